From an optimization exercise on the open Yosys and OpenROAD flow, aimed at small area, a short achievable clock period and few clock cycles per item; shortcuts taken in it are not production practice. At most, simulation tests tie the RTL to the original design; equivalence was not proved. The runs stand in the order in which they began. Some may have run side by side, so a run need not build on the results above it, and the first need not be the original design. Some runs may be left out. An edit can pass the tests and still lose a function that they never use. No functional check of the RTL was part of runs 1 and 2.

--- flow/run.sh ---
#!/bin/bash
# synth_recipe.tcl (not shown) runs the flow's synth.tcl, then flattens the netlist and writes it again
# the make line also repeats each setting of config.mk as NAME=value (left out here)
make -C /OpenROAD-flow-scripts/flow DESIGN_CONFIG=/design/flow/config.mk WORK_HOME=/design/flow/orfs CLKGATE_MAP_FILE= SYNTH_SCRIPT=/design/flow/synth_recipe.tcl finish
--- flow/config.mk ---
export PLATFORM = sky130hd
export DESIGN_NAME = ectf17_sc
export DESIGN_NICKNAME = ectf17_sc
export VERILOG_FILES = /design/flow/design.v
export SDC_FILE = /design/flow/constraint.sdc
export NUM_CORES = 4
export LEC_CHECK = 0
export ABC_CLOCK_PERIOD_IN_PS = 5000
export CAP_MARGIN = 20
export CORE_MARGIN = 2
export CORE_UTILIZATION = 40
export PLACE_DENSITY = 0.6
export SETUP_SLACK_MARGIN = 5
export SLEW_MARGIN = 20
--- flow/constraint.sdc ---
create_clock -name core_clock -period 10.0 [get_ports {clk}]
set_input_delay 2.0000 -clock core_clock [delete_from_list [all_inputs] [get_ports {clk}]]
set_output_delay 2.0000 -clock core_clock [all_outputs]
set_load 0.01 [all_outputs]
--- flow/design.v ---
module sha256_kh #(
    parameter PB = 0                  
) (
    input  wire         clk,
    input  wire         start,        
    input  wire [16:0]  ph,           
    input  wire         k0,           
    input  wire         k1,           
    input  wire         n0,           
    input  wire         n1,           
    input  wire         n9,           
    input  wire         n14,          
    input  wire [31:0]  kn,           
    input  wire [31:0]  hkw_init,     
    input  wire [31:0]  kw0,          
    input  wire [31:0]  kw1,          
    input  wire         wload,        
    input  wire [127:0] wval,
    input  wire         whold,        
    output wire [31:0]  a_new,
    output wire [31:0]  a_q,
    output wire [31:0]  b_q,
    output wire [31:0]  c_q,
    output wire [31:0]  w0_q,
    output wire [31:0]  w1_q
);
    localparam [31:0] IV0 = 32'h6a09e667, IV1 = 32'hbb67ae85,
                      IV2 = 32'h3c6ef372, IV3 = 32'ha54ff53a,
                      IV4 = 32'h510e527f, IV5 = 32'h9b05688c,
                      IV6 = 32'h1f83d9ab;
    localparam [127:0] DOM = PB ? 128'h101112131415161718191a1b1c1d1e1f
                                : 128'h000102030405060708090a0b0c0d0e0f;
    function [31:0] wc;
        input integer i;
        begin
            case (i)
                5'd4:  wc = DOM[127:96];
                5'd5:  wc = DOM[95:64];
                5'd6:  wc = DOM[63:32];
                5'd7:  wc = DOM[31:0];
                5'd8:  wc = 32'h80000000;
                5'd15: wc = 32'd256;
                default: wc = 32'd0;
            endcase
        end
    endfunction
    function [31:0] csa_s;
        input [31:0] x, y, z;
        csa_s = x ^ y ^ z;
    endfunction
    function [31:0] csa_c;
        input [31:0] x, y, z;
        csa_c = {((x[30:0] & y[30:0]) | (x[30:0] & z[30:0]) | (y[30:0] & z[30:0])), 1'b0};
    endfunction
    reg [31:0] a, b, c, d, e, f, g, hkw;
    reg [31:0] w [0:15];
    reg [31:0] c0, c1, c9;
    integer j;
    always @(*) begin
        c0 = 32'd0; c1 = 32'd0; c9 = 32'd0;
        for (j = 4; j <= 15; j = j + 1) c0 = c0 | (ph[j] ? wc(j) : 32'd0);
        for (j = 3; j <= 14; j = j + 1) c1 = c1 | (ph[j] ? wc(j + 1) : 32'd0);
        for (j = 0; j <= 6;  j = j + 1) c9 = c9 | (ph[j] ? wc(j + 9) : 32'd0);
    end
    wire [31:0] wt   = (k0 ? kw0 : 32'd0) | c0 | (n0 ? w[0] : 32'd0);
    wire [31:0] wt1  = (k1 ? kw1 : 32'd0) | c1 | (n1 ? w[1] : 32'd0);
    wire [31:0] wt9  = c9 | (n9 ? w[9] : 32'd0);
    wire [31:0] wt14 = (ph[1] ? 32'd256 : 32'd0) | (n14 ? w[14] : 32'd0);
    wire [31:0] s1  = {e[5:0], e[31:6]} ^ {e[10:0], e[31:11]} ^ {e[24:0], e[31:25]};
    wire [31:0] ch  = (e & f) ^ (~e & g);
    wire [31:0] s0  = {a[1:0], a[31:2]} ^ {a[12:0], a[31:13]} ^ {a[21:0], a[31:22]};
    wire [31:0] maj = (a & b) ^ (a & c) ^ (b & c);
    wire [31:0] x1s = csa_s(s1, ch, hkw);
    wire [31:0] x1c = csa_c(s1, ch, hkw);
    wire [31:0] e2s = csa_s(x1s, x1c, d);
    wire [31:0] e2c = csa_c(x1s, x1c, d);
    wire [31:0] a2s = csa_s(x1s, x1c, s0);
    wire [31:0] a2c = csa_c(x1s, x1c, s0);
    wire [31:0] a3s = csa_s(a2s, a2c, maj);
    wire [31:0] a3c = csa_c(a2s, a2c, maj);
    wire [31:0] e_new = e2s + e2c;
    assign      a_new = a3s + a3c;
    wire [31:0] hks = csa_s(g, kn, wt1);
    wire [31:0] hkc = csa_c(g, kn, wt1);
    wire [31:0] hkw_next = hks + hkc;
    wire [31:0] ss0 = {wt1[6:0], wt1[31:7]} ^ {wt1[17:0], wt1[31:18]} ^ (wt1 >> 3);
    wire [31:0] ss1 = {wt14[16:0], wt14[31:17]} ^ {wt14[18:0], wt14[31:19]} ^ (wt14 >> 10);
    wire [31:0] m1s = csa_s(ss0, ss1, wt9);
    wire [31:0] m1c = csa_c(ss0, ss1, wt9);
    wire [31:0] m2s = csa_s(m1s, m1c, wt);
    wire [31:0] m2c = csa_c(m1s, m1c, wt);
    wire [31:0] wnew = m2s + m2c;
    integer i;
    always @(posedge clk) begin
        if (start) begin
            a <= IV0; b <= IV1; c <= IV2; d <= IV3;
            e <= IV4; f <= IV5; g <= IV6; hkw <= hkw_init;
        end else begin
            a <= a_new; b <= a; c <= b; d <= c;
            e <= e_new; f <= e; g <= f; hkw <= hkw_next;
        end
        for (i = 4; i < 15; i = i + 1)
            w[i] <= w[i + 1];
        w[15] <= wnew;
        if (wload) begin
            w[0] <= wval[127:96];
            w[1] <= wval[95:64];
            w[2] <= wval[63:32];
            w[3] <= wval[31:0];
        end else if (!whold) begin
            for (i = 0; i < 4; i = i + 1)
                w[i] <= w[i + 1];
        end
    end
    assign a_q  = a;
    assign b_q  = b;
    assign c_q  = c;
    assign w0_q = w[0];
    assign w1_q = w[1];
endmodule
module ectf17_sc (
    input  wire         clk,
    input  wire         rst,
    input  wire         cmd_valid,
    output wire         cmd_ready,
    input  wire [1:0]   cmd_op,
    input  wire [127:0] cmd_data,
    output reg          rsp_valid,
    output wire [127:0] rsp_data
);
    localparam [1:0] OP_LOAD = 2'd0, OP_CRYPT = 2'd1, OP_ADV = 2'd2, OP_MASK = 2'd3;
    localparam [31:0] IV0 = 32'h6a09e667, IV1 = 32'hbb67ae85,
                      IV2 = 32'h3c6ef372, IV3 = 32'ha54ff53a,
                      IV7 = 32'h5be0cd19;
    localparam [2047:0] KTAB = {
        32'hc67178f2, 32'hbef9a3f7, 32'ha4506ceb, 32'h90befffa,
        32'h8cc70208, 32'h84c87814, 32'h78a5636f, 32'h748f82ee,
        32'h682e6ff3, 32'h5b9cca4f, 32'h4ed8aa4a, 32'h391c0cb3,
        32'h34b0bcb5, 32'h2748774c, 32'h1e376c08, 32'h19a4c116,
        32'h106aa070, 32'hf40e3585, 32'hd6990624, 32'hd192e819,
        32'hc76c51a3, 32'hc24b8b70, 32'ha81a664b, 32'ha2bfe8a1,
        32'h92722c85, 32'h81c2c92e, 32'h766a0abb, 32'h650a7354,
        32'h53380d13, 32'h4d2c6dfc, 32'h2e1b2138, 32'h27b70a85,
        32'h14292967, 32'h06ca6351, 32'hd5a79147, 32'hc6e00bf3,
        32'hbf597fc7, 32'hb00327c8, 32'ha831c66d, 32'h983e5152,
        32'h76f988da, 32'h5cb0a9dc, 32'h4a7484aa, 32'h2de92c6f,
        32'h240ca1cc, 32'h0fc19dc6, 32'hefbe4786, 32'he49b69c1,
        32'hc19bf174, 32'h9bdc06a7, 32'h80deb1fe, 32'h72be5d74,
        32'h550c7dc3, 32'h243185be, 32'h12835b01, 32'hd807aa98,
        32'hab1c5ed5, 32'h923f82a4, 32'h59f111f1, 32'h3956c25b,
        32'he9b5dba5, 32'hb5c0fbcf, 32'h71374491, 32'h428a2f98};
    reg         busy;         
    reg         pend;         
    reg  [5:0]  t;            
    reg  [16:0] ph;           
    reg         k0, k1, n0, n1, n9, n14;
    reg         lastr;        
    reg [127:0] mreg;         
    wire idle = !busy && !pend;
    assign cmd_ready = idle || (cmd_op == OP_LOAD);
    wire accept   = cmd_valid && cmd_ready;
    wire do_load  = accept && (cmd_op == OP_LOAD);
    wire do_crypt = accept && (cmd_op == OP_CRYPT);
    wire do_step  = accept && (cmd_op == OP_CRYPT || cmd_op == OP_ADV);
    wire start    = pend || do_step;
    wire last     = busy && lastr;
    reg [31:0] kn;
    always @(*) begin
        case (t)
            6'd62:   kn = KTAB[63*32 +: 32] + IV0;
            6'd63:   kn = 32'd0;
            default: kn = KTAB[{t + 6'd1, 5'd0} +: 32];
        endcase
    end
    wire [31:0] aw0, aw1;
    wire [31:0] a_an, a_aq, a_bq, a_cq;
    wire [31:0] m_an, m_aq, m_bq, m_cq;
    wire [31:0] hkw_init = aw0 + (IV7 + KTAB[31:0]);
    wire [127:0] adv_dig  = {a_an, a_aq + IV1, a_bq + IV2, a_cq + IV3};
    wire [127:0] mask_dig = {m_an, m_aq + IV1, m_bq + IV2, m_cq + IV3};
    wire         kload = rst || do_load || last;
    wire [127:0] kval  = rst ? 128'd0 : do_load ? cmd_data : adv_dig;
    sha256_kh #(.PB(0)) u_adv (
        .clk(clk), .start(start), .ph(ph), .k0(k0), .k1(k1), .n0(n0), .n1(n1), .n9(n9), .n14(n14), .kn(kn), .hkw_init(hkw_init),
        .kw0(aw0), .kw1(aw1), .wload(kload), .wval(kval), .whold(!busy),
        .a_new(a_an), .a_q(a_aq), .b_q(a_bq), .c_q(a_cq), .w0_q(aw0), .w1_q(aw1));
    sha256_kh #(.PB(1)) u_mask (
        .clk(clk), .start(start), .ph(ph), .k0(k0), .k1(k1), .n0(n0), .n1(n1), .n9(n9), .n14(n14), .kn(kn), .hkw_init(hkw_init),
        .kw0(aw0), .kw1(aw1), .wload(1'b0), .wval(128'd0), .whold(1'b0),
        .a_new(m_an), .a_q(m_aq), .b_q(m_bq), .c_q(m_cq), .w0_q(), .w1_q());
    always @(posedge clk) begin
        if (rst) begin
            busy      <= 1'b0;
            pend      <= 1'b1;
            rsp_valid <= 1'b0;
        end else begin
            rsp_valid <= accept && cmd_op[0];         
            if (do_load) begin
                busy <= 1'b0;
                pend <= 1'b1;
            end else if (start) begin
                busy <= 1'b1;
                pend <= 1'b0;
            end else if (last) begin
                busy <= 1'b0;
            end
        end
        if (start) begin
            t     <= 6'd0;
            ph    <= 17'd1;
            k0    <= 1'b1;
            k1    <= 1'b1;
            n0    <= 1'b0;
            n1    <= 1'b0;
            n9    <= 1'b0;
            n14   <= 1'b0;
            lastr <= 1'b0;
        end else begin
            t     <= t + 6'd1;
            ph    <= {ph[15:0], 1'b0};
            if (ph[3])  k0  <= 1'b0;
            if (ph[2])  k1  <= 1'b0;
            if (ph[15]) n0  <= 1'b1;
            if (ph[14]) n1  <= 1'b1;
            if (ph[6])  n9  <= 1'b1;
            if (ph[1])  n14 <= 1'b1;
            lastr <= (t == 6'd62);
        end
        if (last)
            mreg <= mask_dig;
        else if (do_crypt)
            mreg <= mreg ^ cmd_data;
    end
    assign rsp_data = mreg;
endmodule
==> metrics.md, run 1 <==
| Metric | Value |
|---|---|
| Post-synth EDFFs | 256 |
| CTS tree | done |
| Critical Path Sink Type | flip-flop |
| Initial Util | roughly 40% |
| DRC | 0 |
| Yosys top cell area share | between 30% and 40% |
| Top-count cell post-synth | dfxtp_1 |
| Syn nets | 8904 |
| Gr ovfl total | 0 |
| Slew @ Worst Pin | around 1.2 ns |
| GRT Resource Usage Total | 30.7% |
| Critical path's largest stage delay | roughly 0.56 ns |
| Yosys warning count | 5 |
| Skew final | 0.0522 ns |
| Nets | 9316 |
| Avg Inst Size Synth | 10.1 um2 |
| Worst Path Class, Setup | reg -> reg |
| Final hold viol count | 0 |
| Routed WL | 331000 um |
| Final Cycle Share | 54.9% |
| Vias in the first global route | 60300 |
| Area Overhead vs Synth | 22.9% |
| Worst skew pair latency | around 0.86 ns |
| DIE HEIGHT | 457 um |
| # hold bufs at CTS | 0 |
| Synth Instances | 8086 |
| Clk sinks | 1696 |
| Seq cells post-synth | 1696 |
| Vias | 63100 |
| Core area | just over 200000 um2 |
| Cell Area, Placed | 87400 um2 |
| Critical path peak fanout | 6 |
| Register area | roughly 37000 um2 |
| Synth Cell Area | 82000 um2 |
| Drt pass-1 iters | 8 |
| CTS buffer count | 178 |
| Die X | 457 um |
| Synth top area cells | dfxtp_1 35%, fa_1 9.9%, edfxtp_1 9.4% |
| Unrepaired setup endpoints after global routing | yes |
| Share of layout cells above drive strength 1 | between 10% and 20% |
| TNS Setup | 0 ns |
| Setup slack after layout | between 4 and 5 ns |
| Row cnt | around 170 |
| Worst-path clk slew | 0.07 ns |
| Post-synthesis async set-or-reset flop share | 0% |
| Final setup fails | 0 |
| Clock tree buffer depth | 3 |
| Count of pins over their slew limit | 0 |
| Worst Hold Class | reg -> reg |
| DR WL/cell | ~29 um |
| Post-DP HPWL | 249000 um |
| Commonest cells post-synth | 1440 x dfxtp_1, 689 x nand2_1, 644 x xnor2_1, 495 x nor2_1, 470 x inv_1 |
| Multi-input combinational cell area | approximately 46000 um2 |
| Crit-path leading delay family | compound AO/OA/AOI/OAI gates |
| Die area | 209000 um2 |
| Cell taking the most area after synthesis | dfxtp_1 |
| Fin crit period | 5.49 ns |
| FMAX | 182 MHz |
| Port buffer count | 262 |
| DRT iter0 DRCs | 7263 |
| Pin count of the biggest net entering global routing | 221 |
| Status | finished clean |
| Placed cell count | 10700 |
| Distinct cells, synth | 88 |
| Worst slew margin | 22.8% |
| Fillers | 18500 |
| Critical-path cell list | ha_4 > buf_6 > nand3_4 > xnor2_4 > buf_12 > mux2i_1 > a31oi_2 > o211ai_1 > a31oi_4 > fa_1 > inv_2 > ha_4 > o211ai_1 > a21oi_4 > o41a_1 > a22oi_2 > o211ai_1 > a21oi_2 > nor3_2 > a2111oi_4 > a2111o_1 > o211ai_1 |
| Via density per instance | 5.56 |
| Post-route insts no fill | 11300 |
| Crit path buffers/inverters | 3 |
| H-tree depth | 4 |
| I/O pins | 263 |
| Post-route ant nets | 0 |
| Initial antenna violation count | 11 |
| Arr. time, crit path | 6.17 ns |
| Top cell by count, worst path | o211ai_1 |
| Pre-CTS setup slack | 2.44 ns |
| Post-route cell area | 101000 um2 |
| Max cap viols | 0 |
| Worst path required time | around 11 ns |
| Worst path slowest cell | o211ai_1 |
| Sequential share of the synthesized area | 44.6% |
| Placer Congestion | around 1.0 |
| Ys flop type | dfxtp_1 |
| Root Driver | clkbuf_16 |
| Critical Path Source Type | flip-flop |
| First-pass GRT wire length | 456000 um |
[path summary, 6_finish.rpt]
path         cells past startpoint  slack [ns]             start          endpoint
min reg2reg                      0        0.29  u_mask.w[11][29]  u_mask.w[10][29]
max                             22        4.51              t[1]     u_adv.hkw[31]
max reg2reg                     22        4.51              t[1]     u_adv.hkw[31]
min                              0        0.29  u_mask.w[11][29]  u_mask.w[10][29]
[kinds of logic (layout without fill, tap and decap cells)]
logic type / count (synthesis) / in the layout / synth area share, %
other cells: 0 / 8 / 0
xor+xnor: 1040 / 1043 / 11.1
mux: 68 / 68 / 0.921
simple gates: 1969 / 1969 / 11.3
flops: 1696 / 1696 / 44.6
compound gates: 1655 / 1655 / 13.0
buf+inv: 910 / 1472 / 4.17
fa+ha+maj: 748 / 748 / 14.9
[cell usage in the layout, fill, tap and decap left out, types with 40 or more instances in the layout]
cell type        count
buf_6               51
edfxtp_1           256
nor2_1             463
clkdlybuf4s50_1    258
clkbuf_16          182
a21o_1             149
nand2_1            660
clkbuf_1            43
a21oi_2             69
buf_4              297
nand3_1             75
xnor2_2             51
nand2b_1           217
o21a_1              57
o21ai_1             78
ha_1               216
xnor2_1            580
o21ai_0            344
ha_4                40
dfxtp_1           1367
a211oi_1            56
xor2_1             373
nor3_1              79
o211ai_1            63
fa_2                45
fa_1               361
maj3_1              62
and2_1             204
mux2i_1             43
a311oi_1            56
inv_1              443
a21oi_1            310
a31oi_1             52
[routing by layer]
layer | routed length, um | GRT usage, %
met4 | 23000 | 18.0
met2 | 140000 | 45.2
met3 | 30500 | 6.58
met1 | 137000 | 41.6
met5 | 46 | 0
[stage by stage]
step	util, %	hold slack (ns)
4_1_cts	48.3	0.282
5_1_grt	49.3	0.295
6_report	49.3	0.292
2_1_floorplan	-	0.310
3_3_place_gp	42.8	0.310
3_5_place_dp	42.8	0.312
[worst register-to-register path, cell delays in order, from the launching register on]
cell and delay (ns):
dfxtp_4 0.40, ha_4 0.19, buf_6 0.11, nand3_4 0.09, xnor2_4 0.26, buf_12 0.17, mux2i_1 0.24, a31oi_2 0.06
o211ai_1 0.56, a31oi_4 0.23, fa_1 0.56, inv_2 0.05, ha_4 0.21, o211ai_1 0.28, a21oi_4 0.07, o41a_1 0.37
a22oi_2 0.27, o211ai_1 0.20, a21oi_2 0.22, nor3_2 0.08, a2111oi_4 0.42, a2111o_1 0.21, o211ai_1 0.08
[final cells by class]
cell class	count	area share [%]
Timing Repair Buffer	667	6.72
Antenna cell	8	0.0199
Inverter	472	1.82
Tap cell	2688	3.34
Sequential cell	1696	36.4
Clock inverter	85	1.19
Clock buffer	248	5.00
Multi-Input combinational cell	5483	45.5
[registers in the layout, indices dropped and copies added, names as in the netlist, 32 cells and up]
register and flops:
u_adv.w 512, u_mask.w 512, mreg 128, u_adv.a 32, u_adv.b 32, u_adv.c 32, u_adv.d 32, u_adv.e 32
u_adv.f 32, u_adv.g 32, u_adv.hkw 32, u_mask.a 32, u_mask.b 32, u_mask.c 32, u_mask.d 32, u_mask.e 32
u_mask.f 32, u_mask.g 32, u_mask.hkw 32
[what timing repair did]
item                       in CTS  in global routing
pin swaps                     251                205
gates resized for setup       610                323
setup endpoints to repair     191                124
cloned                         19                  0
setup buffers                 231                 71
Power of run 1 is left out: the tool's default activity adds up to more than one toggle a clock period on the data nets, which glitch-free logic cannot reach.
==> run 2, diff against run 1 <==
--- a/flow/design.v
+++ b/flow/design.v
@@ -16,13 +16,16 @@
     input  wire [31:0]  kw1,          
     input  wire         wload,        
     input  wire [127:0] wval,
+    input  wire         wxor,         
+    input  wire [127:0] wx,
     input  wire         whold,        
     output wire [31:0]  a_new,
     output wire [31:0]  a_q,
     output wire [31:0]  b_q,
     output wire [31:0]  c_q,
     output wire [31:0]  w0_q,
-    output wire [31:0]  w1_q
+    output wire [31:0]  w1_q,
+    output wire [127:0] w03_q
 );
     localparam [31:0] IV0 = 32'h6a09e667, IV1 = 32'hbb67ae85,
                       IV2 = 32'h3c6ef372, IV3 = 32'ha54ff53a,
@@ -107,6 +110,11 @@
             w[1] <= wval[95:64];
             w[2] <= wval[63:32];
             w[3] <= wval[31:0];
+        end else if (wxor) begin
+            w[0] <= w[0] ^ wx[127:96];
+            w[1] <= w[1] ^ wx[95:64];
+            w[2] <= w[2] ^ wx[63:32];
+            w[3] <= w[3] ^ wx[31:0];
         end else if (!whold) begin
             for (i = 0; i < 4; i = i + 1)
                 w[i] <= w[i + 1];
@@ -117,6 +125,7 @@
     assign c_q  = c;
     assign w0_q = w[0];
     assign w1_q = w[1];
+    assign w03_q = {w[0], w[1], w[2], w[3]};
 endmodule
 module ectf17_sc (
     input  wire         clk,
@@ -155,7 +164,6 @@
     reg  [16:0] ph;           
     reg         k0, k1, n0, n1, n9, n14;
     reg         lastr;        
-    reg [127:0] mreg;         
     wire idle = !busy && !pend;
     assign cmd_ready = idle || (cmd_op == OP_LOAD);
     wire accept   = cmd_valid && cmd_ready;
@@ -182,12 +190,12 @@
     wire [127:0] kval  = rst ? 128'd0 : do_load ? cmd_data : adv_dig;
     sha256_kh #(.PB(0)) u_adv (
         .clk(clk), .start(start), .ph(ph), .k0(k0), .k1(k1), .n0(n0), .n1(n1), .n9(n9), .n14(n14), .kn(kn), .hkw_init(hkw_init),
-        .kw0(aw0), .kw1(aw1), .wload(kload), .wval(kval), .whold(!busy),
-        .a_new(a_an), .a_q(a_aq), .b_q(a_bq), .c_q(a_cq), .w0_q(aw0), .w1_q(aw1));
+        .kw0(aw0), .kw1(aw1), .wload(kload), .wval(kval), .wxor(1'b0), .wx(128'd0), .whold(!busy),
+        .a_new(a_an), .a_q(a_aq), .b_q(a_bq), .c_q(a_cq), .w0_q(aw0), .w1_q(aw1), .w03_q());
     sha256_kh #(.PB(1)) u_mask (
         .clk(clk), .start(start), .ph(ph), .k0(k0), .k1(k1), .n0(n0), .n1(n1), .n9(n9), .n14(n14), .kn(kn), .hkw_init(hkw_init),
-        .kw0(aw0), .kw1(aw1), .wload(1'b0), .wval(128'd0), .whold(1'b0),
-        .a_new(m_an), .a_q(m_aq), .b_q(m_bq), .c_q(m_cq), .w0_q(), .w1_q());
+        .kw0(aw0), .kw1(aw1), .wload(last), .wval(mask_dig), .wxor(do_crypt), .wx(cmd_data), .whold(!busy),
+        .a_new(m_an), .a_q(m_aq), .b_q(m_bq), .c_q(m_cq), .w0_q(), .w1_q(), .w03_q(rsp_data));
     always @(posedge clk) begin
         if (rst) begin
             busy      <= 1'b0;
@@ -226,10 +234,5 @@
             if (ph[1])  n14 <= 1'b1;
             lastr <= (t == 6'd62);
         end
-        if (last)
-            mreg <= mask_dig;
-        else if (do_crypt)
-            mreg <= mreg ^ cmd_data;
-    end
-    assign rsp_data = mreg;
+    end
 endmodule
==> metrics.md, run 2 <==
| Metric | Value |
|---|---|
| Cell taking the most area after synthesis | dfxtp_1 (unchanged) |
| Fin util | 49.1% (was 49.3%) |
| Count of pins over their slew limit | 0 (unchanged) |
| Skew final | 0.0723 ns (was 0.0522 ns) |
| Row cnt | 165 (was 166) |
| H-tree depth | 4 (unchanged) |
| Core area | 202000 um2 (was 204000 um2) |
| Root Driver | clkbuf_16 (unchanged) |
| Commonest cells post-synth | 1312 x dfxtp_1, 755 x xnor2_1, 726 x nand2_1, 510 x o21ai_0, 460 x nor2_1 (was 1440 x dfxtp_1, 689 x nand2_1, 644 x xnor2_1, 495 x nor2_1, 470 x inv_1) |
| GRT Resource Usage Total | 36.2% (was 30.7%) |
| Fillers | 18600 (was 18500) |
| Clk sinks | 1568 (was 1696) |
| Hold Slack | 0.295 ns (was 0.292 ns) |
| Synth Instances | 8192 (was 8086) |
| Critical Path Source Type | flip-flop (unchanged) |
| Initial Util | 40.1% (about the same) |
| Gr ovfl total | 0 (unchanged) |
| Die X | 454 um (was 457 um) |
| Critical path peak fanout | 17 (was 6) |
| Synth Cell Area | 80900 um2 (was 82000 um2) |
| CTS buffer count | 168 (was 178) |
| Clock tree buffer depth | 3 (unchanged) |
| Area Overhead vs Synth | 22.3% (was 22.9%) |
| Fin crit period | 5.20 ns (was 5.49 ns) |
| Distinct cells, synth | 107 (was 88) |
| Most common cell after layout, fill and taps aside | dfxtp_1 (unchanged) |
| # hold bufs at CTS | 0 (unchanged) |
| Die area | 206000 um2 (was 209000 um2) |
| Flop2flop setup slack | 4.80 ns (was 4.51 ns) |
| CTS tree | done (unchanged) |
| First-pass GRT wire length | 513000 um (was 456000 um) |
| DIE HEIGHT | 454 um (was 457 um) |
| Pre-CTS setup slack | 2.56 ns (was 2.44 ns) |
| Via density per instance | 5.82 (was 5.56) |
| Critical Path Sink Type | flip-flop (unchanged) |
| Arr. time, crit path | 5.91 ns (was 6.17 ns) |
| Final setup fails | 0 (unchanged) |
| Syn nets | 9008 (was 8904) |
| Initial antenna violation count | 52 (was 11) |
| DRC | 0 (unchanged) |
| Final hold viol count | 0 (unchanged) |
| Nets | 9373 (was 9316) |
| Worst-path clk slew | 0.06 ns (was 0.07 ns) |
| Register area | 34100 um2 (was 36700 um2) |
| Unrepaired setup endpoints after global routing | yes (unchanged) |
| Yosys top cell area share | 32.5% (was 35.2%) |
| Multi-input combinational cell area | 47300 um2 (was 45800 um2) |
| Slew @ Worst Pin | 1.33 ns (was 1.16 ns) |
| Sequential share of the synthesized area | 42.0% (was 44.6%) |
| Most frequent cells in the layout | 1233 x dfxtp_1, 706 x nand2_1, 688 x xnor2_1, 423 x inv_1, 423 x nor2_1 (was 1367 x dfxtp_1, 660 x nand2_1, 580 x xnor2_1, 463 x nor2_1, 443 x inv_1) |
| DR WL/cell | 33.5 um (was 29.1 um) |
| Final Cycle Share | 52.0% (was 54.9%) |
| Post-synthesis async set-or-reset flop share | 0% (unchanged) |
| Hold Path Origin | u_adv.w[7][11] (was u_mask.w[11][29]) |
| R2r worst-path depth | 20 (was 22) |
| Hold EP | u_adv.w[6][11] (was u_mask.w[10][29]) |
| RR Startpoint | t[3] (was t[1]) |
| Worst Hold Class | reg -> reg (unchanged) |
| Max cap viols | 0 (unchanged) |
| Synth top area cells | dfxtp_1 32%, fa_1 10%, edfxtp_1 9.5% (was dfxtp_1 35%, fa_1 9.9%, edfxtp_1 9.4%) |
| Worst skew pair latency | 0.86 ns (about the same) |
| Worst Path Class, Setup | reg -> reg (unchanged) |
| Drt pass-1 iters | 10 (was 8) |
| Vias | 66500 (was 63100) |
| Hold Crit Depth | 0 (unchanged) |
| Avg Inst Size Synth | 9.88 um2 (was 10.1 um2) |
| Worst reg2reg path endpoint | u_mask.hkw[31] (was u_adv.hkw[31]) |
| Top-count cell post-synth | dfxtp_1 (unchanged) |
| Post-route ant nets | 0 (unchanged) |
| Worst path required time | 10.70 ns (was 10.68 ns) |
| Placer Congestion | 1.05 (was 1.02) |
| TNS Setup | 0 ns (unchanged) |
| Status | finished clean (unchanged) |
| Ys flop type | dfxtp_1 (unchanged) |
| Setup slack after layout | 4.80 ns (was 4.51 ns) |
| Routed WL | 382000 um (was 331000 um) |
| Post-DP HPWL | 293000 um (was 249000 um) |
| Pin count of the biggest net entering global routing | 207 (was 221) |
| Largest regs | u_adv.w (512), u_mask.w (512) (was u_adv.w (512), u_mask.w (512), mreg (128)) |
| Share of layout cells above drive strength 1 | 16.1% (was 16.3%) |
| Worst slew margin | 10.7% (was 22.8%) |
| Vias in the first global route | 63500 (was 60300) |
| Port buffer count | 262 (unchanged) |
| I/O pins | 263 (unchanged) |
| Yosys warning count | 5 (unchanged) |
| Seq cells post-synth | 1568 (was 1696) |
| Post-synth EDFFs | 256 (unchanged) |
| FMAX | 192 MHz (was 182 MHz) |
| DRT iter0 DRCs | 8400 (was 7263) |
## run 2: changes by cell type after synthesis, moves of 35 or more
| cell | delta |
|---|---|
| xor2_1 | -112 |
| nor2_1 | -35 |
| o211ai_1 | +104 |
| o21ai_0 | +107 |
| xnor2_1 | +111 |
| nand2_1 | +37 |
| dfxtp_1 | -128 |
## run 2: cells by family (layout without fill, tap and decap cells)
kind of cell               after synthesis  in the layout  synth area share [%]
and+or+nand+nor                       2052           2055                  12.0
AOI/OAI and AO/OA                     1806           1806                  14.4
DFF                                   1568           1568                  42.0
xor gates and xnor gates              1043           1043                  11.4
buffers and inverters                  915           1422                  4.27
adders and majority gates              742            742                  15.1
muxes                                   66             66                 0.917
other                                    0             42                     0
## run 2: worst max-delay path, cell delays in order (launching register included)
cell and delay (ns):
dfxtp_4 0.39, buf_12 0.16, inv_1 0.06, buf_6 0.17, xnor2_4 0.20, buf_12 0.16, bufbuf_16 0.28, a211oi_2 0.34
nor2_1 0.06, mux4_2 0.53, a21oi_4 0.32, fa_1 0.49, ha_4 0.24, a21o_1 0.16, a21o_1 0.21, a221oi_4 0.35
o311ai_4 0.18, a41o_1 0.25, a21oi_2 0.15, mux2i_1 0.20, nand4_1 0.11
## run 2: routing by layer
metal	global-route usage [%]	wire length [um]
met3	11.5	41700
met4	23.1	29600
met1	45.7	148000
met5	1.52	584
met2	53.1	162000
## run 2: worst max-delay path by stage
stage | start | endpoint | slack [ns] | cells after the start
finish | t[3] | u_mask.hkw[31] | 4.80 | 20
global route | t[0] | u_adv.hkw[27] | 4.65 | 25
CTS | ph[6] | u_mask.w[15][28] | 4.91 | 18
detailed placement | t[0] | u_adv.hkw[31] | 2.56 | 22
global placement | t[0] | u_adv.hkw[31] | 2.56 | 22
floorplan | t[0] | u_mask.hkw[23] | 4.98 | 28
## run 2: stage by stage
step                area [um2]  instances
finish                   99000      11400
CTS                      96600      11300
global route             98900      11400
floorplan                81100       8192
detailed placement       86300      10800
global placement         86300      10800
## run 2: area by class of cell
cell class | count | share of cell area [%]
multi-input combinational | 5712 | 47.8
sequential | 1568 | 34.5
timing repair buffer | 655 | 6.56
clock buffer | 229 | 4.81
tap | 2672 | 3.38
inverter | 451 | 1.75
clock inverter | 86 | 1.14
antenna | 42 | 0.106
timing repair inverter | 1 | 0.00885
## run 2: repair_timing
action | 4_1_cts | 5_1_grt
pin swaps | 195 | 201
setup buffers | 176 | 91
gates cloned | 17 | 0
setup endpoints to repair | 203 | 130
gates resized for setup | 591 | 370
Power of run 2 is left out for the same reason.
==> run 3, diff against run 2 <==
--- a/flow/design.v
+++ b/flow/design.v
@@ -6,14 +6,19 @@
     input  wire [16:0]  ph,           
     input  wire         k0,           
     input  wire         k1,           
+    input  wire         k2,           
     input  wire         n0,           
     input  wire         n1,           
+    input  wire         n2,           
     input  wire         n9,           
     input  wire         n14,          
     input  wire [31:0]  kn,           
-    input  wire [31:0]  hkw_init,     
+    input  wire [31:0]  a_init,       
+    input  wire [31:0]  e_init,
+    input  wire [31:0]  hkw_init,
     input  wire [31:0]  kw0,          
-    input  wire [31:0]  kw1,          
+    input  wire [31:0]  kw1,
+    input  wire [31:0]  kw2,
     input  wire         wload,        
     input  wire [127:0] wval,
     input  wire         wxor,         
@@ -25,24 +30,24 @@
     output wire [31:0]  c_q,
     output wire [31:0]  w0_q,
     output wire [31:0]  w1_q,
+    output wire [31:0]  w2_q,
     output wire [127:0] w03_q
 );
     localparam [31:0] IV0 = 32'h6a09e667, IV1 = 32'hbb67ae85,
-                      IV2 = 32'h3c6ef372, IV3 = 32'ha54ff53a,
-                      IV4 = 32'h510e527f, IV5 = 32'h9b05688c,
-                      IV6 = 32'h1f83d9ab;
+                      IV2 = 32'h3c6ef372, IV4 = 32'h510e527f,
+                      IV5 = 32'h9b05688c;
     localparam [127:0] DOM = PB ? 128'h101112131415161718191a1b1c1d1e1f
                                 : 128'h000102030405060708090a0b0c0d0e0f;
     function [31:0] wc;
         input integer i;
         begin
             case (i)
-                5'd4:  wc = DOM[127:96];
-                5'd5:  wc = DOM[95:64];
-                5'd6:  wc = DOM[63:32];
-                5'd7:  wc = DOM[31:0];
-                5'd8:  wc = 32'h80000000;
-                5'd15: wc = 32'd256;
+                4:  wc = DOM[127:96];
+                5:  wc = DOM[95:64];
+                6:  wc = DOM[63:32];
+                7:  wc = DOM[31:0];
+                8:  wc = 32'h80000000;
+                15: wc = 32'd256;
                 default: wc = 32'd0;
             endcase
         end
@@ -57,18 +62,20 @@
     endfunction
     reg [31:0] a, b, c, d, e, f, g, hkw;
     reg [31:0] w [0:15];
-    reg [31:0] c0, c1, c9;
+    reg [31:0] c0, c1, c2, c9;
     integer j;
     always @(*) begin
-        c0 = 32'd0; c1 = 32'd0; c9 = 32'd0;
+        c0 = 32'd0; c1 = 32'd0; c2 = 32'd0; c9 = 32'd0;
         for (j = 4; j <= 15; j = j + 1) c0 = c0 | (ph[j] ? wc(j) : 32'd0);
         for (j = 3; j <= 14; j = j + 1) c1 = c1 | (ph[j] ? wc(j + 1) : 32'd0);
+        for (j = 2; j <= 13; j = j + 1) c2 = c2 | (ph[j] ? wc(j + 2) : 32'd0);
         for (j = 0; j <= 6;  j = j + 1) c9 = c9 | (ph[j] ? wc(j + 9) : 32'd0);
     end
-    wire [31:0] wt   = (k0 ? kw0 : 32'd0) | c0 | (n0 ? w[0] : 32'd0);
-    wire [31:0] wt1  = (k1 ? kw1 : 32'd0) | c1 | (n1 ? w[1] : 32'd0);
-    wire [31:0] wt9  = c9 | (n9 ? w[9] : 32'd0);
-    wire [31:0] wt14 = (ph[1] ? 32'd256 : 32'd0) | (n14 ? w[14] : 32'd0);
+    wire [31:0] ws   = (k0 ? kw0 : 32'd0) | c0 | (n0 ? w[0] : 32'd0);
+    wire [31:0] ws1  = (k1 ? kw1 : 32'd0) | c1 | (n1 ? w[1] : 32'd0);
+    wire [31:0] ws2  = (k2 ? kw2 : 32'd0) | c2 | (n2 ? w[2] : 32'd0);
+    wire [31:0] ws9  = c9 | (n9 ? w[9] : 32'd0);
+    wire [31:0] ws14 = (ph[1] ? 32'd256 : 32'd0) | (n14 ? w[14] : 32'd0);
     wire [31:0] s1  = {e[5:0], e[31:6]} ^ {e[10:0], e[31:11]} ^ {e[24:0], e[31:25]};
     wire [31:0] ch  = (e & f) ^ (~e & g);
     wire [31:0] s0  = {a[1:0], a[31:2]} ^ {a[12:0], a[31:13]} ^ {a[21:0], a[31:22]};
@@ -83,21 +90,21 @@
     wire [31:0] a3c = csa_c(a2s, a2c, maj);
     wire [31:0] e_new = e2s + e2c;
     assign      a_new = a3s + a3c;
-    wire [31:0] hks = csa_s(g, kn, wt1);
-    wire [31:0] hkc = csa_c(g, kn, wt1);
+    wire [31:0] hks = csa_s(g, kn, ws2);
+    wire [31:0] hkc = csa_c(g, kn, ws2);
     wire [31:0] hkw_next = hks + hkc;
-    wire [31:0] ss0 = {wt1[6:0], wt1[31:7]} ^ {wt1[17:0], wt1[31:18]} ^ (wt1 >> 3);
-    wire [31:0] ss1 = {wt14[16:0], wt14[31:17]} ^ {wt14[18:0], wt14[31:19]} ^ (wt14 >> 10);
-    wire [31:0] m1s = csa_s(ss0, ss1, wt9);
-    wire [31:0] m1c = csa_c(ss0, ss1, wt9);
-    wire [31:0] m2s = csa_s(m1s, m1c, wt);
-    wire [31:0] m2c = csa_c(m1s, m1c, wt);
+    wire [31:0] ss0 = {ws1[6:0], ws1[31:7]} ^ {ws1[17:0], ws1[31:18]} ^ (ws1 >> 3);
+    wire [31:0] ss1 = {ws14[16:0], ws14[31:17]} ^ {ws14[18:0], ws14[31:19]} ^ (ws14 >> 10);
+    wire [31:0] m1s = csa_s(ss0, ss1, ws9);
+    wire [31:0] m1c = csa_c(ss0, ss1, ws9);
+    wire [31:0] m2s = csa_s(m1s, m1c, ws);
+    wire [31:0] m2c = csa_c(m1s, m1c, ws);
     wire [31:0] wnew = m2s + m2c;
     integer i;
     always @(posedge clk) begin
         if (start) begin
-            a <= IV0; b <= IV1; c <= IV2; d <= IV3;
-            e <= IV4; f <= IV5; g <= IV6; hkw <= hkw_init;
+            a <= a_init; b <= IV0; c <= IV1; d <= IV2;
+            e <= e_init; f <= IV4; g <= IV5; hkw <= hkw_init;
         end else begin
             a <= a_new; b <= a; c <= b; d <= c;
             e <= e_new; f <= e; g <= f; hkw <= hkw_next;
@@ -120,11 +127,12 @@
                 w[i] <= w[i + 1];
         end
     end
-    assign a_q  = a;
-    assign b_q  = b;
-    assign c_q  = c;
-    assign w0_q = w[0];
-    assign w1_q = w[1];
+    assign a_q   = a;
+    assign b_q   = b;
+    assign c_q   = c;
+    assign w0_q  = w[0];
+    assign w1_q  = w[1];
+    assign w2_q  = w[2];
     assign w03_q = {w[0], w[1], w[2], w[3]};
 endmodule
 module ectf17_sc (
@@ -139,8 +147,8 @@
 );
     localparam [1:0] OP_LOAD = 2'd0, OP_CRYPT = 2'd1, OP_ADV = 2'd2, OP_MASK = 2'd3;
     localparam [31:0] IV0 = 32'h6a09e667, IV1 = 32'hbb67ae85,
-                      IV2 = 32'h3c6ef372, IV3 = 32'ha54ff53a,
-                      IV7 = 32'h5be0cd19;
+                      IV2 = 32'h3c6ef372, IV3 = 32'ha54ff53a;
+    localparam [31:0] CA = 32'hfc08884d, CE = 32'h98c7e2a2, CH = 32'h90bb1e3c;
     localparam [2047:0] KTAB = {
         32'hc67178f2, 32'hbef9a3f7, 32'ha4506ceb, 32'h90befffa,
         32'h8cc70208, 32'h84c87814, 32'h78a5636f, 32'h748f82ee,
@@ -160,9 +168,9 @@
         32'he9b5dba5, 32'hb5c0fbcf, 32'h71374491, 32'h428a2f98};
     reg         busy;         
     reg         pend;         
-    reg  [5:0]  t;            
+    reg  [5:0]  s;            
     reg  [16:0] ph;           
-    reg         k0, k1, n0, n1, n9, n14;
+    reg         k0, k1, k2, n0, n1, n2, n9, n14;
     reg         lastr;        
     wire idle = !busy && !pend;
     assign cmd_ready = idle || (cmd_op == OP_LOAD);
@@ -174,28 +182,39 @@
     wire last     = busy && lastr;
     reg [31:0] kn;
     always @(*) begin
-        case (t)
-            6'd62:   kn = KTAB[63*32 +: 32] + IV0;
+        case (s)
+            6'd61:   kn = KTAB[63*32 +: 32] + IV0;
+            6'd62,
             6'd63:   kn = 32'd0;
-            default: kn = KTAB[{t + 6'd1, 5'd0} +: 32];
+            default: kn = KTAB[{s + 6'd2, 5'd0} +: 32];
         endcase
     end
-    wire [31:0] aw0, aw1;
+    wire [31:0] aw0, aw1, aw2;
     wire [31:0] a_an, a_aq, a_bq, a_cq;
     wire [31:0] m_an, m_aq, m_bq, m_cq;
-    wire [31:0] hkw_init = aw0 + (IV7 + KTAB[31:0]);
+    wire [31:0] a_init   = aw0 + CA;
+    wire [31:0] e_init   = aw0 + CE;
+    wire [31:0] hkw_init = aw1 + CH;
     wire [127:0] adv_dig  = {a_an, a_aq + IV1, a_bq + IV2, a_cq + IV3};
     wire [127:0] mask_dig = {m_an, m_aq + IV1, m_bq + IV2, m_cq + IV3};
     wire         kload = rst || do_load || last;
     wire [127:0] kval  = rst ? 128'd0 : do_load ? cmd_data : adv_dig;
     sha256_kh #(.PB(0)) u_adv (
-        .clk(clk), .start(start), .ph(ph), .k0(k0), .k1(k1), .n0(n0), .n1(n1), .n9(n9), .n14(n14), .kn(kn), .hkw_init(hkw_init),
-        .kw0(aw0), .kw1(aw1), .wload(kload), .wval(kval), .wxor(1'b0), .wx(128'd0), .whold(!busy),
-        .a_new(a_an), .a_q(a_aq), .b_q(a_bq), .c_q(a_cq), .w0_q(aw0), .w1_q(aw1), .w03_q());
+        .clk(clk), .start(start), .ph(ph), .k0(k0), .k1(k1), .k2(k2),
+        .n0(n0), .n1(n1), .n2(n2), .n9(n9), .n14(n14), .kn(kn),
+        .a_init(a_init), .e_init(e_init), .hkw_init(hkw_init),
+        .kw0(aw0), .kw1(aw1), .kw2(aw2),
+        .wload(kload), .wval(kval), .wxor(1'b0), .wx(128'd0), .whold(!busy),
+        .a_new(a_an), .a_q(a_aq), .b_q(a_bq), .c_q(a_cq),
+        .w0_q(aw0), .w1_q(aw1), .w2_q(aw2), .w03_q());
     sha256_kh #(.PB(1)) u_mask (
-        .clk(clk), .start(start), .ph(ph), .k0(k0), .k1(k1), .n0(n0), .n1(n1), .n9(n9), .n14(n14), .kn(kn), .hkw_init(hkw_init),
-        .kw0(aw0), .kw1(aw1), .wload(last), .wval(mask_dig), .wxor(do_crypt), .wx(cmd_data), .whold(!busy),
-        .a_new(m_an), .a_q(m_aq), .b_q(m_bq), .c_q(m_cq), .w0_q(), .w1_q(), .w03_q(rsp_data));
+        .clk(clk), .start(start), .ph(ph), .k0(k0), .k1(k1), .k2(k2),
+        .n0(n0), .n1(n1), .n2(n2), .n9(n9), .n14(n14), .kn(kn),
+        .a_init(a_init), .e_init(e_init), .hkw_init(hkw_init),
+        .kw0(aw0), .kw1(aw1), .kw2(aw2),
+        .wload(last), .wval(mask_dig), .wxor(do_crypt), .wx(cmd_data), .whold(!busy),
+        .a_new(m_an), .a_q(m_aq), .b_q(m_bq), .c_q(m_cq),
+        .w0_q(), .w1_q(), .w2_q(), .w03_q(rsp_data));
     always @(posedge clk) begin
         if (rst) begin
             busy      <= 1'b0;
@@ -214,25 +233,29 @@
             end
         end
         if (start) begin
-            t     <= 6'd0;
+            s     <= 6'd0;
             ph    <= 17'd1;
             k0    <= 1'b1;
             k1    <= 1'b1;
+            k2    <= 1'b1;
             n0    <= 1'b0;
             n1    <= 1'b0;
+            n2    <= 1'b0;
             n9    <= 1'b0;
             n14   <= 1'b0;
             lastr <= 1'b0;
         end else begin
-            t     <= t + 6'd1;
+            s     <= s + 6'd1;
             ph    <= {ph[15:0], 1'b0};
             if (ph[3])  k0  <= 1'b0;
             if (ph[2])  k1  <= 1'b0;
+            if (ph[1])  k2  <= 1'b0;
             if (ph[15]) n0  <= 1'b1;
             if (ph[14]) n1  <= 1'b1;
+            if (ph[13]) n2  <= 1'b1;
             if (ph[6])  n9  <= 1'b1;
             if (ph[1])  n14 <= 1'b1;
-            lastr <= (t == 6'd62);
+            lastr <= (s == 6'd61);
         end
     end
 endmodule
==> metrics.md, run 3 <==
| Metric | Value |
|---|---|
| Gr ovfl total | 0 (unchanged) |
| Worst reg2reg path endpoint | u_mask.hkw[31] (unchanged) |
| Final Cycle Share | 52.3% (was 52.0%) |
| Most common cell after layout, fill and taps aside | dfxtp_1 (unchanged) |
| Synth Cell Area | 83300 um2 (was 80900 um2) |
| Core area | 207000 um2 (was 202000 um2) |
| Worst path slowest cell | fa_1 (was mux4_2) |
| Commonest cells post-synth | 1314 x dfxtp_1, 769 x xnor2_1, 745 x nand2_1, 511 x o21ai_0, 489 x nor2_1 (was 1312 x dfxtp_1, 755 x xnor2_1, 726 x nand2_1, 510 x o21ai_0, 460 x nor2_1) |
| Placer Congestion | 1.09 (was 1.05) |
| Cell taking the most area after synthesis | dfxtp_1 (unchanged) |
| Yosys warning count | 5 (unchanged) |
| Arr. time, crit path | 5.98 ns (was 5.91 ns) |
| Clk sinks | 1570 (was 1568) |
| Fillers | 19200 (was 18600) |
| Post-DP HPWL | 344000 um (was 293000 um) |
| Ys flop type | dfxtp_1 (unchanged) |
| DRC | 0 (unchanged) |
| Multi-input combinational cell area | 49800 um2 (was 47300 um2) |
| Die X | 460 um (was 454 um) |
| Worst Path Class, Setup | reg -> reg (unchanged) |
| Critical-path cell list | clkinvlp_4 > ha_4 > buf_12 > buf_16 > buf_4 > o21ai_0 > o211ai_1 > o311ai_4 > fa_1 > inv_1 > ha_1 > o21a_1 > nor2_1 > a211o_1 > a2111oi_4 > nor2_2 > a21oi_2 > a311oi_2 > a2111o_1 > o211ai_1 (was buf_12 > inv_1 > buf_6 > xnor2_4 > buf_12 > bufbuf_16 > a211oi_2 > nor2_1 > mux4_2 > a21oi_4 > fa_1 > ha_4 > a21o_1 > a21o_1 > a221oi_4 > o311ai_4 > a41o_1 > a21oi_2 > mux2i_1 > nand4_1) |
| Root Driver | clkbuf_16 (unchanged) |
| Critical Path Sink Type | flip-flop (unchanged) |
| Crit. Startpoint | s[1] (was t[3]) |
| DRT iter0 DRCs | 10100 (was 8400) |
| Distinct cells, synth | 90 (was 107) |
| Critical path's largest stage delay | 0.54 ns (was 0.53 ns) |
| Avg Inst Size Synth | 9.76 um2 (was 9.88 um2) |
| Setup slack after layout | 4.77 ns (was 4.80 ns) |
| Via density per instance | 6.05 (was 5.82) |
| RR Startpoint | s[1] (was t[3]) |
| Worst Hold Class | reg -> reg (unchanged) |
| FMAX | 191 MHz (was 192 MHz) |
| Port buffer count | 262 (unchanged) |
| DR WL/cell | 36.8 um (was 33.5 um) |
| R2r worst-path depth | 20 (unchanged) |
| Post-route ant nets | 0 (unchanged) |
| Nets | 9751 (was 9373) |
| Post-synthesis async set-or-reset flop share | 0% (unchanged) |
| Slew @ Worst Pin | 1.34 ns (was 1.33 ns) |
| Hold Crit Depth | 0 (unchanged) |
| Clock tree buffer depth | 3 (unchanged) |
| Sequential share of the synthesized area | 40.8% (was 42.0%) |
| Worst-path clk slew | 0.07 ns (was 0.06 ns) |
| Unrepaired setup endpoints after global routing | yes (unchanged) |
| Register area | 34200 um2 (was 34100 um2) |
| Worst skew pair latency | 0.89 ns (was 0.86 ns) |
| Status | finished clean (unchanged) |
| Largest regs | u_adv.w (512), u_mask.w (512) (unchanged) |
| Die area | 212000 um2 (was 206000 um2) |
| Synth Instances | 8534 (was 8192) |
| Worst slew margin | 10.5% (was 10.7%) |
| GRT Resource Usage Total | 40.4% (was 36.2%) |
| # hold bufs at CTS | 0 (unchanged) |
| Top cell by count, worst path | o211ai_1 |
| Fin crit period | 5.23 ns (was 5.20 ns) |
| Worst setup path end | u_mask.hkw[31] (unchanged) |
| Final hold viol count | 0 (unchanged) |
| Critical Path Source Type | flip-flop (unchanged) |
| Vias in the first global route | 67100 (was 63500) |
| Max cap viols | 0 (unchanged) |
| Area Overhead vs Synth | 23.1% (was 22.3%) |
| Pin count of the biggest net entering global routing | 166 (was 207) |
| CTS tree | done (unchanged) |
| Syn nets | 9354 (was 9008) |
| Drt pass-1 iters | 9 (was 10) |
| I/O pins | 263 (unchanged) |
| Worst path required time | 10.75 ns (was 10.70 ns) |
| Routed WL | 439000 um (was 382000 um) |
| Post-synth EDFFs | 256 (unchanged) |
| Pre-CTS setup slack | 2.94 ns (was 2.56 ns) |
| Share of layout cells above drive strength 1 | 17.0% (was 16.1%) |
| First-pass GRT wire length | 582000 um (was 513000 um) |
| DIE HEIGHT | 460 um (was 454 um) |
| Most frequent cells in the layout | 1244 x dfxtp_1, 711 x nand2_1, 706 x xnor2_1, 445 x nor2_1, 430 x o21ai_0 (was 1233 x dfxtp_1, 706 x nand2_1, 688 x xnor2_1, 423 x inv_1, 423 x nor2_1) |
| Vias | 72000 (was 66500) |
| Skew final | 0.0782 ns (was 0.0723 ns) |
| Initial Util | 40.2% (was 40.1%) |
| Yosys top cell area share | 31.6% (was 32.5%) |
| H-tree depth | 4 (unchanged) |
| Flop2flop setup slack | 4.77 ns (was 4.80 ns) |
| CTS buffer count | 170 (was 168) |
| TNS Setup | 0 ns (unchanged) |
| Top-count cell post-synth | dfxtp_1 (unchanged) |
| Final setup fails | 0 (unchanged) |
| Synth top area cells | dfxtp_1 32%, fa_1 9.8%, edfxtp_1 9.2% (was dfxtp_1 32%, fa_1 10%, edfxtp_1 9.5%) |
| Count of pins over their slew limit | 0 (unchanged) |
| Critical path peak fanout | 6 (was 17) |
| Initial antenna violation count | 61 (was 52) |
| Row cnt | 167 (was 165) |
| Seq cells post-synth | 1570 (was 1568) |
run 3: cell count changes after synthesis, sizes merged, moves of 19 or more:
cell | before | now
a21o | 137 | 182
nand2b | 236 | 198
nor2 | 461 | 489
a21oi | 384 | 473
o21ai | 546 | 515
inv | 450 | 375
clkbuf | 416 | 478
nand2 | 726 | 745
run 3: kinds of logic after synthesis:
family | count (synthesis) | share of synthesized area (%)
AOI/OAI and AO/OA | 2024 | 15.9
xor gates and xnor gates | 1064 | 11.2
adders and majority gates | 763 | 14.9
buffers and inverters | 913 | 4.13
DFF | 1570 | 40.8
muxes | 76 | 0.993
and+or+nand+nor | 2124 | 12.1
run 3: per-layer routing:
| layer | up-vias | global-route usage, % | part of all wire [%] |
|---|---|---|---|
| met5 | - | 0 | 0.056 |
| met4 | 38 | 32.7 | 10 |
| met3 | 1328 | 10.8 | 11 |
| li1 | 30100 | - | - |
| met1 | 35600 | 51.3 | 38 |
| met2 | 4863 | 57.5 | 41 |
run 3: worst min path at each step:
stage	start	endpoint	slack [ns]
2_1_floorplan	u_adv.w[11][0]	u_adv.w[10][0]	0.31
3_3_place_gp	u_mask.w[8][31]	u_mask.w[7][31]	0.31
3_5_place_dp	u_adv.w[11][16]	u_adv.w[10][16]	0.31
4_1_cts	u_adv.w[10][24]	u_adv.w[9][24]	0.27
5_1_grt	u_adv.w[15][21]	u_adv.w[14][21]	0.29
6_report	u_adv.w[10][24]	u_adv.w[9][24]	0.28
run 3: layout make-up:
type                       count  share of cell area (%)
antenna                       45                   0.110
clock buffer                 234                    4.80
clock inverter                77                    1.03
inverter                     377                    1.42
multi-input combinational   6055                    48.6
sequential                  1570                    33.3
tap                         2788                    3.40
timing repair buffer         757                    7.29
run 3: what timing repair did:
action	4_1_cts	5_1_grt
endpoints found under the setup margin	203	125
resized for setup	652	336
gates cloned	23	2
pin swaps	227	203
setup buffers	234	100
run 3: worst max-delay path, delay by kind of cell (launching register included):
kind            cells  cell delay, ns
fa+ha+maj           3            1.32
buf+inv             5            0.62
simple gates        2            0.13
compound gates     10            2.63
flops               1            0.39
run 3: per-stage QoR:
step | instance area [um2] | util [%] | cells | hold WS [ns]
6_report | 103000 | 49.5 | 11900 | 0.280
5_1_grt | 102000 | 49.5 | 11900 | 0.289
4_1_cts | 100000 | 48.4 | 11800 | 0.269
3_5_place_dp | 88700 | 42.8 | 11200 | 0.312
3_3_place_gp | 88700 | 42.8 | 11200 | 0.309
2_1_floorplan | 83500 | - | 8534 | 0.310
Testbench counts for the RTL of run 3, summed over its fixed seeds: cycles 33,352, items 512.
Power of run 3 is left out for the same reason.
==> run 4, diff against run 3 <==
==> flow/design.v (replaced) <==
module sha256_kh #(
    parameter PB = 0                  
) (
    input  wire         clk,
    input  wire         start,        
    input  wire [16:0]  ph,           
    input  wire         k0,           
    input  wire         k1,           
    input  wire         n0,           
    input  wire         n1,           
    input  wire         n9,           
    input  wire         n14,          
    input  wire [31:0]  kn,           
    input  wire [31:0]  hkw_init,     
    input  wire [31:0]  kw0,          
    input  wire [31:0]  kw1,          
    input  wire         wload,        
    input  wire [127:0] wval,
    input  wire         dload,        
    input  wire [95:0]  dval,
    input  wire         fload,        
    input  wire [31:0]  fval,
    input  wire         wxor,         
    input  wire [127:0] wx,
    input  wire         whold,        
    output wire [31:0]  a_new,
    output wire [31:0]  a_q,
    output wire [31:0]  b_q,
    output wire [31:0]  c_q,
    output wire [31:0]  w0_q,
    output wire [31:0]  w1_q,
    output wire [127:0] w03_q
);
    localparam [31:0] IV0 = 32'h6a09e667, IV1 = 32'hbb67ae85,
                      IV2 = 32'h3c6ef372, IV3 = 32'ha54ff53a,
                      IV4 = 32'h510e527f, IV5 = 32'h9b05688c,
                      IV6 = 32'h1f83d9ab;
    localparam [127:0] DOM = PB ? 128'h101112131415161718191a1b1c1d1e1f
                                : 128'h000102030405060708090a0b0c0d0e0f;
    function [31:0] wc;
        input integer i;
        begin
            case (i)
                5'd4:  wc = DOM[127:96];
                5'd5:  wc = DOM[95:64];
                5'd6:  wc = DOM[63:32];
                5'd7:  wc = DOM[31:0];
                5'd8:  wc = 32'h80000000;
                5'd15: wc = 32'd256;
                default: wc = 32'd0;
            endcase
        end
    endfunction
    function [31:0] csa_s;
        input [31:0] x, y, z;
        csa_s = x ^ y ^ z;
    endfunction
    function [31:0] csa_c;
        input [31:0] x, y, z;
        csa_c = {((x[30:0] & y[30:0]) | (x[30:0] & z[30:0]) | (y[30:0] & z[30:0])), 1'b0};
    endfunction
    reg [31:0] a, b, c, d, e, f, g, hkw;
    reg [31:0] w [0:15];
    reg [31:0] c0, c1, c9;
    integer j;
    always @(*) begin
        c0 = 32'd0; c1 = 32'd0; c9 = 32'd0;
        for (j = 4; j <= 15; j = j + 1) c0 = c0 | (ph[j] ? wc(j) : 32'd0);
        for (j = 3; j <= 14; j = j + 1) c1 = c1 | (ph[j] ? wc(j + 1) : 32'd0);
        for (j = 0; j <= 6;  j = j + 1) c9 = c9 | (ph[j] ? wc(j + 9) : 32'd0);
    end
    wire [31:0] wt   = (k0 ? kw0 : 32'd0) | c0 | (n0 ? w[0] : 32'd0);
    wire [31:0] wt1  = (k1 ? kw1 : 32'd0) | c1 | (n1 ? w[1] : 32'd0);
    wire [31:0] wt9  = c9 | (n9 ? w[9] : 32'd0);
    wire [31:0] wt14 = (ph[1] ? 32'd256 : 32'd0) | (n14 ? w[14] : 32'd0);
    wire [31:0] s1  = {e[5:0], e[31:6]} ^ {e[10:0], e[31:11]} ^ {e[24:0], e[31:25]};
    wire [31:0] ch  = (e & f) ^ (~e & g);
    wire [31:0] s0  = {a[1:0], a[31:2]} ^ {a[12:0], a[31:13]} ^ {a[21:0], a[31:22]};
    wire [31:0] maj = (a & b) ^ (a & c) ^ (b & c);
    wire [31:0] x1s = csa_s(s1, ch, hkw);
    wire [31:0] x1c = csa_c(s1, ch, hkw);
    wire [31:0] e2s = csa_s(x1s, x1c, d);
    wire [31:0] e2c = csa_c(x1s, x1c, d);
    wire [31:0] a2s = csa_s(x1s, x1c, s0);
    wire [31:0] a2c = csa_c(x1s, x1c, s0);
    wire [31:0] a3s = csa_s(a2s, a2c, maj);
    wire [31:0] a3c = csa_c(a2s, a2c, maj);
    wire [31:0] e_new = e2s + e2c;
    assign      a_new = a3s + a3c;
    wire [31:0] hks = csa_s(g, kn, wt1);
    wire [31:0] hkc = csa_c(g, kn, wt1);
    wire [31:0] hkw_next = hks + hkc;
    wire [31:0] ss0 = {wt1[6:0], wt1[31:7]} ^ {wt1[17:0], wt1[31:18]} ^ (wt1 >> 3);
    wire [31:0] ss1 = {wt14[16:0], wt14[31:17]} ^ {wt14[18:0], wt14[31:19]} ^ (wt14 >> 10);
    wire [31:0] m1s = csa_s(ss0, ss1, wt9);
    wire [31:0] m1c = csa_c(ss0, ss1, wt9);
    wire [31:0] m2s = csa_s(m1s, m1c, wt);
    wire [31:0] m2c = csa_c(m1s, m1c, wt);
    wire [31:0] wnew = m2s + m2c;
    integer i;
    always @(posedge clk) begin
        if (start) begin
            a <= IV0; b <= IV1; c <= IV2; d <= IV3;
            e <= IV4; f <= IV5; g <= IV6; hkw <= hkw_init;
        end else begin
            a <= a_new; b <= a; c <= b; d <= c;
            e <= e_new; f <= e; g <= f; hkw <= hkw_next;
        end
        for (i = 4; i < 15; i = i + 1)
            w[i] <= w[i + 1];
        w[15] <= wnew;
        if (wload) begin
            w[0] <= wval[127:96];
            w[1] <= wval[95:64];
            w[2] <= wval[63:32];
            w[3] <= wval[31:0];
        end else begin
            if (fload)
                w[0] <= fval;
            else if (wxor)
                w[0] <= w[0] ^ wx[127:96];
            else if (!whold)
                w[0] <= w[1];
            if (dload) begin
                w[1] <= dval[95:64];
                w[2] <= dval[63:32];
                w[3] <= dval[31:0];
            end else if (wxor) begin
                w[1] <= w[1] ^ wx[95:64];
                w[2] <= w[2] ^ wx[63:32];
                w[3] <= w[3] ^ wx[31:0];
            end else if (!whold) begin
                w[1] <= w[2];
                w[2] <= w[3];
                w[3] <= w[4];
            end
        end
    end
    assign a_q  = a;
    assign b_q  = b;
    assign c_q  = c;
    assign w0_q = w[0];
    assign w1_q = w[1];
    assign w03_q = {w[0], w[1], w[2], w[3]};
endmodule
module ectf17_sc (
    input  wire         clk,
    input  wire         rst,
    input  wire         cmd_valid,
    output wire         cmd_ready,
    input  wire [1:0]   cmd_op,
    input  wire [127:0] cmd_data,
    output reg          rsp_valid,
    output wire [127:0] rsp_data
);
    localparam [1:0] OP_LOAD = 2'd0, OP_CRYPT = 2'd1, OP_ADV = 2'd2, OP_MASK = 2'd3;
    localparam [31:0] IV0 = 32'h6a09e667, IV1 = 32'hbb67ae85,
                      IV2 = 32'h3c6ef372, IV3 = 32'ha54ff53a,
                      IV7 = 32'h5be0cd19;
    localparam [2047:0] KTAB = {
        32'hc67178f2, 32'hbef9a3f7, 32'ha4506ceb, 32'h90befffa,
        32'h8cc70208, 32'h84c87814, 32'h78a5636f, 32'h748f82ee,
        32'h682e6ff3, 32'h5b9cca4f, 32'h4ed8aa4a, 32'h391c0cb3,
        32'h34b0bcb5, 32'h2748774c, 32'h1e376c08, 32'h19a4c116,
        32'h106aa070, 32'hf40e3585, 32'hd6990624, 32'hd192e819,
        32'hc76c51a3, 32'hc24b8b70, 32'ha81a664b, 32'ha2bfe8a1,
        32'h92722c85, 32'h81c2c92e, 32'h766a0abb, 32'h650a7354,
        32'h53380d13, 32'h4d2c6dfc, 32'h2e1b2138, 32'h27b70a85,
        32'h14292967, 32'h06ca6351, 32'hd5a79147, 32'hc6e00bf3,
        32'hbf597fc7, 32'hb00327c8, 32'ha831c66d, 32'h983e5152,
        32'h76f988da, 32'h5cb0a9dc, 32'h4a7484aa, 32'h2de92c6f,
        32'h240ca1cc, 32'h0fc19dc6, 32'hefbe4786, 32'he49b69c1,
        32'hc19bf174, 32'h9bdc06a7, 32'h80deb1fe, 32'h72be5d74,
        32'h550c7dc3, 32'h243185be, 32'h12835b01, 32'hd807aa98,
        32'hab1c5ed5, 32'h923f82a4, 32'h59f111f1, 32'h3956c25b,
        32'he9b5dba5, 32'hb5c0fbcf, 32'h71374491, 32'h428a2f98};
    reg         busy;         
    reg         pend;         
    reg  [5:0]  t;            
    reg  [16:0] ph;           
    reg         k0, k1, n0, n1, n9, n14;
    reg         lastr;        
    reg         fresh;        
    reg  [31:0] kreg;         
    wire idle = !busy && !pend;
    assign cmd_ready = idle || (cmd_op == OP_LOAD);
    wire accept   = cmd_valid && cmd_ready;
    wire do_load  = accept && (cmd_op == OP_LOAD);
    wire do_crypt = accept && (cmd_op == OP_CRYPT);
    wire do_step  = accept && (cmd_op == OP_CRYPT || cmd_op == OP_ADV);
    wire start    = pend || do_step;
    wire last     = busy && lastr;
    reg [31:0] kn2;
    always @(*) begin
        case (t)
            6'd61:   kn2 = KTAB[63*32 +: 32] + IV0;
            6'd62,
            6'd63:   kn2 = 32'd0;
            default: kn2 = KTAB[{t + 6'd2, 5'd0} +: 32];
        endcase
    end
    wire [31:0] aw0, aw1;
    wire [31:0] a_an, a_aq, a_bq, a_cq;
    wire [31:0] m_an, m_aq, m_bq, m_cq;
    wire [31:0] key0     = fresh ? a_aq : aw0;
    wire [31:0] hkw_init = key0 + (IV7 + KTAB[31:0]);
    wire [95:0] adv_dig  = {a_aq + IV1, a_bq + IV2, a_cq + IV3};
    wire [95:0] mask_dig = {m_aq + IV1, m_bq + IV2, m_cq + IV3};
    wire         kload = rst || do_load;
    wire [127:0] kval  = rst ? 128'd0 : cmd_data;
    sha256_kh #(.PB(0)) u_adv (
        .clk(clk), .start(start), .ph(ph), .k0(k0), .k1(k1), .n0(n0), .n1(n1), .n9(n9), .n14(n14), .kn(kreg), .hkw_init(hkw_init),
        .kw0(aw0), .kw1(aw1), .wload(kload), .wval(kval), .dload(last), .dval(adv_dig),
        .fload(fresh), .fval(a_aq), .wxor(1'b0), .wx(128'd0), .whold(!busy),
        .a_new(a_an), .a_q(a_aq), .b_q(a_bq), .c_q(a_cq), .w0_q(aw0), .w1_q(aw1), .w03_q());
    sha256_kh #(.PB(1)) u_mask (
        .clk(clk), .start(start), .ph(ph), .k0(k0), .k1(k1), .n0(n0), .n1(n1), .n9(n9), .n14(n14), .kn(kreg), .hkw_init(hkw_init),
        .kw0(aw0), .kw1(aw1), .wload(1'b0), .wval(128'd0), .dload(last), .dval(mask_dig),
        .fload(fresh), .fval(m_aq ^ (do_crypt ? cmd_data[127:96] : 32'd0)),
        .wxor(do_crypt), .wx(cmd_data), .whold(!busy),
        .a_new(m_an), .a_q(m_aq), .b_q(m_bq), .c_q(m_cq), .w0_q(), .w1_q(), .w03_q(rsp_data));
    always @(posedge clk) begin
        if (rst) begin
            busy      <= 1'b0;
            pend      <= 1'b1;
            rsp_valid <= 1'b0;
            fresh     <= 1'b0;
        end else begin
            fresh     <= last && !do_load;
            rsp_valid <= accept && cmd_op[0];         
            if (do_load) begin
                busy <= 1'b0;
                pend <= 1'b1;
            end else if (start) begin
                busy <= 1'b1;
                pend <= 1'b0;
            end else if (last) begin
                busy <= 1'b0;
            end
        end
        if (start) begin
            kreg  <= KTAB[63:32];
            t     <= 6'd0;
            ph    <= 17'd1;
            k0    <= 1'b1;
            k1    <= 1'b1;
            n0    <= 1'b0;
            n1    <= 1'b0;
            n9    <= 1'b0;
            n14   <= 1'b0;
            lastr <= 1'b0;
        end else begin
            kreg  <= kn2;
            t     <= t + 6'd1;
            ph    <= {ph[15:0], 1'b0};
            if (ph[3])  k0  <= 1'b0;
            if (ph[2])  k1  <= 1'b0;
            if (ph[15]) n0  <= 1'b1;
            if (ph[14]) n1  <= 1'b1;
            if (ph[6])  n9  <= 1'b1;
            if (ph[1])  n14 <= 1'b1;
            lastr <= (t == 6'd62);
        end
    end
endmodule
==> metrics.md, run 4 <==
| Metric | Value |
|---|---|
| Fillers | 19200 (about the same) |
| Yosys warning count | 5 (unchanged) |
| Drt pass-1 iters | 7 (was 9) |
| Worst slew margin | 22.6% (was 10.5%) |
| Post-route insts no fill | 11300 (was 11900) |
| Worst-path clk slew | 0.07 ns (about the same) |
| # hold bufs at CTS | 0 (unchanged) |
| Worst Hold Class | reg -> reg (unchanged) |
| Setup slack after layout | 4.97 ns (was 4.77 ns) |
| Placer Congestion | 1.01 (was 1.09) |
| TNS Setup | 0 ns (unchanged) |
| Pin count of the biggest net entering global routing | 167 (was 166) |
| DRC | 0 (unchanged) |
| Largest regs | u_adv.w (512), u_mask.w (512) (unchanged) |
| Syn nets | 9096 (was 9354) |
| Area Overhead vs Synth | 16.1% (was 23.1%) |
| Critical path's largest stage delay | 0.50 ns (was 0.54 ns) |
| Placed cell count | 10900 (was 11200) |
| Critical-path cell list | or2_4 > buf_16 > a21oi_4 > xnor2_2 > xnor2_2 > fa_1 > inv_1 > fa_1 > ha_2 > fa_2 > a21o_1 > a221oi_4 > o21a_2 > o31a_4 > o21ai_2 > a41o_1 > or4b_1 > a31oi_2 > xnor2_1 (was clkinvlp_4 > ha_4 > buf_12 > buf_16 > buf_4 > o21ai_0 > o211ai_1 > o311ai_4 > fa_1 > inv_1 > ha_1 > o21a_1 > nor2_1 > a211o_1 > a2111oi_4 > nor2_2 > a21oi_2 > a311oi_2 > a2111o_1 > o211ai_1) |
| Top-count cell post-synth | dfxtp_1 (unchanged) |
| Most common cell after layout, fill and taps aside | dfxtp_1 (unchanged) |
| H-tree depth | 4 (unchanged) |
| Critical path peak fanout | 20 (was 6) |
| Clk sinks | 1601 (was 1570) |
| Seq cells post-synth | 1601 (was 1570) |
| Yosys top cell area share | 32.9% (was 31.6%) |
| Distinct cells, synth | 102 (was 90) |
| DR WL/cell | 33.3 um (was 36.8 um) |
| Sequential share of the synthesized area | 42.2% (was 40.8%) |
| Worst path required time | 10.74 ns (was 10.75 ns) |
| Avg Inst Size Synth | 9.93 um2 (was 9.76 um2) |
| Final Cycle Share | 50.3% (was 52.3%) |
| Cell taking the most area after synthesis | dfxtp_1 (unchanged) |
| Clock tree buffer depth | 3 (unchanged) |
| Final hold viol count | 0 (unchanged) |
| Unrepaired setup endpoints after global routing | yes (unchanged) |
| Max cap viols | 0 (unchanged) |
| CTS tree | done (unchanged) |
| Synth top area cells | dfxtp_1 33%, fa_1 11%, edfxtp_1 9.4% (was dfxtp_1 32%, fa_1 9.8%, edfxtp_1 9.2%) |
| Die X | 457 um (was 460 um) |
| Crit path buffers/inverters | 2 (was 5) |
| Synth Cell Area | 81900 um2 (was 83300 um2) |
| Initial antenna violation count | 56 (was 61) |
| Nets | 9290 (was 9751) |
| Row cnt | 166 (was 167) |
| Post-synthesis async set-or-reset flop share | 0% (unchanged) |
| Root Driver | clkbuf_16 (unchanged) |
| Skew final | 0.0769 ns (was 0.0782 ns) |
| Critical Path Source Type | flip-flop (unchanged) |
| Ys flop type | dfxtp_1 (unchanged) |
| Hold Crit Depth | 0 (unchanged) |
| Count of pins over their slew limit | 0 (unchanged) |
| Die area | 208000 um2 (was 212000 um2) |
| Post-DP HPWL | 297000 um (was 344000 um) |
| Final setup fails | 0 (unchanged) |
| Synth Instances | 8249 (was 8534) |
| Worst path slowest cell | or4b_1 (was fa_1) |
| CTS buffer count | 173 (was 170) |
| Arr. time, crit path | 5.77 ns (was 5.98 ns) |
| R2r worst-path depth | 19 (was 20) |
| Vias | 64000 (was 72000) |
| Most frequent cells in the layout | 1291 x dfxtp_1, 762 x nand2_1, 757 x xnor2_1, 538 x inv_1, 444 x o21ai_0 (was 1244 x dfxtp_1, 711 x nand2_1, 706 x xnor2_1, 445 x nor2_1, 430 x o21ai_0) |
| Routed WL | 376000 um (was 439000 um) |
| Fin crit period | 5.03 ns (was 5.23 ns) |
| Post-route ant nets | 0 (unchanged) |
| Commonest cells post-synth | 1345 x dfxtp_1, 791 x xnor2_1, 766 x nand2_1, 552 x inv_1, 454 x o21ai_0 (was 1314 x dfxtp_1, 769 x xnor2_1, 745 x nand2_1, 511 x o21ai_0, 489 x nor2_1) |
| Post-synth EDFFs | 256 (unchanged) |
| I/O pins | 263 (unchanged) |
| Pre-CTS setup slack | 4.11 ns (was 2.94 ns) |
| First-pass GRT wire length | 507000 um (was 582000 um) |
| Crit-path leading delay family | adder cells (was compound AO/OA/AOI/OAI gates) |
| Critical path depth in cells | 19 (was 20) |
| Core area | 204000 um2 (was 207000 um2) |
| Initial Util | 40.1% (was 40.2%) |
| Vias in the first global route | 61600 (was 67100) |
| Slew @ Worst Pin | 1.15 ns (was 1.34 ns) |
| DIE HEIGHT | 457 um (was 460 um) |
| Critical Path Sink Type | flip-flop (unchanged) |
| FMAX | 199 MHz (was 191 MHz) |
| GRT Resource Usage Total | 35.2% (was 40.4%) |
| Worst Path Class, Setup | reg -> reg (unchanged) |
| Status | finished clean (unchanged) |
| Share of layout cells above drive strength 1 | 8.95% (was 17.0%) |
| Gr ovfl total | 0 (unchanged) |
| Via density per instance | 5.66 (was 6.05) |
| Worst skew pair latency | 0.88 ns (was 0.89 ns) |
| Port buffer count | 262 (unchanged) |
| DRT iter0 DRCs | 8128 (was 10100) |
[run 4: changes by cell type after synthesis, moves of 41 or more]
cell,delta
mux2i_1,+52
clkbuf_1,-77
xor2_1,-56
inv_1,+177
o21ai_0,-57
a311oi_1,-41
a211oi_1,-51
o211ai_1,-46
a21oi_1,-127
o21ai_1,+197
nor2_1,-149
[run 4: path summary, 6_finish.rpt]
path / startpoint / endpoint / slack, ns
max: n1 / u_adv.w[15][31] / 4.97
max reg2reg: n1 / u_adv.w[15][31] / 4.97
min reg2reg: u_adv.w[7][20] / u_adv.w[6][20] / 0.29
min: u_adv.w[7][20] / u_adv.w[6][20] / 0.29
[run 4: stage by stage]
step / utilization [%] / area, um2 / hold slack, ns
6_report: 46.6 / 95100 / 0.295
5_1_grt: 46.6 / 95100 / 0.295
4_1_cts: 46.2 / 94200 / 0.289
3_5_place_dp: 42.8 / 87400 / 0.312
3_3_place_gp: 42.8 / 87400 / 0.310
2_1_floorplan: - / 82000 / 0.310
[run 4: repair_timing]
action	4_1_cts	5_1_grt
endpoints found under the setup margin	85	72
setup buffers	25	41
resized for setup	151	110
pin swaps	24	51
cloned	2	0
[run 4: kinds of logic after synthesis]
group / count (synthesis) / synth area share (%)
muxes: 117 / 1.48
DFF: 1601 / 42.2
and+or+nand+nor: 1948 / 11.4
buffers and inverters: 1002 / 4.62
adders and majority gates: 767 / 15.5
xor gates and xnor gates: 1030 / 11.0
AOI/OAI and AO/OA: 1784 / 13.7
[run 4: worst reg2reg max path: cells and delay by family, from the launching register on]
family	cells	cell delay, ns
compound gates	8	1.56
xor+xnor	3	0.39
fa+ha+maj	4	1.57
buf+inv	2	0.26
flops	1	0.32
simple gates	2	0.82
[run 4: area by class of cell]
class,instances,area (um2),area share [%]
antenna,23,57.6,0.0605
clock buffer,232,4860,5.11
clock inverter,90,1130,1.19
inverter,556,2140,2.25
multi-input combinational,5647,44600,46.9
sequential,1601,34700,36.5
tap,2688,3360,3.54
timing repair buffer,464,4290,4.51
[run 4: per-layer routing]
metal | part of all wire [%] | up-vias | track usage (%)
met5 | 0.038 | - | 0
met4 | 7.9 | 20 | 22.4
met3 | 8.6 | 814 | 6.80
met2 | 44 | 3267 | 54.5
met1 | 39 | 31800 | 45.1
li1 | - | 28100 | -
Testbench counts for the RTL of run 4, summed over its fixed seeds: cycles 33,872, items 512.
Power of run 4 is left out for the same reason.
==> run 5, diff against run 4 <==
--- a/flow/design.v
+++ b/flow/design.v
@@ -14,12 +14,12 @@
     input  wire [31:0]  hkw_init,     
     input  wire [31:0]  kw0,          
     input  wire [31:0]  kw1,          
+    input  wire         q61,          
+    input  wire         q62,          
+    input  wire         q63,          
+    input  wire         fresh,        
     input  wire         wload,        
     input  wire [127:0] wval,
-    input  wire         dload,        
-    input  wire [95:0]  dval,
-    input  wire         fload,        
-    input  wire [31:0]  fval,
     input  wire         wxor,         
     input  wire [127:0] wx,
     input  wire         whold,        
@@ -69,10 +69,13 @@
         for (j = 3; j <= 14; j = j + 1) c1 = c1 | (ph[j] ? wc(j + 1) : 32'd0);
         for (j = 0; j <= 6;  j = j + 1) c9 = c9 | (ph[j] ? wc(j + 9) : 32'd0);
     end
-    wire [31:0] wt   = (k0 ? kw0 : 32'd0) | c0 | (n0 ? w[0] : 32'd0);
+    wire        tail = q61 | q62 | q63;
+    wire [31:0] wt   = (k0 ? kw0 : 32'd0) | c0 | ((n0 && !tail) ? w[0] : 32'd0) | (tail ? a : 32'd0);
     wire [31:0] wt1  = (k1 ? kw1 : 32'd0) | c1 | (n1 ? w[1] : 32'd0);
-    wire [31:0] wt9  = c9 | (n9 ? w[9] : 32'd0);
-    wire [31:0] wt14 = (ph[1] ? 32'd256 : 32'd0) | (n14 ? w[14] : 32'd0);
+    wire [31:0] wt9  = c9 | ((n9 && !tail) ? w[9] : 32'd0) |
+                       (q61 ? IV3 : 32'd0) | (q62 ? IV2 : 32'd0) | (q63 ? IV1 : 32'd0);
+    wire [31:0] wt14 = (ph[1] ? 32'd256 : 32'd0) | ((n14 && !tail) ? w[14] : 32'd0);
+    wire [31:0] wt1s = tail ? 32'd0 : wt1;
     wire [31:0] s1  = {e[5:0], e[31:6]} ^ {e[10:0], e[31:11]} ^ {e[24:0], e[31:25]};
     wire [31:0] ch  = (e & f) ^ (~e & g);
     wire [31:0] s0  = {a[1:0], a[31:2]} ^ {a[12:0], a[31:13]} ^ {a[21:0], a[31:22]};
@@ -90,7 +93,7 @@
     wire [31:0] hks = csa_s(g, kn, wt1);
     wire [31:0] hkc = csa_c(g, kn, wt1);
     wire [31:0] hkw_next = hks + hkc;
-    wire [31:0] ss0 = {wt1[6:0], wt1[31:7]} ^ {wt1[17:0], wt1[31:18]} ^ (wt1 >> 3);
+    wire [31:0] ss0 = {wt1s[6:0], wt1s[31:7]} ^ {wt1s[17:0], wt1s[31:18]} ^ (wt1s >> 3);
     wire [31:0] ss1 = {wt14[16:0], wt14[31:17]} ^ {wt14[18:0], wt14[31:19]} ^ (wt14 >> 10);
     wire [31:0] m1s = csa_s(ss0, ss1, wt9);
     wire [31:0] m1c = csa_c(ss0, ss1, wt9);
@@ -114,26 +117,14 @@
             w[1] <= wval[95:64];
             w[2] <= wval[63:32];
             w[3] <= wval[31:0];
-        end else begin
-            if (fload)
-                w[0] <= fval;
-            else if (wxor)
-                w[0] <= w[0] ^ wx[127:96];
-            else if (!whold)
-                w[0] <= w[1];
-            if (dload) begin
-                w[1] <= dval[95:64];
-                w[2] <= dval[63:32];
-                w[3] <= dval[31:0];
-            end else if (wxor) begin
-                w[1] <= w[1] ^ wx[95:64];
-                w[2] <= w[2] ^ wx[63:32];
-                w[3] <= w[3] ^ wx[31:0];
-            end else if (!whold) begin
-                w[1] <= w[2];
-                w[2] <= w[3];
-                w[3] <= w[4];
-            end
+        end else if (fresh || wxor) begin
+            w[0] <= (fresh ? a     : w[0]) ^ (wxor ? wx[127:96] : 32'd0);
+            w[1] <= (fresh ? w[15] : w[1]) ^ (wxor ? wx[95:64]  : 32'd0);
+            w[2] <= (fresh ? w[14] : w[2]) ^ (wxor ? wx[63:32]  : 32'd0);
+            w[3] <= (fresh ? w[13] : w[3]) ^ (wxor ? wx[31:0]   : 32'd0);
+        end else if (!whold) begin
+            for (i = 0; i < 4; i = i + 1)
+                w[i] <= w[i + 1];
         end
     end
     assign a_q  = a;
@@ -180,6 +171,7 @@
     reg  [16:0] ph;           
     reg         k0, k1, n0, n1, n9, n14;
     reg         lastr;        
+    reg         q61, q62;     
     reg         fresh;        
     reg  [31:0] kreg;         
     wire idle = !busy && !pend;
@@ -204,20 +196,17 @@
     wire [31:0] m_an, m_aq, m_bq, m_cq;
     wire [31:0] key0     = fresh ? a_aq : aw0;
     wire [31:0] hkw_init = key0 + (IV7 + KTAB[31:0]);
-    wire [95:0] adv_dig  = {a_aq + IV1, a_bq + IV2, a_cq + IV3};
-    wire [95:0] mask_dig = {m_aq + IV1, m_bq + IV2, m_cq + IV3};
     wire         kload = rst || do_load;
     wire [127:0] kval  = rst ? 128'd0 : cmd_data;
     sha256_kh #(.PB(0)) u_adv (
         .clk(clk), .start(start), .ph(ph), .k0(k0), .k1(k1), .n0(n0), .n1(n1), .n9(n9), .n14(n14), .kn(kreg), .hkw_init(hkw_init),
-        .kw0(aw0), .kw1(aw1), .wload(kload), .wval(kval), .dload(last), .dval(adv_dig),
-        .fload(fresh), .fval(a_aq), .wxor(1'b0), .wx(128'd0), .whold(!busy),
+        .kw0(aw0), .kw1(aw1), .q61(q61), .q62(q62), .q63(last), .fresh(fresh),
+        .wload(kload), .wval(kval), .wxor(1'b0), .wx(128'd0), .whold(!busy),
         .a_new(a_an), .a_q(a_aq), .b_q(a_bq), .c_q(a_cq), .w0_q(aw0), .w1_q(aw1), .w03_q());
     sha256_kh #(.PB(1)) u_mask (
         .clk(clk), .start(start), .ph(ph), .k0(k0), .k1(k1), .n0(n0), .n1(n1), .n9(n9), .n14(n14), .kn(kreg), .hkw_init(hkw_init),
-        .kw0(aw0), .kw1(aw1), .wload(1'b0), .wval(128'd0), .dload(last), .dval(mask_dig),
-        .fload(fresh), .fval(m_aq ^ (do_crypt ? cmd_data[127:96] : 32'd0)),
-        .wxor(do_crypt), .wx(cmd_data), .whold(!busy),
+        .kw0(aw0), .kw1(aw1), .q61(q61), .q62(q62), .q63(last), .fresh(fresh),
+        .wload(1'b0), .wval(128'd0), .wxor(do_crypt), .wx(cmd_data), .whold(!busy),
         .a_new(m_an), .a_q(m_aq), .b_q(m_bq), .c_q(m_cq), .w0_q(), .w1_q(), .w03_q(rsp_data));
     always @(posedge clk) begin
         if (rst) begin
@@ -240,6 +229,8 @@
         end
         if (start) begin
             kreg  <= KTAB[63:32];
+            q61   <= 1'b0;
+            q62   <= 1'b0;
             t     <= 6'd0;
             ph    <= 17'd1;
             k0    <= 1'b1;
@@ -251,6 +242,8 @@
             lastr <= 1'b0;
         end else begin
             kreg  <= kn2;
+            q61   <= busy && (t == 6'd60);
+            q62   <= busy && (t == 6'd61);
             t     <= t + 6'd1;
             ph    <= {ph[15:0], 1'b0};
             if (ph[3])  k0  <= 1'b0;
--- a/flow/config.mk
+++ b/flow/config.mk
@@ -5,10 +5,11 @@
 export SDC_FILE = /design/flow/constraint.sdc
 export NUM_CORES = 4
 export LEC_CHECK = 0
-export ABC_CLOCK_PERIOD_IN_PS = 5000
 export CAP_MARGIN = 20
 export CORE_MARGIN = 2
 export CORE_UTILIZATION = 40
+export CTS_CLUSTER_DIAMETER = 80
+export CTS_CLUSTER_SIZE = 20
 export PLACE_DENSITY = 0.6
 export SETUP_SLACK_MARGIN = 5
 export SLEW_MARGIN = 20
==> metrics.md, run 5 <==
| Metric | Value |
|---|---|
| I/O pins | 263 (unchanged) |
| Root Driver | clkbuf_16 (unchanged) |
| Initial antenna violation count | 41 (was 56) |
| Worst-path clk slew | 0.10 ns (was 0.07 ns) |
| Arr. time, crit path | 6.31 ns (was 5.77 ns) |
| Clock tree buffer depth | 3 (unchanged) |
| Status | finished clean (unchanged) |
| First-pass GRT wire length | 457000 um (was 507000 um) |
| Die area | 206000 um2 (was 208000 um2) |
| Final Cycle Share | 55.8% (was 50.3%) |
| Worst Hold Class | reg -> reg (unchanged) |
| Count of pins over their slew limit | 0 (unchanged) |
| Post-DP HPWL | 256000 um (was 297000 um) |
| Max cap viols | 0 (unchanged) |
| Worst path required time | 10.73 ns (was 10.74 ns) |
| DRC | 0 (unchanged) |
| GRT Resource Usage Total | 31.5% (was 35.2%) |
| Worst setup path end | u_mask.w[15][28] (was u_adv.w[15][31]) |
| Critical Path Source Type | flip-flop (unchanged) |
| Via density per instance | 5.49 (was 5.66) |
| Share of layout cells above drive strength 1 | 8.89% (was 8.95%) |
| Top-count cell post-synth | dfxtp_1 (unchanged) |
| TNS Setup | 0 ns (unchanged) |
| Crit path buffers/inverters | 3 (was 2) |
| Placer Congestion | 1.04 (was 1.01) |
| Critical path's largest stage delay | 0.46 ns (was 0.50 ns) |
| Synth Instances | 8195 (was 8249) |
| Pin count of the biggest net entering global routing | 181 (was 167) |
| CTS buffer count | 112 (was 173) |
| R2r worst-path depth | 22 (was 19) |
| Core area | 202000 um2 (was 204000 um2) |
| Worst skew pair latency | 0.87 ns (was 0.88 ns) |
| Critical Path Sink Type | flip-flop (unchanged) |
| Sequential share of the synthesized area | 42.7% (was 42.2%) |
| Worst slew margin | 25.0% (was 22.6%) |
| Clk sinks | 1603 (was 1601) |
| Yosys top cell area share | 33.2% (was 32.9%) |
| DRT iter0 DRCs | 6191 (was 8128) |
| Vias in the first global route | 59200 (was 61600) |
| Fillers | 19000 (was 19200) |
| Cell taking the most area after synthesis | dfxtp_1 (unchanged) |
| Fin crit period | 5.58 ns (was 5.03 ns) |
| Critical-path cell list | or2_4 > or3_4 > buf_4 > a221o_1 > xnor2_1 > xnor2_1 > nand2_1 > fa_1 > inv_1 > fa_1 > ha_4 > a21o_1 > a21o_1 > a21o_1 > a2111oi_4 > nor2_2 > a41oi_4 > a311oi_4 > a221oi_4 > buf_12 > or4b_1 > nand4_1 (was or2_4 > buf_16 > a21oi_4 > xnor2_2 > xnor2_2 > fa_1 > inv_1 > fa_1 > ha_2 > fa_2 > a21o_1 > a221oi_4 > o21a_2 > o31a_4 > o21ai_2 > a41o_1 > or4b_1 > a31oi_2 > xnor2_1) |
| H-tree depth | 3 (was 4) |
| Routed WL | 333000 um (was 376000 um) |
| Vias | 61200 (was 64000) |
| Worst reg2reg path endpoint | u_mask.w[15][28] (was u_adv.w[15][31]) |
| DR WL/cell | 29.9 um (was 33.3 um) |
| Critical path depth in cells | 22 (was 19) |
| Yosys warning count | 5 (unchanged) |
| Row cnt | 165 (was 166) |
| Cell Area, Placed | 86400 um2 (was 87400 um2) |
| Most frequent cells in the layout | 1293 x dfxtp_1, 924 x nand2_1, 766 x xnor2_1, 606 x o21ai_0, 578 x inv_1 (was 1291 x dfxtp_1, 762 x nand2_1, 757 x xnor2_1, 538 x inv_1, 444 x o21ai_0) |
| RR Startpoint | ph[5] (was n1) |
| Post-synth EDFFs | 256 (unchanged) |
| Port buffer count | 262 (unchanged) |
| Largest regs | u_adv.w (512), u_mask.w (512) (unchanged) |
| CTS tree | done (unchanged) |
| Syn nets | 9036 (was 9096) |
| Post-route ant nets | 0 (unchanged) |
| Worst path slowest cell | fa_1 (was or4b_1) |
| Initial Util | 40.2% (was 40.1%) |
| Area Overhead vs Synth | 14.9% (was 16.1%) |
| FMAX | 179 MHz (was 199 MHz) |
| Synth Cell Area | 81100 um2 (was 81900 um2) |
| Commonest cells post-synth | 1347 x dfxtp_1, 932 x nand2_1, 801 x xnor2_1, 615 x o21ai_0, 591 x inv_1 (was 1345 x dfxtp_1, 791 x xnor2_1, 766 x nand2_1, 552 x inv_1, 454 x o21ai_0) |
| Critical path peak fanout | 4 (was 20) |
| DIE HEIGHT | 454 um (was 457 um) |
| Synth top area cells | dfxtp_1 33%, fa_1 11%, edfxtp_1 9.5% (was dfxtp_1 33%, fa_1 11%, edfxtp_1 9.4%) |
| Ys flop type | dfxtp_1 (unchanged) |
| Post-route cell area | 93200 um2 (was 95100 um2) |
| Avg Inst Size Synth | 9.90 um2 (was 9.93 um2) |
| Crit-path leading delay family | compound AO/OA/AOI/OAI gates (was adder cells) |
| Final hold viol count | 0 (unchanged) |
| Gr ovfl total | 0 (unchanged) |
| Seq cells post-synth | 1603 (was 1601) |
| Crit. Startpoint | ph[5] (was n1) |
| Skew final | 0.114 ns (was 0.0769 ns) |
| Unrepaired setup endpoints after global routing | yes (unchanged) |
| Die X | 454 um (was 457 um) |
| Worst Path Class, Setup | reg -> reg (unchanged) |
| Distinct cells, synth | 93 (was 102) |
| Nets | 9189 (was 9290) |
| Top cell by count, worst path | a21o_1 |
| Flop2flop setup slack | 4.42 ns (was 4.97 ns) |
| Drt pass-1 iters | 7 (unchanged) |
| Final setup fails | 0 (unchanged) |
| # hold bufs at CTS | 0 (unchanged) |
| Most common cell after layout, fill and taps aside | dfxtp_1 (unchanged) |
| Hold Slack | 0.310 ns (was 0.295 ns) |
| Slew @ Worst Pin | 1.12 ns (was 1.15 ns) |
| Post-synthesis async set-or-reset flop share | 0% (unchanged) |
-- run 5: area by class of cell --
cell class	instances	area, um2	share of cell area [%]
timing repair buffer	498	4730	5.08
inverter	592	2220	2.39
clock inverter	50	792	0.850
tap	2672	3340	3.59
sequential	1603	34800	37.3
antenna	18	45.0	0.0483
clock buffer	160	3030	3.25
multi-input combinational	5541	44300	47.5
-- run 5: through the flow --
step / setup WS (ns) / instances / utilization, %
2_1_floorplan: 4.63 / 8195 / -
3_3_place_gp: 2.89 / 10800 / 42.8
3_5_place_dp: 2.95 / 10800 / 42.8
4_1_cts: 4.53 / 11100 / 45.6
5_1_grt: 4.31 / 11100 / 46.2
6_report: 4.42 / 11100 / 46.2
-- run 5: how the worst min path moves through the flow --
| stage | startpoint | endpoint | slack (ns) | cells after the start |
|---|---|---|---|---|
| after global placement | u_mask.w[11][4] | u_mask.w[10][4] | 0.31 | 0 |
| after floorplan | u_adv.w[11][0] | u_adv.w[10][0] | 0.31 | 0 |
| after detailed placement | u_adv.w[7][4] | u_adv.w[6][4] | 0.31 | 0 |
| after CTS | u_mask.w[6][15] | u_mask.w[5][15] | 0.30 | 0 |
| final | u_adv.w[11][11] | u_adv.w[10][11] | 0.31 | 0 |
| after global routing | u_mask.w[6][15] | u_mask.w[5][15] | 0.31 | 0 |
-- run 5: cell families (layout without fill, tap and decap cells) --
family | count (synthesis) | count (layout) | share of synthesized area, %
buf+inv | 1056 | 1300 | 4.92
flops | 1603 | 1603 | 42.7
xor+xnor | 999 | 999 | 10.8
mux | 204 | 204 | 2.56
other cells | 0 | 18 | 0
fa+ha+maj | 756 | 756 | 15.6
compound gates | 1554 | 1554 | 11.9
simple gates | 2023 | 2028 | 11.6
-- run 5: metal layers --
| metal | track usage (%) | vias up | wire, um | share of wire [%] |
|---|---|---|---|---|
| li1 | - | 27400 | - | - |
| met1 | 40.2 | 30100 | 135000 | 41 |
| met2 | 48.0 | 2825 | 145000 | 43 |
| met3 | 5.75 | 854 | 24000 | 7.2 |
| met4 | 22.6 | 12 | 29100 | 8.7 |
| met5 | 0 | - | 66 | 0.020 |
-- run 5: worst register-to-register path, cell delays in order, from the launching register on --
cell and delay, ns:
dfxtp_2 0.34, or2_4 0.27, or3_4 0.42, buf_4 0.17, a221o_1 0.34, xnor2_1 0.24
xnor2_1 0.19, nand2_1 0.19, fa_1 0.41, inv_1 0.09, fa_1 0.46, ha_4 0.19
a21o_1 0.18, a21o_1 0.18, a21o_1 0.21, a2111oi_4 0.34, nor2_2 0.12, a41oi_4 0.29
a311oi_4 0.17, a221oi_4 0.30, buf_12 0.17, or4b_1 0.13, nand4_1 0.08
-- run 5: timing repair --
item | CTS | global route
setup buffers | 72 | 49
resized for setup | 251 | 142
setup endpoints to repair | 141 | 77
cloned | 10 | 1
endpoints found under the hold margin | 0 | 0
pin swaps | 82 | 89
Testbench counts for the RTL of run 5, summed over its fixed seeds: cycles 33,872, items 512.
Power of run 5 is left out for the same reason.
==> run 6, diff against run 5 <==
==> flow/flow/run.sh (new file) <==
#!/bin/bash
# The standard layout (standard.sh, unchanged synthesis and steps),
# with one change: the port buffers that global placement inserts on every
# input and output are sky130_fd_sc_hd__buf_1 cells instead of the default
# choice (clkdlybuf4s50_1), which is larger. Every port still gets its
# own buffer. The make output goes to layout.log in this folder; each ORFS
# step keeps its own log under orfs/logs/.
set -euo pipefail
export BUFFER_PORTS_ARGS="-buffer_cell sky130_fd_sc_hd__buf_1"
bash standard.sh > layout.log 2>&1
==> flow/standard.sh (new file) <==
#!/bin/bash
# synth_recipe.tcl (not shown) runs the flow's synth.tcl, then flattens the netlist and writes it again
# the make line also repeats each setting of config.mk as NAME=value (left out here)
make -C /OpenROAD-flow-scripts/flow DESIGN_CONFIG=/design/flow/config.mk WORK_HOME=/design/flow/orfs CLKGATE_MAP_FILE= SYNTH_SCRIPT=/design/flow/synth_recipe.tcl "${@:-finish}"
removed: flow/run.sh
==> metrics.md, run 6 <==
| Metric | Value |
|---|---|
| Final setup fails | 0 (unchanged) |
| Pin count of the biggest net entering global routing | 195 (was 181) |
| GRT Resource Usage Total | 31.7% (was 31.5%) |
| First-pass GRT wire length | 460000 um (was 457000 um) |
| DRC | 0 (unchanged) |
| Avg Inst Size Synth | 9.90 um2 (unchanged) |
| Pre-CTS setup slack | 3.26 ns (was 2.95 ns) |
| Via density per instance | 5.47 (was 5.49) |
| Nets | 9198 (was 9189) |
| DR WL/cell | 29.9 um (about the same) |
| TNS Setup | 0 ns (unchanged) |
| Critical Path Source Type | flip-flop (unchanged) |
| Fillers | 19200 (was 19000) |
| Gr ovfl total | 0 (unchanged) |
| Row cnt | 165 (unchanged) |
| Die X | 454 um (unchanged) |
| CTS buffer count | 106 (was 112) |
| Cell taking the most area after synthesis | dfxtp_1 (unchanged) |
| Post-route insts no fill | 11100 (about the same) |
| Unrepaired setup endpoints after global routing | yes (unchanged) |
| Worst-path clk slew | 0.09 ns (was 0.10 ns) |
| Synth Cell Area | 81100 um2 (unchanged) |
| Yosys warning count | 5 (unchanged) |
| Multi-input combinational cell area | 44300 um2 (about the same) |
| Die area | 206000 um2 (unchanged) |
| I/O pins | 263 (unchanged) |
| Slew @ Worst Pin | 1.10 ns (was 1.12 ns) |
| Skew final | 0.0852 ns (was 0.114 ns) |
| Synth top area cells | dfxtp_1 33%, fa_1 11%, edfxtp_1 9.5% (unchanged) |
| Initial antenna violation count | 54 (was 41) |
| Post-synthesis async set-or-reset flop share | 0% (unchanged) |
| Worst path required time | 10.78 ns (was 10.73 ns) |
| Worst Hold Class | reg -> reg (unchanged) |
| H-tree depth | 3 (unchanged) |
| Placer Congestion | 0.998 (was 1.04) |
| Syn nets | 9036 (unchanged) |
| Routed WL | 333000 um (about the same) |
| Critical path peak fanout | 4 (unchanged) |
| Post-DP HPWL | 259000 um (was 256000 um) |
| Worst slew margin | 26.6% (was 25.0%) |
| Drt pass-1 iters | 8 (was 7) |
| Flop2flop setup slack | 4.46 ns (was 4.42 ns) |
| Max cap viols | 0 (unchanged) |
| Most common cell after layout, fill and taps aside | dfxtp_1 (unchanged) |
| Yosys top cell area share | 33.2% (unchanged) |
| Port buffer count | 262 (unchanged) |
| Arr. time, crit path | 6.32 ns (was 6.31 ns) |
| Top-count cell post-synth | dfxtp_1 (unchanged) |
| Synth Instances | 8195 (unchanged) |
| Register area | 34800 um2 (about the same) |
| Clock tree buffer depth | 3 (unchanged) |
| Sequential share of the synthesized area | 42.7% (unchanged) |
| DRT iter0 DRCs | 5994 (was 6191) |
| Count of pins over their slew limit | 0 (unchanged) |
| Vias in the first global route | 58900 (was 59200) |
| Final hold viol count | 0 (unchanged) |
| Most frequent cells in the layout | 1292 x dfxtp_1, 920 x nand2_1, 768 x xnor2_1, 604 x o21ai_0, 579 x inv_1 (was 1293 x dfxtp_1, 924 x nand2_1, 766 x xnor2_1, 606 x o21ai_0, 578 x inv_1) |
| Core area | 202000 um2 (unchanged) |
| FMAX | 181 MHz (was 179 MHz) |
| DIE HEIGHT | 454 um (unchanged) |
| Worst skew pair latency | 0.85 ns (was 0.87 ns) |
| CTS tree | done (unchanged) |
| Post-synth EDFFs | 256 (unchanged) |
| Worst Path Class, Setup | reg -> reg (unchanged) |
| Clk sinks | 1603 (unchanged) |
| Area Overhead vs Synth | 12.7% (was 14.9%) |
| Post-route ant nets | 0 (unchanged) |
| Ys flop type | dfxtp_1 (unchanged) |
| Seq cells post-synth | 1603 (unchanged) |
| Root Driver | clkbuf_16 (unchanged) |
| Placed cell count | 10800 (unchanged) |
| Largest regs | u_adv.w (512), u_mask.w (512) (unchanged) |
| Critical Path Sink Type | flip-flop (unchanged) |
| Initial Util | 40.2% (unchanged) |
| Fin crit period | 5.54 ns (was 5.58 ns) |
| # hold bufs at CTS | 0 (unchanged) |
| Vias | 60900 (was 61200) |
| Share of layout cells above drive strength 1 | 9.16% (was 8.89%) |
| Distinct cells, synth | 93 (unchanged) |
| Final Cycle Share | 55.4% (was 55.8%) |
| Commonest cells post-synth | 1347 x dfxtp_1, 932 x nand2_1, 801 x xnor2_1, 615 x o21ai_0, 591 x inv_1 (unchanged) |
| Setup slack after layout | 4.46 ns (was 4.42 ns) |
| Status | finished clean (unchanged) |
==> run 6: cell types whose count changed in the layout (fill, tap and decap cells not counted), sizes merged <==
cell           previous run  this run
inv                     617       611
dlygate4sd2               2         0
clkinv                   16        17
buf                     231       510
and3                     50        49
clkbuf                  160       146
or3                      25        24
clkinvlp                  6         3
diode                    18        30
and2                    181       182
clkdlybuf4s50           259         0
bufbuf                    6         4
==> run 6: cells by family (layout without fill, tap and decap cells) <==
logic type	count (synthesis)	count (layout)	synth area share, %
AOI/OAI and AO/OA	1554	1554	11.9
xor gates and xnor gates	999	999	10.8
adders and majority gates	756	756	15.6
buffers and inverters	1056	1294	4.92
DFF	1603	1603	42.7
muxes	204	204	2.56
other	0	30	0
and+or+nand+nor	2023	2027	11.6
==> run 6: through the flow <==
| stage | util (%) | instance area, um2 | hold slack, ns |
|---|---|---|---|
| 2_1_floorplan | - | 81300 | 0.310 |
| 3_3_place_gp | 42.0 | 84700 | 0.310 |
| 3_5_place_dp | 42.0 | 84700 | 0.312 |
| 4_1_cts | 44.6 | 90000 | 0.311 |
| 5_1_grt | 45.3 | 91400 | 0.321 |
| 6_report | 45.3 | 91400 | 0.308 |
==> run 6: worst max-delay path, cell delays in order, from the launching register on <==
cell and delay [ns]:
dfxtp_4 0.36, or2_4 0.23, or3_4 0.38, a221o_1 0.31, xor2_1 0.18, xnor2_1 0.27
nor2_1 0.11, fa_1 0.51, inv_2 0.05, fa_1 0.52, inv_1 0.05, ha_1 0.26
a21o_1 0.17, a21oi_4 0.08, o21ai_4 0.19, a2111oi_4 0.11, nor2_2 0.14, a41oi_2 0.16
a311oi_4 0.53, a221oi_4 0.13, buf_12 0.17, or4b_4 0.47, nand4_1 0.10
==> run 6: cell type report <==
class / instances / area share, %
Multi-Input combinational cell: 5540 / 48.5
Inverter: 592 / 2.43
Clock buffer: 146 / 3.09
Antenna cell: 30 / 0.0821
Sequential cell: 1603 / 38.0
Tap cell: 2672 / 3.66
Timing Repair Buffer: 514 / 3.52
Clock inverter: 42 / 0.733
==> run 6: final timing paths <==
kind | end | cells past startpoint | from
min | u_mask.w[7][29] | 0 | u_mask.w[8][29]
min reg2reg | u_mask.w[7][29] | 0 | u_mask.w[8][29]
max | u_mask.w[15][28] | 22 | ph[6]
max reg2reg | u_mask.w[15][28] | 22 | ph[6]
==> run 6: routing by layer <==
metal / track usage (%) / vias up / part of all wire, %
met5: 0 / - / 0.031
met4: 20.7 / 18 / 7.8
met3: 5.06 / 713 / 6.5
met2: 49.3 / 2530 / 45
met1: 41.0 / 30200 / 41
li1: - / 27400 / -
==> run 6: repair_timing <==
action	CTS	global route
resized for setup	220	202
setup buffers	81	58
pin swaps	62	117
setup endpoints to repair	126	87
gates cloned	8	0
Power of run 6 is left out for the same reason.
==> run 7, diff against run 6 <==
--- a/flow/design.v
+++ b/flow/design.v
@@ -60,7 +60,7 @@
         csa_c = {((x[30:0] & y[30:0]) | (x[30:0] & z[30:0]) | (y[30:0] & z[30:0])), 1'b0};
     endfunction
     reg [31:0] a, b, c, d, e, f, g, hkw;
-    reg [31:0] w [0:15];
+    reg [31:0] w [0:14];
     reg [31:0] c0, c1, c9;
     integer j;
     always @(*) begin
@@ -99,7 +99,8 @@
     wire [31:0] m1c = csa_c(ss0, ss1, wt9);
     wire [31:0] m2s = csa_s(m1s, m1c, wt);
     wire [31:0] m2c = csa_c(m1s, m1c, wt);
-    wire [31:0] wnew = m2s + m2c;
+    reg  [31:0] wcs, wcc;              
+    wire [31:0] wnew = wcs + wcc;      
     integer i;
     always @(posedge clk) begin
         if (start) begin
@@ -109,9 +110,11 @@
             a <= a_new; b <= a; c <= b; d <= c;
             e <= e_new; f <= e; g <= f; hkw <= hkw_next;
         end
-        for (i = 4; i < 15; i = i + 1)
+        for (i = 4; i < 14; i = i + 1)
             w[i] <= w[i + 1];
-        w[15] <= wnew;
+        w[14] <= wnew;
+        wcs   <= m2s;
+        wcc   <= m2c;
         if (wload) begin
             w[0] <= wval[127:96];
             w[1] <= wval[95:64];
@@ -119,7 +122,7 @@
             w[3] <= wval[31:0];
         end else if (fresh || wxor) begin
             w[0] <= (fresh ? a     : w[0]) ^ (wxor ? wx[127:96] : 32'd0);
-            w[1] <= (fresh ? w[15] : w[1]) ^ (wxor ? wx[95:64]  : 32'd0);
+            w[1] <= (fresh ? wnew  : w[1]) ^ (wxor ? wx[95:64]  : 32'd0);
             w[2] <= (fresh ? w[14] : w[2]) ^ (wxor ? wx[63:32]  : 32'd0);
             w[3] <= (fresh ? w[13] : w[3]) ^ (wxor ? wx[31:0]   : 32'd0);
         end else if (!whold) begin
==> flow/run.sh (new file) <==
#!/bin/bash
# synth_recipe.tcl (not shown) runs the flow's synth.tcl, then flattens the netlist and writes it again
# the make line also repeats each setting of config.mk as NAME=value (left out here)
make -C /OpenROAD-flow-scripts/flow DESIGN_CONFIG=/design/flow/config.mk WORK_HOME=/design/flow/orfs CLKGATE_MAP_FILE= SYNTH_SCRIPT=/design/flow/synth_recipe.tcl finish
removed: flow/flow/run.sh
removed: flow/standard.sh
==> metrics.md, run 7 <==
| Metric | Value |
|---|---|
| Status | finished clean (unchanged) |
| Die X | 458 um (was 454 um) |
| Largest regs | u_adv.w (480), u_mask.w (480) (was u_adv.w (512), u_mask.w (512)) |
| FMAX | 196 MHz (was 181 MHz) |
| Initial Util | 40.2% (about the same) |
| Critical path's largest stage delay | 0.54 ns (was 0.53 ns) |
| Synth Cell Area | 82300 um2 (was 81100 um2) |
| Unrepaired setup endpoints after global routing | yes (unchanged) |
| Area Overhead vs Synth | 12.7% (about the same) |
| Count of pins over their slew limit | 0 (unchanged) |
| Multi-input combinational cell area | 43800 um2 (was 44300 um2) |
| Post-DP HPWL | 266000 um (was 259000 um) |
| H-tree depth | 3 (unchanged) |
| Core area | 205000 um2 (was 202000 um2) |
| Worst slew margin | 7.00% (was 26.6%) |
| Hold Path Origin | u_mask.w[10][12] (was u_mask.w[8][29]) |
| Final hold viol count | 0 (unchanged) |
| # hold bufs at CTS | 0 (unchanged) |
| Clk sinks | 1665 (was 1603) |
| Row cnt | 166 (was 165) |
| Ys flop type | dfxtp_1 (unchanged) |
| TNS Setup | 0 ns (unchanged) |
| R2r worst-path depth | 19 (was 22) |
| Port buffer count | 262 (unchanged) |
| Synth top area cells | dfxtp_1 34%, edfxtp_1 9.3%, fa_1 9.3% (was dfxtp_1 33%, fa_1 11%, edfxtp_1 9.5%) |
| Synth Instances | 8328 (was 8195) |
| Clock tree buffer depth | 3 (unchanged) |
| Cell taking the most area after synthesis | dfxtp_1 (unchanged) |
| Worst reg2reg path endpoint | u_adv.a[29] (was u_mask.w[15][28]) |
| Share of layout cells above drive strength 1 | 6.64% (was 9.16%) |
| DRT iter0 DRCs | 6865 (was 5994) |
| Initial antenna violation count | 21 (was 54) |
| Most common cell after layout, fill and taps aside | dfxtp_1 (unchanged) |
| Worst-path clk slew | 0.09 ns (about the same) |
| DR WL/cell | 30.5 um (was 29.9 um) |
| Post-synthesis async set-or-reset flop share | 0% (unchanged) |
| Worst Hold Class | reg -> reg (unchanged) |
| Seq cells post-synth | 1665 (was 1603) |
| Top-count cell post-synth | dfxtp_1 (unchanged) |
| Placer Congestion | 1.00 (was 0.998) |
| Critical Path Sink Type | flip-flop (unchanged) |
| Post-route ant nets | 0 (unchanged) |
| Flop2flop setup slack | 4.90 ns (was 4.46 ns) |
| First-pass GRT wire length | 470000 um (was 460000 um) |
| Yosys warning count | 5 (unchanged) |
| Sequential share of the synthesized area | 43.6% (was 42.7%) |
| DIE HEIGHT | 458 um (was 454 um) |
| Via density per instance | 5.58 (was 5.47) |
| Fillers | 19300 (was 19200) |
| Post-synth EDFFs | 256 (unchanged) |
| Hold EP | u_mask.w[9][12] (was u_mask.w[7][29]) |
| Vias | 62600 (was 60900) |
| CTS buffer count | 113 (was 106) |
| Skew final | 0.0806 ns (was 0.0852 ns) |
| Avg Inst Size Synth | 9.89 um2 (was 9.90 um2) |
| Critical-path cell list | xor2_2 > xnor2_2 > fa_2 > nor2b_4 > nor2_4 > xnor2_2 > fa_1 > ha_2 > fa_2 > a211oi_4 > o21a_2 > o31ai_4 > a41o_1 > a221o_1 > a221oi_4 > a21oi_2 > a311oi_2 > xor2_1 > nand2_1 (was or2_4 > or3_4 > a221o_1 > xor2_1 > xnor2_1 > nor2_1 > fa_1 > inv_2 > fa_1 > inv_1 > ha_1 > a21o_1 > a21oi_4 > o21ai_4 > a2111oi_4 > nor2_2 > a41oi_2 > a311oi_4 > a221oi_4 > buf_12 > or4b_4 > nand4_1) |
| Worst path required time | 10.64 ns (was 10.78 ns) |
| Arr. time, crit path | 5.75 ns (was 6.32 ns) |
| Fin util | 45.3% (about the same) |
| Fin crit period | 5.10 ns (was 5.54 ns) |
| Most frequent cells in the layout | 1367 x dfxtp_1, 763 x nand2_1, 722 x xnor2_1, 499 x nor2_1, 493 x o21ai_0 (was 1292 x dfxtp_1, 920 x nand2_1, 768 x xnor2_1, 604 x o21ai_0, 579 x inv_1) |
| Slew @ Worst Pin | 1.40 ns (was 1.10 ns) |
| Drt pass-1 iters | 6 (was 8) |
| Pin count of the biggest net entering global routing | 228 (was 195) |
| GRT Resource Usage Total | 31.8% (was 31.7%) |
| Final setup fails | 0 (unchanged) |
| Register area | 36000 um2 (was 34800 um2) |
| Die area | 209000 um2 (was 206000 um2) |
| Gr ovfl total | 0 (unchanged) |
| Yosys top cell area share | 34.3% (was 33.2%) |
| Max cap viols | 0 (unchanged) |
| Worst path slowest cell | fa_2 (was a311oi_4) |
| Vias in the first global route | 60100 (was 58900) |
| Critical Path Source Type | flip-flop (unchanged) |
| Critical path peak fanout | 3 (was 4) |
| Commonest cells post-synth | 1409 x dfxtp_1, 766 x nand2_1, 742 x xnor2_1, 503 x nor2_1, 500 x o21ai_0 (was 1347 x dfxtp_1, 932 x nand2_1, 801 x xnor2_1, 615 x o21ai_0, 591 x inv_1) |
| Worst skew pair latency | 0.85 ns (about the same) |
| Root Driver | clkbuf_16 (unchanged) |
| I/O pins | 263 (unchanged) |
| Worst Path Class, Setup | reg -> reg (unchanged) |
| RR Startpoint | u_adv.e[7] (was ph[6]) |
| CTS tree | done (unchanged) |
| Routed WL | 342000 um (was 333000 um) |
| Hold Crit Depth | 0 (unchanged) |
| DRC | 0 (unchanged) |
| Syn nets | 9113 (was 9036) |
| Final Cycle Share | 51.0% (was 55.4%) |
| Nets | 9203 (was 9198) |
| Distinct cells, synth | 92 (was 93) |
[run 7: cell types whose count changed after synthesis, moves of 21 or more]
cell / previous run / this run
xor2_1: 198 / 309
xnor2_1: 801 / 742
nor2_1: 310 / 503
nand3_1: 102 / 145
o21a_1: 30 / 51
inv_1: 591 / 482
nand2_1: 932 / 766
fa_1: 437 / 381
clkbuf_1: 398 / 421
a21oi_1: 313 / 450
o21ai_0: 615 / 500
dfxtp_1: 1347 / 1409
[run 7: through the flow]
stage          cell area [um2]  setup slack [ns]  std cells  hold WS (ns)
5_1_grt                  92800              4.71      11200         0.284
3_3_place_gp             87800              4.06      11000         0.310
3_5_place_dp             87800              4.18      11000         0.312
6_report                 92800              4.90      11200         0.272
2_1_floorplan            82400              5.03       8328         0.310
4_1_cts                  92200              4.71      11200         0.268
[run 7: cell families (layout without fill, tap and decap cells)]
kind of cell	after synthesis	after routing	share of synthesized area (%)
adder cells (fa/ha/maj)	719	719	14.2
flip-flops	1665	1665	43.6
AND/OR/NAND/NOR	2092	2095	11.8
buffers and inverters	945	1120	4.33
other	0	10	0
AO/OA/AOI/OAI	1657	1657	12.5
multiplexers	198	198	2.45
XOR/XNOR	1052	1052	11.2
[run 7: final cells by class]
cell class,instances,share of cell area (%)
Antenna cell,10,0.0270
Multi-Input combinational cell,5721,47.2
Clock inverter,48,0.819
Sequential cell,1665,38.8
Inverter,487,1.97
Clock buffer,155,3.30
Tap cell,2688,3.63
Timing Repair Buffer,430,4.26
[run 7: worst max path at each step]
| stage | start | to | slack, ns | cells past startpoint |
|---|---|---|---|---|
| floorplan | u_adv.e[26] | u_adv.a[29] | 5.03 | 20 |
| global placement | u_mask.e[26] | u_mask.a[31] | 4.06 | 21 |
| global route | u_adv.e[15] | u_adv.a[29] | 4.71 | 18 |
| detailed placement | u_mask.e[26] | u_mask.a[31] | 4.18 | 21 |
| finish | u_adv.e[7] | u_adv.a[29] | 4.90 | 19 |
| CTS | u_mask.e[12] | u_mask.a[31] | 4.71 | 21 |
[run 7: what timing repair did]
item,in CTS,in global routing
gates resized for setup,100,110
pin swaps,30,38
setup endpoints to repair,55,46
setup buffers,17,15
cloned,1,2
[run 7: critical path, delay by kind of cell, from the launching register on]
kind	cells	cell delay, ns
adder cells (fa/ha/maj)	4	1.60
AND/OR/NAND/NOR	3	0.38
XOR/XNOR	4	0.75
AO/OA/AOI/OAI	8	1.79
flip-flops	1	0.37
[run 7: layer usage]
| metal | wire length [um] | up-vias | global-route usage, % |
|---|---|---|---|
| met3 | 25000 | 687 | 4.70 |
| met2 | 151000 | 2964 | 49.5 |
| met1 | 139000 | 31000 | 41.0 |
| met5 | 38 | - | 0 |
| met4 | 26800 | 6 | 21.3 |
| li1 | - | 27900 | - |
Testbench counts for the RTL of run 7, summed over its fixed seeds: cycles 33,872, items 512.
Power of run 7 is left out for the same reason.
==> run 8, diff against run 7 <==
--- a/flow/design.v
+++ b/flow/design.v
@@ -2,7 +2,7 @@
     parameter PB = 0                  
 ) (
     input  wire         clk,
-    input  wire         start,        
+    input  wire         init,         
     input  wire [16:0]  ph,           
     input  wire         k0,           
     input  wire         k1,           
@@ -103,7 +103,7 @@
     wire [31:0] wnew = wcs + wcc;      
     integer i;
     always @(posedge clk) begin
-        if (start) begin
+        if (init) begin
             a <= IV0; b <= IV1; c <= IV2; d <= IV3;
             e <= IV4; f <= IV5; g <= IV6; hkw <= hkw_init;
         end else begin
@@ -202,12 +202,12 @@
     wire         kload = rst || do_load;
     wire [127:0] kval  = rst ? 128'd0 : cmd_data;
     sha256_kh #(.PB(0)) u_adv (
-        .clk(clk), .start(start), .ph(ph), .k0(k0), .k1(k1), .n0(n0), .n1(n1), .n9(n9), .n14(n14), .kn(kreg), .hkw_init(hkw_init),
+        .clk(clk), .init(!busy), .ph(ph), .k0(k0), .k1(k1), .n0(n0), .n1(n1), .n9(n9), .n14(n14), .kn(kreg), .hkw_init(hkw_init),
         .kw0(aw0), .kw1(aw1), .q61(q61), .q62(q62), .q63(last), .fresh(fresh),
         .wload(kload), .wval(kval), .wxor(1'b0), .wx(128'd0), .whold(!busy),
         .a_new(a_an), .a_q(a_aq), .b_q(a_bq), .c_q(a_cq), .w0_q(aw0), .w1_q(aw1), .w03_q());
     sha256_kh #(.PB(1)) u_mask (
-        .clk(clk), .start(start), .ph(ph), .k0(k0), .k1(k1), .n0(n0), .n1(n1), .n9(n9), .n14(n14), .kn(kreg), .hkw_init(hkw_init),
+        .clk(clk), .init(!busy), .ph(ph), .k0(k0), .k1(k1), .n0(n0), .n1(n1), .n9(n9), .n14(n14), .kn(kreg), .hkw_init(hkw_init),
         .kw0(aw0), .kw1(aw1), .q61(q61), .q62(q62), .q63(last), .fresh(fresh),
         .wload(1'b0), .wval(128'd0), .wxor(do_crypt), .wx(cmd_data), .whold(!busy),
         .a_new(m_an), .a_q(m_aq), .b_q(m_bq), .c_q(m_cq), .w0_q(), .w1_q(), .w03_q(rsp_data));
@@ -230,7 +230,7 @@
                 busy <= 1'b0;
             end
         end
-        if (start) begin
+        if (!busy) begin
             kreg  <= KTAB[63:32];
             q61   <= 1'b0;
             q62   <= 1'b0;
==> flow/flow/run.sh (new file) <==
#!/bin/bash
# The standard layout (standard.sh, unchanged synthesis and steps),
# with one change: the port buffers that global placement inserts on every
# input and output are sky130_fd_sc_hd__buf_1 cells instead of the default
# choice (clkdlybuf4s50_1), which is larger. Every port still gets its
# own buffer. The make output goes to layout.log in this folder; each ORFS
# step keeps its own log under orfs/logs/.
set -euo pipefail
export BUFFER_PORTS_ARGS="-buffer_cell sky130_fd_sc_hd__buf_1"
bash standard.sh > layout.log 2>&1
==> flow/standard.sh (new file) <==
#!/bin/bash
# synth_recipe.tcl (not shown) runs the flow's synth.tcl, then flattens the netlist and writes it again
# the make line also repeats each setting of config.mk as NAME=value (left out here)
make -C /OpenROAD-flow-scripts/flow DESIGN_CONFIG=/design/flow/config.mk WORK_HOME=/design/flow/orfs CLKGATE_MAP_FILE= SYNTH_SCRIPT=/design/flow/synth_recipe.tcl "${@:-finish}"
removed: flow/run.sh
==> metrics.md, run 8 <==
| Metric | Value |
|---|---|
| Status | finished clean (unchanged) |
| Worst Hold Class | reg -> reg (unchanged) |
| Fin crit period | 5.05 ns (was 5.10 ns) |
| Top-count cell post-synth | dfxtp_1 (unchanged) |
| Core area | 204000 um2 (was 205000 um2) |
| Cell taking the most area after synthesis | dfxtp_1 (unchanged) |
| Share of layout cells above drive strength 1 | 7.28% (was 6.64%) |
| Worst slew margin | 17.5% (was 7.00%) |
| I/O pins | 263 (unchanged) |
| CTS buffer count | 111 (was 113) |
| Initial Util | 40.2% (about the same) |
| Synth top area cells | dfxtp_1 34%, edfxtp_1 9.4%, fa_1 9.3% (was dfxtp_1 34%, edfxtp_1 9.3%, fa_1 9.3%) |
| Synth Instances | 8275 (was 8328) |
| Worst path required time | 10.65 ns (was 10.64 ns) |
| Hold Crit Depth | 0 (unchanged) |
| DRC | 0 (unchanged) |
| Commonest cells post-synth | 1409 x dfxtp_1, 770 x nand2_1, 734 x xnor2_1, 503 x nor2_1, 477 x inv_1 (was 1409 x dfxtp_1, 766 x nand2_1, 742 x xnor2_1, 503 x nor2_1, 500 x o21ai_0) |
| Placer Congestion | 1.01 (was 1.00) |
| Critical path peak fanout | 5 (was 3) |
| Distinct cells, synth | 89 (was 92) |
| FMAX | 198 MHz (was 196 MHz) |
| Final hold viol count | 0 (unchanged) |
| Unrepaired setup endpoints after global routing | yes (unchanged) |
| Fillers | 19600 (was 19300) |
| Yosys top cell area share | 34.3% (about the same) |
| GRT Resource Usage Total | 29.7% (was 31.8%) |
| Yosys warning count | 5 (unchanged) |
| Slew @ Worst Pin | 1.24 ns (was 1.40 ns) |
| Drt pass-1 iters | 9 (was 6) |
| Arr. time, crit path | 5.70 ns (was 5.75 ns) |
| CTS tree | done (unchanged) |
| Most frequent cells in the layout | 1349 x dfxtp_1, 767 x nand2_1, 715 x xnor2_1, 500 x nor2_1, 468 x inv_1 (was 1367 x dfxtp_1, 763 x nand2_1, 722 x xnor2_1, 499 x nor2_1, 493 x o21ai_0) |
| Post-route ant nets | 0 (unchanged) |
| Post-DP HPWL | 247000 um (was 266000 um) |
| Row cnt | 166 (unchanged) |
| Clock tree buffer depth | 3 (unchanged) |
| First-pass GRT wire length | 444000 um (was 470000 um) |
| Die X | 457 um (was 458 um) |
| Routed WL | 319000 um (was 342000 um) |
| Syn nets | 9060 (was 9113) |
| TNS Setup | 0 ns (unchanged) |
| Synth Cell Area | 82200 um2 (was 82300 um2) |
| Count of pins over their slew limit | 0 (unchanged) |
| Gr ovfl total | 0 (unchanged) |
| Final setup fails | 0 (unchanged) |
| Pin count of the biggest net entering global routing | 139 (was 228) |
| Seq cells post-synth | 1665 (unchanged) |
| Via density per instance | 5.57 (was 5.58) |
| DIE HEIGHT | 457 um (was 458 um) |
| Ys flop type | dfxtp_1 (unchanged) |
| Critical Path Sink Type | flip-flop (unchanged) |
| H-tree depth | 3 (unchanged) |
| Vias in the first global route | 59600 (was 60100) |
| Final Cycle Share | 50.5% (was 51.0%) |
| Largest regs | u_adv.w (480), u_mask.w (480) (unchanged) |
| Worst skew pair latency | 0.87 ns (was 0.85 ns) |
| Port buffer count | 262 (unchanged) |
| DR WL/cell | 28.6 um (was 30.5 um) |
| Avg Inst Size Synth | 9.93 um2 (was 9.89 um2) |
| Skew final | 0.0963 ns (was 0.0806 ns) |
| Root Driver | clkbuf_16 (unchanged) |
| Post-synthesis async set-or-reset flop share | 0% (unchanged) |
| Sequential share of the synthesized area | 43.7% (was 43.6%) |
| Vias | 62000 (was 62600) |
| Worst-path clk slew | 0.09 ns (about the same) |
| Die area | 209000 um2 (about the same) |
| Nets | 9131 (was 9203) |
| Critical Path Source Type | flip-flop (unchanged) |
| Area Overhead vs Synth | 10.7% (was 12.7%) |
| DRT iter0 DRCs | 7376 (was 6865) |
| R2r worst-path depth | 18 (was 19) |
| Flop2flop setup slack | 4.95 ns (was 4.90 ns) |
| Clk sinks | 1665 (unchanged) |
| Initial antenna violation count | 40 (was 21) |
| Most common cell after layout, fill and taps aside | dfxtp_1 (unchanged) |
| Worst Path Class, Setup | reg -> reg (unchanged) |
| Post-synth EDFFs | 256 (unchanged) |
| Max cap viols | 0 (unchanged) |
run 8: cell count changes in the layout (fill, tap and decap cells not counted), sizes merged, moves of 7 or more:
cell and delta:
xor2 +7, buf +245, diode +7, a21boi -8
nand2b -8, o21ai -53, a21o +30, clkdlybuf4s50 -259
xnor2 -8
run 8: cells by family (layout without fill, tap and decap cells):
kind of cell	after synthesis	after routing	share of synthesized area, %
AOI/OAI and AO/OA	1609	1609	12.2
xor gates and xnor gates	1050	1050	11.2
adders and majority gates	719	719	14.2
buffers and inverters	939	1096	4.31
DFF	1665	1665	43.7
muxes	213	213	2.69
other	0	17	0
and+or+nand+nor	2080	2082	11.7
run 8: layout make-up:
cell class	count	area [um2]	area share, %
antenna	17	42.5	0.0468
sequential	1665	36000	39.6
tap	2688	3360	3.70
clock buffer	153	3020	3.32
multi-input combinational	5673	43900	48.2
clock inverter	48	713	0.784
inverter	481	1810	1.99
timing repair buffer	414	2140	2.35
run 8: layer usage:
| metal | global-route usage, % | vias up | routed length (um) |
|---|---|---|---|
| met2 | 45.6 | 2942 | 140000 |
| li1 | - | 27700 | - |
| met3 | 5.46 | 731 | 26000 |
| met5 | 0.0689 | - | 215 |
| met4 | 18.5 | 34 | 23600 |
| met1 | 38.7 | 30600 | 129000 |
run 8: critical path: stages (launching register included):
cell     delay [ns]
dfxtp_2        0.41
mux2_2         0.37
fa_1           0.54
xor2_4         0.24
xor2_2         0.16
fa_1           0.45
ha_2           0.20
fa_2           0.36
a21o_1         0.23
a21oi_4        0.20
o21ai_2        0.09
a41oi_2        0.31
o21ai_2        0.12
a41o_1         0.23
o41a_1         0.43
a31oi_4        0.25
nor2_1         0.07
xnor2_1        0.15
nand2_1        0.08
run 8: final timing paths:
path                  start             end
max             u_mask.e[0]    u_mask.a[27]
min          u_adv.w[7][12]  u_adv.w[6][12]
max reg2reg     u_mask.e[0]    u_mask.a[27]
min reg2reg  u_adv.w[7][12]  u_adv.w[6][12]
run 8: repair_timing:
item                                    in CTS  in global routing
hold buffers                                 0                  0
gates cloned                                 1                  1
endpoints found under the setup margin      51                 42
resized for setup                          161                107
setup buffers                               30                 21
pin swaps                                   56                 63
run 8: through the flow:
| step | worst slack (ns) | utilization [%] | hold slack, ns | area [um2] | instances |
|---|---|---|---|---|---|
| after floorplan | 5.03 | - | 0.310 | 82200 | 8275 |
| after global placement | 4.15 | 41.9 | 0.310 | 85700 | 10900 |
| after detailed placement | 4.20 | 41.9 | 0.312 | 85700 | 10900 |
| after CTS | 4.90 | 44.2 | 0.260 | 90300 | 11100 |
| after global routing | 4.75 | 44.5 | 0.266 | 90900 | 11100 |
| final | 4.95 | 44.5 | 0.258 | 91000 | 11100 |
Testbench counts for the RTL of run 8, summed over its fixed seeds: cycles 33,872, items 512.
Power of run 8 is left out for the same reason.
==> run 9, diff against run 8 <==
==> flow/flow/run.sh (replaced) <==
#!/bin/bash
set -euo pipefail
export BUFFER_PORTS_ARGS="-buffer_cell sky130_fd_sc_hd__buf_1"
export SETUP_SLACK_MARGIN=5.5
bash standard.sh > layout.log 2>&1
--- a/flow/config.mk
+++ b/flow/config.mk
@@ -11,5 +11,4 @@
 export CTS_CLUSTER_DIAMETER = 80
 export CTS_CLUSTER_SIZE = 20
 export PLACE_DENSITY = 0.6
-export SETUP_SLACK_MARGIN = 5
 export SLEW_MARGIN = 20
==> metrics.md, run 9 <==
| Metric | Value |
|---|---|
| Worst path slowest cell | fa_1 (unchanged) |
| Die area | 209000 um2 (unchanged) |
| # hold bufs at CTS | 0 (unchanged) |
| Yosys warning count | 5 (unchanged) |
| Core area | 204000 um2 (unchanged) |
| Synth top area cells | dfxtp_1 34%, edfxtp_1 9.4%, fa_1 9.3% (unchanged) |
| Critical path depth in cells | 18 (unchanged) |
| Cell Area, Placed | 85900 um2 (was 85700 um2) |
| Fin crit period | 4.92 ns (was 5.05 ns) |
| Post-route cell area | 93700 um2 (was 91000 um2) |
| Crit path buffers/inverters | 2 (was 0) |
| CTS buffer count | 114 (was 111) |
| TNS Setup | 0 ns (unchanged) |
| Initial antenna violation count | 19 (was 40) |
| Drt pass-1 iters | 6 (was 9) |
| Vias | 63000 (was 62000) |
| Final Cycle Share | 49.2% (was 50.5%) |
| Synth Cell Area | 82200 um2 (unchanged) |
| Crit-path leading delay family | adder cells (was compound AO/OA/AOI/OAI gates) |
| FMAX | 203 MHz (was 198 MHz) |
| Max cap viols | 0 (unchanged) |
| Vias in the first global route | 60000 (was 59600) |
| Avg Inst Size Synth | 9.93 um2 (unchanged) |
| Critical Path Source Type | flip-flop (unchanged) |
| Clock tree buffer depth | 3 (unchanged) |
| I/O pins | 263 (unchanged) |
| Pin count of the biggest net entering global routing | 169 (was 139) |
| Final hold viol count | 0 (unchanged) |
| Syn nets | 9060 (unchanged) |
| Pre-CTS setup slack | 4.15 ns (was 4.20 ns) |
| Row cnt | 166 (unchanged) |
| Setup slack after layout | 5.08 ns (was 4.95 ns) |
| CTS tree | done (unchanged) |
| First-pass GRT wire length | 462000 um (was 444000 um) |
| DR WL/cell | 29.7 um (was 28.6 um) |
| Worst Path Class, Setup | reg -> reg (unchanged) |
| Fillers | 19300 (was 19600) |
| Root Driver | clkbuf_16 (unchanged) |
| Slew @ Worst Pin | 1.24 ns (about the same) |
| H-tree depth | 3 (unchanged) |
| Nets | 9264 (was 9131) |
| DIE HEIGHT | 457 um (unchanged) |
| Crit. Startpoint | u_adv.e[27] (was u_mask.e[0]) |
| Critical path's largest stage delay | 0.51 ns (was 0.54 ns) |
| Most common cell after layout, fill and taps aside | dfxtp_1 (unchanged) |
| Largest regs | u_adv.w (480), u_mask.w (480) (unchanged) |
| Die X | 457 um (unchanged) |
| Critical path peak fanout | 5 (unchanged) |
| Count of pins over their slew limit | 0 (unchanged) |
| Synth Instances | 8275 (unchanged) |
| Sequential share of the synthesized area | 43.7% (unchanged) |
| Post-synthesis async set-or-reset flop share | 0% (unchanged) |
| R2r worst-path depth | 18 (unchanged) |
| Worst Hold Class | reg -> reg (unchanged) |
| Yosys top cell area share | 34.3% (unchanged) |
| Port buffer count | 262 (unchanged) |
| Distinct cells, synth | 89 (unchanged) |
| Via density per instance | 5.59 (was 5.57) |
| Area Overhead vs Synth | 14.0% (was 10.7%) |
| Initial Util | 40.2% (unchanged) |
| GRT Resource Usage Total | 31.1% (was 29.7%) |
| Clk sinks | 1665 (unchanged) |
| Worst setup path end | u_adv.a[30] (was u_mask.a[27]) |
| Share of layout cells above drive strength 1 | 11.1% (was 7.28%) |
| DRT iter0 DRCs | 7224 (was 7376) |
| Routed WL | 335000 um (was 319000 um) |
| Cell taking the most area after synthesis | dfxtp_1 (unchanged) |
| Post-DP HPWL | 255000 um (was 247000 um) |
| Worst slew margin | 17.5% (about the same) |
| Commonest cells post-synth | 1409 x dfxtp_1, 770 x nand2_1, 734 x xnor2_1, 503 x nor2_1, 477 x inv_1 (unchanged) |
| Most frequent cells in the layout | 1337 x dfxtp_1, 765 x nand2_1, 677 x xnor2_1, 496 x nor2_1, 458 x inv_1 (was 1349 x dfxtp_1, 767 x nand2_1, 715 x xnor2_1, 500 x nor2_1, 468 x inv_1) |
| Worst skew pair latency | 0.85 ns (was 0.87 ns) |
| Worst path required time | 10.67 ns (was 10.65 ns) |
| Skew final | 0.0687 ns (was 0.0963 ns) |
| RR Startpoint | u_adv.e[27] (was u_mask.e[0]) |
| Ys flop type | dfxtp_1 (unchanged) |
| Worst-path clk slew | 0.09 ns (about the same) |
| Status | finished clean (unchanged) |
| Final setup fails | 0 (unchanged) |
| Worst reg2reg path endpoint | u_adv.a[30] (was u_mask.a[27]) |
| Top cell by count, worst path | fa_1 |
| Placer Congestion | 1.04 (was 1.01) |
| Top-count cell post-synth | dfxtp_1 (unchanged) |
| Critical Path Sink Type | flip-flop (unchanged) |
| Unrepaired setup endpoints after global routing | yes (unchanged) |
| Post-route ant nets | 0 (unchanged) |
| DRC | 0 (unchanged) |
| Flop2flop setup slack | 5.08 ns (was 4.95 ns) |
| Post-synth EDFFs | 256 (unchanged) |
| Arr. time, crit path | 5.59 ns (was 5.70 ns) |
| Critical-path cell list | buf_4 > xor2_2 > xnor2_1 > fa_1 > inv_1 > fa_1 > fa_1 > ha_2 > nand4_1 > nor2_4 > nand3_4 > a31oi_4 > o41a_1 > a221o_1 > a211o_1 > o31ai_4 > xor2_1 > nand2_1 (was mux2_2 > fa_1 > xor2_4 > xor2_2 > fa_1 > ha_2 > fa_2 > a21o_1 > a21oi_4 > o21ai_2 > a41oi_2 > o21ai_2 > a41o_1 > o41a_1 > a31oi_4 > nor2_1 > xnor2_1 > nand2_1) |
| Gr ovfl total | 0 (unchanged) |
| Seq cells post-synth | 1665 (unchanged) |
-- run 9: timing repair --
action / 4_1_cts / 5_1_grt
pin swaps: 148 / 145
gates resized for setup: 355 / 212
gates cloned: 5 / 1
endpoints found under the setup margin: 307 / 122
hold endpoints to repair: 0 / 0
setup buffers: 93 / 79
-- run 9: worst min path at each step --
stage,start,endpoint,slack [ns],cells after the start
floorplan,u_adv.w[11][0],u_adv.w[10][0],0.31,0
global placement,u_mask.w[11][18],u_mask.w[10][18],0.31,0
detailed placement,u_adv.w[7][27],u_adv.w[6][27],0.31,0
CTS,u_adv.w[5][10],u_adv.w[4][10],0.31,0
global route,u_adv.w[11][0],u_adv.w[10][0],0.32,0
finish,u_adv.w[6][2],u_adv.w[5][2],0.31,0
-- run 9: through the flow --
| stage | std cells | hold slack, ns | util, % |
|---|---|---|---|
| after CTS | 11200 | 0.312 | 45.0 |
| after global routing | 11300 | 0.315 | 45.9 |
| after detailed placement | 10900 | 0.312 | 42.1 |
| after floorplan | 8275 | 0.310 | - |
| after global placement | 10900 | 0.310 | 42.0 |
| final | 11300 | 0.308 | 45.9 |
-- run 9: routing by layer --
layer	part of all wire, %	up-vias	GRT usage, %
met5	0.027	-	0
met3	7.6	767	5.46
li1	-	27900	-
met1	40	31300	39.9
met2	45	2967	48.8
met4	7.4	14	18.9
-- run 9: area by class of cell --
type                    count  area, um2  share of cell area [%]
clock buffers             151       3060                    3.27
clock inverters            52        808                   0.862
well taps                2688       3360                    3.59
inverters                 481       1810                    1.93
diodes                      9       22.5                  0.0240
flip-flops and latches   1665      36100                    38.5
multi-input cells        5677      45300                    48.4
repair buffers            540       3210                    3.43
-- run 9: cells by family after synthesis --
group                      synth area share (%)
DFF                                        43.7
adders and majority gates                  14.2
buffers and inverters                      4.31
AOI/OAI and AO/OA                          12.2
xor gates and xnor gates                   11.2
and+or+nand+nor                            11.7
muxes                                      2.69
-- run 9: worst reg2reg max path: stages, from the launching register on --
cell     delay (ns)
dfxtp_4        0.38
buf_4          0.16
xor2_2         0.17
xnor2_1        0.17
fa_1           0.48
inv_1          0.13
fa_1           0.44
fa_1           0.51
ha_2           0.32
nand4_1        0.20
nor2_4         0.07
nand3_4        0.10
a31oi_4        0.10
o41a_1         0.36
a221o_1        0.36
a211o_1        0.34
o31ai_4        0.24
xor2_1         0.16
nand2_1        0.07
Power of run 9 is left out for the same reason.
==> run 10, diff against run 9 <==
==> flow/flow/run.sh (replaced) <==
#!/bin/bash
# The standard layout (standard.sh, unchanged synthesis and steps),
# with one change: the port buffers that global placement inserts on every
# input and output are sky130_fd_sc_hd__buf_1 cells instead of the default
# choice (clkdlybuf4s50_1), which is larger. Every port still gets its
# own buffer. The make output goes to layout.log in this folder; each ORFS
# step keeps its own log under orfs/logs/.
set -euo pipefail
export BUFFER_PORTS_ARGS="-buffer_cell sky130_fd_sc_hd__buf_1"
bash standard.sh > layout.log 2>&1
--- a/flow/config.mk
+++ b/flow/config.mk
@@ -7,8 +7,9 @@
 export LEC_CHECK = 0
 export CAP_MARGIN = 20
 export CORE_MARGIN = 2
-export CORE_UTILIZATION = 40
+export CORE_UTILIZATION = 50
 export CTS_CLUSTER_DIAMETER = 80
 export CTS_CLUSTER_SIZE = 20
-export PLACE_DENSITY = 0.6
+export PLACE_DENSITY = 0.7
+export SETUP_SLACK_MARGIN = 5
 export SLEW_MARGIN = 20
==> metrics.md, run 10 <==
| Metric | Value |
|---|---|
| Status | finished clean (unchanged) |
| DIE HEIGHT | 409 um (was 457 um) |
| Fillers | 14400 (was 19300) |
| Max cap viols | 0 (unchanged) |
| Worst path slowest cell | dfxtp_1 (was fa_1) |
| Synth Instances | 8275 (unchanged) |
| Initial antenna violation count | 29 (was 19) |
| FMAX | 200 MHz (was 203 MHz) |
| Row cnt | 148 (was 166) |
| Cell taking the most area after synthesis | dfxtp_1 (unchanged) |
| RR Startpoint | u_adv.a[21] (was u_adv.e[27]) |
| Post-synth EDFFs | 256 (unchanged) |
| Slew @ Worst Pin | 1.23 ns (was 1.24 ns) |
| Distinct cells, synth | 89 (unchanged) |
| Skew final | 0.0888 ns (was 0.0687 ns) |
| Worst Path Class, Setup | reg -> reg (unchanged) |
| Worst skew pair latency | 0.83 ns (was 0.85 ns) |
| Initial Util | 50.4% (was 40.2%) |
| Hold Crit Depth | 0 (unchanged) |
| R2r worst-path depth | 17 (was 18) |
| Clock tree buffer depth | 3 (unchanged) |
| Post-synthesis async set-or-reset flop share | 0% (unchanged) |
| Post-route insts no fill | 10600 (was 11300) |
| Pre-CTS setup slack | 4.07 ns (was 4.15 ns) |
| Share of layout cells above drive strength 1 | 7.48% (was 11.1%) |
| TNS Setup | 0 ns (unchanged) |
| Via density per instance | 5.99 (was 5.59) |
| Fin util | 55.5% (was 45.9%) |
| Die area | 168000 um2 (was 209000 um2) |
| Root Driver | clkbuf_16 (unchanged) |
| Commonest cells post-synth | 1409 x dfxtp_1, 770 x nand2_1, 734 x xnor2_1, 503 x nor2_1, 477 x inv_1 (unchanged) |
| Synth Cell Area | 82200 um2 (unchanged) |
| Worst-path clk slew | 0.09 ns (about the same) |
| Final hold viol count | 0 (unchanged) |
| Post-route ant nets | 0 (unchanged) |
| Final setup fails | 0 (unchanged) |
| Arr. time, crit path | 5.65 ns (was 5.59 ns) |
| H-tree depth | 3 (unchanged) |
| Top-count cell post-synth | dfxtp_1 (unchanged) |
| Critical-path cell list | xor2_1 > xnor2_1 > maj3_1 > fa_1 > inv_1 > ha_2 > a21oi_1 > nand2_1 > o2bb2ai_4 > nand3_4 > a31oi_4 > o41a_1 > a221o_1 > a211o_1 > o31ai_4 > xor2_1 > nand2_1 (was buf_4 > xor2_2 > xnor2_1 > fa_1 > inv_1 > fa_1 > fa_1 > ha_2 > nand4_1 > nor2_4 > nand3_4 > a31oi_4 > o41a_1 > a221o_1 > a211o_1 > o31ai_4 > xor2_1 > nand2_1) |
| Critical path's largest stage delay | 0.71 ns (was 0.51 ns) |
| Pin count of the biggest net entering global routing | 201 (was 169) |
| Die X | 409 um (was 457 um) |
| Crit. Startpoint | u_adv.a[21] (was u_adv.e[27]) |
| DRC | 0 (unchanged) |
| Hold Path Origin | u_mask.w[8][13] (was u_adv.w[6][2]) |
| Critical Path Source Type | flip-flop (unchanged) |
| Setup slack after layout | 5.01 ns (was 5.08 ns) |
| Critical Path Sink Type | flip-flop (unchanged) |
| Worst Hold Class | reg -> reg (unchanged) |
| CTS buffer count | 109 (was 114) |
| Vias | 63600 (was 63000) |
| Crit path buffers/inverters | 1 (was 2) |
| Syn nets | 9060 (unchanged) |
| Drt pass-1 iters | 9 (was 6) |
| First-pass GRT wire length | 445000 um (was 462000 um) |
| DR WL/cell | 30.1 um (was 29.7 um) |
| Port buffer count | 262 (unchanged) |
| Placer Congestion | 1.09 (was 1.04) |
| CTS tree | done (unchanged) |
| Yosys warning count | 5 (unchanged) |
| Final Cycle Share | 49.9% (was 49.2%) |
| Avg Inst Size Synth | 9.93 um2 (unchanged) |
| Worst path required time | 10.65 ns (was 10.67 ns) |
| GRT Resource Usage Total | 37.2% (was 31.1%) |
| Seq cells post-synth | 1665 (unchanged) |
| Worst slew margin | 17.9% (was 17.5%) |
| Core area | 163000 um2 (was 204000 um2) |
| Routed WL | 319000 um (was 335000 um) |
| Yosys top cell area share | 34.3% (unchanged) |
| Crit-path leading delay family | compound AO/OA/AOI/OAI gates (was adder cells) |
| Nets | 9127 (was 9264) |
| Sequential share of the synthesized area | 43.7% (unchanged) |
| Count of pins over their slew limit | 0 (unchanged) |
| Gr ovfl total | 0 (unchanged) |
| Post-DP HPWL | 248000 um (was 255000 um) |
| Fin crit period | 4.99 ns (was 4.92 ns) |
| Area Overhead vs Synth | 10.1% (was 14.0%) |
| Synth top area cells | dfxtp_1 34%, edfxtp_1 9.4%, fa_1 9.3% (unchanged) |
| Most frequent cells in the layout | 1344 x dfxtp_1, 767 x nand2_1, 700 x xnor2_1, 501 x nor2_1, 470 x inv_1 (was 1337 x dfxtp_1, 765 x nand2_1, 677 x xnor2_1, 496 x nor2_1, 458 x inv_1) |
| Clk sinks | 1665 (unchanged) |
| I/O pins | 263 (unchanged) |
| Critical path peak fanout | 8 (was 5) |
| Largest regs | u_adv.w (480), u_mask.w (480) (unchanged) |
| Ys flop type | dfxtp_1 (unchanged) |
| Vias in the first global route | 59900 (was 60000) |
| Unrepaired setup endpoints after global routing | yes (unchanged) |
| Most common cell after layout, fill and taps aside | dfxtp_1 (unchanged) |
| DRT iter0 DRCs | 9006 (was 7224) |
| Critical path depth in cells | 17 (was 18) |
| Placed cell count | 10400 (was 10900) |
## run 10: cell counts after synthesis
No cell type changed its count.
## run 10: final timing paths
path,to,slack (ns)
worst min-delay path,u_mask.w[7][13],0.32
worst min register to register,u_mask.w[7][13],0.32
worst max-delay path,u_adv.a[30],5.01
worst max register to register,u_adv.a[30],5.01
## run 10: worst register-to-register path: stages, from the launching register on
cell	delay, ns
dfxtp_1	0.71
xor2_1	0.17
xnor2_1	0.65
maj3_1	0.34
fa_1	0.41
inv_1	0.07
ha_2	0.31
a21oi_1	0.19
nand2_1	0.12
o2bb2ai_4	0.15
nand3_4	0.11
a31oi_4	0.14
o41a_1	0.37
a221o_1	0.35
a211o_1	0.33
o31ai_4	0.19
xor2_1	0.16
nand2_1	0.06
## run 10: layout make-up
type                    count  area (um2)  share of cell area, %
multi-input cells        5673       44100                   48.7
flip-flops and latches   1665       36100                   39.9
clock buffers             151        2940                   3.25
well taps                2175        2720                   3.01
repair buffers            412        2150                   2.38
inverters                 481        1810                   2.00
clock inverters            45         702                  0.776
diodes                      9        22.5                 0.0249
## run 10: routing by layer
| metal | vias up | routed length [um] | global-route usage [%] |
|---|---|---|---|
| met4 | 24 | 16800 | 16.4 |
| met3 | 757 | 39500 | 10.3 |
| met2 | 3918 | 129000 | 52.4 |
| met1 | 31200 | 133000 | 52.9 |
| met5 | - | 219 | 0 |
| li1 | 27600 | - | - |
## run 10: logic make-up after synthesis
logic type	synth area share, %
AO/OA/AOI/OAI	12.2
XOR/XNOR	11.2
adder cells (fa/ha/maj)	14.2
buffers and inverters	4.31
flip-flops	43.7
multiplexers	2.69
AND/OR/NAND/NOR	11.7
## run 10: per-stage QoR
step                hold WS [ns]  area [um2]
floorplan                  0.310       82200
global placement           0.309       85100
detailed placement         0.312       85100
CTS                        0.322       89400
global route               0.320       90500
finish                     0.323       90500
## run 10: timing repair
item                                    CTS  global route
setup buffers                            21            27
endpoints found under the hold margin     0             0
endpoints found under the setup margin   55            79
pin swaps                                43            68
cloned                                    1             1
resized for setup                       143           174
hold buffers                              0             0
Power of run 10 is left out for the same reason.
==> run 11, diff against run 10 <==
--- a/flow/config.mk
+++ b/flow/config.mk
@@ -7,9 +7,9 @@
 export LEC_CHECK = 0
 export CAP_MARGIN = 20
 export CORE_MARGIN = 2
-export CORE_UTILIZATION = 50
+export CORE_UTILIZATION = 60
 export CTS_CLUSTER_DIAMETER = 80
 export CTS_CLUSTER_SIZE = 20
-export PLACE_DENSITY = 0.7
+export PLACE_DENSITY = 0.78
 export SETUP_SLACK_MARGIN = 5
 export SLEW_MARGIN = 20
==> metrics.md, run 11 <==
| Metric | Value |
|---|---|
| Status | finished clean (unchanged) |
| Pin count of the biggest net entering global routing | 209 (was 201) |
| Avg Inst Size Synth | 9.93 um2 (unchanged) |
| Top-count cell post-synth | dfxtp_1 (unchanged) |
| Initial antenna violation count | 33 (was 29) |
| Hold Path Origin | u_adv.w[10][0] (was u_mask.w[8][13]) |
| Vias | 64900 (was 63600) |
| First-pass GRT wire length | 451000 um (was 445000 um) |
| Largest regs | u_adv.w (480), u_mask.w (480) (unchanged) |
| Post-synth EDFFs | 256 (unchanged) |
| Core area | 136000 um2 (was 163000 um2) |
| Gr ovfl total | 0 (unchanged) |
| Initial Util | 60.6% (was 50.4%) |
| Critical Path Sink Type | flip-flop (unchanged) |
| Crit. Startpoint | busy (was u_adv.a[21]) |
| Clk sinks | 1665 (unchanged) |
| Nets | 9151 (was 9127) |
| Worst slew margin | 14.3% (was 17.9%) |
| Worst-path clk slew | 0.09 ns (about the same) |
| Synth Cell Area | 82200 um2 (unchanged) |
| CTS tree | done (unchanged) |
| Area Overhead vs Synth | 9.71% (was 10.1%) |
| Ys flop type | dfxtp_1 (unchanged) |
| Cell taking the most area after synthesis | dfxtp_1 (unchanged) |
| CTS buffer count | 104 (was 109) |
| Final Cycle Share | 51.0% (was 49.9%) |
| Synth Instances | 8275 (unchanged) |
| DR WL/cell | 31.8 um (was 30.1 um) |
| Post-DP HPWL | 247000 um (was 248000 um) |
| Post-route ant nets | 0 (unchanged) |
| Commonest cells post-synth | 1409 x dfxtp_1, 770 x nand2_1, 734 x xnor2_1, 503 x nor2_1, 477 x inv_1 (unchanged) |
| Placer Congestion | 1.11 (was 1.09) |
| Die area | 140000 um2 (was 168000 um2) |
| RR Startpoint | busy (was u_adv.a[21]) |
| Final setup fails | 0 (unchanged) |
| Drt pass-1 iters | 7 (was 9) |
| Fillers | 10500 (was 14400) |
| Most common cell after layout, fill and taps aside | dfxtp_1 (unchanged) |
| Worst skew pair latency | 0.82 ns (was 0.83 ns) |
| Yosys warning count | 5 (unchanged) |
| Count of pins over their slew limit | 0 (unchanged) |
| Top cell by count, worst path | buf_4 |
| DIE HEIGHT | 374 um (was 409 um) |
| DRT iter0 DRCs | 9275 (was 9006) |
| TNS Setup | 0 ns (unchanged) |
| Routed WL | 326000 um (was 319000 um) |
| GRT Resource Usage Total | 45.3% (was 37.2%) |
| Worst Hold Class | reg -> reg (unchanged) |
| Synth top area cells | dfxtp_1 34%, edfxtp_1 9.4%, fa_1 9.3% (unchanged) |
| Syn nets | 9060 (unchanged) |
| DRC | 0 (unchanged) |
| Critical path's largest stage delay | 0.60 ns (was 0.71 ns) |
| Die X | 374 um (was 409 um) |
| Via density per instance | 6.34 (was 5.99) |
| Share of layout cells above drive strength 1 | 8.10% (was 7.48%) |
| Critical path peak fanout | 68 (was 8) |
| Root Driver | clkbuf_16 (unchanged) |
| Worst path required time | 10.65 ns (about the same) |
| Skew final | 0.0792 ns (was 0.0888 ns) |
| Final hold viol count | 0 (unchanged) |
| Vias in the first global route | 60900 (was 59900) |
| Worst Path Class, Setup | reg -> reg (unchanged) |
| Unrepaired setup endpoints after global routing | yes (unchanged) |
| Sequential share of the synthesized area | 43.7% (unchanged) |
| Critical-path cell list | nand2_1 > buf_4 > nand2b_1 > nor2_4 > buf_4 > buf_4 > nand2_1 > nor2_1 > fa_1 > fa_1 (was xor2_1 > xnor2_1 > maj3_1 > fa_1 > inv_1 > ha_2 > a21oi_1 > nand2_1 > o2bb2ai_4 > nand3_4 > a31oi_4 > o41a_1 > a221o_1 > a211o_1 > o31ai_4 > xor2_1 > nand2_1) |
| Row cnt | 135 (was 148) |
| Clock tree buffer depth | 3 (unchanged) |
| Max cap viols | 0 (unchanged) |
| Fin crit period | 5.10 ns (was 4.99 ns) |
| FMAX | 196 MHz (was 200 MHz) |
| Post-synthesis async set-or-reset flop share | 0% (unchanged) |
| Critical Path Source Type | flip-flop (unchanged) |
| Distinct cells, synth | 89 (unchanged) |
| Slew @ Worst Pin | 1.29 ns (was 1.23 ns) |
| Most frequent cells in the layout | 1339 x dfxtp_1, 766 x nand2_1, 695 x xnor2_1, 500 x nor2_1, 466 x inv_1 (was 1344 x dfxtp_1, 767 x nand2_1, 700 x xnor2_1, 501 x nor2_1, 470 x inv_1) |
| I/O pins | 263 (unchanged) |
| Port buffer count | 262 (unchanged) |
| Arr. time, crit path | 5.75 ns (was 5.65 ns) |
| Seq cells post-synth | 1665 (unchanged) |
| Yosys top cell area share | 34.3% (unchanged) |
| Worst path slowest cell | dfxtp_4 (was dfxtp_1) |
| H-tree depth | 3 (unchanged) |
[run 11: cell counts after synthesis]
No cell type changed its count.
[run 11: timing repair]
| action | in CTS | in global routing |
|---|---|---|
| setup buffers | 22 | 48 |
| gates resized for setup | 166 | 196 |
| hold buffers | 0 | 0 |
| cloned | 1 | 1 |
| pin swaps | 43 | 103 |
| setup endpoints to repair | 58 | 56 |
[run 11: cell type report]
cell class	instances	area (um2)	share of cell area (%)
antenna	23	57.6	0.0638
clock buffer	142	2790	3.09
clock inverter	34	523	0.580
inverter	481	1810	2.01
multi-input combinational	5673	44300	49.2
sequential	1665	36100	40.0
tap	1781	2230	2.47
timing repair buffer	441	2370	2.63
[run 11: cells by family after synthesis]
| logic type | after synthesis | share of synthesized area [%] |
|---|---|---|
| and+or+nand+nor | 2080 | 11.7 |
| buffers and inverters | 939 | 4.31 |
| xor gates and xnor gates | 1050 | 11.2 |
| muxes | 213 | 2.69 |
| AOI/OAI and AO/OA | 1609 | 12.2 |
| DFF | 1665 | 43.7 |
| adders and majority gates | 719 | 14.2 |
[run 11: routing by layer]
layer	global-route usage [%]	up-vias	part of all wire (%)
li1	-	27700	-
met3	15.4	1039	14
met2	62.8	4522	40
met1	60.7	31700	38
met4	28.2	22	7.8
met5	0	-	0.049
[run 11: through the flow]
step	setup slack [ns]	hold WS, ns	std cells	instance area [um2]	utilization, %
detailed placement	4.06	0.312	9965	84600	62.4
global placement	4.09	0.309	9963	84600	62.4
floorplan	5.03	0.310	8275	82200	-
CTS	4.96	0.282	10200	88700	65.4
finish	4.90	0.291	10200	90200	66.5
global route	4.78	0.295	10200	90100	66.4
[run 11: final timing paths]
kind | endpoint | slack (ns) | cells after the start
min reg2reg | u_adv.w[9][0] | 0.29 | 0
min | u_adv.w[9][0] | 0.29 | 0
max reg2reg | u_adv.wcs[21] | 4.90 | 10
max | u_adv.wcs[21] | 4.90 | 10
[run 11: worst max-delay path, delay by kind of cell (launching register included)]
family / cells / cell delay, ns
fa+ha+maj: 2 / 0.94
simple gates: 5 / 2.01
flops: 1 / 0.60
buf+inv: 3 / 1.36
Power of run 11 is left out for the same reason.
==> run 12, diff against run 11 <==
==> flow/flow/run.sh (replaced) <==
#!/bin/bash
set -euo pipefail
export BUFFER_PORTS_ARGS="-buffer_cell sky130_fd_sc_hd__buf_1"
export SETUP_SLACK_MARGIN=5.5
bash standard.sh > layout.log 2>&1
--- a/flow/config.mk
+++ b/flow/config.mk
@@ -7,9 +7,8 @@
 export LEC_CHECK = 0
 export CAP_MARGIN = 20
 export CORE_MARGIN = 2
-export CORE_UTILIZATION = 60
+export CORE_UTILIZATION = 50
 export CTS_CLUSTER_DIAMETER = 80
 export CTS_CLUSTER_SIZE = 20
-export PLACE_DENSITY = 0.78
-export SETUP_SLACK_MARGIN = 5
+export PLACE_DENSITY = 0.7
 export SLEW_MARGIN = 20
==> metrics.md, run 12 <==
| Metric | Value |
|---|---|
| R2r worst-path depth | 16 (was 10) |
| Clk sinks | 1665 (unchanged) |
| First-pass GRT wire length | 445000 um (was 451000 um) |
| Synth Instances | 8275 (unchanged) |
| Largest regs | u_adv.w (480), u_mask.w (480) (unchanged) |
| Hold Path Origin | u_mask.w[11][3] (was u_adv.w[10][0]) |
| Gr ovfl total | 0 (unchanged) |
| Commonest cells post-synth | 1409 x dfxtp_1, 770 x nand2_1, 734 x xnor2_1, 503 x nor2_1, 477 x inv_1 (unchanged) |
| Worst reg2reg path endpoint | u_adv.a[30] (was u_adv.wcs[21]) |
| Top-count cell post-synth | dfxtp_1 (unchanged) |
| Unrepaired setup endpoints after global routing | yes (unchanged) |
| Yosys warning count | 5 (unchanged) |
| Most frequent cells in the layout | 1333 x dfxtp_1, 766 x nand2_1, 680 x xnor2_1, 496 x nor2_1, 456 x inv_1 (was 1339 x dfxtp_1, 766 x nand2_1, 695 x xnor2_1, 500 x nor2_1, 466 x inv_1) |
| Routed WL | 321000 um (was 326000 um) |
| DR WL/cell | 29.9 um (was 31.8 um) |
| Status | finished clean (unchanged) |
| Row cnt | 148 (was 135) |
| Drt pass-1 iters | 9 (was 7) |
| Post-synthesis async set-or-reset flop share | 0% (unchanged) |
| Mux share of post-synthesis cell area | 2.69% (unchanged) |
| Slew @ Worst Pin | 1.07 ns (was 1.29 ns) |
| Hold Crit Depth | 0 (unchanged) |
| Final Cycle Share | 50.2% (was 51.0%) |
| Final hold viol count | 0 (unchanged) |
| Nets | 9238 (was 9151) |
| Post-DP HPWL | 245000 um (was 247000 um) |
| Ys flop type | dfxtp_1 (unchanged) |
| H-tree depth | 3 (unchanged) |
| RR Startpoint | u_adv.a[4] (was busy) |
| Adder-Cell Fraction of Synth Area | 14.2% (unchanged) |
| Port buffer count | 262 (unchanged) |
| Post-synth EDFFs | 256 (unchanged) |
| Largest family of logic cells by synthesized area | adder cells (unchanged) |
| Worst-path clk slew | 0.09 ns (about the same) |
| Die area | 168000 um2 (was 140000 um2) |
| Compound-gate portion of the synthesized area | 12.2% (unchanged) |
| Flop2flop setup slack | 4.98 ns (was 4.90 ns) |
| Critical path peak fanout | 11 (was 68) |
| Worst Hold Class | reg -> reg (unchanged) |
| Via density per instance | 6.00 (was 6.34) |
| DRT iter0 DRCs | 9077 (was 9275) |
| Syn nets | 9060 (unchanged) |
| Hold EP | u_mask.w[10][3] (was u_adv.w[9][0]) |
| TNS Setup | 0 ns (unchanged) |
| Root Driver | clkbuf_16 (unchanged) |
| I/O pins | 263 (unchanged) |
| Fin crit period | 5.02 ns (was 5.10 ns) |
| Setup slack after layout | 4.98 ns (was 4.90 ns) |
| Arr. time, crit path | 5.66 ns (was 5.75 ns) |
| Avg Inst Size Synth | 9.93 um2 (unchanged) |
| Initial antenna violation count | 34 (was 33) |
| Initial Util | 50.4% (was 60.6%) |
| Simple-gate share of the synthesized area | 11.7% (unchanged) |
| Worst skew pair latency | 0.82 ns (about the same) |
| Worst Path Class, Setup | reg -> reg (unchanged) |
| Seq cells post-synth | 1665 (unchanged) |
| Final setup fails | 0 (unchanged) |
| Sequential share of the synthesized area | 43.7% (unchanged) |
| Worst slew margin | 29.0% (was 14.3%) |
| Clock tree buffer depth | 3 (unchanged) |
| Count of pins over their slew limit | 0 (unchanged) |
| DIE HEIGHT | 409 um (was 374 um) |
| Vias in the first global route | 60400 (was 60900) |
| Synth top area cells | dfxtp_1 34%, edfxtp_1 9.4%, fa_1 9.3% (unchanged) |
| Vias | 64300 (was 64900) |
| Most common cell after layout, fill and taps aside | dfxtp_1 (unchanged) |
| Critical Path Sink Type | flip-flop (unchanged) |
| Distinct cells, synth | 89 (unchanged) |
| CTS buffer count | 110 (was 104) |
| Pre-CTS setup slack | 4.30 ns (was 4.06 ns) |
| Yosys top cell area share | 34.3% (unchanged) |
| Critical Path Source Type | flip-flop (unchanged) |
| Fillers | 14100 (was 10500) |
| CTS tree | done (unchanged) |
| Cell taking the most area after synthesis | dfxtp_1 (unchanged) |
| Post-synthesis xor/xnor area fraction | 11.2% (unchanged) |
| DRC | 0 (unchanged) |
| FMAX | 199 MHz (was 196 MHz) |
| Core area | 163000 um2 (was 136000 um2) |
| Synth Cell Area | 82200 um2 (unchanged) |
| Share of layout cells above drive strength 1 | 10.7% (was 8.10%) |
| Post-route ant nets | 0 (unchanged) |
| Worst path required time | 10.64 ns (was 10.65 ns) |
| GRT Resource Usage Total | 37.1% (was 45.3%) |
| Die X | 409 um (was 374 um) |
| Placer Congestion | 1.05 (was 1.11) |
| Max cap viols | 0 (unchanged) |
| Area Overhead vs Synth | 12.7% (was 9.71%) |
| Pin count of the biggest net entering global routing | 196 (was 209) |
| Skew final | 0.0979 ns (was 0.0792 ns) |
==> run 12: worst max-delay path, cell delays in order (launching register included) <==
cell and delay [ns]:
dfxtp_1 1.02, xnor2_1 0.33, maj3_1 0.43, inv_1 0.09
fa_1 0.42, ha_1 0.37, o21ai_1 0.18, o21a_2 0.21
o2bb2ai_4 0.09, nand3_4 0.12, a31oi_4 0.12, o41a_1 0.36
a221o_1 0.36, a211o_1 0.32, o31ai_2 0.23, xor2_1 0.17
nand2_1 0.07
==> run 12: cell families (layout without fill, tap and decap cells) <==
family | Yosys count | in the layout
other cells | 0 | 15
mux | 213 | 213
buf+inv | 939 | 1197
simple gates | 2080 | 2083
compound gates | 1609 | 1609
fa+ha+maj | 719 | 719
flops | 1665 | 1665
xor+xnor | 1050 | 1050
==> run 12: cell type report <==
cell class,instances,area (um2),share of cell area (%)
inverter,481,1820,1.97
sequential,1665,36100,39.0
clock buffer,148,2950,3.18
multi-input combinational,5674,45200,48.8
antenna,15,37.5,0.0405
clock inverter,47,691,0.746
timing repair buffer,521,3080,3.33
tap,2175,2720,2.94
==> run 12: metrics by stage <==
stage	area [um2]	utilization (%)	hold WS (ns)	std cells
6_report	92600	56.8	0.304	10700
4_1_cts	90900	55.8	0.307	10600
2_1_floorplan	82500	-	0.310	8275
5_1_grt	92600	56.8	0.328	10700
3_3_place_gp	85200	52.3	0.309	10300
3_5_place_dp	85200	52.3	0.312	10400
==> run 12: how the worst max path moves through the flow <==
stage | cells after the start | start | to | slack [ns]
6_report | 16 | u_adv.a[4] | u_adv.a[30] | 4.98
3_5_place_dp | 21 | u_adv.e[26] | u_adv.a[29] | 4.30
4_1_cts | 21 | u_adv.e[26] | u_adv.a[29] | 4.97
5_1_grt | 18 | u_adv.e[13] | u_adv.a[30] | 4.87
2_1_floorplan | 20 | u_mask.e[7] | u_mask.a[29] | 5.30
3_3_place_gp | 21 | u_adv.e[26] | u_adv.a[29] | 4.33
==> run 12: layer usage <==
metal | vias to the layer above | wire length [um] | global-route usage, %
met5 | - | 129 | 0.718
met4 | 18 | 17500 | 15.9
met3 | 752 | 40900 | 11.7
met2 | 4054 | 131000 | 52.8
met1 | 31600 | 131000 | 51.7
li1 | 27800 | - | -
==> run 12: repair_timing <==
| action | 4_1_cts | 5_1_grt |
|---|---|---|
| gates resized for setup | 334 | 216 |
| endpoints found under the setup margin | 123 | 100 |
| hold buffers | 0 | 0 |
| setup buffers | 86 | 74 |
| cloned | 3 | 0 |
| pin swaps | 143 | 169 |
Power of run 12 is left out for the same reason.

==> afterwards: timing with drivers on the ports <==
The results above use ideal ports. As a check the final layouts listed here were re-extracted and re-timed, cells and wires unchanged.
Step 1 (the two cells are an assumption about what drives the block):
set clk [get_ports {clk}]
set_driving_cell -lib_cell sky130_fd_sc_hd__clkbuf_16 $clk
set_driving_cell -lib_cell sky130_fd_sc_hd__buf_2 [delete_from_list [all_inputs] $clk]
Step 2 times the ports against the registers' clock, not the clock port: input delays grow and output delays shrink by t, the midpoint of the rising clock arrivals with the driver on.
Slacks: ideal / step 1 / step 2; pairs: ideal / step 1.
run	t, ns	setup WS [ns]	worst hold slack (ns)	worst setup path at the end	latest minus earliest clock arrival (ns)
run 1	0.914	4.509 / 4.509 / 4.485	0.292 / 0.292 / 0.292	input to register	0.057 / 0.057
run 2	0.916	4.797 / 4.797 / 4.501	0.295 / 0.295 / 0.295	input to register	0.097 / 0.097
run 3	0.950	4.767 / 4.767 / 4.234	0.280 / 0.280 / 0.280	input to register	0.086 / 0.086
run 4	0.924	4.970 / 4.970 / 4.419	0.295 / 0.295 / 0.295	input to register	0.079 / 0.079
run 5	0.914	4.423 / 4.423 / 4.410	0.310 / 0.310 / 0.310	input to register	0.114 / 0.114
run 6	0.904	4.463 / 4.463 / 4.445	0.308 / 0.308 / 0.308	input to register	0.093 / 0.092
run 7	0.905	4.896 / 4.896 / 4.270	0.272 / 0.272 / 0.272	input to register	0.082 / 0.083
run 8	0.908	4.953 / 4.953 / 4.513	0.258 / 0.258 / 0.258	input to register	0.097 / 0.097
run 9	0.909	5.084 / 5.084 / 4.699	0.308 / 0.308 / 0.308	input to register	0.070 / 0.071
run 10	0.863	5.008 / 5.008 / 4.472	0.323 / 0.323 / 0.323	input to register	0.091 / 0.091
run 11	0.869	4.902 / 4.902 / 4.439	0.291 / 0.291 / 0.291	input to register	0.080 / 0.080
run 12	0.853	4.979 / 4.979 / 4.941	0.304 / 0.304 / 0.304	input to register	0.099 / 0.099
After both steps every run listed still meets setup and hold. The setup slack of run 7, which loses most, moves by 0.000 ns with the drivers and by -0.626 ns with both steps.
